What follows belongs to an exercise in optimizing a design on an open flow for small area, a short achievable clock period and few clock cycles per item; a production flow would make more cautious choices. Where RTL was checked, it was by simulation tests only, not by an equivalence proof against the original. Order is by start time. A run may have started before the one above it ended, and the first run may already hold edits. The series may have gaps, and a smaller design here may also do less where the tests do not look. The RTL of runs 9, 10, 13, 14, 19, 20, 22 and 23 was laid out without a check of its function.

<file path="flow/run.sh">
#!/bin/bash
# synth_recipe.tcl (not shown) runs the flow's synth.tcl, then flattens the netlist and writes it again
# the make line also repeats each setting of config.mk as NAME=value (left out here)
make -C /OpenROAD-flow-scripts/flow DESIGN_CONFIG=/design/flow/config.mk WORK_HOME=/design/flow/orfs CLKGATE_MAP_FILE= SYNTH_SCRIPT=/design/flow/synth_recipe.tcl finish
</file>
<file path="flow/config.mk">
export PLATFORM = sky130hd
export DESIGN_NAME = sdr_cbuild
export DESIGN_NICKNAME = sdr_cbuild
export VERILOG_FILES = /design/flow/design.v
export SDC_FILE = /design/flow/constraint.sdc
export NUM_CORES = 4
export LEC_CHECK = 0
export CAP_MARGIN = 20
export CORE_MARGIN = 2
export CORE_UTILIZATION = 40
export SLEW_MARGIN = 20
</file>
<file path="flow/constraint.sdc">
create_clock -name core_clock -period 13.0 [get_ports {clk}]
set_input_delay 2.6000 -clock core_clock [delete_from_list [all_inputs] [get_ports {clk}]]
set_output_delay 2.6000 -clock core_clock [all_outputs]
set_load 0.01 [all_outputs]
</file>
<file path="flow/design.v">
module sdr_cbuild (
    input  wire        clk,
    input  wire        rst,          
    input  wire        start,        
    input  wire        qam,          
    input  wire [15:0] arg,          
    output reg         busy,
    output reg         done,         
    output reg  [7:0]  err,          
    output reg  [31:0] cinfo,        
    output reg         clut_we,
    output reg  [7:0]  clut_waddr,
    output reg  [31:0] clut_wdata
);
    localparam S_IDLE  = 4'd0,
               S_CHECK = 4'd1,
               S_KSRCH = 4'd2,
               S_PSUM  = 4'd3,
               S_PSCL  = 4'd4,
               S_LEVEL = 4'd5,
               S_DIV   = 4'd6,
               S_SQRT  = 4'd7,
               S_ROUND = 4'd8,
               S_WRITE = 4'd9,
               S_DONE  = 4'd10;
    localparam DIVW = 55;    
    reg  [3:0]  state;
    reg         mode;        
    reg  [15:0] m_arg;       
    reg  [4:0]  k_side;      
    reg  [8:0]  nlev;        
    reg  [8:0]  pidx;        
    reg  [23:0] p_sum;       
    reg  [8:0]  idx;         
    reg  [8:0]  ia;          
    reg  [8:0]  ib;          
    reg         comp;        
    reg         neg;         
    reg  [DIVW-1:0] dq;      
    reg  [23:0] rem;         
    reg  [5:0]  cnt;         
    reg  [33:0] sq_x;        
    reg  [19:0] sq_rem;
    reg  [16:0] sq_root;
    reg  [15:0] val_i;       
    wire [8:0]  lev_idx = comp ? ib : ia;
    wire signed [10:0] lev = $signed({1'b0, lev_idx, 1'b0}) - $signed({2'b0, nlev}) + 11'sd1;
    wire [9:0]  lev_abs = lev[10] ? -lev[9:0] : lev[9:0];
    wire [17:0] lev_sq  = lev_abs[8:0] * lev_abs[8:0];
    wire [26:0] lev_sqm = lev_sq * m_arg[8:0];
    wire signed [10:0] plev = $signed({1'b0, pidx, 1'b0}) - $signed({2'b0, nlev}) + 11'sd1;
    wire [9:0]  plev_abs = plev[10] ? -plev[9:0] : plev[9:0];
    wire [17:0] plev_sq  = plev_abs[8:0] * plev_abs[8:0];
    wire [24:0] div_trial = {rem, dq[DIVW-1]} - {1'b0, p_sum};
    wire        div_ge    = ~div_trial[24];
    wire [19:0] sq_cur   = {sq_rem[17:0], sq_x[33:32]};
    wire [19:0] sq_test  = {1'b0, sq_root, 2'b01};
    wire        sq_ge    = sq_cur >= sq_test;
    wire [16:0] rnd      = (sq_root + 17'd1) >> 1;
    wire [15:0] rnd_sgn  = neg ? -rnd[15:0] : rnd[15:0];
    wire        pow2 = (m_arg[8:0] & (m_arg[8:0] - 9'd1)) == 9'd0;
    reg  [3:0]  log2m;
    integer     j;
    always @(*) begin
        log2m = 4'd0;
        for (j = 0; j < 9; j = j + 1)
            if (m_arg[j]) log2m = j[3:0];
    end
    always @(posedge clk) begin
        if (rst) begin
            state      <= S_IDLE;
            busy       <= 1'b0;
            done       <= 1'b0;
            err        <= 8'd0;
            cinfo      <= 32'd0;
            clut_we    <= 1'b0;
            clut_waddr <= 8'd0;
            clut_wdata <= 32'd0;
            mode       <= 1'b0;
            m_arg      <= 16'd0;
        end else begin
            done    <= 1'b0;
            clut_we <= 1'b0;
            case (state)
            S_IDLE: begin
                if (start) begin
                    mode  <= qam;
                    m_arg <= arg;
                    busy  <= 1'b1;
                    err   <= 8'd0;
                    state <= S_CHECK;
                end
            end
            S_CHECK: begin
                if (m_arg == 16'd0) begin
                    err <= 8'h11; busy <= 1'b0; done <= 1'b1; state <= S_IDLE;
                end else if (m_arg == 16'd1) begin
                    err <= 8'h21; busy <= 1'b0; done <= 1'b1; state <= S_IDLE;
                end else if (m_arg > 16'd256) begin
                    err <= 8'h31; busy <= 1'b0; done <= 1'b1; state <= S_IDLE;
                end else if (mode) begin
                    k_side <= 5'd1;
                    state  <= S_KSRCH;
                end else begin
                    nlev  <= m_arg[8:0];
                    pidx  <= 9'd0;
                    p_sum <= 24'd0;
                    state <= S_PSUM;
                end
            end
            S_KSRCH: begin
                if ((k_side + 5'd1) * (k_side + 5'd1) <= m_arg[8:0]) begin
                    k_side <= k_side + 5'd1;
                end else if (k_side * k_side != m_arg[8:0]) begin
                    err <= 8'h41; busy <= 1'b0; done <= 1'b1; state <= S_IDLE;
                end else begin
                    nlev  <= {4'd0, k_side};
                    pidx  <= 9'd0;
                    p_sum <= 24'd0;
                    state <= S_PSUM;
                end
            end
            S_PSUM: begin
                p_sum <= p_sum + plev_sq;
                pidx  <= pidx + 9'd1;
                if (pidx == nlev - 9'd1)
                    state <= mode ? S_PSCL : S_LEVEL;
                idx  <= 9'd0;
                ia   <= 9'd0;
                ib   <= 9'd0;
                comp <= 1'b0;
            end
            S_PSCL: begin
                p_sum <= p_sum * {k_side, 1'b0};
                state <= S_LEVEL;
            end
            S_LEVEL: begin
                neg   <= lev[10];
                dq    <= {lev_sqm[24:0], 30'd0};    
                rem   <= 24'd0;
                cnt   <= 6'd0;
                state <= S_DIV;
            end
            S_DIV: begin
                rem <= div_ge ? div_trial[23:0] : {rem[22:0], dq[DIVW-1]};
                dq  <= {dq[DIVW-2:0], div_ge};
                cnt <= cnt + 6'd1;
                if (cnt == DIVW - 1) state <= S_SQRT;
                sq_rem  <= 20'd0;
                sq_root <= 17'd0;
            end
            S_SQRT: begin
                if (cnt == DIVW) begin
                    sq_x <= dq[33:0];
                    cnt  <= 6'd0;
                end else begin
                    sq_rem  <= sq_ge ? sq_cur - sq_test : sq_cur;
                    sq_root <= {sq_root[15:0], sq_ge};
                    sq_x    <= {sq_x[31:0], 2'b00};
                    cnt     <= cnt + 6'd1;
                    if (cnt == 6'd16) state <= S_ROUND;
                end
            end
            S_ROUND: begin
                if (mode && !comp) begin
                    val_i <= rnd_sgn;
                    comp  <= 1'b1;
                    state <= S_LEVEL;
                end else begin
                    clut_we    <= 1'b1;
                    clut_waddr <= idx[7:0];
                    clut_wdata <= mode ? {val_i, rnd_sgn} : {rnd_sgn, 16'd0};
                    state      <= S_WRITE;
                end
            end
            S_WRITE: begin
                comp <= 1'b0;
                idx  <= idx + 9'd1;
                if (mode) begin
                    if (ib == nlev - 9'd1) begin
                        ib <= 9'd0;
                        ia <= ia + 9'd1;
                    end else begin
                        ib <= ib + 9'd1;
                    end
                end else begin
                    ia <= ia + 9'd1;
                end
                state <= (idx == m_arg[8:0] - 9'd1) ? S_DONE : S_LEVEL;
            end
            S_DONE: begin
                cinfo <= {1'b1, 13'd0, pow2, mode, pow2 ? log2m : 4'd0, 3'd0, m_arg[8:0]};
                busy  <= 1'b0;
                done  <= 1'b1;
                state <= S_IDLE;
            end
            default: state <= S_IDLE;
            endcase
        end
    end
endmodule
</file>
==> impl_metrics.tcl, run 1 <==
set metrics [dict create \
    slowest_delay_ns 0.59 \
    antenna_found_initial 1 \
    gp_congestion 0.8524 \
    first_iter_violations 1779 \
    h-tree-depth 2 \
    grt_pass1_wl_um 129100 \
    yosysSeqAreaShare_pct 28.64 \
    period_minus_slack_ns 12.36 \
    ff2ff_path_depth 43 \
    synth_area_um2 31670 \
    cp-end-kind "flop" \
    tritoncts "built" \
    drtPass1Iterations 6 \
    rr_startpoint "comp$_DFFE_PP_" \
    final_cells 4578 \
    worst_slew_pin_slew_ns 1.041 \
    drcViolationCount 0 \
    syn_avg_cell_area_um2 9.209 \
    start_util_pct 40.22 \
    num_vias 23990 \
    r2r_slack_ns 0.64 \
    dieArea_um2 81440 \
    status "finished clean" \
    dieHeight_um 285.4 \
    setup_viol_count_final 0 \
    grt_util_all_layers_pct 19.45 \
    yosys_register_bits 330 \
    netlist.area_leader.share_pct 23.33 \
    finalCritPeriodShare_pct 95.08 \
    clk_pin_slew_ns 0.06 \
    cp-start-kind "flop" \
    insertion_delay_ns 0.60 \
    postCtsHoldBufs 0 \
    r2r-end "dq[54]$_DFFE_PP_" \
    worst_clock_skew_ns 0.01918 \
    wire_per_inst_um 17.20 \
    area_growth_pct 11.40 \
    slew_violations 0 \
    cts_sinks 330 \
    multiInputGateArea_um2 20570 \
    core_area_um2 78740 \
    drv_cap 0 \
    cp_slowest_cell "or4_1" \
    layout_commonest_cell "inv_1" \
    antenna_cells 0 \
    post-route-util_pct 44.80 \
    vias_per_cell 5.240 \
    die-width_um 285.4 \
    grt_max_degree 81 \
    num_rows 103 \
    grt-ovfl-total 0 \
    ys_warn_count 1 \
    synth_edf_count 246 \
    hpwlAfterDp_um 58850 \
    worst-setup-path-type "reg2reg" \
    synth_top_flop_cell "edfxtp_1" \
    io_buffers 82 \
    finalSetupTns_ns 0 \
    worstHoldPathType "reg2reg" \
    synthCells 3439 \
    whs_ns 0.4565 \
    drt_wl_total_um 78750 \
    nets 4035 \
    ant_nets 0 \
    grt_pass1_vias 23860 \
    critPathArrivalTime_ns 12.79 \
    clk_path_buf_depth 3 \
    synthArstFlopShare_pct 0 \
    cp_common_cell "fa_1" \
    hold_start "clut_waddr[4]$_SDFFE_PP0P_" \
    worstHoldPathCells 2 \
    maxSlewHeadroom_pct 30.38 \
    hold_viol_final 0 \
    synth.distinct_cells 95 \
    placed_cells 4492 \
    drive_above_1_share_pct 6.803 \
    critical_path_required_ns 13.43 \
    worstPathMaxFanout 10 \
    mostFrequentLayoutCells "inv_1 (413), nor2_1 (345), nand2_1 (314)" \
    cts_inserted_buffers 41 \
    clock.fmax_mhz 80.91 \
    worstHoldEndpoint "clut_waddr[4]$_SDFFE_PP0P_" \
    io_pins 103 \
    fill_cells 7643 \
    synth_area_leaders "edfxtp_1 (23%), fa_1 (16%), ha_1 (11%)" \
    seqCellArea_um2 9069 \
    cts_root_buffer "clkbuf_16" \
    synth.largest_area_cell "edfxtp_1" \
]
-- cell usage after synthesis, types with 54 or more instances --
cell and number:
inv_1 413, nor2_1 349, nand2_1 315, ha_1 266, fa_1 254, edfxtp_1 246
a21oi_1 172, xnor2_1 161, o21ai_0 128, clkbuf_1 122, dfxtp_1 84, and2_1 80
nand3_1 80, xor2_1 71, and3_1 55, nor3_1 54
-- routing by layer --
layer | GRT usage [%] | vias to the layer above | part of all wire, %
met5 | 0 | - | 0
met3 | 2.776 | 98 | 5.1
met2 | 30.01 | 507 | 44
met4 | 4.149 | 0 | 1.8
li1 | - | 11710 | -
met1 | 28.91 | 11670 | 49
-- registers in the layout (all words and copies together), names as in the netlist, 17 cells and up --
name        count
p_sum          24
dq             55
sq_x           34
sq_root        17
sq_rem         18
clut_wdata     32
rem            24
-- per-stage QoR --
step	setup slack (ns)	instance area, µm²
global route	-0.01070	35280
CTS	0.2257	35100
finish	0.6400	35280
floorplan	0.5155	31740
global placement	0.4590	33670
detailed placement	0.3103	33670
-- final cells by class --
cell class	count	area share, %
Multi-Input combinational cell	2556	58.30
Sequential cell	330	25.70
Inverter	419	4.458
Timing Repair Buffer	147	3.749
Tap cell	1050	3.724
Clock buffer	46	3.022
Clock inverter	30	1.046
-- cells by family (layout without fill, tap and decap cells) --
| logic type | Yosys count | count (layout) | synth area share [%] |
|---|---|---|---|
| mux | 71 | 71 | 2.430 |
| compound gates | 598 | 598 | 12.09 |
| other cells | 2 | 21 | 0.02371 |
| simple gates | 1107 | 1107 | 16.38 |
| flops | 330 | 330 | 28.64 |
| fa+ha+maj | 520 | 520 | 26.57 |
| buf+inv | 572 | 642 | 7.064 |
| xor+xnor | 239 | 239 | 6.811 |
-- worst max-delay path by stage --
stage                   startpoint               end  depth (start not counted)
2_1_floorplan       comp$_DFFE_PP_  dq[54]$_DFFE_PP_                         45
3_3_place_gp   ib[1]$_SDFFCE_PP0P_  dq[54]$_DFFE_PP_                         43
3_5_place_dp   ib[1]$_SDFFCE_PP0P_  dq[54]$_DFFE_PP_                         43
4_1_cts             comp$_DFFE_PP_  dq[54]$_DFFE_PP_                         45
5_1_grt             comp$_DFFE_PP_  dq[54]$_DFFE_PP_                         44
6_report            comp$_DFFE_PP_  dq[54]$_DFFE_PP_                         43
-- critical path, delay by kind of cell (launching register included) --
family          cells  cell delay [ns]
flops               1             0.40
fa+ha+maj          12             5.48
xor+xnor            3             0.51
compound gates     11             2.57
simple gates        9             2.41
mux                 1             0.34
buf+inv             7             0.48
-- repair_timing --
item,4_1_cts,5_1_grt
setup buffers,0,9
setup endpoints to repair,0,3
endpoints found under the hold margin,0,0
gates resized for setup,0,14
Testbench counts, summed over its fixed seeds: cycles 1,230,930, builds 96.
Power of run 1 is left out: the tool's default activity adds up to more than one toggle a clock period on the data nets, which glitch-free logic cannot reach.
==> run 2, diff against run 1 <==
==> flow/design.v (replaced) <==
module sdr_cbuild (
    input  wire        clk,
    input  wire        rst,          
    input  wire        start,        
    input  wire        qam,          
    input  wire [15:0] arg,          
    output reg         busy,
    output reg         done,         
    output reg  [7:0]  err,          
    output reg  [31:0] cinfo,        
    output reg         clut_we,
    output reg  [7:0]  clut_waddr,
    output wire [31:0] clut_wdata
);
    localparam S_IDLE  = 3'd0,
               S_CHECK = 3'd1,
               S_SETUP = 3'd2,
               S_HALF  = 3'd3,
               S_WRITE = 3'd4;
    reg  [2:0]  state;
    reg         mode;        
    reg  [8:0]  m;           
    reg         big;         
    reg  [5:0]  cnt;         
    reg  [7:0]  R1;          
    reg  [8:0]  R2;          
    reg  [1:0]  p1, p2;      
    reg  [34:0] Rs;          
    reg  [33:0] q;           
    reg  [34:0] acc;         
    reg  [15:0] vB, vBn;     
    reg  [7:0]  a;           
    reg  [3:0]  b;           
    reg  [4:0]  kk;          
    reg  [7:0]  nm1;         
    reg  [6:0]  c0m1;        
    reg         flip_r;      
    reg         col_r;       
    assign clut_wdata = {acc[34:19], vB};
    wire even = ~m[0];       
    reg  [4:0] k_lut;
    reg        sq_lut;
    reg  [7:0] a0_lut;       
    always @(*) begin
        sq_lut = 1'b1;
        case (m)
        9'd4:   begin k_lut = 5'd2;  a0_lut = 8'd3;   end
        9'd9:   begin k_lut = 5'd3;  a0_lut = 8'd4;   end
        9'd16:  begin k_lut = 5'd4;  a0_lut = 8'd10;  end
        9'd25:  begin k_lut = 5'd5;  a0_lut = 8'd12;  end
        9'd36:  begin k_lut = 5'd6;  a0_lut = 8'd21;  end
        9'd49:  begin k_lut = 5'd7;  a0_lut = 8'd24;  end
        9'd64:  begin k_lut = 5'd8;  a0_lut = 8'd36;  end
        9'd81:  begin k_lut = 5'd9;  a0_lut = 8'd40;  end
        9'd100: begin k_lut = 5'd10; a0_lut = 8'd55;  end
        9'd121: begin k_lut = 5'd11; a0_lut = 8'd60;  end
        9'd144: begin k_lut = 5'd12; a0_lut = 8'd78;  end
        9'd169: begin k_lut = 5'd13; a0_lut = 8'd84;  end
        9'd196: begin k_lut = 5'd14; a0_lut = 8'd105; end
        9'd225: begin k_lut = 5'd15; a0_lut = 8'd112; end
        9'd256: begin k_lut = 5'd16; a0_lut = 8'd136; end
        default: begin k_lut = 5'd0; a0_lut = 8'd0; sq_lut = 1'b0; end
        endcase
    end
    wire e_zero = ~big & (m == 9'd0);
    wire e_one  = ~big & (m == 9'd1);
    wire e_big  = big | (m[8] & (|m[7:0]));
    wire e_sq   = mode & ~sq_lut;
    wire [7:0] err_code = e_zero ? 8'h11 : e_one ? 8'h21 : e_big ? 8'h31 :
                          e_sq ? 8'h41 : 8'h00;
    wire        pow2 = (m & (m - 9'd1)) == 9'd0;
    reg  [3:0]  log2m;
    integer     j;
    always @(*) begin
        log2m = 4'd0;
        for (j = 0; j < 9; j = j + 1)
            if (m[j]) log2m = j[3:0];
    end
    wire [9:0] d1a  = {1'b0, R1, 1'b1} - {1'b0, m};        
    wire       g1a  = ~d1a[9];
    wire [7:0] r1a  = g1a ? d1a[7:0] : {R1[6:0], 1'b0};
    wire [9:0] d1b  = {1'b0, r1a, 1'b1} - {1'b0, m};
    wire       g1b  = ~d1b[9];
    wire [7:0] r1b  = g1b ? d1b[7:0] : {r1a[6:0], 1'b0};
    wire [9:0]  d2   = mode ? 10'd2 : {1'b0, m} + 10'd1;
    wire [9:0]  t2a  = {R2, p1[1]};
    wire [10:0] s2a  = {1'b0, t2a} - {1'b0, d2};
    wire        g2a  = ~s2a[10];
    wire [8:0]  r2a  = g2a ? s2a[8:0] : t2a[8:0];
    wire [9:0]  t2b  = {r2a, p1[0]};
    wire [10:0] s2b  = {1'b0, t2b} - {1'b0, d2};
    wire        g2b  = ~s2b[10];
    wire [8:0]  r2b  = g2b ? s2b[8:0] : t2b[8:0];
    wire [36:0] sq_cur  = {Rs, p2};
    wire [36:0] sq_dif  = sq_cur - {1'b0, q, 2'b01};
    wire        sq_ge   = ~sq_dif[36];
    wire        in_half = (state == S_HALF);
    wire        normal  = ~in_half & ~flip_r;
    wire [34:0] acc_a   = acc ^ {35{flip_r & ~in_half}};
    wire [34:0] acc_b   = ({q, 1'b1} & {35{normal}})
                        | (in_half ? 35'h40000 : 35'd0)
                        | ((flip_r & ~in_half) ? 35'h80000 : 35'd0);
    wire        acc_c   = in_half ? even : 1'b1;
    wire [34:0] acc_sum = acc_a + acc_b + {34'd0, acc_c};
    wire [3:0]  b_nx    = (b == nm1[3:0]) ? 4'd0 : b + 4'd1;    
    wire [7:0]  a_nx    = in_half ? a : (flip_r ? 8'd0 : a + 8'd1);
    wire [3:0]  b_eff   = (~in_half & col_r) ? b_nx : b;        
    wire        last    = col_r & (~mode | (b == c0m1[3:0]));
    wire        last_nx = (a_nx == {1'b0, c0m1}) & (~mode | (b_eff == c0m1[3:0]));
    wire [7:0]  addr_inc = (~mode | (col_r & (b == nm1[3:0]))) ? 8'd0 : {3'd0, kk};
    wire [7:0]  addr_nx  = flip_r ? {4'd0, b} :
                           clut_waddr + addr_inc + {7'd0, ~mode | col_r};
    wire [8:0]  n_lev   = mode ? {4'd0, k_lut} : m;
    always @(posedge clk) begin
        if (rst) begin
            state   <= S_IDLE;
            busy    <= 1'b0;
            done    <= 1'b0;
            err     <= 8'd0;
            cinfo   <= 32'd0;
            clut_we <= 1'b0;
        end else begin
            case (state)
            S_CHECK: begin
                err <= err_code;
                if (err_code != 8'h00) begin
                    busy  <= 1'b0;
                    done  <= 1'b1;
                    state <= S_IDLE;
                end else begin
                    cinfo <= {1'b1, 13'd0, pow2, mode, pow2 ? log2m : 4'd0, 3'd0, m};
                    state <= S_SETUP;
                end
                if (m <= 9'd4) begin
                    R1  <= (m == 9'd3) ? 8'd1 : 8'd0;
                    p1  <= (m == 9'd2) ? 2'd3 : 2'd1;
                    cnt <= 6'd35;
                end else begin
                    p1 <= 2'd0;
                    if (m <= 9'd13)       begin R1 <= 8'd3;   cnt <= 6'd35; end
                    else if (m <= 9'd49)  begin R1 <= 8'd12;  cnt <= 6'd34; end
                    else if (m <= 9'd193) begin R1 <= 8'd48;  cnt <= 6'd33; end
                    else                  begin R1 <= 8'd192; cnt <= 6'd32; end
                end
                R2   <= 9'd0;
                p2   <= 2'd0;
                Rs   <= 35'd0;
                q    <= 34'd0;
                acc  <= 35'd0;
                kk   <= k_lut;
                nm1  <= n_lev[7:0] - 8'd1;
                c0m1 <= n_lev[7:1] - 7'd1;
                a    <= n_lev[8:1];
                b    <= mode ? n_lev[4:1] : 4'd0;
                clut_waddr <= mode ? a0_lut : n_lev[8:1];
            end
            S_SETUP: begin
                R1  <= r1b;
                p1  <= {g1a, g1b};
                R2  <= r2b;
                p2  <= {g2a, g2b};
                Rs  <= sq_ge ? sq_dif[34:0] : sq_cur[34:0];
                q   <= {q[32:0], sq_ge};
                acc <= {acc[33:0], sq_ge & even};
                cnt <= cnt - 6'd1;
                if (cnt == 6'd1) state <= S_HALF;
            end
            S_HALF: begin
                acc     <= acc_sum;
                vB      <= mode ? acc_sum[34:19] : 16'd0;
                flip_r  <= (a == nm1);
                col_r   <= (a == {1'b0, c0m1});
                clut_we <= 1'b1;
                state   <= S_WRITE;
            end
            S_WRITE: begin
                acc    <= acc_sum;
                a      <= a_nx;
                flip_r <= (a_nx == nm1);
                col_r  <= (a_nx == {1'b0, c0m1});
                clut_waddr <= addr_nx;
                if (mode && a == {4'd0, b_nx})
                    vBn <= acc[34:19];
                if (mode && col_r) begin
                    b  <= b_nx;
                    vB <= (a == {4'd0, b_nx}) ? acc[34:19] : vBn;
                end
                done <= last_nx & ~last;
                busy <= ~(last_nx & ~last);
                if (last) begin
                    clut_we <= 1'b0;
                    busy    <= 1'b0;
                    done    <= 1'b0;
                    state   <= S_IDLE;
                end
            end
            default: begin
                done <= 1'b0;
            end
            endcase
            if (start && !busy) begin
                mode    <= qam;
                m       <= arg[8:0];
                big     <= |arg[15:9];
                busy    <= 1'b1;
                done    <= 1'b0;
                clut_we <= 1'b0;
                state   <= S_CHECK;
            end
        end
    end
endmodule
==> run 2 against run 1 <==
  * Still clean
  * Global-route usage rose by 0.65 points
  * Non-clock buffer count fell by 41
  * Flip-flop and latch count fell by 88
  * Core utilization rose by 0.57 points
  * Register-to-register slack improved by 6.1 ns
  * Setup slack improved by 6.1 ns
  * First-iteration DRC count fell by 25%
  * Fmax rose by 98%
  * Via count fell by 40%
  * Sequential share of layout area rose by 9.1 points
==> impl_metrics.tcl, run 2 <==
set metrics [dict create \
    num_rows 77 \
    cp_common_cell "o21ai_0" \
    num_vias 14310 \
    stdcell_area_um2 20110 \
    r2r_slack_ns 6.76 \
    hpwlAfterDp_um 33920 \
    status "finished clean" \
    nets 2113 \
    synthCells 1944 \
    cp-start-kind "flop" \
    drive_above_1_share_pct 5.785 \
    cts_inserted_buffers 30 \
    largestRegisters "Rs: 35 flops, acc: 35 flops, q: 34 flops" \
    ant_nets 0 \
    slew_violations 0 \
    setup_viol_count_final 0 \
    vias_per_cell 5.546 \
    place_ws_ns 6.778 \
    placed_area_um2 19140 \
    synth_edf_count 216 \
    synthArstFlopShare_pct 0 \
    synth_most_common_cell "nor2_1" \
    synth_area_leaders "edfxtp_1 (36%), ha_1 (8.4%), xnor2_1 (5.8%)" \
    finalSetupTns_ns 0 \
    cp-end-kind "flop" \
    drt_wl_total_um 46860 \
    yosys_register_bits 242 \
    h-tree-depth 1 \
    antenna_found_initial 0 \
    wire_per_inst_um 18.16 \
    maxSlewHeadroom_pct 31.06 \
    dieHeight_um 216.0 \
    start_util_pct 40.55 \
    insertion_delay_ns 0.58 \
    setup_ws_ns 6.765 \
    die-width_um 216.0 \
    worst_slew_pin_slew_ns 1.034 \
    cts_root_buffer "clkbuf_16" \
    critical_path_required_ns 13.29 \
    path_cells "inv_1 -> ha_1 -> or2_2 -> fa_1 -> nor2b_1 -> o21ai_0 -> a21boi_1 -> o21ai_0 -> nand2b_1 -> a31oi_1 -> o21ai_1 -> mux2i_1 -> ha_1 -> nor2b_1 -> o21ai_0 -> a21boi_1 -> o21ai_0 -> a21boi_1 -> o21ai_0 -> nand2b_1 -> a31oi_1 -> buf_4 -> mux2i_1 -> nor2_1" \
    hold_viol_final 0 \
    grt_max_degree 77 \
    slowest_delay_ns 0.78 \
    yosysSeqAreaShare_pct 38.99 \
    path_buf_inv 2 \
    finalCritPeriodShare_pct 47.96 \
    gp_congestion 0.9210 \
    grt_pass1_vias 14210 \
    drcViolationCount 0 \
    ys_warn_count 1 \
    drtPass1Iterations 5 \
    rsz0062_at_grt "no" \
    antenna_cells 0 \
    dieArea_um2 46640 \
    ctsResizeCount 0 \
    cts_sinks 242 \
    post_cts_buffers 0 \
    postCtsHoldBufs 0 \
    cp_slowest_cell "o21ai_1" \
    drv_cap 0 \
    clk_path_buf_depth 3 \
    grt_pass1_wl_um 76460 \
    core_area_um2 44320 \
    critPathArrivalTime_ns 6.53 \
    tritoncts "built" \
    synth.largest_area_cell "edfxtp_1" \
    synth.distinct_cells 90 \
    synth_area_um2 17970 \
    worstHoldPathType "reg2reg" \
    synth_top_flop_cell "edfxtp_1" \
    syn_avg_cell_area_um2 9.244 \
    grt-ovfl-total 0 \
    worst-setup-path-type "reg2reg" \
    yosys-top-cells-count "nor2_1 (246), edfxtp_1 (216), nand2_1 (149)" \
    worstPathMaxFanout 13 \
    period_minus_slack_ns 6.235 \
    whs_ns 0.4579 \
    worst_clock_skew_ns 0.01813 \
    layout_commonest_cell "nor2_1" \
    area_growth_pct 11.91 \
    netlist.area_leader.share_pct 36.10 \
    mostFrequentLayoutCells "nor2_1 (245), edfxtp_1 (216), nand2_1 (148)" \
    first_iter_violations 1335 \
    io_buffers 82 \
    clock.fmax_mhz 160.4 \
    critPathTopFamily "compound AO/OA/AOI/OAI gates" \
    clk_pin_slew_ns 0.06 \
    grt_util_all_layers_pct 20.10 \
    io_pins 103 \
]
==> run 2: logic make-up after synthesis <==
group           share of synthesized area, %
buf+inv                                5.842
mux                                    4.254
simple gates                           15.35
flops                                  38.99
other cells                          0.02087
compound gates                         17.39
fa+ha+maj                              9.428
xor+xnor                               8.724
==> run 2: final timing paths <==
path | startpoint | to | depth (start not counted)
worst min-delay path | cinfo[31]$_SDFFE_PP0P_ | cinfo[31]$_SDFFE_PP0P_ | 2
worst max-delay path | m[0]$_DFFE_PP_ | R2[5]$_SDFFCE_PN0P_ | 24
worst min register to register | cinfo[31]$_SDFFE_PP0P_ | cinfo[31]$_SDFFE_PP0P_ | 2
worst max register to register | m[0]$_DFFE_PP_ | R2[5]$_SDFFCE_PN0P_ | 24
==> run 2: layout make-up <==
class	count	area (µm²)
fill	4261	24210
multi-input combinational	1493	10050
sequential	242	7007
timing repair buffer	106	1001
clock buffer	40	862.1
tap	592	740.7
inverter	91	341.6
clock inverter	16	108.9
==> run 2: metal layers <==
layer	part of all wire (%)	GRT usage [%]	vias up
met5	0	0	-
met1	46	27.46	6896
li1	-	-	6959
met2	47	33.70	389
met4	2.2	4.863	0
met3	5.4	2.748	64
==> run 2: worst reg2reg max path, stage by stage, from the launching register on <==
cell	delay (ns)
edfxtp_1	0.54
inv_1	0.32
ha_1	0.28
or2_2	0.33
fa_1	0.45
nor2b_1	0.12
o21ai_0	0.12
a21boi_1	0.21
o21ai_0	0.10
nand2b_1	0.11
a31oi_1	0.15
o21ai_1	0.78
mux2i_1	0.34
ha_1	0.30
nor2b_1	0.14
o21ai_0	0.23
a21boi_1	0.13
o21ai_0	0.23
a21boi_1	0.12
o21ai_0	0.17
nand2b_1	0.10
a31oi_1	0.19
buf_4	0.24
mux2i_1	0.21
nor2_1	0.05
==> run 2: per-stage QoR <==
step	cells	utilization, %
final	2580	45.38
after global routing	2580	45.38
after CTS	2580	45.38
after detailed placement	2524	43.19
after global placement	2524	43.19
after floorplan	1963	-
Testbench counts for the RTL of run 2, summed over its fixed seeds: cycles 13,570, builds 96.
Power of run 2 is not shown: the default activity estimate is doubtful for this run.
==> run 3, diff against run 2 <==
==> flow/design.v (replaced) <==
module sdr_cbuild (
    input  wire        clk,
    input  wire        rst,          
    input  wire        start,        
    input  wire        qam,          
    input  wire [15:0] arg,          
    output reg         busy,
    output reg         done,         
    output reg  [7:0]  err,          
    output reg  [31:0] cinfo,        
    output reg         clut_we,
    output reg  [7:0]  clut_waddr,
    output wire [31:0] clut_wdata
);
    reg         st_chk, st_setup, st_half, st_write;
    reg         flip_r;      
    reg         col_r;       
    reg         mode;        
    reg  [8:0]  m;           
    reg         big;         
    reg  [7:0]  R1;          
    reg  [8:0]  R2;          
    reg  [1:0]  p1, p2;      
    reg  [33:0] q;           
    reg  [35:0] acc;         
    reg  [15:0] vB, vBn;     
    reg  [7:0]  a;           
    reg  [3:0]  b;           
    assign clut_wdata = {acc[34:19], vB};
    wire accept = start & ~busy;
    wire even   = ~m[0];     
    reg  [4:0] k_lut;
    reg        sq_lut;
    reg  [7:0] a0_lut;       
    always @(*) begin
        sq_lut = 1'b1;
        case (m)
        9'd4:   begin k_lut = 5'd2;  a0_lut = 8'd3;   end
        9'd9:   begin k_lut = 5'd3;  a0_lut = 8'd4;   end
        9'd16:  begin k_lut = 5'd4;  a0_lut = 8'd10;  end
        9'd25:  begin k_lut = 5'd5;  a0_lut = 8'd12;  end
        9'd36:  begin k_lut = 5'd6;  a0_lut = 8'd21;  end
        9'd49:  begin k_lut = 5'd7;  a0_lut = 8'd24;  end
        9'd64:  begin k_lut = 5'd8;  a0_lut = 8'd36;  end
        9'd81:  begin k_lut = 5'd9;  a0_lut = 8'd40;  end
        9'd100: begin k_lut = 5'd10; a0_lut = 8'd55;  end
        9'd121: begin k_lut = 5'd11; a0_lut = 8'd60;  end
        9'd144: begin k_lut = 5'd12; a0_lut = 8'd78;  end
        9'd169: begin k_lut = 5'd13; a0_lut = 8'd84;  end
        9'd196: begin k_lut = 5'd14; a0_lut = 8'd105; end
        9'd225: begin k_lut = 5'd15; a0_lut = 8'd112; end
        9'd256: begin k_lut = 5'd16; a0_lut = 8'd136; end
        default: begin k_lut = 5'd0; a0_lut = 8'd0; sq_lut = 1'b0; end
        endcase
    end
    wire [8:0] n_lev = mode ? {4'd0, k_lut} : m;    
    wire [7:0] nm1   = n_lev[7:0] - 8'd1;           
    wire [7:0] c0    = n_lev[8:1];                  
    wire [7:0] c0m1  = c0 - 8'd1;
    wire e_zero = ~big & (m == 9'd0);
    wire e_one  = ~big & (m == 9'd1);
    wire e_big  = big | (m[8] & (|m[7:0]));
    wire e_sq   = mode & ~sq_lut;
    wire fail   = e_zero | e_one | e_big | e_sq;
    wire [7:0] err_code = e_zero ? 8'h11 : e_one ? 8'h21 : e_big ? 8'h31 :
                          e_sq ? 8'h41 : 8'h00;
    wire        pow2 = (m & (m - 9'd1)) == 9'd0;
    reg  [3:0]  log2m;
    integer     j;
    always @(*) begin
        log2m = 4'd0;
        for (j = 0; j < 9; j = j + 1)
            if (m[j]) log2m = j[3:0];
    end
    wire [9:0] d1a  = {1'b0, R1, 1'b1} - {1'b0, m};        
    wire       g1a  = ~d1a[9];
    wire [7:0] r1a  = g1a ? d1a[7:0] : {R1[6:0], 1'b0};
    wire [9:0] d1b  = {1'b0, r1a, 1'b1} - {1'b0, m};
    wire       g1b  = ~d1b[9];
    wire [7:0] r1b  = g1b ? d1b[7:0] : {r1a[6:0], 1'b0};
    wire [9:0]  d2n  = mode ? ~10'd2 : ~{1'b0, m};         
    wire [9:0]  t2a  = {R2, p1[1]};
    wire [10:0] s2a  = {1'b0, t2a} + {1'b0, d2n} + {10'd0, mode};
    wire        g2a  = s2a[10];
    wire [8:0]  r2a  = g2a ? s2a[8:0] : t2a[8:0];
    wire [9:0]  t2b  = {r2a, p1[0]};
    wire [10:0] s2b  = {1'b0, t2b} + {1'b0, d2n} + {10'd0, mode};
    wire        g2b  = s2b[10];
    wire [8:0]  r2b  = g2b ? s2b[8:0] : t2b[8:0];
    wire        sgn     = acc[35];
    wire        flip_w  = flip_r & ~st_setup & ~st_half;
    wire [35:0] add_a   = st_setup ? {acc[33:0], p2} :
                          st_half  ? ({2'b0, q} & {36{even}}) :
                                     (acc ^ {36{flip_w}});
    wire [35:0] add_b   = st_setup ? (sgn ? {q, 2'b11} : ~{q, 2'b01}) :
                          st_half  ? 36'h40000 :
                          flip_w   ? 36'h80000 : {1'b0, q, 1'b1};
    wire        add_c   = st_setup ? ~sgn : st_half ? even : 1'b1;
    wire [35:0] sum     = add_a + add_b + {35'd0, add_c};
    wire [3:0]  b_nx    = (b == nm1[3:0]) ? 4'd0 : b + 4'd1;    
    wire        cap     = (a == {4'd0, b_nx});                  
    wire        last    = col_r & (~mode | (b == c0m1[3:0]));
    wire [7:0]  a_inc   = a + 8'd1;
    wire [7:0]  a_next  = st_chk  ? {5'b11011, 3'd0} + (m <= 9'd13 ? 8'd5 :
                                     m <= 9'd49 ? 8'd6 : m <= 9'd193 ? 8'd7 : 8'd8) :
                          st_half ? c0 :
                          (st_write & flip_r) ? 8'd0 : a_inc;
    wire [3:0]  b_next  = (st_write & col_r & mode) ? b_nx : b;
    wire        last_nx = (a_next == c0m1) & (~mode | (b_next == c0m1[3:0]));
    wire [7:0]  addr_inc = (~mode | (col_r & (b == nm1[3:0]))) ? 8'd0 : {3'd0, k_lut};
    wire [7:0]  addr_nx  = flip_r ? {4'd0, b} :
                           clut_waddr + addr_inc + {7'd0, ~mode | col_r};
    wire        setup_last = st_setup & (a == 8'd255);
    always @(posedge clk) begin
        if (rst) begin
            st_chk   <= 1'b0;
            st_setup <= 1'b0;
            st_half  <= 1'b0;
            st_write <= 1'b0;
            busy     <= 1'b0;
            done     <= 1'b0;
            err      <= 8'd0;
            cinfo    <= 32'd0;
            clut_we  <= 1'b0;
        end else begin
            st_chk   <= accept;
            st_setup <= (st_chk & ~fail) | (st_setup & ~setup_last);
            st_half  <= setup_last;
            st_write <= st_half | (st_write & ~last);
            clut_we  <= st_half | (st_write & ~last);
            done     <= (st_chk & fail) | (st_write & ~last & last_nx);
            if (accept)
                busy <= 1'b1;
            else if ((st_chk & fail) | (st_write & last_nx))
                busy <= 1'b0;
            if (st_chk) begin
                err <= err_code;
                if (!fail)
                    cinfo <= {1'b1, 13'd0, pow2, mode, pow2 ? log2m : 4'd0, 3'd0, m};
            end
        end
    end
    always @(posedge clk) begin
        if (accept) begin
            mode <= qam;
            m    <= arg[8:0];
            big  <= |arg[15:9];
        end
        a <= a_next;
        if (st_chk) begin
            if (m <= 9'd4) begin
                R1 <= (m == 9'd3) ? 8'd1 : 8'd0;
                p1 <= (m == 9'd2) ? 2'd3 : 2'd1;
            end else begin
                p1 <= 2'd0;
                R1 <= (m <= 9'd13) ? 8'd3 : (m <= 9'd49) ? 8'd12 :
                      (m <= 9'd193) ? 8'd48 : 8'd192;
            end
            R2  <= 9'd0;
            p2  <= 2'd0;
        end else begin
            R1  <= r1b;
            p1  <= {g1a, g1b};
            R2  <= r2b;
            p2  <= {g2a, g2b};
        end
        if (st_chk)
            acc <= 36'd0;
        else
            acc <= sum;
        if (st_chk)
            q <= 34'd0;
        else if (st_setup)
            q <= {q[32:0], ~sum[35]};
        if (st_half) begin
            b          <= mode ? c0[3:0] : 4'd0;
            clut_waddr <= mode ? a0_lut : c0;
            vB         <= mode ? sum[34:19] : 16'd0;
        end
        if (st_half | st_write) begin
            flip_r <= (a_next == nm1);
            col_r  <= (a_next == c0m1);
        end
        if (st_write) begin
            clut_waddr <= addr_nx;
            if (mode && cap)
                vBn <= acc[34:19];
            if (mode && col_r) begin
                b  <= b_nx;
                vB <= cap ? acc[34:19] : vBn;
            end
        end
    end
endmodule
==> run 3 against run 2 <==
  * Still clean
  * First-iteration DRC count decreased by 33%
  * Via count decreased by 16%
  * Fmax increased by 4.4%
  * Register-to-register slack improved by 0.26 ns
  * Die area decreased by 23%
  * Setup slack improved by 0.26 ns
  * Clock skew decreased by 0.0068 ns
  * Critical path depth unchanged
  * Cell area decreased by 24%
  * Cell count decreased by 14%
  * Critical endpoint is now clut_waddr[7]$_DFFE_PP_
==> impl_metrics.tcl, run 3 <==
set metrics [dict create \
    post_cts_buffers 0 \
    num_rows 68 \
    synth_top_flop_cell "dfxtp_1" \
    dieArea_um2 36030 \
    grt-ovfl-total 0 \
    finalSetupTns_ns 0 \
    grt_util_all_layers_pct 20.85 \
    gp_congestion 0.9095 \
    synthArstFlopShare_pct 0 \
    drcViolationCount 0 \
    mostFrequentLayoutCells "nand2_1 (180), a21oi_1 (174), o21ai_0 (155)" \
    clk_path_buf_depth 2 \
    netlist.area_leader.share_pct 21.02 \
    clock.fmax_mhz 167.5 \
    finalCritPeriodShare_pct 45.93 \
    ctsResizeCount 0 \
    hold_viol_final 0 \
    insertion_delay_ns 0.46 \
    synth_most_common_cell "nand2_1" \
    largest-register "acc" \
    cp-end-kind "flop" \
    placed_cells 2179 \
    grt_pass1_wl_um 60800 \
    syn_avg_cell_area_um2 7.874 \
    antenna_found_initial 0 \
    maxSlewHeadroom_pct 28.48 \
    largest_register_ffs 36 \
    worst_clock_skew_ns 0.01133 \
    r2r_slack_ns 7.03 \
    drv_cap 0 \
    worst_slew_pin_slew_ns 1.066 \
    slowest_delay_ns 0.76 \
    cp_common_cell "nand2_1" \
    clk_pin_slew_ns 0.07 \
    worstPathMaxFanout 24 \
    drtPass1Iterations 5 \
    cts_inserted_buffers 17 \
    antenna_cells 0 \
    final_cells 2212 \
    critical_path_required_ns 13.21 \
    yosys-top-cells-count "nand2_1 (180), a21oi_1 (175), o21ai_0 (155)" \
    wire_per_inst_um 16.74 \
    ys_warn_count 1 \
    grt_max_degree 107 \
    synth.largest_area_cell "dfxtp_1" \
    fill_cells 3465 \
    ant_nets 0 \
    io_buffers 82 \
    start_util_pct 40.28 \
    synth_area_leaders "dfxtp_1 (21%), edfxtp_1 (8.0%), ha_1 (6.7%)" \
    vias_per_cell 5.461 \
    yosys_register_bits 182 \
    hpwlAfterDp_um 25850 \
    die-width_um 189.8 \
    nets 1848 \
    tritoncts "built" \
    grt_pass1_vias 11340 \
    slew_violations 0 \
    postCtsHoldBufs 0 \
    core_area_um2 34290 \
    worst-setup-path-type "reg2reg" \
    drive_above_1_share_pct 4.838 \
    critPathArrivalTime_ns 6.18 \
    cp_slowest_cell "edfxtp_1" \
    h-tree-depth 4 \
    synth_edf_count 37 \
    status "finished clean" \
    dieHeight_um 189.8 \
    io_pins 103 \
    cts_sinks 182 \
    yosysSeqAreaShare_pct 29.06 \
    first_iter_violations 898 \
    area_growth_pct 10.57 \
    synth_area_um2 13810 \
    largestRegisters "acc: 36 flops, q: 34 flops" \
    rsz0062_at_grt "no" \
    drt_wl_total_um 37030 \
    cts_root_buffer "clkbuf_16" \
    worstHoldPathType "reg2reg" \
    cp-start-kind "flop" \
    synthCells 1754 \
    period_minus_slack_ns 5.971 \
    layout_commonest_cell "nand2_1" \
    num_vias 12080 \
    synth.distinct_cells 87 \
    path_cells "or4b_1 -> a211o_1 -> o2111ai_1 -> nand2_1 -> ha_1 -> nor2b_1 -> xnor2_1 -> nand2_1 -> o31ai_1 -> nor2_1 -> a211oi_2 -> nand2_1 -> nand3_1 -> inv_1 -> ha_1 -> nor2b_1 -> o21ai_0 -> nand2b_1 -> a21o_1 -> a21o_1 -> nand3_1 -> xor2_1 -> o21ai_0 -> o31a_1" \
    setup_viol_count_final 0 \
]
-- run 3: path summary, 6_finish.rpt --
kind,from,end,depth (start not counted)
max,m[3]$_DFFE_PP_,clut_waddr[7]$_DFFE_PP_,24
min,cinfo[14]$_SDFFE_PP0P_,cinfo[14]$_SDFFE_PP0P_,2
min reg2reg,cinfo[14]$_SDFFE_PP0P_,cinfo[14]$_SDFFE_PP0P_,2
max reg2reg,m[3]$_DFFE_PP_,clut_waddr[7]$_DFFE_PP_,24
-- run 3: layout make-up --
class | instances | area (µm²) | share of cell area (%)
multi-input combinational | 1357 | 8821 | 57.76
sequential | 182 | 4024 | 26.35
timing repair buffer | 99 | 947.2 | 6.202
tap | 455 | 569.3 | 3.728
clock buffer | 19 | 442.9 | 2.900
inverter | 87 | 326.6 | 2.138
clock inverter | 13 | 140.1 | 0.9177
-- run 3: kinds of logic after synthesis --
group	share of synthesized area [%]
flip-flops	29.06
AND/OR/NAND/NOR	18.31
multiplexers	2.872
buffers and inverters	7.692
adder cells (fa/ha/maj)	8.154
XOR/XNOR	10.88
AO/OA/AOI/OAI	23.00
other	0.02715
-- run 3: through the flow --
stage / setup slack, ns / hold slack, ns / cell area [µm²] / util, %
final: 7.029 / 0.4517 / 15270 / 44.54
after detailed placement: 7.037 / 0.4452 / 14680 / 42.82
after global routing: 6.369 / 0.4790 / 15270 / 44.54
after global placement: 7.084 / 0.4419 / 14680 / 42.82
after floorplan: 7.624 / 0.4693 / 13880 / -
after CTS: 7.017 / 0.4549 / 15260 / 44.52
-- run 3: critical path: cells and delay by family, from the launching register on --
family	cells	cell delay (ns)
AO/OA/AOI/OAI	9	1.76
buffers and inverters	1	0.06
adder cells (fa/ha/maj)	2	0.69
XOR/XNOR	2	0.34
flip-flops	1	0.76
AND/OR/NAND/NOR	10	2.11
-- run 3: metal layers --
layer  up-vias  share of wire [%]  wire length [µm]  track usage [%]
met5         -                  0                 0                0
met2       317                 44             16230            32.11
li1       6068                  -                 -                -
met3        37                4.9              1819            3.357
met4         0                1.4               533            5.397
met1      5658                 50             18450            30.24
Testbench counts for the RTL of run 3, summed over its fixed seeds: cycles 13,570, builds 96.
Power of run 3 is not shown: the default activity estimate is doubtful for this run.
==> run 4, diff against run 3 <==
--- a/flow/config.mk
+++ b/flow/config.mk
@@ -7,2 +7,3 @@
 export LEC_CHECK = 0
+export ABC_CLOCK_PERIOD_IN_PS = 5000
 export CAP_MARGIN = 20
==> run 4 against run 3 <==
  * Clock-buffer cell count unchanged
  * Cell count unchanged
  * Global-route usage unchanged
  * Register-to-register slack about the same
  * Still clean on timing, DRC and antenna
  * Hold slack unchanged
  * Flip-flop and latch count unchanged
  * Synthesized cell count unchanged
  * Wire length unchanged
  * Critical endpoint unchanged
  * Cell area unchanged
  * First-iteration DRC count unchanged
  * Die area unchanged
  * Via count unchanged
==> impl_metrics.tcl, run 4 <==
set metrics [dict create \
    status "finished clean" \
    largest-register "acc" \
    synth_most_common_cell "nand2_1" \
    grt_pass1_vias 11340 \
    grt_util_all_layers_pct 20.85 \
    worstHoldPathCells 2 \
    drive_above_1_share_pct 4.838 \
    dieHeight_um 189.8 \
    worst_slew_pin_slew_ns 1.066 \
    netlist.area_leader.share_pct 21.02 \
    nets 1848 \
    maxSlewHeadroom_pct 28.48 \
    cp_common_cell "nand2_1" \
    ctsResizeCount 0 \
    ys_warn_count 1 \
    path_cells "or4b_1 -> a211o_1 -> o2111ai_1 -> nand2_1 -> ha_1 -> nor2b_1 -> xnor2_1 -> nand2_1 -> o31ai_1 -> nor2_1 -> a211oi_2 -> nand2_1 -> nand3_1 -> inv_1 -> ha_1 -> nor2b_1 -> o21ai_0 -> nand2b_1 -> a21o_1 -> a21o_1 -> nand3_1 -> xor2_1 -> o21ai_0 -> o31a_1" \
    cp-start-kind "flop" \
    drt_wl_total_um 37030 \
    synth_area_leaders "dfxtp_1 (21%), edfxtp_1 (8.0%), ha_1 (6.7%)" \
    area_growth_pct 10.57 \
    cp-end-kind "flop" \
    core_area_um2 34290 \
    insertion_delay_ns 0.46 \
    drtPass1Iterations 5 \
    path_buf_inv 1 \
    largest_register_ffs 36 \
    yosysSeqAreaShare_pct 29.06 \
    num_vias 12080 \
    cp_slowest_cell "edfxtp_1" \
    wire_per_inst_um 16.74 \
    r2r-end "clut_waddr[7]$_DFFE_PP_" \
    hpwlAfterDp_um 25850 \
    worst_clock_skew_ns 0.01133 \
    synth_area_um2 13810 \
    finalSetupTns_ns 0 \
    cts_sinks 182 \
    hold_start "cinfo[14]$_SDFFE_PP0P_" \
    antenna_found_initial 0 \
    r2r_slack_ns 7.03 \
    layout_commonest_cell "nand2_1" \
    grt_pass1_wl_um 60800 \
    io_buffers 82 \
    num_rows 68 \
    seqCellArea_um2 4024 \
    tritoncts "built" \
    synth_edf_count 37 \
    cts_root_buffer "clkbuf_16" \
    mostFrequentLayoutCells "nand2_1 (180), a21oi_1 (174), o21ai_0 (155)" \
    start_util_pct 40.28 \
    first_iter_violations 898 \
    critPathArrivalTime_ns 6.18 \
    drv_cap 0 \
    worstPathMaxFanout 24 \
    dieArea_um2 36030 \
    finalCritPeriodShare_pct 45.93 \
    largestRegisters "acc: 36 flops, q: 34 flops" \
    vias_per_cell 5.461 \
    worst-setup-path-type "reg2reg" \
    critPathTopFamily "simple AND/OR/NAND/NOR gates" \
    antenna_cells 0 \
    grt_max_degree 107 \
    gp_congestion 0.9095 \
    slowest_delay_ns 0.76 \
    synth.distinct_cells 87 \
    post_cts_buffers 0 \
    multiInputGateArea_um2 8821 \
    die-width_um 189.8 \
    setup_viol_count_final 0 \
    crit_start "m[3]$_DFFE_PP_" \
    fill_cells 3465 \
    critical_path_required_ns 13.21 \
    synthArstFlopShare_pct 0 \
    clk_path_buf_depth 2 \
    yosys_register_bits 182 \
    worstHoldEndpoint "cinfo[14]$_SDFFE_PP0P_" \
    grt-ovfl-total 0 \
    synth_top_flop_cell "dfxtp_1" \
    rr_startpoint "m[3]$_DFFE_PP_" \
    slew_violations 0 \
    synth.largest_area_cell "dfxtp_1" \
    worstHoldPathType "reg2reg" \
    postCtsHoldBufs 0 \
    hold_viol_final 0 \
    h-tree-depth 4 \
    clk_pin_slew_ns 0.07 \
    ant_nets 0 \
    period_minus_slack_ns 5.971 \
    syn_avg_cell_area_um2 7.874 \
    synthCells 1754 \
    drcViolationCount 0 \
    rsz0062_at_grt "no" \
    ff2ff_path_depth 24 \
    yosys-top-cells-count "nand2_1 (180), a21oi_1 (175), o21ai_0 (155)" \
    cts_inserted_buffers 17 \
    clock.fmax_mhz 167.5 \
    io_pins 103 \
]
==> run 4: worst reg2reg max path, cell delays in order, from the launching register on <==
cell and delay [ns]:
edfxtp_1 0.76, or4b_1 0.66, a211o_1 0.31, o2111ai_1 0.16, nand2_1 0.32, ha_1 0.43
nor2b_1 0.19, xnor2_1 0.20, nand2_1 0.08, o31ai_1 0.10, nor2_1 0.15, a211oi_2 0.46
nand2_1 0.21, nand3_1 0.19, inv_1 0.06, ha_1 0.26, nor2b_1 0.13, o21ai_0 0.15
nand2b_1 0.10, a21o_1 0.18, a21o_1 0.19, nand3_1 0.09, xor2_1 0.14, o21ai_0 0.09
o31a_1 0.12
==> run 4: worst max path at each step <==
stage,end,depth (start not counted)
floorplan,R2[0]$_SDFF_PP0_,26
global placement,vBn[0]$_DFFE_PP_,14
detailed placement,vBn[1]$_DFFE_PP_,14
CTS,vBn[5]$_DFFE_PP_,14
global route,R2[5]$_SDFF_PP0_,24
finish,clut_waddr[7]$_DFFE_PP_,24
==> run 4: layout make-up <==
type | count | share of cell area (%)
Clock buffer | 19 | 2.900
Clock inverter | 13 | 0.9177
Inverter | 87 | 2.138
Multi-Input combinational cell | 1357 | 57.76
Sequential cell | 182 | 26.35
Tap cell | 455 | 3.728
Timing Repair Buffer | 99 | 6.202
==> run 4: kinds of logic (layout without fill, tap and decap cells) <==
family          after synthesis  after routing  synth area share (%)
buf+inv                     234            218                 7.692
other cells                   1             20               0.02715
fa+ha+maj                    84             84                 8.154
compound gates              524            524                 23.00
xor+xnor                    170            170                 10.88
simple gates                520            520                 18.31
mux                          39             39                 2.872
flops                       182            182                 29.06
==> run 4: stage by stage <==
stage | utilization (%) | area, µm² | hold slack (ns) | setup WS (ns) | instances
2_1_floorplan | - | 13880 | 0.4693 | 7.624 | 1773
3_3_place_gp | 42.82 | 14680 | 0.4419 | 7.084 | 2179
3_5_place_dp | 42.82 | 14680 | 0.4452 | 7.037 | 2179
4_1_cts | 44.52 | 15260 | 0.4549 | 7.017 | 2211
5_1_grt | 44.54 | 15270 | 0.4790 | 6.369 | 2212
6_report | 44.54 | 15270 | 0.4517 | 7.029 | 2212
==> run 4: layer usage <==
layer | share of wire, % | vias to the layer above | global-route usage (%) | routed length [µm]
li1 | - | 6068 | - | -
met1 | 50 | 5658 | 30.24 | 18450
met2 | 44 | 317 | 32.11 | 16230
met3 | 4.9 | 37 | 3.357 | 1819
met4 | 1.4 | 0 | 5.397 | 533
met5 | 0 | - | 0 | 0
Power of run 4 is not shown: the default activity estimate is doubtful for this run.
==> run 5, diff against run 4 <==
--- a/flow/config.mk
+++ b/flow/config.mk
@@ -7,3 +7,3 @@
 export LEC_CHECK = 0
-export ABC_CLOCK_PERIOD_IN_PS = 5000
+export ABC_CLOCK_PERIOD_IN_PS = 3500
 export CAP_MARGIN = 20
==> run 5 against run 4 <==
  * Die area unchanged
  * Cell area did not move
  * Global-route usage unchanged
  * Clock skew stayed put
  * Fmax unchanged
  * Wire length unchanged
  * Core utilization stayed put
  * Flip-flop and latch count did not move
  * Register-to-register slack about the same
  * Non-clock buffer count stayed put
  * Critical path depth stayed put
  * Synthesized area unchanged
  * Highest routed layer unchanged
==> impl_metrics.tcl, run 5 <==
set metrics [dict create \
    synth_top_flop_cell "dfxtp_1" \
    synth.distinct_cells 87 \
    h-tree-depth 4 \
    hold_viol_final 0 \
    ctsResizeCount 0 \
    finalCritPeriodShare_pct 45.93 \
    largest_register_ffs 36 \
    worstHoldPathType "reg2reg" \
    worst_slew_pin_slew_ns 1.066 \
    post_cts_buffers 0 \
    antenna_found_initial 0 \
    cp-start-kind "flop" \
    rsz0062_at_grt "no" \
    io_pins 103 \
    hpwlAfterDp_um 25850 \
    maxSlewHeadroom_pct 28.48 \
    period_minus_slack_ns 5.971 \
    area_growth_pct 10.57 \
    core_area_um2 34290 \
    cp-end-kind "flop" \
    grt-ovfl-total 0 \
    drcViolationCount 0 \
    io_buffers 82 \
    post-route-util_pct 44.54 \
    num_vias 12080 \
    r2r_slack_ns 7.03 \
    grt_max_degree 107 \
    synth_most_common_cell "nand2_1" \
    syn_avg_cell_area_um2 7.874 \
    crit_start "m[3]$_DFFE_PP_" \
    mostFrequentLayoutCells "nand2_1 (180), a21oi_1 (174), o21ai_0 (155)" \
    netlist.area_leader.share_pct 21.02 \
    slew_violations 0 \
    drtPass1Iterations 5 \
    clk_path_buf_depth 2 \
    yosys-top-cells-count "nand2_1 (180), a21oi_1 (175), o21ai_0 (155)" \
    synth_edf_count 37 \
    synthCells 1754 \
    finalSetupTns_ns 0 \
    largest-register "acc" \
    synth_area_leaders "dfxtp_1 (21%), edfxtp_1 (8.0%), ha_1 (6.7%)" \
    dieArea_um2 36030 \
    layout_commonest_cell "nand2_1" \
    drv_cap 0 \
    grt_util_all_layers_pct 20.85 \
    gp_congestion 0.9095 \
    insertion_delay_ns 0.46 \
    dieHeight_um 189.8 \
    drt_wl_total_um 37030 \
    hold_start "cinfo[14]$_SDFFE_PP0P_" \
    drive_above_1_share_pct 4.838 \
    worst_clock_skew_ns 0.01133 \
    yosysSeqAreaShare_pct 29.06 \
    critical_path_required_ns 13.21 \
    nets 1848 \
    setup_viol_count_final 0 \
    worst-setup-path-type "reg2reg" \
    critPathArrivalTime_ns 6.18 \
    clock.fmax_mhz 167.5 \
    start_util_pct 40.28 \
    wire_per_inst_um 16.74 \
    grt_pass1_wl_um 60800 \
    cts_inserted_buffers 17 \
    num_rows 68 \
    postCtsHoldBufs 0 \
    ys_warn_count 1 \
    worstPathMaxFanout 24 \
    synthArstFlopShare_pct 0 \
    grt_pass1_vias 11340 \
    tritoncts "built" \
    synth.largest_area_cell "dfxtp_1" \
    clk_pin_slew_ns 0.07 \
    largestRegisters "acc: 36 flops, q: 34 flops" \
    vias_per_cell 5.461 \
    yosys_register_bits 182 \
    synth_area_um2 13810 \
    cts_sinks 182 \
    antenna_cells 0 \
    first_iter_violations 898 \
    die-width_um 189.8 \
    status "finished clean" \
    rr_startpoint "m[3]$_DFFE_PP_" \
    ant_nets 0 \
    cts_root_buffer "clkbuf_16" \
]
-- run 5: cell counts after synthesis --
Identical to the previous run, type by type.
-- run 5: worst max-delay path, stage by stage (launching register included) --
cell       delay [ns]
edfxtp_1         0.76
or4b_1           0.65
a211o_1          0.31
o2111ai_1        0.16
nand2_1          0.32
ha_1             0.43
nor2b_1          0.19
xnor2_1          0.20
nand2_1          0.08
o31ai_1          0.10
nor2_1           0.15
a211oi_2         0.46
nand2_1          0.21
nand3_1          0.19
inv_1            0.06
ha_1             0.26
nor2b_1          0.13
o21ai_0          0.15
nand2b_1         0.10
a21o_1           0.18
a21o_1           0.19
nand3_1          0.09
xor2_1           0.14
o21ai_0          0.09
o31a_1           0.12
-- run 5: worst paths after layout --
path,end,cells after the start
worst max-delay path,clut_waddr[7]$_DFFE_PP_,24
worst min-delay path,cinfo[14]$_SDFFE_PP0P_,2
worst max register to register,clut_waddr[7]$_DFFE_PP_,24
worst min register to register,cinfo[14]$_SDFFE_PP0P_,2
-- run 5: layout make-up --
type                            instances  area (µm²)
Clock buffer                           19       442.9
Inverter                               87       326.6
Timing Repair Buffer                   99       947.2
Fill cell                            3465       19020
Clock inverter                         13       140.1
Tap cell                              455       569.3
Sequential cell                       182        4024
Multi-Input combinational cell       1357        8821
-- run 5: cells by family after synthesis --
logic type      synth area share (%)
other cells                  0.02715
mux                            2.872
xor+xnor                       10.88
compound gates                 23.00
flops                          29.06
buf+inv                        7.692
simple gates                   18.31
fa+ha+maj                      8.154
-- run 5: per-stage QoR --
stage                     worst slack [ns]  cell area [µm²]  hold WS [ns]  std cells
final                                7.029            15270        0.4517       2212
after global routing                 6.369            15270        0.4790       2212
after CTS                            7.017            15260        0.4549       2211
after detailed placement             7.037            14680        0.4452       2179
after global placement               7.084            14680        0.4419       2179
after floorplan                      7.624            13880        0.4693       1773
-- run 5: layer usage --
| layer | vias up | global-route usage (%) | routed length (µm) |
|---|---|---|---|
| li1 | 6068 | - | - |
| met3 | 37 | 3.357 | 1819 |
| met1 | 5658 | 30.24 | 18450 |
| met2 | 317 | 32.11 | 16230 |
| met4 | 0 | 5.397 | 533 |
| met5 | - | 0 | 0 |
Power of run 5 is not shown: the default activity estimate is doubtful for this run.
==> run 6, diff against run 5 <==
==> flow/flow/run.sh (new file) <==
#!/bin/bash
set -euo pipefail
export SETUP_SLACK_MARGIN=${SETUP_MARGIN:-9.0}
bash standard.sh synth > synth.log 2>&1
bash standard.sh > layout.log 2>&1
==> flow/standard.sh (new file) <==
#!/bin/bash
# synth_recipe.tcl (not shown) runs the flow's synth.tcl, then flattens the netlist and writes it again
# the make line also repeats each setting of config.mk as NAME=value (left out here)
make -C /OpenROAD-flow-scripts/flow DESIGN_CONFIG=/design/flow/config.mk WORK_HOME=/design/flow/orfs CLKGATE_MAP_FILE= SYNTH_SCRIPT=/design/flow/synth_recipe.tcl "${@:-finish}"
--- a/flow/config.mk
+++ b/flow/config.mk
@@ -7,3 +7,2 @@
 export LEC_CHECK = 0
-export ABC_CLOCK_PERIOD_IN_PS = 3500
 export CAP_MARGIN = 20
removed: flow/run.sh
==> run 6 against run 5 <==
  * Flip-flop and latch count did not move
  * Highest routed layer unchanged
  * Setup slack better by 1.1 ns
  * Fmax rose by 23%
  * Hold slack better by 0.012 ns
  * Cell count grew 6.2%
==> impl_metrics.tcl, run 6 <==
set metrics [dict create \
    clk_path_buf_depth 2 \
    grt_util_all_layers_pct 23.91 \
    status "finished clean" \
    h-tree-depth 4 \
    worst_clock_skew_ns 0.01872 \
    vias_per_cell 5.557 \
    mostFrequentLayoutCells "nand2_1 (176), a21oi_1 (163), o21ai_0 (135)" \
    clk_pin_slew_ns 0.08 \
    ant_nets 0 \
    synthArstFlopShare_pct 0 \
    largestRegisters "acc: 36 flops, q: 34 flops" \
    synth_most_common_cell "nand2_1" \
    cp_slowest_cell "edfxtp_1" \
    core_area_um2 34290 \
    stdcell_area_um2 17390 \
    drt_wl_total_um 43660 \
    placed_area_um2 14900 \
    drcViolationCount 0 \
    maxSlewHeadroom_pct 46.53 \
    critPathArrivalTime_ns 5.10 \
    worstHoldPathType "reg2reg" \
    hold_viol_final 0 \
    start_util_pct 40.28 \
    layout_commonest_cell "nand2_1" \
    largest_register_ffs 36 \
    drive_above_1_share_pct 17.32 \
    synth_top_flop_cell "dfxtp_1" \
    yosys_register_bits 182 \
    nets 1985 \
    gp_congestion 0.9261 \
    dieArea_um2 36030 \
    area_growth_pct 25.89 \
    synthCells 1754 \
    period_minus_slack_ns 4.870 \
    worstPathMaxFanout 10 \
    num_rows 68 \
    num_vias 13050 \
    cts_inserted_buffers 17 \
    io_buffers 82 \
    ys_warn_count 1 \
    cts_root_buffer "clkbuf_16" \
    finalSetupTns_ns 0 \
    die-width_um 189.8 \
    antenna_found_initial 1 \
    drtPass1Iterations 5 \
    post-route-util_pct 50.71 \
    cp-start-kind "flop" \
    setup_viol_count_final 0 \
    largest-register "acc" \
    drv_cap 0 \
    netlist.area_leader.share_pct 21.02 \
    finalCritPeriodShare_pct 37.46 \
    rsz0062_at_grt "yes" \
    yosys-top-cells-count "nand2_1 (180), a21oi_1 (175), o21ai_0 (155)" \
    hpwlAfterDp_um 26900 \
    yosysSeqAreaShare_pct 29.06 \
    synth_edf_count 37 \
    grt_max_degree 101 \
    grt_pass1_vias 12430 \
    slowest_delay_ns 0.46 \
    grt-ovfl-total 0 \
    critical_path_required_ns 13.23 \
    cp-end-kind "flop" \
    worst_slew_pin_slew_ns 0.8001 \
    slew_violations 0 \
    worst-setup-path-type "reg2reg" \
    dieHeight_um 189.8 \
    clock.fmax_mhz 205.3 \
    syn_avg_cell_area_um2 7.874 \
    first_iter_violations 1145 \
    tritoncts "built" \
    cts_sinks 182 \
    setup_ws_ns 8.130 \
    io_pins 103 \
    place_ws_ns 6.853 \
    insertion_delay_ns 0.47 \
    synth_area_leaders "dfxtp_1 (21%), edfxtp_1 (8.0%), ha_1 (6.7%)" \
    synth.distinct_cells 87 \
    grt_pass1_wl_um 67970 \
    synth.largest_area_cell "dfxtp_1" \
    synth_area_um2 13810 \
    antenna_cells 0 \
    wire_per_inst_um 18.58 \
]
==> run 6: cells by family after synthesis <==
family	count (synthesis)	synth area share, %
other cells	1	0.02715
mux	39	2.872
fa+ha+maj	84	8.154
xor+xnor	170	10.88
buf+inv	234	7.692
flops	182	29.06
compound gates	524	23.00
simple gates	520	18.31
==> run 6: worst max-delay path: cells and delay by family (launching register included) <==
family | cells | cell delay, ns
AO/OA/AOI/OAI | 9 | 1.60
AND/OR/NAND/NOR | 8 | 1.15
buffers and inverters | 5 | 0.62
flip-flops | 1 | 0.46
adder cells (fa/ha/maj) | 2 | 0.45
multiplexers | 1 | 0.18
XOR/XNOR | 1 | 0.15
==> run 6: metrics by stage <==
| step | cells | hold WS, ns |
|---|---|---|
| detailed placement | 2180 | 0.4532 |
| global placement | 2178 | 0.4509 |
| CTS | 2307 | 0.4635 |
| floorplan | 1773 | 0.4693 |
| finish | 2349 | 0.4634 |
| global route | 2349 | 0.4764 |
==> run 6: path summary, 6_finish.rpt <==
path / cells after the start / to / start / slack [ns]
setup reg to reg: 26 / clut_waddr[7]$_DFFE_PP_ / m[7]$_DFFE_PP_ / 8.13
setup / recovery: 26 / clut_waddr[7]$_DFFE_PP_ / m[7]$_DFFE_PP_ / 8.13
hold reg to reg: 2 / cinfo[15]$_SDFFE_PP0P_ / cinfo[15]$_SDFFE_PP0P_ / 0.46
hold / removal: 2 / cinfo[15]$_SDFFE_PP0P_ / cinfo[15]$_SDFFE_PP0P_ / 0.46
==> run 6: what timing repair did <==
| action | CTS | global route |
|---|---|---|
| hold buffers | 0 | 0 |
| setup endpoints to repair | 124 | 91 |
| setup buffers | 87 | 41 |
| resized for setup | 132 | 67 |
| pin swaps | 60 | 53 |
| cloned | 8 | 1 |
==> run 6: cell type report <==
class,instances,area (µm²)
tap,455,569.3
clock buffer,19,432.9
sequential,182,4061
inverter,87,377.9
fill,3296,16900
multi-input combinational,1358,9404
timing repair buffer,235,2405
clock inverter,13,136.4
==> run 6: per-layer routing <==
layer | vias to the layer above | global-route usage [%] | part of all wire [%]
met3 | 76 | 4.833 | 6.6
met1 | 6186 | 32.48 | 46
li1 | 6348 | - | -
met5 | - | 0 | 0
met2 | 443 | 37.11 | 44
met4 | 0 | 9.720 | 3.3
Power of run 6 is not shown: the default activity estimate is doubtful for this run.
==> run 7, diff against run 6 <==
--- a/flow/design.v
+++ b/flow/design.v
@@ -17,2 +17,4 @@
     reg         col_r;       
+    reg         lastc_r;     
+    reg         bw_r;        
     reg         mode;        
@@ -26,4 +28,8 @@
     reg  [15:0] vB, vBn;     
-    reg  [7:0]  a;           
+    reg  [7:0]  rc;          
+    reg         ph;          
+    reg  [3:0]  p;           
+    reg  [4:0]  jp1;         
     reg  [3:0]  b;           
+    reg  [4:0]  kk;          
     assign clut_wdata = {acc[34:19], vB};
@@ -55,6 +61,6 @@
     end
-    wire [8:0] n_lev = mode ? {4'd0, k_lut} : m;    
-    wire [7:0] nm1   = n_lev[7:0] - 8'd1;           
+    wire [8:0] n_lev = mode ? {4'd0, kk} : m;       
     wire [7:0] c0    = n_lev[8:1];                  
-    wire [7:0] c0m1  = c0 - 8'd1;
+    wire [7:0] h1m1  = (n_lev[8:1] - {7'd0, even});  
+    wire [7:0] h2m1  = c0 - 8'd1;                   
     wire e_zero = ~big & (m == 9'd0);
@@ -80,5 +86,5 @@
     wire [7:0] r1b  = g1b ? d1b[7:0] : {r1a[6:0], 1'b0};
-    wire [9:0]  d2n  = mode ? ~10'd2 : ~{1'b0, m};         
+    wire [9:0]  x2n  = ~(mode ? 10'd1 : {1'b0, m});
     wire [9:0]  t2a  = {R2, p1[1]};
-    wire [10:0] s2a  = {1'b0, t2a} + {1'b0, d2n} + {10'd0, mode};
+    wire [10:0] s2a  = {1'b0, t2a} + {1'b0, x2n};
     wire        g2a  = s2a[10];
@@ -86,3 +92,3 @@
     wire [9:0]  t2b  = {r2a, p1[0]};
-    wire [10:0] s2b  = {1'b0, t2b} + {1'b0, d2n} + {10'd0, mode};
+    wire [10:0] s2b  = {1'b0, t2b} + {1'b0, x2n};
     wire        g2b  = s2b[10];
@@ -90,25 +96,23 @@
     wire        sgn     = acc[35];
-    wire        flip_w  = flip_r & ~st_setup & ~st_half;
-    wire [35:0] add_a   = st_setup ? {acc[33:0], p2} :
-                          st_half  ? ({2'b0, q} & {36{even}}) :
-                                     (acc ^ {36{flip_w}});
+    wire [35:0] add_a   = st_setup ? {acc[33:0], p2} : (acc ^ {36{flip_r}});
     wire [35:0] add_b   = st_setup ? (sgn ? {q, 2'b11} : ~{q, 2'b01}) :
                           st_half  ? 36'h40000 :
-                          flip_w   ? 36'h80000 : {1'b0, q, 1'b1};
+                          flip_r   ? 36'h80000 : {1'b0, q, 1'b1};
     wire        add_c   = st_setup ? ~sgn : st_half ? even : 1'b1;
     wire [35:0] sum     = add_a + add_b + {35'd0, add_c};
-    wire [3:0]  b_nx    = (b == nm1[3:0]) ? 4'd0 : b + 4'd1;    
-    wire        cap     = (a == {4'd0, b_nx});                  
-    wire        last    = col_r & (~mode | (b == c0m1[3:0]));
-    wire [7:0]  a_inc   = a + 8'd1;
-    wire [7:0]  a_next  = st_chk  ? {5'b11011, 3'd0} + (m <= 9'd13 ? 8'd5 :
-                                     m <= 9'd49 ? 8'd6 : m <= 9'd193 ? 8'd7 : 8'd8) :
-                          st_half ? c0 :
-                          (st_write & flip_r) ? 8'd0 : a_inc;
-    wire [3:0]  b_next  = (st_write & col_r & mode) ? b_nx : b;
-    wire        last_nx = (a_next == c0m1) & (~mode | (b_next == c0m1[3:0]));
-    wire [7:0]  addr_inc = (~mode | (col_r & (b == nm1[3:0]))) ? 8'd0 : {3'd0, k_lut};
-    wire [7:0]  addr_nx  = flip_r ? {4'd0, b} :
+    wire        rbit    = ~sum[35];                     
+    wire        setup_last = st_setup & (rc == 8'd0);
+    wire        turn    = flip_r | col_r;
+    wire [7:0]  rc_dec  = rc - 8'd1;
+    wire [7:0]  rc_n    = turn ? (flip_r ? h2m1 : h1m1) : rc_dec;
+    wire        rcz_n   = turn ? (flip_r ? (h2m1 == 8'd0) : (h1m1 == 8'd0)) : (rc == 8'd1);
+    wire        ph_n    = ph ^ turn;
+    wire        lastc_n = col_r ? (jp1 + 5'd1 == kk) : lastc_r;
+    wire        last    = col_r & lastc_r;
+    wire        last_nx = rcz_n & ph_n & (~mode | lastc_n);
+    wire        cap     = (p == jp1[3:0]) & ~jp1[4];       
+    wire [3:0]  b_nx    = bw_r ? 4'd0 : b + 4'd1;
+    wire [7:0]  addr_inc = (~mode | (col_r & bw_r)) ? 8'd0 : {3'd0, kk};
+    wire [7:0]  addr_nx  = flip_r ? {4'd0, b & {4{mode}}} :
                            clut_waddr + addr_inc + {7'd0, ~mode | col_r};
-    wire        setup_last = st_setup & (a == 8'd255);
     always @(posedge clk) begin
@@ -148,3 +152,2 @@
         end
-        a <= a_next;
         if (st_chk) begin
@@ -158,4 +161,7 @@
             end
+            rc  <= (m <= 9'd13) ? 8'd34 : (m <= 9'd49) ? 8'd33 :
+                   (m <= 9'd193) ? 8'd32 : 8'd31;
             R2  <= 9'd0;
             p2  <= 2'd0;
+            kk  <= k_lut;
         end else begin
@@ -168,2 +174,4 @@
             acc <= 36'd0;
+        else if (setup_last)
+            acc <= {2'b0, q[32:0] & {33{even}}, rbit & even};
         else
@@ -173,5 +181,16 @@
         else if (st_setup)
-            q <= {q[32:0], ~sum[35]};
+            q <= {q[32:0], rbit};
+        if (st_setup)
+            rc <= rc_dec;
+        flip_r <= 1'b0;
+        col_r  <= 1'b0;
         if (st_half) begin
-            b          <= mode ? c0[3:0] : 4'd0;
+            rc         <= h1m1;
+            ph         <= 1'b0;
+            flip_r     <= (h1m1 == 8'd0);
+            p          <= 4'd0;
+            jp1        <= 5'd1;
+            lastc_r    <= ~mode;
+            b          <= c0[3:0];
+            bw_r       <= ({1'b0, c0[3:0]} == kk - 5'd1);
             clut_waddr <= mode ? a0_lut : c0;
@@ -179,13 +198,18 @@
         end
-        if (st_half | st_write) begin
-            flip_r <= (a_next == nm1);
-            col_r  <= (a_next == c0m1);
-        end
         if (st_write) begin
+            rc      <= rc_n;
+            ph      <= ph_n;
+            flip_r  <= rcz_n & ~ph_n;
+            col_r   <= rcz_n & ph_n;
+            lastc_r <= lastc_n | ~mode;
             clut_waddr <= addr_nx;
+            p       <= col_r ? 4'd0 : p + 4'd1;
             if (mode && cap)
                 vBn <= acc[34:19];
-            if (mode && col_r) begin
-                b  <= b_nx;
-                vB <= cap ? acc[34:19] : vBn;
+            if (col_r) begin
+                jp1  <= jp1 + 5'd1;
+                b    <= b_nx;
+                bw_r <= ({1'b0, b_nx} == kk - 5'd1);
+                if (mode)
+                    vB <= cap ? acc[34:19] : vBn;
             end
==> flow/run.sh (new file) <==
#!/bin/bash
# synth_recipe.tcl (not shown) runs the flow's synth.tcl, then flattens the netlist and writes it again
# the make line also repeats each setting of config.mk as NAME=value (left out here)
make -C /OpenROAD-flow-scripts/flow DESIGN_CONFIG=/design/flow/config.mk WORK_HOME=/design/flow/orfs CLKGATE_MAP_FILE= SYNTH_SCRIPT=/design/flow/synth_recipe.tcl finish
removed: flow/flow/run.sh
removed: flow/standard.sh
==> run 7 against run 6 <==
  * Wire length is 9.1% lower
  * Fmax is 15% lower
  * Synthesized cell count is 1.5% higher
  * Register-to-register slack worse by 0.83 ns
  * Synthesized area is 6.0% higher
  * Cell count is 3.7% lower
  * Hold slack worse by 0.014 ns
  * Critical path type unchanged
  * Highest routed layer unchanged
==> impl_metrics.tcl, run 7 <==
set metrics [dict create \
    crit_start "m[2]$_DFFE_PP_" \
    syn_avg_cell_area_um2 8.221 \
    synth_area_leaders "dfxtp_1 (20%), edfxtp_1 (11%), xnor2_1 (7.4%)" \
    rsz0062_at_grt "no" \
    synth_compound_area_share_pct 20.82 \
    io_pins 103 \
    synthAdderAreaFrac_pct 8.106 \
    io_buffers 82 \
    ff2ff_path_depth 20 \
    drcViolationCount 0 \
    num_rows 70 \
    period_minus_slack_ns 5.699 \
    antenna_found_initial 0 \
    drtPass1Iterations 5 \
    grt_util_all_layers_pct 20.96 \
    start_util_pct 40.26 \
    grt_max_degree 74 \
    tritoncts "built" \
    area_growth_pct 10.23 \
    num_vias 12590 \
    rr_startpoint "m[2]$_DFFE_PP_" \
    yosysSeqAreaShare_pct 30.92 \
    status "finished clean" \
    netlist.area_leader.share_pct 19.84 \
    finalCritPeriodShare_pct 43.84 \
    ant_nets 0 \
    whs_ns 0.4495 \
    cts_root_buffer "clkbuf_16" \
    drt_wl_total_um 39670 \
    cp-end-kind "flop" \
    worst_clock_skew_ns 0.01456 \
    core_area_um2 36350 \
    clock.fmax_mhz 175.5 \
    cts_sinks 199 \
    h-tree-depth 4 \
    synth-simple-area-share_pct 19.34 \
    hold_start "cinfo[31]$_SDFFE_PP0P_" \
    insertion_delay_ns 0.46 \
    postCtsHoldBufs 0 \
    worstHoldPathType "reg2reg" \
    synthArstFlopShare_pct 0 \
    slew_violations 0 \
    synth_top_flop_cell "dfxtp_1" \
    synth.largest_area_cell "dfxtp_1" \
    antenna_cells 0 \
    r2r-end "R1[1]$_DFF_P_" \
    synth.distinct_cells 101 \
    post_cts_buffers 0 \
    yosys-top-cells-count "nand2_1 (217), a21oi_1 (161), dfxtp_1 (145)" \
    r2r_slack_ns 7.30 \
    vias_per_cell 5.567 \
    drv_cap 0 \
    grt_pass1_vias 12290 \
    ys_warn_count 1 \
    hold_viol_final 0 \
    finalSetupTns_ns 0 \
    largestRegisters "acc: 36 flops, q: 34 flops" \
    cp-start-kind "flop" \
    ctsResizeCount 0 \
    drive_above_1_share_pct 5.912 \
    nets 1890 \
    critPathArrivalTime_ns 6.08 \
    worstHoldPathCells 2 \
    dieHeight_um 195.3 \
    dieArea_um2 38130 \
    synth_comb_area_leader "compound AO/OA/AOI/OAI gates" \
    worst-setup-path-type "reg2reg" \
    synth_most_common_cell "nand2_1" \
    worstHoldEndpoint "cinfo[31]$_SDFFE_PP0P_" \
    die-width_um 195.3 \
    synth_edf_count 54 \
    synth_area_um2 14630 \
    first_iter_violations 947 \
    hpwlAfterDp_um 28320 \
    mostFrequentLayoutCells "nand2_1 (217), a21oi_1 (161), dfxtp_1 (141)" \
    maxSlewHeadroom_pct 40.06 \
    grt_pass1_wl_um 64690 \
    clk_pin_slew_ns 0.07 \
    cts_inserted_buffers 17 \
    synth_mux_area_share_pct 4.327 \
    synth-xor-area-share_pct 10.29 \
    setup_viol_count_final 0 \
    yosys_register_bits 199 \
    worstPathMaxFanout 19 \
    worst_slew_pin_slew_ns 0.8970 \
    largest_register_ffs 36 \
    clk_path_buf_depth 2 \
    synthCells 1780 \
    largest-register "acc" \
    grt-ovfl-total 0 \
    gp_congestion 0.8839 \
    layout_commonest_cell "nand2_1" \
    critical_path_required_ns 13.38 \
    wire_per_inst_um 17.55 \
]
==> run 7: changes by cell type in the layout (fill, tap and decap cells not counted), sizes merged, moves of 18 or more <==
cell,change
nor3,+21
xor2,-30
nor2b,-18
nand3,+19
clkdlybuf4s50,+38
mux2i,+19
xnor2,+32
dlygate4sd2,-24
inv,-38
nand2,+39
buf,-126
==> run 7: critical path, cell delays in order (launching register included) <==
cell      delay (ns)
edfxtp_1        0.87
clkinv_1        0.58
fa_1            0.60
a21o_1          0.19
a21oi_1         0.22
o21bai_1        0.09
a21oi_1         0.22
o21bai_1        0.13
a21oi_4         0.33
or2_2           0.19
ha_1            0.14
inv_1           0.06
fa_1            0.40
a21o_1          0.19
a21oi_1         0.25
o21bai_1        0.11
a21oi_1         0.22
o21ai_0         0.21
buf_4           0.23
mux2_2          0.27
o21ai_0         0.13
==> run 7: how the worst max path moves through the flow <==
stage,cells past startpoint,endpoint,slack (ns)
finish,20,R1[1]$_DFF_P_,7.30
global route,20,R1[1]$_DFF_P_,6.75
CTS,20,R1[1]$_DFF_P_,7.37
detailed placement,20,R1[1]$_DFF_P_,7.43
global placement,20,R1[1]$_DFF_P_,7.58
floorplan,25,R2[0]$_SDFF_PP0_,8.16
==> run 7: area by class of cell <==
| cell class | count | area [µm²] |
|---|---|---|
| Sequential cell | 199 | 4532 |
| Multi-Input combinational cell | 1410 | 9293 |
| Inverter | 50 | 187.7 |
| Timing Repair Buffer | 102 | 970.9 |
| Clock buffer | 19 | 442.9 |
| Fill cell | 3581 | 20220 |
| Tap cell | 468 | 585.6 |
| Clock inverter | 13 | 117.6 |
==> run 7: routing by layer <==
metal  part of all wire (%)  routed length (µm)  GRT usage (%)
met5                      0                   0              0
met3                    4.8                1921          3.351
met4                    1.8                 733          5.711
met1                     47               18600          27.79
met2                     46               18420          35.37
==> run 7: logic make-up (layout without fill, tap and decap cells) <==
| kind of cell | Yosys count | after routing |
|---|---|---|
| xor+xnor | 171 | 171 |
| simple gates | 578 | 578 |
| buf+inv | 190 | 184 |
| mux | 61 | 61 |
| compound gates | 490 | 490 |
| other cells | 1 | 20 |
| flops | 199 | 199 |
| fa+ha+maj | 90 | 90 |
==> run 7: per-stage QoR <==
stage	utilization [%]	worst slack, ns	area, µm²	cells
final	44.38	7.301	16130	2261
after global routing	44.38	6.754	16130	2261
after CTS	44.38	7.369	16130	2261
after detailed placement	42.83	7.432	15570	2229
after global placement	42.83	7.577	15570	2229
after floorplan	-	8.165	14700	1799
Testbench counts for the RTL of run 7, summed over its fixed seeds: cycles 13,570, builds 96.
Power of run 7 is not shown: the default activity estimate is doubtful for this run.
==> run 8, diff against run 7 <==
==> flow/flow/run.sh (new file) <==
#!/bin/bash
set -euo pipefail
export SETUP_SLACK_MARGIN=${SETUP_MARGIN:-9.0}
bash standard.sh synth > synth.log 2>&1
bash standard.sh > layout.log 2>&1
==> flow/standard.sh (new file) <==
#!/bin/bash
# synth_recipe.tcl (not shown) runs the flow's synth.tcl, then flattens the netlist and writes it again
# the make line also repeats each setting of config.mk as NAME=value (left out here)
make -C /OpenROAD-flow-scripts/flow DESIGN_CONFIG=/design/flow/config.mk WORK_HOME=/design/flow/orfs CLKGATE_MAP_FILE= SYNTH_SCRIPT=/design/flow/synth_recipe.tcl "${@:-finish}"
removed: flow/run.sh
==> run 8 against run 7 <==
  * Core utilization up 3.2 points
  * Largest cell class unchanged
  * Synthesized cell count unchanged
  * Highest routed layer unchanged
  * Non-clock buffer count rose by 65
  * Via count grew 4.3%
  * Still clean
==> impl_metrics.tcl, run 8 <==
set metrics [dict create \
    grt_util_all_layers_pct 22.02 \
    slew_violations 0 \
    ant_nets 0 \
    tritoncts "built" \
    fill_cells 3501 \
    grt_pass1_vias 12570 \
    ff2ff_path_depth 21 \
    synth_area_um2 14630 \
    hpwlAfterDp_um 28180 \
    synth.largest_area_cell "dfxtp_1" \
    stdcell_area_um2 17280 \
    antenna_cells 0 \
    insertion_delay_ns 0.46 \
    drv_cap 0 \
    yosysSeqAreaShare_pct 30.92 \
    setup_viol_count_final 0 \
    hold_viol_final 0 \
    yosys-top-cells-count "nand2_1 (217), a21oi_1 (161), dfxtp_1 (145)" \
    placed_area_um2 15620 \
    cp-start-kind "flop" \
    clock.fmax_mhz 238.9 \
    syn_avg_cell_area_um2 8.221 \
    largestRegisters "acc: 36 flops, q: 34 flops" \
    vias_per_cell 5.637 \
    drt_wl_total_um 42260 \
    critical_path_required_ns 13.32 \
    finalSetupTns_ns 0 \
    postCtsHoldBufs 0 \
    first_iter_violations 1070 \
    synth_top_flop_cell "dfxtp_1" \
    cp_common_cell "o21ai_2" \
    synthCells 1780 \
    cts_inserted_buffers 17 \
    synth_edf_count 54 \
    rsz0062_at_grt "yes" \
    seqCellArea_um2 4562 \
    num_rows 70 \
    worstHoldPathCells 2 \
    worstPathMaxFanout 5 \
    worstHoldPathType "reg2reg" \
    largest-register "acc" \
    worst_clock_skew_ns 0.01420 \
    multiInputGateArea_um2 9632 \
    ys_warn_count 1 \
    start_util_pct 40.26 \
    die-width_um 195.3 \
    drtPass1Iterations 5 \
    drcViolationCount 0 \
    synth_most_common_cell "nand2_1" \
    layout_commonest_cell "nand2_1" \
    mostFrequentLayoutCells "nand2_1 (215), a21oi_1 (150), o21ai_0 (125)" \
    cp-end-kind "flop" \
    antenna_found_initial 0 \
    path_cells "buf_12 -> nor2_4 -> ha_4 -> inv_2 -> fa_2 -> nor2b_2 -> o21ai_2 -> a21boi_2 -> o31ai_4 -> a21boi_4 -> mux2i_2 -> fa_2 -> nor2b_1 -> o21ai_2 -> a21boi_2 -> o21a_1 -> o21ai_2 -> a21oi_2 -> or3_4 -> mux2i_1 -> nor2_1" \
    maxSlewHeadroom_pct 48.33 \
    finalCritPeriodShare_pct 32.20 \
    dieArea_um2 38130 \
    gp_congestion 0.9124 \
    yosys_register_bits 199 \
    cp_slowest_cell "edfxtp_1" \
    nets 1957 \
    post-route-util_pct 47.55 \
    largest_register_ffs 36 \
    grt_max_degree 81 \
    status "finished clean" \
    grt_pass1_wl_um 67540 \
    core_area_um2 36350 \
    num_vias 13120 \
    io_pins 103 \
    grt-ovfl-total 0 \
    cts_root_buffer "clkbuf_16" \
    cts_sinks 199 \
    io_buffers 82 \
    slowest_delay_ns 0.47 \
    h-tree-depth 4 \
    netlist.area_leader.share_pct 19.84 \
    placed_cells 2229 \
    worst-setup-path-type "reg2reg" \
    final_cells 2328 \
    clk_pin_slew_ns 0.08 \
    drive_above_1_share_pct 13.44 \
    synth.distinct_cells 101 \
    critPathArrivalTime_ns 4.51 \
    area_growth_pct 18.12 \
    period_minus_slack_ns 4.185 \
    dieHeight_um 195.3 \
    synth_area_leaders "dfxtp_1 (20%), edfxtp_1 (11%), xnor2_1 (7.4%)" \
    synthArstFlopShare_pct 0 \
    clk_path_buf_depth 2 \
    wire_per_inst_um 18.15 \
    worst_slew_pin_slew_ns 0.7714 \
]
## run 8: cell counts after synthesis
No cell type changed its count.
## run 8: area by class of cell
cell class | instances | area share [%]
timing repair buffer | 167 | 9.896
clock inverter | 14 | 0.7891
inverter | 50 | 1.267
sequential | 199 | 26.39
clock buffer | 18 | 2.541
tap | 468 | 3.388
multi-input combinational | 1412 | 55.73
## run 8: worst paths after layout
kind / from / to / slack [ns]
worst min-delay path: cinfo[31]$_SDFFE_PP0P_ / cinfo[31]$_SDFFE_PP0P_ / 0.46
worst max-delay path: mode$_DFFE_PP_ / R2[6]$_SDFF_PP0_ / 8.81
worst max register to register: mode$_DFFE_PP_ / R2[6]$_SDFF_PP0_ / 8.81
worst min register to register: cinfo[31]$_SDFFE_PP0P_ / cinfo[31]$_SDFFE_PP0P_ / 0.46
## run 8: timing repair
item | in CTS | in global routing
pin swaps | 18 | 16
setup endpoints to repair | 85 | 47
cloned | 6 | 0
resized for setup | 101 | 61
setup buffers | 42 | 19
## run 8: layer usage
layer	track usage [%]	part of all wire, %
met4	5.457	1.6
met3	4.266	6.8
met2	36.46	47
met1	29.53	45
met5	0	0
## run 8: cells by family (layout without fill, tap and decap cells)
| group | after synthesis | count (layout) | share of synthesized area [%] |
|---|---|---|---|
| and+or+nand+nor | 578 | 579 | 19.34 |
| AOI/OAI and AO/OA | 490 | 491 | 20.82 |
| DFF | 199 | 199 | 30.92 |
| buffers and inverters | 190 | 249 | 6.174 |
| xor gates and xnor gates | 171 | 171 | 10.29 |
| adders and majority gates | 90 | 90 | 8.106 |
| muxes | 61 | 61 | 4.327 |
| other | 1 | 20 | 0.02563 |
## run 8: metrics by stage
stage,worst slack [ns],hold slack (ns)
after detailed placement,7.381,0.4491
final,8.815,0.4632
after global placement,7.523,0.4464
after global routing,8.589,0.4894
after floorplan,8.587,0.4671
after CTS,8.851,0.4677
## run 8: critical path, delay by kind of cell, from the launching register on
kind,cells,cell delay (ns)
buf+inv,2,0.23
flops,1,0.47
fa+ha+maj,3,0.74
mux,2,0.46
simple gates,5,0.80
compound gates,9,1.33
Power of run 8 is not shown: the default activity estimate is doubtful for this run.
==> run 9, diff against run 8 <==
--- a/flow/design.v
+++ b/flow/design.v
@@ -16,3 +16,4 @@
     reg         flip_r;      
-    reg         col_r;       
+    reg         wrap_r;      
+    reg         cend_r;      
     reg         lastc_r;     
@@ -26,13 +27,14 @@
     reg  [33:0] q;           
-    reg  [35:0] acc;         
-    reg  [15:0] vB, vBn;     
+    reg  [36:0] acc;         
+    reg  [15:0] vB;          
     reg  [7:0]  rc;          
     reg         ph;          
-    reg  [3:0]  p;           
-    reg  [4:0]  jp1;         
+    reg  [4:0]  cc;          
     reg  [3:0]  b;           
     reg  [4:0]  kk;          
-    assign clut_wdata = {acc[34:19], vB};
+    assign clut_wdata = {acc[35:20], vB};
     wire accept = start & ~busy;
-    wire even   = ~m[0];     
+    wire [8:0] mb   = cinfo[8:0];
+    wire       qb_m = cinfo[16];
+    wire       even = ~mb[0];    
     reg  [4:0] k_lut;
@@ -61,6 +63,7 @@
     end
-    wire [8:0] n_lev = mode ? {4'd0, kk} : m;       
-    wire [7:0] c0    = n_lev[8:1];                  
-    wire [7:0] h1m1  = (n_lev[8:1] - {7'd0, even});  
-    wire [7:0] h2m1  = c0 - 8'd1;                   
+    wire [8:0] n_lev = qb_m ? {4'd0, kk} : mb;         
+    wire [7:0] c0    = n_lev[8:1];                    
+    wire [7:0] h1m1  = c0 - {7'd0, even};             
+    wire [7:0] h2m1  = c0 - 8'd1;                     
+    wire [3:0] kc0m1 = kk[4:1] - 4'd1;                
     wire e_zero = ~big & (m == 9'd0);
@@ -80,9 +83,9 @@
     end
-    wire [9:0] d1a  = {1'b0, R1, 1'b1} - {1'b0, m};        
+    wire [9:0] d1a  = {1'b0, R1, 1'b1} - {1'b0, mb};        
     wire       g1a  = ~d1a[9];
     wire [7:0] r1a  = g1a ? d1a[7:0] : {R1[6:0], 1'b0};
-    wire [9:0] d1b  = {1'b0, r1a, 1'b1} - {1'b0, m};
+    wire [9:0] d1b  = {1'b0, r1a, 1'b1} - {1'b0, mb};
     wire       g1b  = ~d1b[9];
     wire [7:0] r1b  = g1b ? d1b[7:0] : {r1a[6:0], 1'b0};
-    wire [9:0]  x2n  = ~(mode ? 10'd1 : {1'b0, m});
+    wire [9:0]  x2n  = ~(qb_m ? 10'd1 : {1'b0, mb});
     wire [9:0]  t2a  = {R2, p1[1]};
@@ -95,24 +98,27 @@
     wire [8:0]  r2b  = g2b ? s2b[8:0] : t2b[8:0];
-    wire        sgn     = acc[35];
-    wire [35:0] add_a   = st_setup ? {acc[33:0], p2} : (acc ^ {36{flip_r}});
-    wire [35:0] add_b   = st_setup ? (sgn ? {q, 2'b11} : ~{q, 2'b01}) :
-                          st_half  ? 36'h40000 :
-                          flip_r   ? 36'h80000 : {1'b0, q, 1'b1};
+    wire        sgn     = acc[36];
+    wire        inv     = st_setup & ~sgn;
+    wire        cst     = st_half | flip_r;
+    wire [36:0] add_a   = st_setup ? {acc[34:0], p2} : (acc ^ {37{flip_r}});
+    wire [34:0] qb      = ({1'b0, q} ^ {35{inv}}) & {35{~cst}};
+    wire [36:0] add_b   = {qb, ~cst, st_setup ? sgn : ~cst | (st_half & even)}
+                        | (st_half ? 37'h80000 : 37'd0)
+                        | (flip_r  ? 37'h100000 : 37'd0);
     wire        add_c   = st_setup ? ~sgn : st_half ? even : 1'b1;
-    wire [35:0] sum     = add_a + add_b + {35'd0, add_c};
-    wire        rbit    = ~sum[35];                     
+    wire [36:0] sum     = add_a + add_b + {36'd0, add_c};
+    wire        rbit    = ~sum[36];                     
     wire        setup_last = st_setup & (rc == 8'd0);
-    wire        turn    = flip_r | col_r;
-    wire [7:0]  rc_dec  = rc - 8'd1;
-    wire [7:0]  rc_n    = turn ? (flip_r ? h2m1 : h1m1) : rc_dec;
+    wire        turn    = flip_r | wrap_r;
+    wire [7:0]  rc_n    = turn ? (flip_r ? h2m1 : h1m1) : rc - 8'd1;
     wire        rcz_n   = turn ? (flip_r ? (h2m1 == 8'd0) : (h1m1 == 8'd0)) : (rc == 8'd1);
     wire        ph_n    = ph ^ turn;
-    wire        lastc_n = col_r ? (jp1 + 5'd1 == kk) : lastc_r;
-    wire        last    = col_r & lastc_r;
-    wire        last_nx = rcz_n & ph_n & (~mode | lastc_n);
-    wire        cap     = (p == jp1[3:0]) & ~jp1[4];       
     wire [3:0]  b_nx    = bw_r ? 4'd0 : b + 4'd1;
-    wire [7:0]  addr_inc = (~mode | (col_r & bw_r)) ? 8'd0 : {3'd0, kk};
-    wire [7:0]  addr_nx  = flip_r ? {4'd0, b & {4{mode}}} :
-                           clut_waddr + addr_inc + {7'd0, ~mode | col_r};
+    wire        cend_n  = ~cend_r & (cc == 5'd1);
+    wire        lastc_n = cend_r ? (b_nx == kc0m1) : lastc_r;
+    wire        last    = qb_m ? (cend_r & lastc_r) : wrap_r;
+    wire        last_nx = qb_m ? (cend_n & lastc_n) : (rcz_n & ph_n);
+    wire [3:0]  b_new   = cend_r ? b_nx : b;
+    wire [7:0]  addr_inc = (~qb_m | (cend_r & bw_r)) ? 8'd0 : {3'd0, kk};
+    wire [7:0]  addr_nx  = flip_r ? {4'd0, b_new & {4{qb_m}}} :
+                           clut_waddr + addr_inc + {7'd0, ~qb_m | cend_r};
     always @(posedge clk) begin
@@ -173,5 +179,5 @@
         if (st_chk)
-            acc <= 36'd0;
+            acc <= 37'd0;
         else if (setup_last)
-            acc <= {2'b0, q[32:0] & {33{even}}, rbit & even};
+            acc <= {2'b0, q[32:0] & {33{even}}, rbit & even, 1'b0};
         else
@@ -183,5 +189,6 @@
         if (st_setup)
-            rc <= rc_dec;
+            rc <= rc - 8'd1;
         flip_r <= 1'b0;
-        col_r  <= 1'b0;
+        wrap_r <= 1'b0;
+        cend_r <= 1'b0;
         if (st_half) begin
@@ -190,9 +197,8 @@
             flip_r     <= (h1m1 == 8'd0);
-            p          <= 4'd0;
-            jp1        <= 5'd1;
-            lastc_r    <= ~mode;
+            cc         <= kk;
+            lastc_r    <= 1'b0;
             b          <= c0[3:0];
             bw_r       <= ({1'b0, c0[3:0]} == kk - 5'd1);
-            clut_waddr <= mode ? a0_lut : c0;
-            vB         <= mode ? sum[34:19] : 16'd0;
+            clut_waddr <= qb_m ? a0_lut : c0;
+            vB         <= qb_m ? sum[35:20] : 16'd0;
         end
@@ -202,14 +208,11 @@
             flip_r  <= rcz_n & ~ph_n;
-            col_r   <= rcz_n & ph_n;
-            lastc_r <= lastc_n | ~mode;
+            wrap_r  <= rcz_n & ph_n;
+            cend_r  <= qb_m & cend_n;
+            cc      <= cend_r ? kk : cc - 5'd1;
+            lastc_r <= lastc_n;
             clut_waddr <= addr_nx;
-            p       <= col_r ? 4'd0 : p + 4'd1;
-            if (mode && cap)
-                vBn <= acc[34:19];
-            if (col_r) begin
-                jp1  <= jp1 + 5'd1;
+            if (cend_r) begin
                 b    <= b_nx;
                 bw_r <= ({1'b0, b_nx} == kk - 5'd1);
-                if (mode)
-                    vB <= cap ? acc[34:19] : vBn;
+                vB   <= sum[35:20];
             end
==> run 9 against run 8 <==
  * Clock skew grew 0.0027 ns
  * Fmax barely moved
  * Sequential share of layout area is 1.0 points lower
  * Hold slack got worse by 0.0033 ns
  * First-iteration DRC count shrank 24%
  * Wire length fell by 3.5%
  * Setup slack lost 0.00055 ns
  * Still clean
  * Synthesized area shrank 6.7%
  * Register-to-register slack hardly changed
  * Die area down 6.5%
  * Global-route usage rose by 0.61 points
  * Non-clock buffer count shrank 21
==> impl_metrics.tcl, run 9 <==
set metrics [dict create \
    status "finished clean" \
    layout_commonest_cell "nand2_1" \
    ys_warn_count 1 \
    worst-setup-path-type "reg2reg" \
    area_growth_pct 17.10 \
    maxSlewHeadroom_pct 32.14 \
    setup_viol_count_final 0 \
    dieArea_um2 35640 \
    cp-end-kind "flop" \
    dieHeight_um 188.8 \
    insertion_delay_ns 0.47 \
    drive_above_1_share_pct 11.41 \
    slowest_delay_ns 0.46 \
    clk_pin_slew_ns 0.08 \
    drv_cap 0 \
    synthArstFlopShare_pct 0 \
    first_iter_violations 810 \
    drt_wl_total_um 40790 \
    antenna_cells 0 \
    post-route-util_pct 47.57 \
    hold_viol_final 0 \
    vias_per_cell 5.587 \
    synth_area_leaders "dfxtp_1 (21%), edfxtp_1 (8.6%), xnor2_1 (8.0%)" \
    h-tree-depth 4 \
    wire_per_inst_um 18.39 \
    num_vias 12390 \
    finalSetupTns_ns 0 \
    largest_register_ffs 37 \
    rr_startpoint "cinfo[16]$_SDFFE_PP0P_" \
    clk_path_buf_depth 2 \
    grt_pass1_vias 12050 \
    synth_edf_count 39 \
    grt_util_all_layers_pct 22.63 \
    cp_slowest_cell "dfxtp_4" \
    rsz0062_at_grt "yes" \
    synth_area_um2 13660 \
    antenna_found_initial 0 \
    path_buf_inv 2 \
    tritoncts "built" \
    worst_slew_pin_slew_ns 0.9896 \
    critPathTopFamily "compound AO/OA/AOI/OAI gates" \
    nets 1870 \
    mostFrequentLayoutCells "nand2_1 (187), nor2_1 (183), o21ai_0 (125)" \
    grt_max_degree 86 \
    drtPass1Iterations 5 \
    postCtsHoldBufs 0 \
    cts_inserted_buffers 17 \
    clock.fmax_mhz 238.9 \
    worstPathMaxFanout 8 \
    io_buffers 82 \
    worst_clock_skew_ns 0.01691 \
    yosys_register_bits 181 \
    grt-ovfl-total 0 \
    syn_avg_cell_area_um2 7.963 \
    die-width_um 188.8 \
    synthCells 1715 \
    netlist.area_leader.share_pct 20.82 \
    fill_cells 3277 \
    hpwlAfterDp_um 27520 \
    largestRegisters "acc: 37 flops, q: 34 flops" \
    cts_root_buffer "clkbuf_16" \
    gp_congestion 0.9045 \
    path_cells "clkinvlp_4 -> nand2_1 -> ha_1 -> o21a_1 -> o31a_1 -> o211a_1 -> nand2b_4 -> mux2_4 -> ha_4 -> nor2b_4 -> o31a_1 -> o21a_1 -> o21ai_2 -> a21oi_2 -> nor3_2 -> buf_4 -> mux2i_1 -> nor2_1" \
    critPathArrivalTime_ns 4.51 \
    ant_nets 0 \
    core_area_um2 33620 \
    io_pins 103 \
    slew_violations 0 \
    grt_pass1_wl_um 64690 \
    synth_top_flop_cell "dfxtp_1" \
    cp-start-kind "flop" \
    period_minus_slack_ns 4.186 \
    start_util_pct 40.63 \
    synth.largest_area_cell "dfxtp_1" \
    crit_start "cinfo[16]$_SDFFE_PP0P_" \
    cts_sinks 181 \
    yosysSeqAreaShare_pct 29.39 \
    yosys-top-cells-count "nand2_1 (189), nor2_1 (189), dfxtp_1 (142)" \
    hold_start "cinfo[14]$_SDFFE_PP0P_" \
    largest-register "acc" \
    critical_path_required_ns 13.32 \
    finalCritPeriodShare_pct 32.20 \
    drcViolationCount 0 \
    synth.distinct_cells 79 \
    num_rows 67 \
    worstHoldPathType "reg2reg" \
]
## run 9: cell count changes in the layout (fill, tap and decap cells not counted), moves of 15 or more
cell,previous run,this run
nand2_1,215,187
nor2_1,122,183
edfxtp_1,54,39
a21oi_1,150,107
nand3_1,44,26
nand2b_1,48,19
## run 9: worst paths after layout
check	to	slack, ns	depth (start not counted)
worst max-delay path	R2[6]$_SDFF_PP0_	8.81	18
worst min register to register	cinfo[14]$_SDFFE_PP0P_	0.46	2
worst max register to register	R2[6]$_SDFF_PP0_	8.81	18
worst min-delay path	cinfo[14]$_SDFFE_PP0P_	0.46	2
## run 9: cells by family after synthesis
group	Yosys count	synth area share [%]
AOI/OAI and AO/OA	446	20.61
xor gates and xnor gates	166	10.65
adders and majority gates	93	8.960
buffers and inverters	195	6.468
DFF	181	29.39
muxes	60	4.498
other	1	0.02746
and+or+nand+nor	573	19.40
## run 9: stage by stage
step / hold WS (ns) / instances / cell area, µm² / worst slack (ns)
global route: 0.4857 / 2218 / 15990 / 8.609
CTS: 0.4617 / 2202 / 15680 / 8.790
detailed placement: 0.4477 / 2131 / 14600 / 8.059
global placement: 0.4413 / 2131 / 14600 / 8.326
floorplan: 0.4591 / 1734 / 13850 / 8.629
finish: 0.4600 / 2218 / 15990 / 8.814
## run 9: final cells by class
cell class / count / area [µm²] / share of cell area (%)
clock buffers: 17 / 425.4 / 2.660
clock inverters: 15 / 167.7 / 1.048
inverters: 51 / 198.9 / 1.244
multi-input cells: 1359 / 9175 / 57.37
flip-flops and latches: 181 / 4061 / 25.40
well taps: 448 / 560.5 / 3.505
repair buffers: 146 / 1398 / 8.740
repair inverters: 1 / 5.005 / 0.03130
## run 9: metal layers
| layer | wire, µm | vias up | part of all wire [%] | global-route usage (%) |
|---|---|---|---|---|
| li1 | - | 6079 | - | - |
| met1 | 17870 | 5824 | 44 | 28.49 |
| met2 | 19430 | 406 | 48 | 38.74 |
| met3 | 2142 | 82 | 5.3 | 3.651 |
| met4 | 1355 | 0 | 3.3 | 8.684 |
| met5 | 0 | - | 0 | 0 |
## run 9: repair_timing
| item | 4_1_cts | 5_1_grt |
|---|---|---|
| setup endpoints to repair | 89 | 63 |
| pin swaps | 14 | 20 |
| gates resized for setup | 91 | 58 |
| cloned | 3 | 0 |
| setup buffers | 36 | 16 |
## run 9: worst register-to-register path, delay by kind of cell (launching register included)
kind            cells  cell delay [ns]
buf+inv             2             0.40
compound gates      7             1.28
simple gates        5             0.83
fa+ha+maj           2             0.56
mux                 2             0.54
flops               1             0.46
Power of run 9 is not shown: the default activity estimate is doubtful for this run.
==> run 10, diff against run 9 <==
--- a/flow/design.v
+++ b/flow/design.v
@@ -36,5 +36,3 @@
     wire accept = start & ~busy;
-    wire [8:0] mb   = cinfo[8:0];
-    wire       qb_m = cinfo[16];
-    wire       even = ~mb[0];    
+    wire even   = ~m[0];     
     reg  [4:0] k_lut;
@@ -63,3 +61,3 @@
     end
-    wire [8:0] n_lev = qb_m ? {4'd0, kk} : mb;         
+    wire [8:0] n_lev = mode ? {4'd0, kk} : m;         
     wire [7:0] c0    = n_lev[8:1];                    
@@ -83,9 +81,9 @@
     end
-    wire [9:0] d1a  = {1'b0, R1, 1'b1} - {1'b0, mb};        
+    wire [9:0] d1a  = {1'b0, R1, 1'b1} - {1'b0, m};        
     wire       g1a  = ~d1a[9];
     wire [7:0] r1a  = g1a ? d1a[7:0] : {R1[6:0], 1'b0};
-    wire [9:0] d1b  = {1'b0, r1a, 1'b1} - {1'b0, mb};
+    wire [9:0] d1b  = {1'b0, r1a, 1'b1} - {1'b0, m};
     wire       g1b  = ~d1b[9];
     wire [7:0] r1b  = g1b ? d1b[7:0] : {r1a[6:0], 1'b0};
-    wire [9:0]  x2n  = ~(qb_m ? 10'd1 : {1'b0, mb});
+    wire [9:0]  x2n  = ~(mode ? 10'd1 : {1'b0, m});
     wire [9:0]  t2a  = {R2, p1[1]};
@@ -117,8 +115,8 @@
     wire        lastc_n = cend_r ? (b_nx == kc0m1) : lastc_r;
-    wire        last    = qb_m ? (cend_r & lastc_r) : wrap_r;
-    wire        last_nx = qb_m ? (cend_n & lastc_n) : (rcz_n & ph_n);
+    wire        last    = mode ? (cend_r & lastc_r) : wrap_r;
+    wire        last_nx = mode ? (cend_n & lastc_n) : (rcz_n & ph_n);
     wire [3:0]  b_new   = cend_r ? b_nx : b;
-    wire [7:0]  addr_inc = (~qb_m | (cend_r & bw_r)) ? 8'd0 : {3'd0, kk};
-    wire [7:0]  addr_nx  = flip_r ? {4'd0, b_new & {4{qb_m}}} :
-                           clut_waddr + addr_inc + {7'd0, ~qb_m | cend_r};
+    wire [7:0]  addr_inc = (~mode | (cend_r & bw_r)) ? 8'd0 : {3'd0, kk};
+    wire [7:0]  addr_nx  = flip_r ? {4'd0, b_new & {4{mode}}} :
+                           clut_waddr + addr_inc + {7'd0, ~mode | cend_r};
     always @(posedge clk) begin
@@ -201,4 +199,4 @@
             bw_r       <= ({1'b0, c0[3:0]} == kk - 5'd1);
-            clut_waddr <= qb_m ? a0_lut : c0;
-            vB         <= qb_m ? sum[35:20] : 16'd0;
+            clut_waddr <= mode ? a0_lut : c0;
+            vB         <= mode ? sum[35:20] : 16'd0;
         end
@@ -209,3 +207,3 @@
             wrap_r  <= rcz_n & ph_n;
-            cend_r  <= qb_m & cend_n;
+            cend_r  <= mode & cend_n;
             cc      <= cend_r ? kk : cc - 5'd1;
==> run 10 against run 9 <==
  * Critical path depth up 2
  * Die area up 0.94%
  * Wire length down 1.1%
  * Hold slack worse by 0.0075 ns
  * Non-clock buffer count up 24
  * Flip-flop and latch count unchanged
==> impl_metrics.tcl, run 10 <==
set metrics [dict create \
    grt_util_all_layers_pct 22.56 \
    synth_compound_area_share_pct 21.33 \
    synth_mux_area_share_pct 4.555 \
    hpwlAfterDp_um 27330 \
    drtPass1Iterations 6 \
    start_util_pct 40.91 \
    worstHoldPathCells 2 \
    grt-ovfl-total 0 \
    drv_cap 0 \
    synth_area_leaders "dfxtp_1 (21%), edfxtp_1 (8.5%), ha_1 (7.7%)" \
    critPathArrivalTime_ns 4.67 \
    cp-start-kind "flop" \
    antenna_cells 0 \
    synth_top_flop_cell "dfxtp_1" \
    tritoncts "built" \
    r2r-end "R2[5]$_SDFF_PP0_" \
    syn_avg_cell_area_um2 8.106 \
    hold_start "cinfo[31]$_SDFFE_PP0P_" \
    cts_inserted_buffers 17 \
    path_cells "inv_2 -> nor2_4 -> inv_1 -> ha_4 -> a211oi_2 -> nor2_2 -> o31a_1 -> o211a_1 -> nand2b_4 -> mux2_4 -> ha_4 -> nor2b_4 -> o31a_1 -> o21a_1 -> o21ai_2 -> a21oi_2 -> nor3_2 -> buf_4 -> mux2i_1 -> nor2_1" \
    worst_clock_skew_ns 0.01572 \
    drt_wl_total_um 40340 \
    wire_per_inst_um 18.07 \
    postCtsHoldBufs 0 \
    dieHeight_um 189.7 \
    cts_sinks 181 \
    drcViolationCount 0 \
    synthArstFlopShare_pct 0 \
    rsz0062_at_grt "yes" \
    finalSetupTns_ns 0 \
    vias_per_cell 5.629 \
    synth_edf_count 39 \
    critical_path_required_ns 13.31 \
    worst-setup-path-type "reg2reg" \
    synthCells 1701 \
    cp_slowest_cell "edfxtp_1" \
    first_iter_violations 1030 \
    worstPathMaxFanout 6 \
    critPathTopFamily "compound AO/OA/AOI/OAI gates" \
    synth_area_um2 13790 \
    ys_warn_count 1 \
    synth.largest_area_cell "dfxtp_1" \
    mostFrequentLayoutCells "nor2_1 (201), nand2_1 (168), dfxtp_1 (134)" \
    synth-xor-area-share_pct 9.909 \
    io_pins 103 \
    layout_commonest_cell "nor2_1" \
    synthAdderAreaFrac_pct 8.875 \
    core_area_um2 33700 \
    r2r_slack_ns 8.64 \
    yosys_register_bits 181 \
    ant_nets 0 \
    num_rows 67 \
    drive_above_1_share_pct 12.89 \
    synth-simple-area-share_pct 19.80 \
    num_vias 12570 \
    cp-end-kind "flop" \
    finalCritPeriodShare_pct 33.55 \
    grt_max_degree 70 \
    clock.fmax_mhz 229.3 \
    worst_slew_pin_slew_ns 0.8793 \
    largestRegisters "acc: 37 flops, q: 34 flops" \
    status "finished clean" \
    worstHoldPathType "reg2reg" \
    rr_startpoint "m[2]$_DFFE_PP_" \
    synth_comb_area_leader "compound AO/OA/AOI/OAI gates" \
    yosys-top-cells-count "nor2_1 (205), nand2_1 (170), dfxtp_1 (142)" \
    area_growth_pct 18.89 \
    grt_pass1_vias 12040 \
    hold_viol_final 0 \
    antenna_found_initial 0 \
    die-width_um 189.7 \
    dieArea_um2 35970 \
    h-tree-depth 4 \
    worstHoldEndpoint "cinfo[31]$_SDFFE_PP0P_" \
    clk_pin_slew_ns 0.08 \
    nets 1885 \
    cp.depth 20 \
    synth.distinct_cells 95 \
    cts_root_buffer "clkbuf_16" \
    setup_viol_count_final 0 \
    synth_most_common_cell "nor2_1" \
    gp_congestion 0.9232 \
    insertion_delay_ns 0.46 \
    maxSlewHeadroom_pct 41.24 \
    ff2ff_path_depth 20 \
    yosysSeqAreaShare_pct 29.11 \
    grt_pass1_wl_um 64760 \
    clk_path_buf_depth 2 \
    period_minus_slack_ns 4.362 \
    path_buf_inv 3 \
    io_buffers 82 \
    slew_violations 0 \
    slowest_delay_ns 0.44 \
    netlist.area_leader.share_pct 20.62 \
    largest-register "acc" \
    largest_register_ffs 37 \
]
run 10: cell types whose count changed in the layout (fill, tap and decap cells not counted), sizes merged, moves of 9 or more:
cell          delta
o31ai           +10
a21oi           -10
dlymetal6s2s     -9
nand2           -19
nor2            +17
buf             +21
run 10: how the worst max path moves through the flow:
stage / slack [ns] / end / start
6_report: 8.64 / R2[5]$_SDFF_PP0_ / m[2]$_DFFE_PP_
2_1_floorplan: 8.59 / R2[0]$_SDFF_PP0_ / mode$_DFFE_PP_
3_5_place_dp: 8.04 / R1[5]$_DFF_P_ / m[4]$_DFFE_PP_
5_1_grt: 8.45 / R2[5]$_SDFF_PP0_ / mode$_DFFE_PP_
3_3_place_gp: 8.19 / R1[6]$_DFF_P_ / m[4]$_DFFE_PP_
4_1_cts: 8.64 / R2[5]$_SDFF_PP0_ / mode$_DFFE_PP_
run 10: final cells by class:
class / instances / area (µm²)
Sequential cell: 181 / 4029
Fill cell: 3255 / 17310
Multi-Input combinational cell: 1351 / 9286
Tap cell: 448 / 560.5
Inverter: 51 / 207.7
Clock buffer: 22 / 485.5
Clock inverter: 10 / 140.1
Timing Repair Buffer: 170 / 1684
run 10: routing by layer:
metal | vias up | part of all wire [%] | track usage (%)
li1 | 6111 | - | -
met1 | 5900 | 48 | 32.43
met2 | 490 | 43 | 34.23
met3 | 68 | 7.1 | 3.911
met4 | 0 | 2.3 | 7.275
met5 | - | 0 | 0
run 10: per-stage QoR:
stage                     utilization (%)  worst slack (ns)  hold slack [ns]  cells  area [µm²]
after floorplan                         -             8.590           0.4662   1720       14000
after global placement              43.87             8.194           0.4371   2129       14790
after detailed placement            43.87             8.039           0.4481   2129       14790
after CTS                           47.73             8.643           0.4629   2211       16090
after global routing                48.64             8.454           0.4830   2233       16390
final                               48.64             8.638           0.4525   2233       16390
run 10: cells by family after synthesis:
kind of cell / count (synthesis)
DFF: 181
adders and majority gates: 93
xor gates and xnor gates: 156
buffers and inverters: 188
and+or+nand+nor: 575
muxes: 60
AOI/OAI and AO/OA: 447
other: 1
run 10: what timing repair did:
item                                    4_1_cts  5_1_grt
pin swaps                                    13       25
cloned                                        5        0
gates resized for setup                      74       43
endpoints found under the setup margin       84       44
setup buffers                                45       22
run 10: worst min-delay path: stages (launching register included):
cell and delay [ns]:
dfxtp_1 0.31, inv_1 0.05, a21oi_1 0.05
Power of run 10 is not shown: the default activity estimate is doubtful for this run.
==> run 11, diff against run 10 <==
--- a/flow/design.v
+++ b/flow/design.v
@@ -26,2 +26,3 @@
     reg  [1:0]  p1, p2;      
+    reg  [9:0]  x2n;         
     reg  [33:0] q;           
@@ -36,3 +37,5 @@
     wire accept = start & ~busy;
-    wire even   = ~m[0];     
+    wire [8:0] mb   = cinfo[8:0];
+    wire       qb_m = cinfo[16];
+    wire       even = ~mb[0];    
     reg  [4:0] k_lut;
@@ -61,3 +64,3 @@
     end
-    wire [8:0] n_lev = mode ? {4'd0, kk} : m;         
+    wire [8:0] n_lev = qb_m ? {4'd0, kk} : mb;         
     wire [7:0] c0    = n_lev[8:1];                    
@@ -87,3 +90,2 @@
     wire [7:0] r1b  = g1b ? d1b[7:0] : {r1a[6:0], 1'b0};
-    wire [9:0]  x2n  = ~(mode ? 10'd1 : {1'b0, m});
     wire [9:0]  t2a  = {R2, p1[1]};
@@ -96,11 +98,12 @@
     wire [8:0]  r2b  = g2b ? s2b[8:0] : t2b[8:0];
+    wire        st_sq   = st_chk | st_setup;        
     wire        sgn     = acc[36];
-    wire        inv     = st_setup & ~sgn;
+    wire        inv     = st_sq & ~sgn;
     wire        cst     = st_half | flip_r;
-    wire [36:0] add_a   = st_setup ? {acc[34:0], p2} : (acc ^ {37{flip_r}});
+    wire [36:0] add_a   = st_sq ? {acc[34:0], p2} : (acc ^ {37{flip_r}});
     wire [34:0] qb      = ({1'b0, q} ^ {35{inv}}) & {35{~cst}};
-    wire [36:0] add_b   = {qb, ~cst, st_setup ? sgn : ~cst | (st_half & even)}
+    wire [36:0] add_b   = {qb, ~cst, st_sq ? sgn : ~cst | (st_half & even)}
                         | (st_half ? 37'h80000 : 37'd0)
                         | (flip_r  ? 37'h100000 : 37'd0);
-    wire        add_c   = st_setup ? ~sgn : st_half ? even : 1'b1;
+    wire        add_c   = st_sq ? ~sgn : st_half ? even : 1'b1;
     wire [36:0] sum     = add_a + add_b + {36'd0, add_c};
@@ -115,8 +118,8 @@
     wire        lastc_n = cend_r ? (b_nx == kc0m1) : lastc_r;
-    wire        last    = mode ? (cend_r & lastc_r) : wrap_r;
-    wire        last_nx = mode ? (cend_n & lastc_n) : (rcz_n & ph_n);
+    wire        last    = qb_m ? (cend_r & lastc_r) : wrap_r;
+    wire        last_nx = qb_m ? (cend_n & lastc_n) : (rcz_n & ph_n);
     wire [3:0]  b_new   = cend_r ? b_nx : b;
-    wire [7:0]  addr_inc = (~mode | (cend_r & bw_r)) ? 8'd0 : {3'd0, kk};
-    wire [7:0]  addr_nx  = flip_r ? {4'd0, b_new & {4{mode}}} :
-                           clut_waddr + addr_inc + {7'd0, ~mode | cend_r};
+    wire [7:0]  addr_inc = (~qb_m | (cend_r & bw_r)) ? 8'd0 : {3'd0, kk};
+    wire [7:0]  addr_nx  = flip_r ? {4'd0, b_new & {4{qb_m}}} :
+                           clut_waddr + addr_inc + {7'd0, ~qb_m | cend_r};
     always @(posedge clk) begin
@@ -151,3 +154,3 @@
     always @(posedge clk) begin
-        if (accept) begin
+        if (!busy) begin
             mode <= qam;
@@ -155,17 +158,17 @@
             big  <= |arg[15:9];
-        end
-        if (st_chk) begin
-            if (m <= 9'd4) begin
-                R1 <= (m == 9'd3) ? 8'd1 : 8'd0;
-                p1 <= (m == 9'd2) ? 2'd3 : 2'd1;
+            x2n  <= ~(qam ? 10'd1 : {1'b0, arg[8:0]});
+            if (arg[8:0] <= 9'd4) begin
+                R1 <= (arg[8:0] == 9'd3) ? 8'd1 : 8'd0;
+                p1 <= (arg[8:0] == 9'd2) ? 2'd3 : 2'd1;
             end else begin
                 p1 <= 2'd0;
-                R1 <= (m <= 9'd13) ? 8'd3 : (m <= 9'd49) ? 8'd12 :
-                      (m <= 9'd193) ? 8'd48 : 8'd192;
+                R1 <= (arg[8:0] <= 9'd13) ? 8'd3 : (arg[8:0] <= 9'd49) ? 8'd12 :
+                      (arg[8:0] <= 9'd193) ? 8'd48 : 8'd192;
             end
-            rc  <= (m <= 9'd13) ? 8'd34 : (m <= 9'd49) ? 8'd33 :
-                   (m <= 9'd193) ? 8'd32 : 8'd31;
+            rc  <= (arg[8:0] <= 9'd13) ? 8'd34 : (arg[8:0] <= 9'd49) ? 8'd33 :
+                   (arg[8:0] <= 9'd193) ? 8'd32 : 8'd31;
             R2  <= 9'd0;
             p2  <= 2'd0;
-            kk  <= k_lut;
+            acc <= 37'd0;
+            q   <= 34'd0;
         end else begin
@@ -175,14 +178,12 @@
             p2  <= {g2a, g2b};
+            if (setup_last)
+                acc <= {2'b0, q[32:0] & {33{even}}, rbit & even, 1'b0};
+            else
+                acc <= sum;
+            if (st_sq)
+                q <= {q[32:0], rbit};
         end
         if (st_chk)
-            acc <= 37'd0;
-        else if (setup_last)
-            acc <= {2'b0, q[32:0] & {33{even}}, rbit & even, 1'b0};
-        else
-            acc <= sum;
-        if (st_chk)
-            q <= 34'd0;
-        else if (st_setup)
-            q <= {q[32:0], rbit};
-        if (st_setup)
+            kk <= k_lut;
+        if (st_sq)
             rc <= rc - 8'd1;
@@ -199,6 +200,6 @@
             bw_r       <= ({1'b0, c0[3:0]} == kk - 5'd1);
-            clut_waddr <= mode ? a0_lut : c0;
-            vB         <= mode ? sum[35:20] : 16'd0;
-        end
-        if (st_write) begin
+            clut_waddr <= qb_m ? a0_lut : c0;
+            vB         <= qb_m ? sum[35:20] : 16'd0;
+        end
+        if (st_write && busy) begin    
             rc      <= rc_n;
@@ -207,3 +208,3 @@
             wrap_r  <= rcz_n & ph_n;
-            cend_r  <= mode & cend_n;
+            cend_r  <= qb_m & cend_n;
             cc      <= cend_r ? kk : cc - 5'd1;
--- a/flow/config.mk
+++ b/flow/config.mk
@@ -7,2 +7,3 @@
 export LEC_CHECK = 0
+export ABC_AREA = 1
 export CAP_MARGIN = 20
==> run 11 against run 10 <==
  * Critical path type is now in2reg
  * Synthesized area shrank 0.98%
  * Global-route usage shrank 1.0 points
  * Still clean
  * Sequential share of layout area grew 3.1 points
  * Critical endpoint is now rc[4]$_DFFE_PP_
  * Cell count grew 9.0%
  * Core utilization shrank 2.1 points
  * Setup slack gained 0.34 ns
  * Critical path depth shrank 12
  * Wire length shrank 5.5%
  * Synthesized cell count grew 13%
  * Largest cell class unchanged
  * Clock-buffer cell count shrank 3
==> impl_metrics.tcl, run 11 <==
set metrics [dict create \
    critPathTopFamily "buffers and inverters" \
    finalCritPeriodShare_pct 30.91 \
    gp_congestion 0.9034 \
    yosysSeqAreaShare_pct 31.38 \
    cp-start-kind "primary input" \
    insertion_delay_ns 0.47 \
    cp-end-kind "flop" \
    path_cells "clkdlybuf4s50_1 -> nor2_1 -> nand3_1 -> a31oi_4 -> inv_1 -> nand2_2 -> a21oi_1 -> a221o_1" \
    antenna_found_initial 0 \
    status "finished clean" \
    drtPass1Iterations 6 \
    grt_util_all_layers_pct 21.54 \
    largest-register "acc" \
    slew_violations 0 \
    grt-ovfl-total 0 \
    wire_per_inst_um 15.67 \
    worstHoldPathType "reg2reg" \
    cts_inserted_buffers 17 \
    ant_nets 0 \
    path_buf_inv 2 \
    finalSetupTns_ns 0 \
    hpwlAfterDp_um 28150 \
    synthArstFlopShare_pct 0 \
    synth_area_leaders "dfxtp_1 (21%), edfxtp_1 (11%), nand2_1 (10%)" \
    rsz0062_at_grt "yes" \
    synth_mux_area_share_pct 0.1650 \
    yosys-top-cells-count "nand2_1 (375), inv_1 (203), o21ai_0 (198)" \
    critPathArrivalTime_ns 4.23 \
    ys_warn_count 1 \
    nets 2085 \
    synth_most_common_cell "nand2_1" \
    dieHeight_um 188.8 \
    synthAdderAreaFrac_pct 8.963 \
    drive_above_1_share_pct 8.917 \
    synth_edf_count 48 \
    synth_area_um2 13650 \
    netlist.area_leader.share_pct 20.82 \
    drcViolationCount 0 \
    synth.largest_area_cell "dfxtp_1" \
    worst_clock_skew_ns 0.01680 \
    synth_comb_area_leader "simple AND/OR/NAND/NOR gates" \
    mostFrequentLayoutCells "nand2_1 (370), inv_1 (199), o21ai_0 (192)" \
    layout_commonest_cell "nand2_1" \
    syn_avg_cell_area_um2 7.115 \
    slowest_delay_ns 0.52 \
    num_rows 67 \
    synth-simple-area-share_pct 23.14 \
    postCtsHoldBufs 0 \
    synth_top_flop_cell "dfxtp_1" \
    synth.distinct_cells 66 \
    dieArea_um2 35630 \
    clk_path_buf_depth 2 \
    largestRegisters "acc: 37 flops, q: 34 flops" \
    cts_root_buffer "clkbuf_16" \
    hold_viol_final 0 \
    grt_pass1_vias 12260 \
    vias_per_cell 5.314 \
    synthCells 1919 \
    grt_max_degree 73 \
    h-tree-depth 4 \
    largest_register_ffs 37 \
    clock.fmax_mhz 248.9 \
    cp_slowest_cell "clkdlybuf4s50_1" \
    worstPathMaxFanout 5 \
    synth_compound_area_share_pct 20.56 \
    drv_cap 0 \
    io_buffers 82 \
    setup_viol_count_final 0 \
    yosys_register_bits 190 \
    die-width_um 188.8 \
    period_minus_slack_ns 4.018 \
    grt_pass1_wl_um 62440 \
    tritoncts "built" \
    maxSlewHeadroom_pct 31.92 \
    area_growth_pct 14.20 \
    core_area_um2 33530 \
    first_iter_violations 948 \
    start_util_pct 40.72 \
    cts_sinks 190 \
    io_pins 103 \
    critical_path_required_ns 13.21 \
    antenna_cells 0 \
    worst-setup-path-type "in2reg" \
    drt_wl_total_um 38130 \
    worst_slew_pin_slew_ns 1.019 \
    clk_pin_slew_ns 0.07 \
    num_vias 12930 \
    synth-xor-area-share_pct 5.645 \
]
run 11: cell count changes in the layout (fill, tap and decap cells not counted), sizes merged, moves of 51 or more:
cell,change
nand3,+64
a21oi,+70
mux2i,-51
inv,+173
buf,-58
o21ai,+65
xnor2,-64
nand2,+214
run 11: layout make-up:
| type | count | area (µm²) |
|---|---|---|
| Tap cell | 448 | 560.5 |
| Fill cell | 3456 | 17940 |
| Sequential cell | 190 | 4308 |
| Inverter | 222 | 839.6 |
| Multi-Input combinational cell | 1431 | 8240 |
| Timing Repair Buffer | 110 | 1069 |
| Clock buffer | 19 | 454.2 |
| Clock inverter | 13 | 121.4 |
run 11: final timing paths:
path | cells after the start | end | slack (ns) | start
max | 8 | rc[4]$_DFFE_PP_ | 8.98 | arg[5]
min reg2reg | 2 | vB[0]$_DFF_P_ | 0.45 | vB[0]$_DFF_P_
max reg2reg | 26 | R1[4]$_DFF_P_ | 9.23 | R1[0]$_DFF_P_
min | 2 | vB[0]$_DFF_P_ | 0.45 | vB[0]$_DFF_P_
run 11: metal layers:
metal / wire length, µm / up-vias / track usage [%]
li1: - / 6534 / -
met1: 18440 / 5992 / 29.83
met2: 17140 / 358 / 34.39
met3: 1934 / 45 / 3.651
met4: 607 / 0 / 6.250
met5: 0 / - / 0
run 11: metrics by stage:
step                      setup slack (ns)  utilization [%]  instances  instance area [µm²]  hold slack (ns)
final                                8.982            46.50       2433                15590           0.4505
after detailed placement             8.256            43.61       2380                14620           0.4396
after global routing                 8.897            46.50       2433                15590           0.4718
after global placement               8.302            43.61       2380                14620           0.4367
after floorplan                      9.148                -       1938                13720           0.4260
after CTS                            8.988            45.73       2422                15330           0.4542
run 11: cells by family after synthesis:
group,count (synthesis)
xor gates and xnor gates,88
AOI/OAI and AO/OA,503
buffers and inverters,318
DFF,190
adders and majority gates,93
muxes,2
other,1
and+or+nand+nor,724
run 11: worst min-delay path: stages (launching register included):
cell	delay [ns]
dfxtp_1	0.31
nand2_1	0.06
nand2_1	0.04
run 11: timing repair:
action,4_1_cts,5_1_grt
pin swaps,1,5
gates cloned,0,1
resized for setup,48,54
setup buffers,10,10
endpoints found under the setup margin,92,78
Testbench counts for the RTL of run 11, summed over its fixed seeds: cycles 13,975, builds 96.
Power of run 11 is not shown: the default activity estimate is doubtful for this run.
==> run 12, diff against run 11 <==
--- a/flow/config.mk
+++ b/flow/config.mk
@@ -7,3 +7,2 @@
 export LEC_CHECK = 0
-export ABC_AREA = 1
 export CAP_MARGIN = 20
==> run 12 against run 11 <==
  * Die area is 2.6% higher
  * Flip-flop and latch count is the same
  * Core utilization grew 0.52 points
  * Cell area increased by 4.2%
  * Setup slack worse by 0.019 ns
  * Fmax down 0.47%
  * Critical path depth is 16 higher
  * Global-route usage shrank 0.35 points
  * Cell count shrank 7.6%
  * Hold slack better by 0.0063 ns
  * Critical path type is now reg2reg
==> impl_metrics.tcl, run 12 <==
set metrics [dict create \
    num_rows 68 \
    finalSetupTns_ns 0 \
    synthCells 1726 \
    cts_inserted_buffers 17 \
    drive_above_1_share_pct 11.10 \
    hold_viol_final 0 \
    crit_start "x2n[3]$_DFFE_PN_" \
    clk_pin_slew_ns 0.08 \
    worst_clock_skew_ns 0.01676 \
    first_iter_violations 891 \
    cp-end-kind "flop" \
    netlist.area_leader.share_pct 20.28 \
    io_pins 103 \
    critical_path_required_ns 13.33 \
    grt_pass1_vias 12100 \
    area_growth_pct 15.90 \
    cp-start-kind "flop" \
    yosys_register_bits 190 \
    ys_warn_count 1 \
    yosys-top-cells-count "nand2_1 (221), nor2_1 (154), dfxtp_1 (142)" \
    maxSlewHeadroom_pct 30.35 \
    grt_max_degree 80 \
    synth_area_um2 14010 \
    syn_avg_cell_area_um2 8.120 \
    whs_ns 0.4568 \
    layout_commonest_cell "nand2_1" \
    finalCritPeriodShare_pct 31.05 \
    ant_nets 0 \
    h-tree-depth 4 \
    gp_congestion 0.8975 \
    largestRegisters "acc: 37 flops, q: 34 flops" \
    core_area_um2 34540 \
    insertion_delay_ns 0.46 \
    clock.fmax_mhz 247.7 \
    yosysSeqAreaShare_pct 30.57 \
    clk_path_buf_depth 2 \
    drtPass1Iterations 6 \
    grt-ovfl-total 0 \
    rsz0062_at_grt "yes" \
    wire_per_inst_um 17.28 \
    tritoncts "built" \
    status "finished clean" \
    grt_pass1_wl_um 62360 \
    grt_util_all_layers_pct 21.19 \
    hpwlAfterDp_um 26530 \
    synth_area_leaders "dfxtp_1 (20%), edfxtp_1 (10%), ha_1 (7.6%)" \
    die-width_um 191.2 \
    largest_register_ffs 37 \
    synth.distinct_cells 92 \
    start_util_pct 40.57 \
    synth_top_flop_cell "dfxtp_1" \
    dieArea_um2 36550 \
    drt_wl_total_um 38830 \
    vias_per_cell 5.587 \
    cts_root_buffer "clkbuf_16" \
    worstPathMaxFanout 9 \
    drcViolationCount 0 \
    postCtsHoldBufs 0 \
    num_vias 12560 \
    mostFrequentLayoutCells "nand2_1 (220), nor2_1 (152), o21ai_0 (129)" \
    antenna_cells 0 \
    worst_slew_pin_slew_ns 1.042 \
    drv_cap 0 \
    setup_viol_count_final 0 \
    io_buffers 82 \
    slew_violations 0 \
    synthArstFlopShare_pct 0 \
    synth_edf_count 48 \
    largest-register "acc" \
    synth.largest_area_cell "dfxtp_1" \
    dieHeight_um 191.2 \
    rr_startpoint "x2n[3]$_DFFE_PN_" \
    cts_sinks 190 \
    hold_start "vB[15]$_DFF_P_" \
    worst-setup-path-type "reg2reg" \
    antenna_found_initial 0 \
    period_minus_slack_ns 4.037 \
    nets 1893 \
    worstHoldPathType "reg2reg" \
    synth_most_common_cell "nand2_1" \
    critPathArrivalTime_ns 4.37 \
]
[run 12: cell count changes in the layout (fill, tap and decap cells not counted), moves of 31 or more]
cell	before	now
nand3_1	91	32
o21ai_0	192	129
nand2_1	370	220
xnor2_1	57	88
inv_1	199	49
xor2_1	31	74
a21oi_1	168	104
o22ai_1	42	11
buf_4	24	56
mux2i_1	0	33
[run 12: worst paths after layout]
kind,endpoint,slack [ns],depth (start not counted)
worst min register to register,vB[15]$_DFF_P_,0.46,2
worst max-delay path,R2[3]$_SDFF_PN0_,8.96,24
worst min-delay path,vB[15]$_DFF_P_,0.46,2
worst max register to register,R2[3]$_SDFF_PN0_,8.96,24
[run 12: cells by family after synthesis]
kind of cell / after synthesis / synth area share, %
flops: 190 / 30.57
other cells: 1 / 0.02676
xor+xnor: 164 / 10.25
buf+inv: 188 / 6.410
mux: 48 / 3.589
fa+ha+maj: 95 / 8.874
compound gates: 459 / 20.95
simple gates: 581 / 19.33
[run 12: layout make-up]
| type | count | area (µm²) |
|---|---|---|
| timing repair buffer | 146 | 1373 |
| multi-input combinational | 1370 | 9195 |
| sequential | 190 | 4329 |
| tap | 455 | 569.3 |
| fill | 3391 | 18300 |
| clock buffer | 18 | 439.2 |
| inverter | 55 | 217.7 |
| clock inverter | 13 | 120.1 |
[run 12: metal layers]
layer	GRT usage [%]	part of all wire, %
met3	3.286	5.2
met5	0	0
met2	34.49	46
met4	7.012	2.3
met1	28.63	46
[run 12: worst max-delay path, stage by stage (launching register included)]
cell       delay, ns
edfxtp_1        0.44
ha_1            0.39
nand3_1         0.18
o2111ai_4       0.26
nand3_2         0.11
buf_4           0.14
buf_4           0.12
buf_4           0.12
buf_4           0.12
buf_4           0.12
buf_4           0.12
buf_4           0.12
buf_4           0.12
buf_4           0.12
buf_4           0.11
buf_4           0.12
buf_4           0.12
buf_4           0.12
buf_4           0.12
buf_4           0.12
a21oi_2         0.16
nor2b_4         0.19
buf_12          0.14
mux2i_2         0.20
nor2_1          0.05
[run 12: stage by stage]
step                      util, %  setup WS, ns  instance area [µm²]  std cells
after floorplan                 -         9.005                14180       1745
final                       47.02         8.963                16240       2247
after global placement      43.30         8.172                14960       2161
after detailed placement    43.30         8.095                14960       2161
after global routing        47.02         8.801                16240       2247
after CTS                   46.44         9.005                16040       2238
[run 12: repair_timing]
action	CTS	global route
pin swaps	16	16
resized for setup	87	38
setup endpoints to repair	101	61
setup buffers	42	9
gates cloned	4	0
Power of run 12 is not shown: the default activity estimate is doubtful for this run.
==> run 13, diff against run 12 <==
--- a/flow/design.v
+++ b/flow/design.v
@@ -42,3 +42,2 @@
     reg        sq_lut;
-    reg  [7:0] a0_lut;       
     always @(*) begin
@@ -46,20 +45,22 @@
         case (m)
-        9'd4:   begin k_lut = 5'd2;  a0_lut = 8'd3;   end
-        9'd9:   begin k_lut = 5'd3;  a0_lut = 8'd4;   end
-        9'd16:  begin k_lut = 5'd4;  a0_lut = 8'd10;  end
-        9'd25:  begin k_lut = 5'd5;  a0_lut = 8'd12;  end
-        9'd36:  begin k_lut = 5'd6;  a0_lut = 8'd21;  end
-        9'd49:  begin k_lut = 5'd7;  a0_lut = 8'd24;  end
-        9'd64:  begin k_lut = 5'd8;  a0_lut = 8'd36;  end
-        9'd81:  begin k_lut = 5'd9;  a0_lut = 8'd40;  end
-        9'd100: begin k_lut = 5'd10; a0_lut = 8'd55;  end
-        9'd121: begin k_lut = 5'd11; a0_lut = 8'd60;  end
-        9'd144: begin k_lut = 5'd12; a0_lut = 8'd78;  end
-        9'd169: begin k_lut = 5'd13; a0_lut = 8'd84;  end
-        9'd196: begin k_lut = 5'd14; a0_lut = 8'd105; end
-        9'd225: begin k_lut = 5'd15; a0_lut = 8'd112; end
-        9'd256: begin k_lut = 5'd16; a0_lut = 8'd136; end
-        default: begin k_lut = 5'd0; a0_lut = 8'd0; sq_lut = 1'b0; end
+        9'd4:   begin k_lut = 5'd2;   end
+        9'd9:   begin k_lut = 5'd3;   end
+        9'd16:  begin k_lut = 5'd4;  end
+        9'd25:  begin k_lut = 5'd5;  end
+        9'd36:  begin k_lut = 5'd6;  end
+        9'd49:  begin k_lut = 5'd7;  end
+        9'd64:  begin k_lut = 5'd8;  end
+        9'd81:  begin k_lut = 5'd9;  end
+        9'd100: begin k_lut = 5'd10; end
+        9'd121: begin k_lut = 5'd11; end
+        9'd144: begin k_lut = 5'd12; end
+        9'd169: begin k_lut = 5'd13; end
+        9'd196: begin k_lut = 5'd14; end
+        9'd225: begin k_lut = 5'd15; end
+        9'd256: begin k_lut = 5'd16; end
+        default: begin k_lut = 5'd0; sq_lut = 1'b0; end
         endcase
     end
+    wire [8:0] a0_sum = mb + {4'd0, kk};
+    wire [7:0] a0_lut = even ? a0_sum[8:1] : mb[8:1];
     wire [8:0] n_lev = qb_m ? {4'd0, kk} : mb;         
==> flow/flow/run.sh (replaced) <==
#!/bin/bash
# Standard ORFS layout (standard.sh, standard synthesis unchanged), with the
# timing repair asked to over-fix setup and the ports buffered with buf_4 cells: the
# clock period and constraints are the design's own; only the resizer's target slack
# and the port buffer cell differ from the default flow.
set -euo pipefail
export SETUP_SLACK_MARGIN=${SETUP_MARGIN:-9.4}
export BUFFER_PORTS_ARGS="-buffer_cell sky130_fd_sc_hd__buf_4"
bash standard.sh synth > synth.log 2>&1
bash standard.sh > layout.log 2>&1
--- a/flow/config.mk
+++ b/flow/config.mk
@@ -7,2 +7,3 @@
 export LEC_CHECK = 0
+export ABC_AREA = 1
 export CAP_MARGIN = 20
==> run 13 against run 12 <==
  * Hold slack got worse by 0.018 ns
  * Non-clock buffer count is 7 higher
  * Global-route usage rose by 0.95 points
  * Critical endpoint is now clut_waddr[2]
  * Highest routed layer unchanged
==> impl_metrics.tcl, run 13 <==
set metrics [dict create \
    synth-simple-area-share_pct 23.40 \
    synth.distinct_cells 55 \
    start_util_pct 40.28 \
    num_vias 13240 \
    place_ws_ns 8.447 \
    critPathTopFamily "flip-flops" \
    synth_compound_area_share_pct 20.01 \
    drt_wl_total_um 40230 \
    largest-register "acc" \
    die-width_um 189.8 \
    h-tree-depth 4 \
    worstPathMaxFanout 2 \
    worstHoldEndpoint "acc[22]$_SDFF_PN0_" \
    drv_cap 0 \
    cts_sinks 190 \
    hold_viol_final 0 \
    clk_path_buf_depth 2 \
    io_pins 103 \
    cp_slowest_cell "edfxtp_1" \
    antenna_cells 0 \
    worstHoldPathType "reg2reg" \
    grt_util_all_layers_pct 22.14 \
    path_cells "buf_6" \
    maxSlewHeadroom_pct 47.85 \
    critical_path_required_ns 10.40 \
    synthArstFlopShare_pct 0 \
    ant_nets 0 \
    final_cells 2511 \
    syn_avg_cell_area_um2 7.100 \
    worst_clock_skew_ns 0.01950 \
    yosys_register_bits 190 \
    hpwlAfterDp_um 29170 \
    core_area_um2 34290 \
    slowest_delay_ns 0.42 \
    worstHoldPathCells 2 \
    worst-setup-path-type "reg2out" \
    grt_max_degree 74 \
    yosysSeqAreaShare_pct 31.02 \
    layout_commonest_cell "nand2_1" \
    vias_per_cell 5.273 \
    synth_comb_area_leader "simple AND/OR/NAND/NOR gates" \
    drcViolationCount 0 \
    grt_pass1_vias 12420 \
    dieHeight_um 189.8 \
    area_growth_pct 17.11 \
    yosys-top-cells-count "nand2_1 (399), inv_1 (209), o21ai_0 (192)" \
    synth_area_leaders "dfxtp_1 (21%), nand2_1 (11%), edfxtp_1 (10%)" \
    ys_warn_count 1 \
    synthCells 1945 \
    insertion_delay_ns 0.47 \
    clk_pin_slew_ns 0.08 \
    rr_startpoint "m[1]$_DFFE_PN_" \
    synth_top_flop_cell "dfxtp_1" \
    postCtsHoldBufs 0 \
    grt-ovfl-total 0 \
    first_iter_violations 918 \
    grt_pass1_wl_um 64370 \
    worst_slew_pin_slew_ns 0.7815 \
    slew_violations 0 \
    synth_mux_area_share_pct 0.08154 \
    r2r_slack_ns 9.49 \
    gp_congestion 0.9660 \
    synth_most_common_cell "nand2_1" \
    finalSetupTns_ns 0 \
    netlist.area_leader.share_pct 20.59 \
    cts_inserted_buffers 17 \
    drtPass1Iterations 5 \
    synthAdderAreaFrac_pct 9.368 \
    synth_edf_count 48 \
    path_buf_inv 1 \
    drive_above_1_share_pct 17.32 \
    period_minus_slack_ns 3.631 \
    antenna_found_initial 0 \
    wire_per_inst_um 16.02 \
    setup_viol_count_final 0 \
    cp-end-kind "output pin" \
    placed_cells 2418 \
    ff2ff_path_depth 22 \
    largest_register_ffs 37 \
    synth-xor-area-share_pct 6.089 \
    mostFrequentLayoutCells "nand2_1 (392), inv_1 (197), o21ai_0 (178)" \
    synth.largest_area_cell "dfxtp_1" \
    critPathArrivalTime_ns 1.03 \
    tritoncts "built" \
    dieArea_um2 36030 \
    hold_start "q[20]$_SDFFE_PN0P_" \
    num_rows 68 \
    cts_root_buffer "clkbuf_16" \
    setup_ws_ns 9.369 \
    cp-start-kind "flop" \
    rsz0062_at_grt "yes" \
    largestRegisters "acc: 37 flops, q: 34 flops" \
    clock.fmax_mhz 275.4 \
    synth_area_um2 13810 \
    nets 2161 \
    r2r-end "R1[3]$_DFF_P_" \
    finalCritPeriodShare_pct 27.93 \
    status "finished clean" \
    io_buffers 82 \
]
run 13: per-stage QoR:
stage	hold WS [ns]	utilization (%)	cell area [µm²]
5_1_grt	0.4617	47.16	16170
4_1_cts	0.4402	45.40	15570
3_3_place_gp	0.4317	42.68	14630
6_report	0.4390	47.16	16170
2_1_floorplan	0.4259	-	13910
3_5_place_dp	0.4352	42.68	14630
run 13: cell type report:
cell class              count  area, µm²
well taps                 455      569.3
fillers                  3439      18120
inverters                 222      852.1
clock buffers              18      439.2
flip-flops and latches    190       4362
clock inverters            14      123.9
repair buffers            153       1286
multi-input cells        1458       8532
repair inverters            1      7.507
run 13: tightest hold or removal path, stage by stage, from the launching register on:
cell	delay, ns
dfxtp_1	0.31
nand2_1	0.06
nand2_1	0.04
run 13: per-layer routing:
metal	up-vias	GRT usage (%)	routed length (µm)
met5	-	0	0
met4	0	6.619	826
met3	52	3.099	1870
met2	325	35.81	18250
met1	6175	30.69	19280
li1	6689	-	-
run 13: cells by family after synthesis:
| family | Yosys count |
|---|---|
| other cells | 1 |
| buf+inv | 316 |
| xor+xnor | 96 |
| flops | 190 |
| fa+ha+maj | 98 |
| simple gates | 747 |
| mux | 1 |
| compound gates | 496 |
run 13: repair_timing:
| action | 4_1_cts | 5_1_grt |
|---|---|---|
| gates cloned | 1 | 1 |
| setup buffers | 25 | 34 |
| setup endpoints to repair | 106 | 88 |
| gates resized for setup | 71 | 94 |
| pin swaps | 3 | 22 |
run 13: worst max path at each step:
stage                               to                     from  cells after the start
finish                   clut_waddr[2]  clut_waddr[2]$_DFFE_PP_                      1
global route           rc[4]$_DFFE_PP_                   arg[2]                     13
CTS                      clut_waddr[3]  clut_waddr[3]$_DFFE_PP_                      1
detailed placement  acc[28]$_SDFF_PN0_        st_chk$_SDFF_PP0_                     17
global placement    acc[32]$_SDFF_PN0_        st_chk$_SDFF_PP0_                     18
floorplan              rc[4]$_DFFE_PP_                   arg[2]                     12
Power of run 13 is not shown: the default activity estimate is doubtful for this run.
==> run 14, diff against run 13 <==
==> flow/flow/run.sh (replaced) <==
#!/bin/bash
set -euo pipefail
export SETUP_SLACK_MARGIN=${SETUP_MARGIN:-9.0}
bash standard.sh synth > synth.log 2>&1
bash standard.sh > layout.log 2>&1
==> run 14 against run 13 <==
  * Flip-flop and latch count unchanged
  * Non-clock buffer count decreased by 35
  * Clock skew decreased by 0.0099 ns
  * Die area unchanged
  * Hold slack improved by 0.013 ns
  * Setup slack got worse by 0.32 ns
  * Clock-buffer cell count unchanged
  * Via count decreased by 2.5%
  * Core utilization decreased by 1.3 points
  * Synthesized area unchanged
  * Largest cell class unchanged
==> impl_metrics.tcl, run 14 <==
set metrics [dict create \
    status "finished clean" \
    yosys_register_bits 190 \
    synth_most_common_cell "nand2_1" \
    synthCells 1945 \
    tritoncts "built" \
    synth.largest_area_cell "dfxtp_1" \
    cts_root_buffer "clkbuf_16" \
    nets 2125 \
    start_util_pct 40.28 \
    dieArea_um2 36030 \
    finalCritPeriodShare_pct 30.40 \
    grt_util_all_layers_pct 21.72 \
    yosys-top-cells-count "nand2_1 (399), inv_1 (209), o21ai_0 (192)" \
    fill_cells 3530 \
    area_growth_pct 14.00 \
    synth_area_leaders "dfxtp_1 (21%), nand2_1 (11%), edfxtp_1 (10%)" \
    worstPathMaxFanout 3 \
    grt-ovfl-total 0 \
    seqCellArea_um2 4318 \
    largest_register_ffs 37 \
    num_vias 12920 \
    die-width_um 189.8 \
    worst_slew_pin_slew_ns 0.7738 \
    postCtsHoldBufs 0 \
    drt_wl_total_um 39200 \
    maxSlewHeadroom_pct 48.36 \
    hpwlAfterDp_um 29110 \
    layout_commonest_cell "nand2_1" \
    core_area_um2 34290 \
    multiInputGateArea_um2 8297 \
    synthArstFlopShare_pct 0 \
    path_cells "clkdlybuf4s50_1" \
    h-tree-depth 4 \
    clk_pin_slew_ns 0.08 \
    cp-start-kind "flop" \
    placed_cells 2419 \
    io_pins 103 \
    path_buf_inv 1 \
    r2r-end "R2[6]$_SDFF_PN0_" \
    ant_nets 0 \
    drtPass1Iterations 5 \
    first_iter_violations 917 \
    synth_edf_count 48 \
    hold_viol_final 0 \
    cp-end-kind "output pin" \
    cts_inserted_buffers 17 \
    drive_above_1_share_pct 8.663 \
    worst-setup-path-type "reg2out" \
    setup_viol_count_final 0 \
    netlist.area_leader.share_pct 20.59 \
    drcViolationCount 0 \
    setup_ws_ns 9.048 \
    period_minus_slack_ns 3.952 \
    worst_clock_skew_ns 0.009646 \
    drv_cap 0 \
    final_cells 2475 \
    num_rows 68 \
    clk_path_buf_depth 2 \
    io_buffers 82 \
    slew_violations 0 \
    clock.fmax_mhz 253.0 \
    insertion_delay_ns 0.46 \
    vias_per_cell 5.218 \
    place_ws_ns 8.225 \
    ys_warn_count 1 \
    cp_slowest_cell "clkdlybuf4s50_1" \
    grt_pass1_vias 12140 \
    cts_sinks 190 \
    critPathTopFamily "buffers and inverters" \
    rsz0062_at_grt "no" \
    antenna_found_initial 0 \
    rr_startpoint "x2n[0]$_DFFE_PN_" \
    dieHeight_um 189.8 \
    finalSetupTns_ns 0 \
    largestRegisters "acc: 37 flops, q: 34 flops" \
    cp.depth 1 \
    mostFrequentLayoutCells "nand2_1 (397), inv_1 (205), o21ai_0 (187)" \
    grt_max_degree 53 \
    antenna_cells 0 \
    critPathArrivalTime_ns 1.35 \
    gp_congestion 0.9300 \
    synth_top_flop_cell "dfxtp_1" \
    syn_avg_cell_area_um2 7.100 \
    yosysSeqAreaShare_pct 31.02 \
    critical_path_required_ns 10.40 \
    synth.distinct_cells 55 \
    grt_pass1_wl_um 62870 \
    worstHoldPathType "reg2reg" \
    r2r_slack_ns 9.29 \
    ff2ff_path_depth 20 \
    cp-endpoint "clut_wdata[22]" \
    crit_start "acc[26]$_SDFF_PN0_" \
    synth_area_um2 13810 \
    largest-register "acc" \
    wire_per_inst_um 15.84 \
    slowest_delay_ns 0.54 \
]
==> run 14: cell counts after synthesis <==
No cell type changed its count.
==> run 14: cell type report <==
type                    instances  share of cell area [%]
well taps                     455                   3.616
repair buffers                118                   7.089
clock buffers                  18                   2.861
multi-input cells            1458                   52.70
clock inverters                14                  0.9379
inverters                     222                   5.365
flip-flops and latches        190                   27.43
==> run 14: tightest hold or removal path: cells and delay by family (launching register included) <==
kind / cells / cell delay, ns
AND/OR/NAND/NOR: 2 / 0.10
flip-flops: 1 / 0.31
==> run 14: through the flow <==
step	cell area, µm²	util [%]	hold WS, ns
floorplan	13880	-	0.4259
global placement	14820	43.22	0.4364
detailed placement	14820	43.22	0.4379
CTS	15550	45.34	0.4526
global route	15740	45.91	0.4669
finish	15740	45.91	0.4520
==> run 14: how the worst min path moves through the flow <==
| stage | start | endpoint | slack [ns] | cells past startpoint |
|---|---|---|---|---|
| after floorplan | q[19]$_SDFFE_PN0P_ | acc[21]$_SDFF_PN0_ | 0.43 | 2 |
| after global placement | q[20]$_SDFFE_PN0P_ | acc[22]$_SDFF_PN0_ | 0.44 | 2 |
| after detailed placement | q[20]$_SDFFE_PN0P_ | acc[22]$_SDFF_PN0_ | 0.44 | 2 |
| after CTS | q[20]$_SDFFE_PN0P_ | acc[22]$_SDFF_PN0_ | 0.45 | 2 |
| after global routing | vB[9]$_DFF_P_ | vB[9]$_DFF_P_ | 0.47 | 2 |
| final | vB[13]$_DFF_P_ | vB[13]$_DFF_P_ | 0.45 | 2 |
==> run 14: kinds of logic (layout without fill, tap and decap cells) <==
logic type	count (synthesis)	after routing	share of synthesized area (%)
mux	1	1	0.08154
xor+xnor	96	96	6.089
fa+ha+maj	98	98	9.368
simple gates	747	747	23.40
buf+inv	316	372	10.00
flops	190	190	31.02
compound gates	496	496	20.01
other cells	1	20	0.02716
==> run 14: repair_timing <==
item,CTS,global route
pin swaps,1,5
setup buffers,10,14
setup endpoints to repair,95,71
gates resized for setup,60,45
endpoints found under the hold margin,0,0
==> run 14: layer usage <==
| layer | track usage, % | share of wire, % | vias up |
|---|---|---|---|
| li1 | - | - | 6617 |
| met1 | 30.20 | 49 | 6011 |
| met2 | 35.63 | 46 | 260 |
| met3 | 2.859 | 3.7 | 27 |
| met4 | 5.546 | 1.3 | 0 |
| met5 | 0 | 0 | - |
Power of run 14 is not shown: the default activity estimate is doubtful for this run.
==> run 15, diff against run 14 <==
--- a/flow/design.v
+++ b/flow/design.v
@@ -27,4 +27,4 @@
     reg  [9:0]  x2n;         
-    reg  [33:0] q;           
-    reg  [36:0] acc;         
+    reg  [32:0] q;           
+    reg  [34:0] acc;         
     reg  [15:0] vB;          
@@ -35,3 +35,3 @@
     reg  [4:0]  kk;          
-    assign clut_wdata = {acc[35:20], vB};
+    assign clut_wdata = {acc[34:19], vB};
     wire accept = start & ~busy;
@@ -100,13 +100,13 @@
     wire        st_sq   = st_chk | st_setup;        
-    wire        sgn     = acc[36];
+    wire        sgn     = acc[34];
     wire        inv     = st_sq & ~sgn;
     wire        cst     = st_half | flip_r;
-    wire [36:0] add_a   = st_sq ? {acc[34:0], p2} : (acc ^ {37{flip_r}});
-    wire [34:0] qb      = ({1'b0, q} ^ {35{inv}}) & {35{~cst}};
-    wire [36:0] add_b   = {qb, ~cst, st_sq ? sgn : ~cst | (st_half & even)}
-                        | (st_half ? 37'h80000 : 37'd0)
-                        | (flip_r  ? 37'h100000 : 37'd0);
-    wire        add_c   = st_sq ? ~sgn : st_half ? even : 1'b1;
-    wire [36:0] sum     = add_a + add_b + {36'd0, add_c};
-    wire        rbit    = ~sum[36];                     
+    wire [34:0] add_a   = st_sq ? {acc[32:0], p2} : (acc ^ {35{flip_r}});
+    wire [32:0] qb      = (q ^ {33{inv}}) & {33{~cst}};
+    wire [34:0] add_b   = {qb, st_sq, st_sq ? sgn : (~cst | (st_half & even))}
+                        | (st_half ? 35'h40000 : 35'd0)
+                        | (flip_r  ? 35'h80000 : 35'd0);
+    wire        add_c   = st_sq ? ~sgn : ~st_half;
+    wire [34:0] sum     = add_a + add_b + {34'd0, add_c};
+    wire        rbit    = ~sum[34];                     
     wire        setup_last = st_setup & (rc == 8'd0);
@@ -168,8 +168,8 @@
             end
-            rc  <= (arg[8:0] <= 9'd13) ? 8'd34 : (arg[8:0] <= 9'd49) ? 8'd33 :
-                   (arg[8:0] <= 9'd193) ? 8'd32 : 8'd31;
+            rc  <= (arg[8:0] <= 9'd13) ? 8'd33 : (arg[8:0] <= 9'd49) ? 8'd32 :
+                   (arg[8:0] <= 9'd193) ? 8'd31 : 8'd30;
             R2  <= 9'd0;
             p2  <= 2'd0;
-            acc <= 37'd0;
-            q   <= 34'd0;
+            acc <= 35'd0;
+            q   <= 33'd0;
         end else begin
@@ -180,3 +180,3 @@
             if (setup_last)
-                acc <= {2'b0, q[32:0] & {33{even}}, rbit & even, 1'b0};
+                acc <= {1'b0, q[31:0] & {32{even}}, rbit & even, 1'b0};
             else
@@ -184,3 +184,3 @@
             if (st_sq)
-                q <= {q[32:0], rbit};
+                q <= {q[31:0], rbit};
         end
@@ -202,3 +202,3 @@
             clut_waddr <= qb_m ? a0_lut : c0;
-            vB         <= qb_m ? sum[35:20] : 16'd0;
+            vB         <= qb_m ? sum[34:19] : 16'd0;
         end
@@ -216,3 +216,3 @@
                 bw_r <= ({1'b0, b_nx} == kk - 5'd1);
-                vB   <= sum[35:20];
+                vB   <= sum[34:19];
             end
==> flow/flow/run.sh (replaced) <==
#!/bin/bash
# Standard ORFS layout (standard.sh, standard synthesis unchanged), with the
# timing repair asked to over-fix setup and the ports buffered with buf_4 cells: the
# clock period and constraints are the design's own; only the resizer's target slack
# and the port buffer cell differ from the default flow.
set -euo pipefail
export SETUP_SLACK_MARGIN=${SETUP_MARGIN:-9.8}
export BUFFER_PORTS_ARGS="-buffer_cell sky130_fd_sc_hd__buf_4"
bash standard.sh synth > synth.log 2>&1
bash standard.sh > layout.log 2>&1
==> run 15 against run 14 <==
  * Cell area up 13%
  * Still clean
  * Sequential share of layout area down 2.8 points
  * Critical path type unchanged
  * Largest cell class unchanged
  * Hold slack better by 0.0065 ns
==> impl_metrics.tcl, run 15 <==
set metrics [dict create \
    status "finished clean" \
    setup_ws_ns 9.341 \
    clk_pin_slew_ns 0.07 \
    critical_path_required_ns 10.40 \
    postCtsHoldBufs 0 \
    synth.distinct_cells 57 \
    synth_edf_count 48 \
    layout_commonest_cell "nand2_1" \
    worst_clock_skew_ns 0.01750 \
    drv_cap 0 \
    ant_nets 0 \
    worstHoldPathType "reg2reg" \
    area_growth_pct 28.86 \
    num_rows 67 \
    synth_most_common_cell "nand2_1" \
    rsz0062_at_grt "yes" \
    antenna_found_initial 0 \
    first_iter_violations 1047 \
    largest_register_ffs 35 \
    path_cells "buf_12 -> buf_6" \
    mostFrequentLayoutCells "nand2_1 (383), inv_1 (187), o21ai_0 (168)" \
    netlist.area_leader.share_pct 20.24 \
    synth_area_leaders "dfxtp_1 (20%), nand2_1 (11%), edfxtp_1 (10%)" \
    synth.largest_area_cell "dfxtp_1" \
    hold_viol_final 0 \
    ys_warn_count 1 \
    largestRegisters "acc: 35 flops, q: 33 flops" \
    core_area_um2 33700 \
    io_buffers 82 \
    dieArea_um2 35860 \
    insertion_delay_ns 0.47 \
    place_ws_ns 8.524 \
    yosys-top-cells-count "nand2_1 (414), a21oi_1 (200), inv_1 (198)" \
    synth_top_flop_cell "dfxtp_1" \
    synthArstFlopShare_pct 0 \
    cp_slowest_cell "dfxtp_4" \
    grt-ovfl-total 0 \
    synth_area_um2 13750 \
    dieHeight_um 189.4 \
    largest-register "acc" \
    clk_path_buf_depth 2 \
    num_vias 14050 \
    worstHoldPathCells 2 \
    drcViolationCount 0 \
    grt_pass1_vias 13210 \
    tritoncts "built" \
    maxSlewHeadroom_pct 37.05 \
    period_minus_slack_ns 3.659 \
    cts_inserted_buffers 17 \
    drive_above_1_share_pct 25.07 \
    drtPass1Iterations 6 \
    nets 2272 \
    worstPathMaxFanout 2 \
    wire_per_inst_um 17.34 \
    clock.fmax_mhz 273.3 \
    slew_violations 0 \
    placed_area_um2 14610 \
    worst-setup-path-type "reg2out" \
    synthCells 1985 \
    gp_congestion 0.9556 \
    finalCritPeriodShare_pct 28.15 \
    syn_avg_cell_area_um2 6.925 \
    critPathArrivalTime_ns 1.06 \
    grt_pass1_wl_um 69500 \
    worst_slew_pin_slew_ns 0.9443 \
    antenna_cells 0 \
    grt_util_all_layers_pct 24.43 \
    yosys_register_bits 187 \
    setup_viol_count_final 0 \
    finalSetupTns_ns 0 \
    h-tree-depth 4 \
    drt_wl_total_um 45410 \
    slowest_delay_ns 0.36 \
    ff2ff_path_depth 23 \
    hpwlAfterDp_um 30600 \
    io_pins 103 \
    start_util_pct 40.79 \
    die-width_um 189.4 \
    stdcell_area_um2 17710 \
    yosysSeqAreaShare_pct 30.73 \
    cp-start-kind "flop" \
    cts_sinks 187 \
    grt_max_degree 75 \
    cp-end-kind "output pin" \
    vias_per_cell 5.366 \
    cts_root_buffer "clkbuf_16" \
]
[run 15: cell count changes after synthesis, sizes merged, moves of 5 or more]
cell    delta
inv       -10
xor2       -6
nor2      +25
o21ai      +8
clkbuf     +5
nor3      +12
nand2     +19
a21oi     +32
o22ai     -40
[run 15: area by class of cell]
| cell class | instances | area, µm² |
|---|---|---|
| Clock buffer | 17 | 425.4 |
| Clock inverter | 15 | 155.1 |
| Fill cell | 3276 | 15990 |
| Inverter | 212 | 807.0 |
| Multi-Input combinational cell | 1511 | 9079 |
| Sequential cell | 187 | 4355 |
| Tap cell | 448 | 560.5 |
| Timing Repair Buffer | 228 | 2330 |
[run 15: stage by stage]
stage	utilization, %	std cells	hold WS, ns
after CTS	49.65	2562	0.4606
after detailed placement	43.34	2448	0.4423
after global placement	43.34	2448	0.4424
after global routing	52.56	2618	0.4799
final	52.56	2618	0.4585
after floorplan	-	2004	0.4410
[run 15: worst max-delay path, delay by kind of cell, from the launching register on]
| kind | cells | cell delay (ns) |
|---|---|---|
| DFF | 1 | 0.36 |
| buffers and inverters | 2 | 0.24 |
[run 15: routing by layer]
metal  vias up  global-route usage, %  part of all wire [%]
met4         0                  8.318                   2.7
met3        85                  3.633                   6.1
li1       6962                      -                     -
met1      6524                  32.38                    44
met5         -                      0                     0
met2       478                  40.62                    47
[run 15: path summary, 6_finish.rpt]
| check | start | endpoint | slack (ns) |
|---|---|---|---|
| hold / removal | vB[12]$_DFF_P_ | vB[12]$_DFF_P_ | 0.46 |
| setup reg to reg | m[1]$_DFFE_PN_ | R1[5]$_DFF_P_ | 9.59 |
| setup / recovery | busy$_SDFFE_PP0P_ | busy | 9.34 |
| hold reg to reg | vB[12]$_DFF_P_ | vB[12]$_DFF_P_ | 0.46 |
[run 15: kinds of logic (layout without fill, tap and decap cells)]
family                     after synthesis  count (layout)  synth area share (%)
adders and majority gates               95              95                 9.084
other                                    1              20               0.02728
muxes                                    2               2                0.1638
buffers and inverters                  307             472                 9.685
and+or+nand+nor                        808             809                 25.09
DFF                                    187             187                 30.73
xor gates and xnor gates                86              86                 5.480
AOI/OAI and AO/OA                      499             499                 19.74
[run 15: repair_timing]
item / in CTS / in global routing
gates resized for setup: 263 / 131
pin swaps: 40 / 56
gates cloned: 6 / 5
setup buffers: 76 / 51
endpoints found under the setup margin: 140 / 139
Testbench counts for the RTL of run 15, summed over its fixed seeds: cycles 13,879, builds 96.
Power of run 15 is not shown: the default activity estimate is doubtful for this run.
==> run 16, diff against run 15 <==
--- a/flow/design.v
+++ b/flow/design.v
@@ -77,9 +77,17 @@
                           e_sq ? 8'h41 : 8'h00;
-    wire        pow2 = (m & (m - 9'd1)) == 9'd0;
-    reg  [3:0]  log2m;
-    integer     j;
+    reg         pow2;        
+    reg  [3:0]  log2m;       
     always @(*) begin
-        log2m = 4'd0;
-        for (j = 0; j < 9; j = j + 1)
-            if (m[j]) log2m = j[3:0];
+        pow2 = 1'b1;
+        case (m)
+        9'd2:   log2m = 4'd1;
+        9'd4:   log2m = 4'd2;
+        9'd8:   log2m = 4'd3;
+        9'd16:  log2m = 4'd4;
+        9'd32:  log2m = 4'd5;
+        9'd64:  log2m = 4'd6;
+        9'd128: log2m = 4'd7;
+        9'd256: log2m = 4'd8;
+        default: begin pow2 = 1'b0; log2m = 4'd0; end
+        endcase
     end
@@ -150,3 +158,3 @@
                 if (!fail)
-                    cinfo <= {1'b1, 13'd0, pow2, mode, pow2 ? log2m : 4'd0, 3'd0, m};
+                    cinfo <= {1'b1, 13'd0, pow2, mode, log2m, 3'd0, m};
             end
@@ -165,7 +173,7 @@
                 p1 <= 2'd0;
-                R1 <= (arg[8:0] <= 9'd13) ? 8'd3 : (arg[8:0] <= 9'd49) ? 8'd12 :
-                      (arg[8:0] <= 9'd193) ? 8'd48 : 8'd192;
+                R1 <= ~(|arg[8:4]) ? 8'd3 : ~(|arg[8:6]) ? 8'd12 :
+                      ~(arg[8] | (&arg[7:5])) ? 8'd48 : 8'd192;
             end
-            rc  <= (arg[8:0] <= 9'd13) ? 8'd33 : (arg[8:0] <= 9'd49) ? 8'd32 :
-                   (arg[8:0] <= 9'd193) ? 8'd31 : 8'd30;
+            rc  <= ~(|arg[8:4]) ? 8'd33 : ~(|arg[8:6]) ? 8'd32 :
+                   ~(arg[8] | (&arg[7:5])) ? 8'd31 : 8'd30;
             R2  <= 9'd0;
--- a/flow/flow/run.sh
+++ b/flow/flow/run.sh
@@ -6,3 +6,3 @@
 set -euo pipefail
-export SETUP_SLACK_MARGIN=${SETUP_MARGIN:-9.8}
+export SETUP_SLACK_MARGIN=${SETUP_MARGIN:-9.4}
 export BUFFER_PORTS_ARGS="-buffer_cell sky130_fd_sc_hd__buf_4"
==> run 16 against run 15 <==
  * Still clean
  * Core utilization fell by 6.3 points
  * Fmax is 0.35% higher
  * Flip-flop and latch count unchanged
  * Clock-buffer cell count unchanged
  * Clock skew down 0.00078 ns
  * Cell count down 3.8%
  * Setup slack improved by 0.013 ns
  * Non-clock buffer count decreased by 99
  * Synthesized cell count down 0.40%
  * Critical path type unchanged
==> impl_metrics.tcl, run 16 <==
set metrics [dict create \
    synthCells 1977 \
    yosys-top-cells-count "nand2_1 (423), inv_1 (210), o21ai_0 (179)" \
    largest_register_ffs 35 \
    fill_cells 3492 \
    r2r_slack_ns 9.60 \
    nets 2166 \
    wire_per_inst_um 16.66 \
    worst-setup-path-type "reg2out" \
    slew_violations 0 \
    worstHoldPathCells 2 \
    hold_viol_final 0 \
    cts_root_buffer "clkbuf_16" \
    path_buf_inv 1 \
    dieHeight_um 189.9 \
    drive_above_1_share_pct 14.63 \
    drt_wl_total_um 41970 \
    grt_pass1_vias 12500 \
    synthArstFlopShare_pct 0 \
    r2r-end "R2[4]$_SDFF_PN0_" \
    hold_start "vB[8]$_DFF_P_" \
    gp_congestion 0.8865 \
    cp_slowest_cell "edfxtp_1" \
    vias_per_cell 5.351 \
    period_minus_slack_ns 3.647 \
    critical_path_required_ns 10.40 \
    mostFrequentLayoutCells "nand2_1 (417), inv_1 (207), o21ai_0 (169)" \
    worst_clock_skew_ns 0.01671 \
    grt_pass1_wl_um 65230 \
    ys_warn_count 1 \
    die-width_um 189.9 \
    first_iter_violations 1008 \
    yosysSeqAreaShare_pct 30.55 \
    yosys_register_bits 187 \
    synth_edf_count 48 \
    path_cells "buf_6" \
    synth_area_leaders "dfxtp_1 (20%), nand2_1 (11%), edfxtp_1 (10%)" \
    worstPathMaxFanout 2 \
    largest-register "acc" \
    antenna_cells 0 \
    grt_max_degree 72 \
    netlist.area_leader.share_pct 20.13 \
    cp-end-kind "output pin" \
    start_util_pct 40.32 \
    place_ws_ns 8.474 \
    critPathArrivalTime_ns 1.05 \
    drcViolationCount 0 \
    synth_most_common_cell "nand2_1" \
    setup_viol_count_final 0 \
    cts_sinks 187 \
    num_vias 13480 \
    finalSetupTns_ns 0 \
    hpwlAfterDp_um 30440 \
    clock.fmax_mhz 274.2 \
    synth.largest_area_cell "dfxtp_1" \
    synth_top_flop_cell "dfxtp_1" \
    io_pins 103 \
    ant_nets 0 \
    drv_cap 0 \
    status "finished clean" \
    clk_pin_slew_ns 0.08 \
    drtPass1Iterations 5 \
    rr_startpoint "x2n[0]$_DFFE_PN_" \
    io_buffers 82 \
    worstHoldPathType "reg2reg" \
    grt-ovfl-total 0 \
    synth.distinct_cells 63 \
    clk_path_buf_depth 2 \
    synth_area_um2 13830 \
    tritoncts "built" \
    setup_ws_ns 9.353 \
    grt_util_all_layers_pct 22.68 \
    seqCellArea_um2 4295 \
    largestRegisters "acc: 35 flops, q: 33 flops" \
    core_area_um2 34290 \
    critPathTopFamily "flip-flops" \
    num_rows 68 \
    cp-start-kind "flop" \
    maxSlewHeadroom_pct 30.28 \
    ff2ff_path_depth 20 \
    syn_avg_cell_area_um2 6.993 \
    h-tree-depth 4 \
    multiInputGateArea_um2 8471 \
    cts_inserted_buffers 17 \
    dieArea_um2 36070 \
    finalCritPeriodShare_pct 28.05 \
    area_growth_pct 14.79 \
    worstHoldEndpoint "vB[8]$_DFF_P_" \
    layout_commonest_cell "nand2_1" \
    rsz0062_at_grt "yes" \
    worst_slew_pin_slew_ns 1.046 \
    slowest_delay_ns 0.43 \
    whs_ns 0.4562 \
    antenna_found_initial 0 \
    insertion_delay_ns 0.47 \
    postCtsHoldBufs 0 \
]
==> run 16: cell count changes after synthesis, moves of 9 or more <==
cell / change
a21oi_1: -24
o21ai_0: -18
nand3_1: +24
nand2_1: +9
inv_1: +12
nor2_1: -23
==> run 16: layer usage <==
layer	share of wire [%]	vias up	GRT usage (%)	wire length (µm)
li1	-	6721	-	-
met1	48	6325	32.52	20330
met2	44	380	35.06	18430
met3	5.4	53	2.951	2274
met4	2.2	0	7.603	930
met5	0	-	0	0
==> run 16: worst max path at each step <==
stage                                        from                 to  slack (ns)  cells past startpoint
final                     clut_waddr[2]$_DFFE_PP_      clut_waddr[2]        9.35                      1
after global routing      clut_waddr[3]$_DFFE_PP_      clut_waddr[3]        9.33                      1
after CTS                 clut_waddr[2]$_DFFE_PP_      clut_waddr[2]        9.34                      1
after detailed placement        st_chk$_SDFF_PP0_  q[0]$_SDFFE_PN0P_        8.47                     19
after global placement          st_chk$_SDFF_PP0_  q[0]$_SDFFE_PN0P_        8.67                     19
after floorplan                            arg[8]    rc[2]$_DFFE_PP_        9.39                      9
==> run 16: logic make-up (layout without fill, tap and decap cells) <==
kind of cell / Yosys count / after routing / synth area share [%]
simple gates: 816 / 816 / 25.67
compound gates: 469 / 469 / 19.03
buf+inv: 320 / 388 / 10.03
flops: 187 / 187 / 30.55
fa+ha+maj: 95 / 95 / 9.032
xor+xnor: 88 / 88 / 5.575
other cells: 1 / 20 / 0.02712
mux: 1 / 1 / 0.08144
==> run 16: cell type report <==
cell class,instances,share of cell area (%)
flip-flops and latches,187,27.07
inverters,227,5.598
repair buffers,129,6.591
clock inverters,15,1.104
well taps,455,3.587
multi-input cells,1489,53.37
clock buffers,17,2.681
==> run 16: metrics by stage <==
stage               std cells  area (µm²)  util [%]
global route             2519       15870     46.29
finish                   2519       15870     46.29
floorplan                1996       13900         -
CTS                      2497       15520     45.27
detailed placement       2446       14620     42.64
global placement         2446       14610     42.62
==> run 16: repair_timing <==
action | 4_1_cts | 5_1_grt
cloned | 0 | 2
gates resized for setup | 61 | 53
pin swaps | 0 | 8
setup buffers | 19 | 20
setup endpoints to repair | 100 | 87
==> run 16: worst reg2reg max path: cells and delay by family (launching register included) <==
family	cells	cell delay (ns)
AND/OR/NAND/NOR	8	0.76
buffers and inverters	1	0.06
adder cells (fa/ha/maj)	3	0.93
flip-flops	1	0.37
AO/OA/AOI/OAI	7	0.84
multiplexers	1	0.33
Testbench counts for the RTL of run 16, summed over its fixed seeds: cycles 13,890, builds 96.
Power of run 16 is not shown: the default activity estimate is doubtful for this run.
==> run 17, diff against run 16 <==
--- a/flow/design.v
+++ b/flow/design.v
@@ -77,17 +77,9 @@
                           e_sq ? 8'h41 : 8'h00;
-    reg         pow2;        
-    reg  [3:0]  log2m;       
+    wire        pow2 = (m & (m - 9'd1)) == 9'd0;
+    reg  [3:0]  log2m;
+    integer     j;
     always @(*) begin
-        pow2 = 1'b1;
-        case (m)
-        9'd2:   log2m = 4'd1;
-        9'd4:   log2m = 4'd2;
-        9'd8:   log2m = 4'd3;
-        9'd16:  log2m = 4'd4;
-        9'd32:  log2m = 4'd5;
-        9'd64:  log2m = 4'd6;
-        9'd128: log2m = 4'd7;
-        9'd256: log2m = 4'd8;
-        default: begin pow2 = 1'b0; log2m = 4'd0; end
-        endcase
+        log2m = 4'd0;
+        for (j = 0; j < 9; j = j + 1)
+            if (m[j]) log2m = j[3:0];
     end
@@ -158,3 +150,3 @@
                 if (!fail)
-                    cinfo <= {1'b1, 13'd0, pow2, mode, log2m, 3'd0, m};
+                    cinfo <= {1'b1, 13'd0, pow2, mode, pow2 ? log2m : 4'd0, 3'd0, m};
             end
@@ -173,7 +165,7 @@
                 p1 <= 2'd0;
-                R1 <= ~(|arg[8:4]) ? 8'd3 : ~(|arg[8:6]) ? 8'd12 :
-                      ~(arg[8] | (&arg[7:5])) ? 8'd48 : 8'd192;
+                R1 <= (arg[8:0] <= 9'd13) ? 8'd3 : (arg[8:0] <= 9'd49) ? 8'd12 :
+                      (arg[8:0] <= 9'd193) ? 8'd48 : 8'd192;
             end
-            rc  <= ~(|arg[8:4]) ? 8'd33 : ~(|arg[8:6]) ? 8'd32 :
-                   ~(arg[8] | (&arg[7:5])) ? 8'd31 : 8'd30;
+            rc  <= (arg[8:0] <= 9'd13) ? 8'd33 : (arg[8:0] <= 9'd49) ? 8'd32 :
+                   (arg[8:0] <= 9'd193) ? 8'd31 : 8'd30;
             R2  <= 9'd0;
==> run 17 against run 16 <==
  * Still clean on timing, DRC and antenna
  * Die area is 0.57% lower
  * Critical path depth unchanged
  * Clock-buffer cell count rose by 3
  * Core utilization is 1.4 points higher
  * Wire length rose by 1.7%
==> impl_metrics.tcl, run 17 <==
set metrics [dict create \
    status "finished clean" \
    setup_ws_ns 9.344 \
    layout_commonest_cell "nand2_1" \
    area_growth_pct 17.00 \
    grt_pass1_wl_um 66670 \
    setup_viol_count_final 0 \
    maxSlewHeadroom_pct 25.05 \
    synth_most_common_cell "nand2_1" \
    synthCells 1985 \
    period_minus_slack_ns 3.656 \
    gp_congestion 0.9390 \
    synth.distinct_cells 57 \
    grt_util_all_layers_pct 23.17 \
    first_iter_violations 1146 \
    hpwlAfterDp_um 30190 \
    hold_viol_final 0 \
    drtPass1Iterations 6 \
    path_buf_inv 1 \
    yosys_register_bits 187 \
    cp-start-kind "flop" \
    dieHeight_um 189.4 \
    grt_pass1_vias 12910 \
    critPathArrivalTime_ns 1.06 \
    whs_ns 0.4529 \
    vias_per_cell 5.389 \
    worstPathMaxFanout 2 \
    start_util_pct 40.79 \
    largest-register "acc" \
    largest_register_ffs 35 \
    clk_path_buf_depth 2 \
    clk_pin_slew_ns 0.08 \
    synth.largest_area_cell "dfxtp_1" \
    antenna_found_initial 0 \
    drv_cap 0 \
    grt_max_degree 78 \
    yosysSeqAreaShare_pct 30.73 \
    cts_root_buffer "clkbuf_16" \
    stdcell_area_um2 16080 \
    io_pins 103 \
    path_cells "buf_6" \
    grt-ovfl-total 0 \
    cts_inserted_buffers 17 \
    critical_path_required_ns 10.40 \
    rsz0062_at_grt "yes" \
    die-width_um 189.4 \
    slowest_delay_ns 0.44 \
    synthArstFlopShare_pct 0 \
    placed_area_um2 14550 \
    num_vias 13620 \
    netlist.area_leader.share_pct 20.24 \
    largestRegisters "acc: 35 flops, q: 33 flops" \
    r2r_slack_ns 9.42 \
    postCtsHoldBufs 0 \
    yosys-top-cells-count "nand2_1 (414), a21oi_1 (200), inv_1 (198)" \
    ant_nets 0 \
    place_ws_ns 8.349 \
    finalSetupTns_ns 0 \
    worst-setup-path-type "reg2out" \
    drt_wl_total_um 42710 \
    cp-end-kind "output pin" \
    worstHoldPathType "reg2reg" \
    synth_area_um2 13750 \
    synth_edf_count 48 \
    cts_sinks 187 \
    syn_avg_cell_area_um2 6.925 \
    wire_per_inst_um 16.90 \
    finalCritPeriodShare_pct 28.13 \
    cp_slowest_cell "edfxtp_1" \
    worst_clock_skew_ns 0.01381 \
    insertion_delay_ns 0.46 \
    drcViolationCount 0 \
    clock.fmax_mhz 273.5 \
    synth_top_flop_cell "dfxtp_1" \
    mostFrequentLayoutCells "nand2_1 (404), inv_1 (194), o21ai_0 (185)" \
    antenna_cells 0 \
    nets 2182 \
    ys_warn_count 1 \
    slew_violations 0 \
    io_buffers 82 \
    num_rows 67 \
    tritoncts "built" \
    worst_slew_pin_slew_ns 1.123 \
    dieArea_um2 35860 \
    drive_above_1_share_pct 15.87 \
    core_area_um2 33700 \
    h-tree-depth 4 \
    synth_area_leaders "dfxtp_1 (20%), nand2_1 (11%), edfxtp_1 (10%)" \
    critPathTopFamily "flip-flops" \
]
run 17: final cells by class:
class	instances	area, µm²
fillers	3411	17620
multi-input cells	1510	8651
flip-flops and latches	187	4298
repair buffers	139	1194
inverters	212	807.0
well taps	448	560.5
clock buffers	20	467.9
clock inverters	11	105.1
run 17: cell families after synthesis:
kind of cell,after synthesis,share of synthesized area [%]
buffers and inverters,307,9.685
adders and majority gates,95,9.084
xor gates and xnor gates,86,5.480
muxes,2,0.1638
AOI/OAI and AO/OA,499,19.74
and+or+nand+nor,808,25.09
other,1,0.02728
DFF,187,30.73
run 17: worst paths after layout:
check | to | from | cells after the start
max | clut_waddr[2] | clut_waddr[2]$_DFFE_PP_ | 1
min reg2reg | vB[10]$_DFF_P_ | vB[10]$_DFF_P_ | 2
max reg2reg | R1[1]$_DFF_P_ | m[3]$_DFFE_PN_ | 20
min | vB[10]$_DFF_P_ | vB[10]$_DFF_P_ | 2
run 17: repair_timing:
action / CTS / global route
setup buffers: 18 / 27
cloned: 0 / 3
gates resized for setup: 68 / 96
endpoints found under the hold margin: 0 / 0
setup endpoints to repair: 104 / 82
pin swaps: 1 / 17
run 17: routing by layer:
layer  wire length (µm)  GRT usage, %
met5                  0             0
met4                866         6.679
met3               2104         2.929
met2              20500         39.53
met1              19230         30.67
run 17: through the flow:
stage	utilization (%)	cells
6_report	47.72	2527
5_1_grt	47.72	2527
4_1_cts	45.90	2497
3_5_place_dp	43.18	2448
3_3_place_gp	43.18	2448
2_1_floorplan	-	2004
run 17: worst register-to-register path, delay by kind of cell, from the launching register on:
kind	cells	cell delay, ns
flops	1	0.40
mux	1	0.38
fa+ha+maj	2	0.56
simple gates	6	0.59
buf+inv	3	0.35
compound gates	8	1.22
Testbench counts for the RTL of run 17, summed over its fixed seeds: cycles 13,879, builds 96.
Power of run 17 is not shown: the default activity estimate is doubtful for this run.
==> run 18, diff against run 17 <==
--- a/flow/design.v
+++ b/flow/design.v
@@ -77,9 +77,17 @@
                           e_sq ? 8'h41 : 8'h00;
-    wire        pow2 = (m & (m - 9'd1)) == 9'd0;
-    reg  [3:0]  log2m;
-    integer     j;
+    reg         pow2;        
+    reg  [3:0]  log2m;       
     always @(*) begin
-        log2m = 4'd0;
-        for (j = 0; j < 9; j = j + 1)
-            if (m[j]) log2m = j[3:0];
+        pow2 = 1'b1;
+        case (m)
+        9'd2:   log2m = 4'd1;
+        9'd4:   log2m = 4'd2;
+        9'd8:   log2m = 4'd3;
+        9'd16:  log2m = 4'd4;
+        9'd32:  log2m = 4'd5;
+        9'd64:  log2m = 4'd6;
+        9'd128: log2m = 4'd7;
+        9'd256: log2m = 4'd8;
+        default: begin pow2 = 1'b0; log2m = 4'd0; end
+        endcase
     end
@@ -150,3 +158,3 @@
                 if (!fail)
-                    cinfo <= {1'b1, 13'd0, pow2, mode, pow2 ? log2m : 4'd0, 3'd0, m};
+                    cinfo <= {1'b1, 13'd0, pow2, mode, log2m, 3'd0, m};
             end
@@ -165,7 +173,7 @@
                 p1 <= 2'd0;
-                R1 <= (arg[8:0] <= 9'd13) ? 8'd3 : (arg[8:0] <= 9'd49) ? 8'd12 :
-                      (arg[8:0] <= 9'd193) ? 8'd48 : 8'd192;
+                R1 <= ~(|arg[8:4]) ? 8'd3 : ~(|arg[8:6]) ? 8'd12 :
+                      ~(arg[8] | (&arg[7:5])) ? 8'd48 : 8'd192;
             end
-            rc  <= (arg[8:0] <= 9'd13) ? 8'd33 : (arg[8:0] <= 9'd49) ? 8'd32 :
-                   (arg[8:0] <= 9'd193) ? 8'd31 : 8'd30;
+            rc  <= ~(|arg[8:4]) ? 8'd33 : ~(|arg[8:6]) ? 8'd32 :
+                   ~(arg[8] | (&arg[7:5])) ? 8'd31 : 8'd30;
             R2  <= 9'd0;
==> flow/flow/run.sh (replaced) <==
#!/bin/bash
# Standard ORFS layout (standard.sh, standard synthesis unchanged), with the
# timing repair asked to over-fix setup and the ports buffered with buf_2 cells: the
# clock period and constraints are the design's own; only the resizer's target slack
# and the port buffer cell differ from the default flow.
set -euo pipefail
export SETUP_SLACK_MARGIN=${SETUP_MARGIN:-9.4}
export BUFFER_PORTS_ARGS="-buffer_cell sky130_fd_sc_hd__buf_2"
bash standard.sh synth > synth.log 2>&1
bash standard.sh > layout.log 2>&1
--- a/flow/config.mk
+++ b/flow/config.mk
@@ -10,3 +10,4 @@
 export CORE_MARGIN = 2
-export CORE_UTILIZATION = 40
+export CORE_UTILIZATION = 55
+export CTS_BUF_LIST = sky130_fd_sc_hd__clkbuf_8
 export SLEW_MARGIN = 20
==> run 18 against run 17 <==
  * Still clean on timing, DRC and antenna
  * Fmax up 0.24%
  * Critical path depth stayed put
  * Cell count down 4.5%
  * First-iteration DRC count up 12%
  * Clock skew grew 0.012 ns
  * Register-to-register slack improved by 0.18 ns
  * Via count shrank 1.1%
  * Setup slack improved by 0.0086 ns
  * Core utilization up 14 points
  * Clock-buffer cell count decreased by 3
==> impl_metrics.tcl, run 18 <==
set metrics [dict create \
    status "finished clean" \
    slowest_delay_ns 0.42 \
    worst-setup-path-type "reg2out" \
    cp-end-kind "output pin" \
    path_cells "buf_2" \
    yosysSeqAreaShare_pct 30.55 \
    dieHeight_um 162.6 \
    hpwlAfterDp_um 29030 \
    worstHoldPathType "reg2reg" \
    drt_wl_total_um 40690 \
    period_minus_slack_ns 3.648 \
    tritoncts "built" \
    layout_commonest_cell "nand2_1" \
    maxSlewHeadroom_pct 33.78 \
    worstPathMaxFanout 3 \
    critPathTopFamily "flip-flops" \
    synthArstFlopShare_pct 0 \
    grt-ovfl-total 0 \
    cts_sinks 187 \
    setup_viol_count_final 0 \
    cp-start-kind "flop" \
    yosys_register_bits 187 \
    critical_path_required_ns 10.40 \
    grt_max_degree 72 \
    grt_util_all_layers_pct 30.05 \
    cp_slowest_cell "edfxtp_1" \
    num_vias 13470 \
    cts_root_buffer "clkbuf_8" \
    dieArea_um2 26420 \
    nets 2186 \
    synth_most_common_cell "nand2_1" \
    grt_pass1_vias 12120 \
    clk_pin_slew_ns 0.11 \
    drive_above_1_share_pct 16.46 \
    hold_viol_final 0 \
    die-width_um 162.6 \
    largest_register_ffs 35 \
    netlist.area_leader.share_pct 20.13 \
    worst_clock_skew_ns 0.02547 \
    io_pins 103 \
    grt_pass1_wl_um 63470 \
    synthCells 1977 \
    h-tree-depth 4 \
    vias_per_cell 5.581 \
    drtPass1Iterations 6 \
    critPathArrivalTime_ns 1.05 \
    synth.distinct_cells 63 \
    worst_slew_pin_slew_ns 0.9922 \
    finalCritPeriodShare_pct 28.06 \
    seqCellArea_um2 4303 \
    antenna_cells 0 \
    synth_area_leaders "dfxtp_1 (20%), nand2_1 (11%), edfxtp_1 (10%)" \
    clock.fmax_mhz 274.1 \
    num_rows 58 \
    yosys-top-cells-count "nand2_1 (423), inv_1 (210), o21ai_0 (179)" \
    area_growth_pct 12.06 \
    ys_warn_count 1 \
    multiInputGateArea_um2 8536 \
    placed_cells 2322 \
    finalSetupTns_ns 0 \
    io_buffers 82 \
    largestRegisters "acc: 35 flops, q: 33 flops" \
    drv_cap 0 \
    synth_area_um2 13830 \
    core_area_um2 24960 \
    syn_avg_cell_area_um2 6.993 \
    antenna_found_initial 0 \
    slew_violations 0 \
    wire_per_inst_um 16.86 \
    gp_congestion 0.9345 \
    rsz0062_at_grt "yes" \
    final_cells 2414 \
    fill_cells 2396 \
    insertion_delay_ns 0.48 \
    path_buf_inv 1 \
    start_util_pct 55.38 \
    cts_inserted_buffers 17 \
    ant_nets 0 \
    synth.largest_area_cell "dfxtp_1" \
    first_iter_violations 1282 \
    synth_edf_count 48 \
    drcViolationCount 0 \
    mostFrequentLayoutCells "nand2_1 (416), inv_1 (204), o21ai_0 (169)" \
    synth_top_flop_cell "dfxtp_1" \
    clk_path_buf_depth 2 \
    largest-register "acc" \
]
## run 18: cell types whose count changed after synthesis, moves of 8 or more
cell      delta
a21oi_1     -24
nand3_1     +24
nor2_1      -23
o21ai_0     -18
inv_1       +12
nand2_1      +9
a21oi_2      +8
nand3b_1     +8
nor2_2       -8
## run 18: logic make-up after synthesis
kind of cell	after synthesis	share of synthesized area, %
buffers and inverters	320	10.03
AOI/OAI and AO/OA	469	19.03
DFF	187	30.55
xor gates and xnor gates	88	5.575
and+or+nand+nor	816	25.67
muxes	1	0.08144
adders and majority gates	95	9.032
other	1	0.02712
## run 18: worst paths after layout
check / startpoint / depth (start not counted) / slack, ns / endpoint
max reg2reg: m[4]$_DFFE_PN_ / 21 / 9.60 / R1[3]$_DFF_P_
min: vB[5]$_DFF_P_ / 2 / 0.46 / vB[5]$_DFF_P_
min reg2reg: vB[5]$_DFF_P_ / 2 / 0.46 / vB[5]$_DFF_P_
max: clut_waddr[7]$_DFFE_PP_ / 1 / 9.35 / clut_waddr[7]
## run 18: timing repair
item | in CTS | in global routing
setup buffers | 29 | 29
pin swaps | 0 | 21
endpoints found under the setup margin | 106 | 83
cloned | 0 | 2
resized for setup | 62 | 76
hold buffers | 0 | 0
## run 18: metrics by stage
stage                     instance area, µm²  hold WS (ns)  utilization, %  worst slack (ns)
after global routing                   15490        0.4629           62.06             9.284
after floorplan                        13900        0.4395               -             9.391
final                                  15490        0.4582           62.06             9.352
after CTS                              15000        0.4569           60.07             9.327
after global placement                 14260        0.4328           57.11             8.711
after detailed placement               14260        0.4374           57.11             8.578
## run 18: final cells by class
class                      count  area share [%]
timing repair inverter         1         0.05653
clock inverter                15          0.9852
tap                          330           2.665
clock buffer                  17           1.510
sequential                   187           27.77
inverter                     227           5.750
timing repair buffer         148           6.170
multi-input combinational   1489           55.09
## run 18: routing by layer
metal / share of wire, % / track usage [%] / up-vias / routed length [µm]
li1: - / - / 6755 / -
met1: 48 / 45.54 / 6192 / 19510
met2: 43 / 45.18 / 470 / 17420
met3: 7.3 / 3.769 / 55 / 2970
met4: 1.9 / 7.603 / 0 / 789
met5: 0 / 0 / - / 0
Testbench counts for the RTL of run 18, summed over its fixed seeds: cycles 13,890, builds 96.
Power of run 18 is not shown: the default activity estimate is doubtful for this run.
==> run 19, diff against run 18 <==
--- a/flow/design.v
+++ b/flow/design.v
@@ -26,3 +26,2 @@
     reg  [1:0]  p1, p2;      
-    reg  [9:0]  x2n;         
     reg  [32:0] q;           
@@ -99,2 +98,3 @@
     wire [7:0] r1b  = g1b ? d1b[7:0] : {r1a[6:0], 1'b0};
+    wire [9:0]  x2n  = ~(mode ? 10'd1 : {1'b0, m});
     wire [9:0]  t2a  = {R2, p1[1]};
@@ -167,3 +167,2 @@
             big  <= |arg[15:9];
-            x2n  <= ~(qam ? 10'd1 : {1'b0, arg[8:0]});
             if (arg[8:0] <= 9'd4) begin
--- a/flow/config.mk
+++ b/flow/config.mk
@@ -11,3 +11,2 @@
 export CORE_UTILIZATION = 55
-export CTS_BUF_LIST = sky130_fd_sc_hd__clkbuf_8
 export SLEW_MARGIN = 20
==> run 19 against run 18 <==
  * Critical endpoint is now clut_waddr[0]
  * Fmax rose by 0.52%
  * Critical path depth did not move
  * Still clean
  * Clock-buffer cell count grew 3
==> impl_metrics.tcl, run 19 <==
set metrics [dict create \
    mostFrequentLayoutCells "nand2_1 (400), inv_1 (189), a21oi_1 (182)" \
    vias_per_cell 5.677 \
    synth_edf_count 39 \
    synth_compound_area_share_pct 18.89 \
    setup_viol_count_final 0 \
    nets 2199 \
    critical_path_required_ns 10.40 \
    num_rows 57 \
    placed_cells 2313 \
    yosysSeqAreaShare_pct 29.28 \
    die-width_um 160.7 \
    drcViolationCount 0 \
    dieHeight_um 160.7 \
    insertion_delay_ns 0.45 \
    status "finished clean" \
    netlist.area_leader.share_pct 20.61 \
    clk_path_buf_depth 2 \
    area_growth_pct 16.17 \
    grt-ovfl-total 0 \
    synth_comb_area_leader "simple AND/OR/NAND/NOR gates" \
    synthCells 1974 \
    path_cells "buf_2" \
    grt_pass1_vias 12580 \
    worst_slew_pin_slew_ns 0.8105 \
    synth_mux_area_share_pct 0.1668 \
    worstHoldPathType "reg2reg" \
    grt_util_all_layers_pct 30.52 \
    syn_avg_cell_area_um2 6.840 \
    synth-simple-area-share_pct 26.33 \
    antenna_cells 0 \
    start_util_pct 55.85 \
    io_pins 103 \
    tritoncts "built" \
    final_cells 2421 \
    maxSlewHeadroom_pct 45.83 \
    synth_area_um2 13500 \
    drtPass1Iterations 6 \
    h-tree-depth 4 \
    synth-xor-area-share_pct 5.838 \
    finalSetupTns_ns 0 \
    drive_above_1_share_pct 17.55 \
    hpwlAfterDp_um 28390 \
    slowest_delay_ns 0.42 \
    critPathTopFamily "flip-flops" \
    worstPathMaxFanout 2 \
    ant_nets 0 \
    worst-setup-path-type "reg2out" \
    largest_register_ffs 35 \
    synthArstFlopShare_pct 0 \
    cts_inserted_buffers 17 \
    cts_root_buffer "clkbuf_16" \
    cp_slowest_cell "edfxtp_1" \
    drv_cap 0 \
    grt_pass1_wl_um 64040 \
    synth_most_common_cell "nand2_1" \
    synthAdderAreaFrac_pct 9.248 \
    drt_wl_total_um 40950 \
    fill_cells 2223 \
    wire_per_inst_um 16.91 \
    synth_top_flop_cell "dfxtp_1" \
    r2r_slack_ns 9.37 \
    dieArea_um2 25820 \
    rsz0062_at_grt "yes" \
    gp_congestion 0.9896 \
    hold_viol_final 0 \
    clk_pin_slew_ns 0.08 \
    num_vias 13750 \
    clock.fmax_mhz 275.6 \
    path_buf_inv 1 \
    first_iter_violations 1208 \
    critPathArrivalTime_ns 1.03 \
    layout_commonest_cell "nand2_1" \
    largest-register "acc" \
    cp-end-kind "output pin" \
    antenna_found_initial 0 \
    slew_violations 0 \
    io_buffers 82 \
    cts_sinks 178 \
    synth.distinct_cells 57 \
    synth_area_leaders "dfxtp_1 (21%), nand2_1 (12%), edfxtp_1 (8.7%)" \
    synth.largest_area_cell "dfxtp_1" \
    yosys_register_bits 178 \
    largestRegisters "acc: 35 flops, q: 33 flops" \
    worst_clock_skew_ns 0.01716 \
    finalCritPeriodShare_pct 27.92 \
    grt_max_degree 99 \
    cp-start-kind "flop" \
    ys_warn_count 1 \
    yosys-top-cells-count "nand2_1 (418), inv_1 (199), a21oi_1 (196)" \
    period_minus_slack_ns 3.629 \
    core_area_um2 24180 \
]
run 19: cell types whose count changed after synthesis, moves of 6 or more:
cell      change
nand3b_1      -6
o211ai_1      +7
nor2_1       +11
nor2_2        +9
inv_1        -11
a21oi_2       -9
edfxtp_1      -9
clkinv_1      +6
nand4_1      +18
a21oi_1      +20
nand3_1      -12
run 19: area by class of cell:
class	count	area, µm²	share of cell area [%]
repair inverters	1	5.005	0.03191
well taps	324	405.4	2.584
flip-flops and latches	178	4004	25.52
clock inverters	12	110.1	0.7019
clock buffers	20	467.9	2.983
repair buffers	165	1102	7.027
multi-input cells	1501	8732	55.67
inverters	220	859.6	5.480
run 19: tightest hold or removal path, stage by stage, from the launching register on:
cell and delay (ns):
dfxtp_1 0.31, nand2_1 0.06, nand2_1 0.04
run 19: what timing repair did:
action	4_1_cts	5_1_grt
endpoints found under the setup margin	93	81
pin swaps	9	30
resized for setup	60	108
hold buffers	0	0
cloned	2	3
setup buffers	28	43
run 19: per-layer routing:
metal	vias up	wire [µm]	track usage [%]
met5	-	0	0
met4	0	732	8.559
met3	62	2910	4.442
met2	538	18520	48.26
met1	6363	18790	43.51
li1	6782	-	-
run 19: worst paths after layout:
| path | from | cells after the start | end |
|---|---|---|---|
| setup / recovery | clut_waddr[0]$_DFFE_PP_ | 1 | clut_waddr[0] |
| hold / removal | vB[0]$_DFF_P_ | 2 | vB[0]$_DFF_P_ |
| setup reg to reg | mode$_DFFE_PN_ | 22 | R2[3]$_SDFF_PN0_ |
| hold reg to reg | vB[0]$_DFF_P_ | 2 | vB[0]$_DFF_P_ |
run 19: cell families (layout without fill, tap and decap cells):
family,count (synthesis),after routing
flip-flops,178,178
buffers and inverters,316,418
adder cells (fa/ha/maj),95,95
multiplexers,2,2
XOR/XNOR,90,90
other,1,20
AND/OR/NAND/NOR,822,824
AO/OA/AOI/OAI,470,470
run 19: stage by stage:
| step | utilization, % | cell area [µm²] | setup slack (ns) | hold WS [ns] |
|---|---|---|---|---|
| after global routing | 64.88 | 15690 | 9.184 | 0.4649 |
| final | 64.88 | 15690 | 9.371 | 0.4477 |
| after floorplan | - | 13610 | 9.340 | 0.4397 |
| after CTS | 61.81 | 14940 | 9.365 | 0.4509 |
| after global placement | 57.72 | 13960 | 8.218 | 0.4329 |
| after detailed placement | 57.72 | 13960 | 8.114 | 0.4347 |
Power of run 19 is not shown: the default activity estimate is doubtful for this run.
==> run 20, diff against run 19 <==
--- a/flow/flow/run.sh
+++ b/flow/flow/run.sh
@@ -6,3 +6,3 @@
 set -euo pipefail
-export SETUP_SLACK_MARGIN=${SETUP_MARGIN:-9.4}
+export SETUP_SLACK_MARGIN=${SETUP_MARGIN:-9.25}
 export BUFFER_PORTS_ARGS="-buffer_cell sky130_fd_sc_hd__buf_2"
==> run 20 against run 19 <==
  * Critical path type unchanged
  * Cell count shrank 1.4%
  * Register-to-register slack gained 0.03 ns
  * Still clean
  * Die area is the same
  * Synthesized area is the same
  * Global-route usage is essentially flat
  * Via count shrank 2.3%
  * Synthesized cell count is the same
  * Largest cell class unchanged
  * Non-clock buffer count shrank 35
  * Sequential share of layout area grew 0.36 points
==> impl_metrics.tcl, run 20 <==
set metrics [dict create \
    cp-end-kind "output pin" \
    gp_congestion 0.9271 \
    io_buffers 82 \
    synth_area_leaders "dfxtp_1 (21%), nand2_1 (12%), edfxtp_1 (8.7%)" \
    largest_register_ffs 35 \
    wire_per_inst_um 16.88 \
    dieHeight_um 160.7 \
    core_area_um2 24180 \
    synth_area_um2 13500 \
    path_cells "buf_2" \
    yosys-top-cells-count "nand2_1 (418), inv_1 (199), a21oi_1 (196)" \
    rsz0062_at_grt "yes" \
    critical_path_required_ns 10.40 \
    num_vias 13420 \
    worstPathMaxFanout 5 \
    grt_max_degree 72 \
    final_cells 2386 \
    cts_root_buffer "clkbuf_16" \
    drive_above_1_share_pct 14.40 \
    crit_start "clut_we$_SDFF_PP0_" \
    mostFrequentLayoutCells "nand2_1 (403), inv_1 (191), a21oi_1 (186)" \
    period_minus_slack_ns 3.699 \
    maxSlewHeadroom_pct 47.84 \
    worst_slew_pin_slew_ns 0.7806 \
    status "finished clean" \
    syn_avg_cell_area_um2 6.840 \
    path_buf_inv 1 \
    largestRegisters "acc: 35 flops, q: 33 flops" \
    start_util_pct 55.85 \
    grt-ovfl-total 0 \
    cts_sinks 178 \
    synth_top_flop_cell "dfxtp_1" \
    synth.largest_area_cell "dfxtp_1" \
    rr_startpoint "mode$_DFFE_PN_" \
    nets 2164 \
    num_rows 57 \
    hold_viol_final 0 \
    grt_pass1_wl_um 63960 \
    critPathArrivalTime_ns 1.10 \
    worst-setup-path-type "reg2out" \
    die-width_um 160.7 \
    clk_path_buf_depth 2 \
    antenna_cells 0 \
    tritoncts "built" \
    drtPass1Iterations 5 \
    hpwlAfterDp_um 28190 \
    synth.distinct_cells 57 \
    yosysSeqAreaShare_pct 29.28 \
    setup_viol_count_final 0 \
    grt_pass1_vias 12390 \
    postCtsHoldBufs 0 \
    insertion_delay_ns 0.44 \
    drt_wl_total_um 40270 \
    cp-start-kind "flop" \
    slowest_delay_ns 0.48 \
    synthArstFlopShare_pct 0 \
    io_pins 103 \
    vias_per_cell 5.626 \
    clk_pin_slew_ns 0.07 \
    hold_start "vB[14]$_DFF_P_" \
    drcViolationCount 0 \
    antenna_found_initial 0 \
    area_growth_pct 13.57 \
    yosys_register_bits 178 \
    placed_cells 2314 \
    worst_clock_skew_ns 0.02007 \
    grt_util_all_layers_pct 30.47 \
    clock.fmax_mhz 270.4 \
    finalSetupTns_ns 0 \
    slew_violations 0 \
    finalCritPeriodShare_pct 28.45 \
    layout_commonest_cell "nand2_1" \
    fill_cells 2324 \
    dieArea_um2 25820 \
    largest-register "acc" \
    cts_inserted_buffers 17 \
    ant_nets 0 \
    first_iter_violations 1054 \
    drv_cap 0 \
    synthCells 1974 \
    synth_edf_count 39 \
    critPathTopFamily "flip-flops" \
    netlist.area_leader.share_pct 20.61 \
    cp_slowest_cell "dfxtp_1" \
    worstHoldPathType "reg2reg" \
    ys_warn_count 1 \
    synth_most_common_cell "nand2_1" \
    h-tree-depth 4 \
]
## run 20: cell counts after synthesis
No cell type changed its count.
## run 20: worst reg2reg max path, stage by stage (launching register included)
cell	delay, ns
edfxtp_1	0.50
buf_6	0.17
nor2_4	0.08
inv_2	0.06
fa_2	0.36
nand3_1	0.09
nand2_2	0.09
nand2_2	0.08
nand2_2	0.06
nand2_2	0.10
nand2_4	0.10
mux2_4	0.35
ha_4	0.29
nand2_1	0.06
o21ai_2	0.14
nand2_1	0.06
nand2_1	0.06
nand2_1	0.07
nand2_2	0.10
a21boi_2	0.07
or2_4	0.30
nand2_8	0.10
a21oi_1	0.07
o21a_1	0.12
## run 20: cells by family (layout without fill, tap and decap cells)
kind of cell	count (synthesis)	in the layout	synth area share, %
and+or+nand+nor	822	825	26.33
AOI/OAI and AO/OA	470	470	18.89
buffers and inverters	316	382	10.22
DFF	178	178	29.28
adders and majority gates	95	95	9.248
xor gates and xnor gates	90	90	5.838
muxes	2	2	0.1668
other	1	20	0.02777
## run 20: path summary, 6_finish.rpt
kind / slack, ns / end / cells past startpoint
max reg2reg: 9.40 / R2[1]$_SDFF_PN0_ / 23
min: 0.45 / vB[14]$_DFF_P_ / 2
max: 9.30 / clut_we / 1
min reg2reg: 0.45 / vB[14]$_DFF_P_ / 2
## run 20: what timing repair did
action / CTS / global route
gates cloned: 5 / 1
endpoints found under the setup margin: 71 / 59
pin swaps: 5 / 26
setup buffers: 11 / 23
gates resized for setup: 35 / 76
## run 20: per-stage QoR
step                      instance area (µm²)  util, %  setup slack, ns  hold WS, ns
after floorplan                         13570        -            9.278       0.4397
after global placement                  13930    57.63            8.506       0.4336
after detailed placement                13930    57.63            8.426       0.4342
after CTS                               14840    61.38            9.253       0.4514
after global routing                    15330    63.43            9.170       0.4636
final                                   15330    63.43            9.301       0.4483
## run 20: layout make-up
type	instances	area (µm²)	share of cell area [%]
clock buffers	20	479.2	3.125
clock inverters	12	116.4	0.7588
inverters	220	842.1	5.491
multi-input cells	1502	8645	56.37
flip-flops and latches	178	3969	25.88
well taps	324	405.4	2.644
repair buffers	130	878.3	5.728
## run 20: per-layer routing
metal	vias up	part of all wire (%)	GRT usage [%]	wire (µm)
met5	-	0	0	0
met4	0	1.8	7.862	705
met3	63	6.8	3.745	2735
met2	481	44	47.77	17710
met1	6166	47	44.49	19120
li1	6714	-	-	-
Power of run 20 is not shown: the default activity estimate is doubtful for this run.
==> run 21, diff against run 20 <==
--- a/flow/design.v
+++ b/flow/design.v
@@ -26,2 +26,3 @@
     reg  [1:0]  p1, p2;      
+    reg  [9:0]  x2n;         
     reg  [32:0] q;           
@@ -98,3 +99,2 @@
     wire [7:0] r1b  = g1b ? d1b[7:0] : {r1a[6:0], 1'b0};
-    wire [9:0]  x2n  = ~(mode ? 10'd1 : {1'b0, m});
     wire [9:0]  t2a  = {R2, p1[1]};
@@ -167,2 +167,3 @@
             big  <= |arg[15:9];
+            x2n  <= ~(qam ? 10'd1 : {1'b0, arg[8:0]});
             if (arg[8:0] <= 9'd4) begin
--- a/flow/flow/run.sh
+++ b/flow/flow/run.sh
@@ -6,3 +6,3 @@
 set -euo pipefail
-export SETUP_SLACK_MARGIN=${SETUP_MARGIN:-9.25}
+export SETUP_SLACK_MARGIN=${SETUP_MARGIN:-9.4}
 export BUFFER_PORTS_ARGS="-buffer_cell sky130_fd_sc_hd__buf_2"
==> run 21 against run 20 <==
  * Still clean
  * Via count rose by 0.53%
  * Synthesized cell count rose by 0.15%
  * First-iteration DRC count rose by 13%
  * Core utilization decreased by 1.3 points
  * Die area increased by 2.3%
  * Flip-flop and latch count is 9 higher
  * Global-route usage is 0.48 points lower
  * Clock skew is 0.0032 ns lower
  * Sequential share of layout area grew 1.7 points
  * Hold slack improved by 0.0031 ns
  * Critical endpoint is now clut_waddr[7]
==> impl_metrics.tcl, run 21 <==
set metrics [dict create \
    ys_warn_count 1 \
    setup_ws_ns 9.400 \
    synth_top_flop_cell "dfxtp_1" \
    synth.distinct_cells 63 \
    worst_clock_skew_ns 0.01685 \
    critPathTopFamily "flip-flops" \
    postCtsHoldBufs 0 \
    cp-end-kind "output pin" \
    dieHeight_um 162.6 \
    slew_violations 0 \
    vias_per_cell 5.637 \
    largest-register "acc" \
    setup_viol_count_final 0 \
    wl_met3_um 3136 \
    io_pins 103 \
    final_cells 2394 \
    worst-setup-path-type "reg2out" \
    synth.largest_area_cell "dfxtp_1" \
    drtPass1Iterations 6 \
    cp-start-kind "flop" \
    drt_wl_total_um 40670 \
    synth_area_um2 13830 \
    area_growth_pct 12.24 \
    top_layer_used "met4" \
    clk_pin_slew_ns 0.08 \
    period_minus_slack_ns 3.600 \
    slowest_delay_ns 0.41 \
    grt_max_degree 72 \
    mostFrequentLayoutCells "nand2_1 (415), inv_1 (204), o21ai_0 (169)" \
    clk_path_buf_depth 2 \
    path_cells "buf_2" \
    grt_pass1_wl_um 63310 \
    grt-ovfl-total 0 \
    wire_per_inst_um 16.99 \
    largestRegisters "acc: 35 flops, q: 33 flops" \
    critical_path_required_ns 10.40 \
    ant_nets 0 \
    cts_root_buffer "clkbuf_16" \
    placed_cells 2322 \
    tritoncts "built" \
    cts_sinks 187 \
    yosysSeqAreaShare_pct 30.55 \
    grt_pass1_vias 12050 \
    largest_register_ffs 35 \
    dr_wl_met2_um 17450 \
    yosys_register_bits 187 \
    core_area_um2 24960 \
    path_buf_inv 1 \
    layout_commonest_cell "nand2_1" \
    finalSetupTns_ns 0 \
    drcViolationCount 0 \
    first_iter_violations 1190 \
    rr_startpoint "x2n[0]$_DFFE_PN_" \
    netlist.area_leader.share_pct 20.13 \
    worstHoldPathType "reg2reg" \
    hpwlAfterDp_um 29030 \
    clock.fmax_mhz 277.7 \
    cts_inserted_buffers 17 \
    h-tree-depth 4 \
    hold_viol_final 0 \
    status "finished clean" \
    synth_most_common_cell "nand2_1" \
    finalCritPeriodShare_pct 27.70 \
    drv_cap 0 \
    yosys-top-cells-count "nand2_1 (423), inv_1 (210), o21ai_0 (179)" \
    critPathArrivalTime_ns 1.00 \
    antenna_found_initial 0 \
    cp_slowest_cell "edfxtp_1" \
    gp_congestion 0.9345 \
    synthArstFlopShare_pct 0 \
    insertion_delay_ns 0.44 \
    antenna_cells 0 \
    synthCells 1977 \
    hold_start "vB[5]$_DFF_P_" \
    dieArea_um2 26420 \
    die-width_um 162.6 \
    synth_edf_count 48 \
    whs_ns 0.4515 \
    drive_above_1_share_pct 15.21 \
    nets 2166 \
    synth_area_leaders "dfxtp_1 (20%), nand2_1 (11%), edfxtp_1 (10%)" \
    crit_start "clut_waddr[7]$_DFFE_PP_" \
    worst_slew_pin_slew_ns 0.9576 \
    num_vias 13500 \
    start_util_pct 55.38 \
    wl_met1_um 19350 \
    syn_avg_cell_area_um2 6.993 \
    io_buffers 82 \
    fill_cells 2367 \
    rsz0062_at_grt "yes" \
    grt_util_all_layers_pct 30.00 \
    maxSlewHeadroom_pct 36.09 \
    num_rows 58 \
    worstPathMaxFanout 3 \
    place_ws_ns 8.578 \
]
## run 21: path summary, 6_finish.rpt
path                      end  slack, ns  depth (start not counted)
max             clut_waddr[7]       9.40                          1
min             vB[5]$_DFF_P_       0.45                          2
max reg2reg  R2[7]$_SDFF_PN0_       9.59                         24
min reg2reg     vB[5]$_DFF_P_       0.45                          2
## run 21: cells by family after synthesis
| logic type | after synthesis | synth area share, % |
|---|---|---|
| compound gates | 469 | 19.03 |
| mux | 1 | 0.08144 |
| flops | 187 | 30.55 |
| simple gates | 816 | 25.67 |
| other cells | 1 | 0.02712 |
| buf+inv | 320 | 10.03 |
| xor+xnor | 88 | 5.575 |
| fa+ha+maj | 95 | 9.032 |
## run 21: worst register-to-register path, cell delays in order, from the launching register on
cell and delay, ns:
edfxtp_1 0.35, ha_1 0.16, inv_1 0.06, fa_2 0.39
o21ai_2 0.14, nand2_1 0.06, nand2_1 0.09, nand2_1 0.10
nand2_4 0.09, buf_4 0.13, nor2_1 0.05, a21oi_2 0.21
ha_1 0.33, a21oi_2 0.17, nand2_1 0.07, nand2_1 0.07
nand2_1 0.06, a21oi_1 0.20, nor2_1 0.06, o21ai_1 0.18
nand2_1 0.07, nand2_1 0.06, nand3_1 0.08, o21ai_2 0.06
nor2_1 0.05
## run 21: metal layers
metal  vias up  GRT usage (%)
li1       6715              -
met1      6207          45.32
met2       517          44.93
met3        56          4.202
met4         0          7.643
met5         -              0
## run 21: final cells by class
| cell class | count | area [µm²] | area share, % |
|---|---|---|---|
| sequential | 187 | 4275 | 27.55 |
| clock inverter | 15 | 152.6 | 0.9837 |
| timing repair inverter | 1 | 8.758 | 0.05644 |
| tap | 330 | 412.9 | 2.661 |
| multi-input combinational | 1489 | 8549 | 55.10 |
| inverter | 227 | 893.4 | 5.757 |
| timing repair buffer | 128 | 799.5 | 5.152 |
| clock buffer | 17 | 425.4 | 2.741 |
## run 21: repair_timing
action / in CTS / in global routing
gates cloned: 0 / 2
pin swaps: 0 / 21
setup endpoints to repair: 93 / 79
resized for setup: 42 / 82
setup buffers: 16 / 22
## run 21: metrics by stage
step / utilization [%] / instance area, µm²
after floorplan: - / 13900
after global placement: 57.11 / 14260
after detailed placement: 57.11 / 14260
after CTS: 60.29 / 15050
after global routing: 62.16 / 15520
final: 62.16 / 15520
Testbench counts for the RTL of run 21, summed over its fixed seeds: cycles 13,890, builds 96.
Power of run 21 is not shown: the default activity estimate is doubtful for this run.
==> run 22, diff against run 21 <==
--- a/flow/design.v
+++ b/flow/design.v
@@ -34,3 +34,2 @@
     reg  [3:0]  b;           
-    reg  [4:0]  kk;          
     assign clut_wdata = {acc[34:19], vB};
@@ -63,2 +62,3 @@
     end
+    wire [4:0] kk    = k_lut;                         
     wire [8:0] a0_sum = mb + {4'd0, kk};
@@ -194,4 +194,2 @@
         end
-        if (st_chk)
-            kk <= k_lut;
         if (st_sq)
==> run 22 against run 21 <==
  * Clock-buffer cell count up 4
  * Hold slack better by 0.0015 ns
  * Die area fell by 3.5%
  * Setup slack got worse by 0.56 ns
  * Largest cell class unchanged
==> impl_metrics.tcl, run 22 <==
set metrics [dict create \
    status "finished clean" \
    synth_area_um2 13340 \
    synth.distinct_cells 64 \
    insertion_delay_ns 0.45 \
    yosysSeqAreaShare_pct 30.55 \
    rr_startpoint "x2n[0]$_DFFE_PN_" \
    clk_pin_slew_ns 0.07 \
    wire_per_inst_um 18.41 \
    worst_clock_skew_ns 0.01263 \
    cp-end-kind "flop" \
    critPathTopFamily "compound AO/OA/AOI/OAI gates" \
    synth_area_leaders "dfxtp_1 (21%), edfxtp_1 (9.7%), nand2_1 (8.4%)" \
    period_minus_slack_ns 4.156 \
    yosys-top-cells-count "nand2_1 (299), inv_1 (227), o21ai_0 (203)" \
    h-tree-depth 4 \
    drive_above_1_share_pct 21.17 \
    critPathArrivalTime_ns 4.49 \
    grt_pass1_wl_um 66090 \
    cts_inserted_buffers 17 \
    worst_slew_pin_slew_ns 0.7183 \
    largestRegisters "acc: 35 flops, q: 33 flops" \
    hpwlAfterDp_um 28580 \
    worstHoldPathType "reg2reg" \
    grt-ovfl-total 0 \
    clk_path_buf_depth 2 \
    nets 2123 \
    cts_sinks 182 \
    r2r_slack_ns 8.84 \
    slowest_delay_ns 0.38 \
    worstPathMaxFanout 8 \
    finalSetupTns_ns 0 \
    hold_viol_final 0 \
    postCtsHoldBufs 0 \
    synth_top_flop_cell "dfxtp_1" \
    clock.fmax_mhz 240.6 \
    io_pins 103 \
    largest_register_ffs 35 \
    synth.largest_area_cell "dfxtp_1" \
    path_buf_inv 1 \
    antenna_found_initial 0 \
    crit_start "x2n[0]$_DFFE_PN_" \
    worst-setup-path-type "reg2reg" \
    cp-start-kind "flop" \
    synth_most_common_cell "nand2_1" \
    area_growth_pct 19.79 \
    place_ws_ns 8.329 \
    grt_util_all_layers_pct 32.32 \
    cp.depth 24 \
    ant_nets 0 \
    tritoncts "built" \
    antenna_cells 0 \
    cp-endpoint "R2[4]$_SDFF_PN0_" \
    drtPass1Iterations 6 \
    post-route-util_pct 67.65 \
    netlist.area_leader.share_pct 20.87 \
    setup_viol_count_final 0 \
    drcViolationCount 0 \
    die-width_um 159.7 \
    r2r-end "R2[4]$_SDFF_PN0_" \
    vias_per_cell 5.771 \
    grt_pass1_vias 12440 \
    gp_congestion 0.9885 \
    start_util_pct 56.48 \
    num_rows 56 \
    yosys_register_bits 182 \
    path_cells "ha_2 -> inv_2 -> fa_2 -> o21ai_2 -> a21oi_1 -> o21bai_1 -> nand2_1 -> nand2_1 -> a21oi_2 -> or2_4 -> nand2_8 -> mux2_4 -> fa_2 -> a21oi_2 -> o21bai_1 -> a21oi_1 -> nor2_1 -> nor2_1 -> o21bai_1 -> a21o_1 -> nand2_4 -> nand2_8 -> o21ai_2 -> a21oi_1" \
    cp_slowest_cell "edfxtp_1" \
    finalCritPeriodShare_pct 31.97 \
    syn_avg_cell_area_um2 7.108 \
    num_vias 13510 \
    ff2ff_path_depth 24 \
    grt_max_degree 71 \
    synthCells 1876 \
    synth_edf_count 43 \
    dieArea_um2 25510 \
    setup_ws_ns 8.844 \
    critical_path_required_ns 13.34 \
    maxSlewHeadroom_pct 52.00 \
    core_area_um2 23610 \
    rsz0062_at_grt "yes" \
    drt_wl_total_um 43100 \
    cts_root_buffer "clkbuf_16" \
    ys_warn_count 1 \
    io_buffers 82 \
    first_iter_violations 1117 \
    largest-register "acc" \
    synthArstFlopShare_pct 0 \
    layout_commonest_cell "nand2_1" \
    mostFrequentLayoutCells "nand2_1 (285), inv_1 (217), o21ai_0 (186)" \
    drv_cap 0 \
    dieHeight_um 159.7 \
    slew_violations 0 \
]
==> run 22: worst min-delay path: cells and delay by family, from the launching register on <==
family          cells  cell delay [ns]
flops               1             0.31
compound gates      1             0.05
buf+inv             1             0.05
==> run 22: logic make-up (layout without fill, tap and decap cells) <==
group                    after synthesis  count (layout)  share of synthesized area, %
AO/OA/AOI/OAI                        525             526                         22.13
XOR/XNOR                              83              83                         5.451
adder cells (fa/ha/maj)               94              94                         9.214
buffers and inverters                333             458                         10.62
flip-flops                           182             182                         30.55
multiplexers                           2               2                        0.1689
other                                  1              20                       0.02812
AND/OR/NAND/NOR                      656             657                         21.83
==> run 22: stage by stage <==
| step | area (µm²) | hold WS (ns) | instances |
|---|---|---|---|
| 2_1_floorplan | 13470 | 0.4539 | 1895 |
| 3_3_place_gp | 13840 | 0.4304 | 2212 |
| 3_5_place_dp | 13840 | 0.4402 | 2212 |
| 4_1_cts | 15400 | 0.4528 | 2308 |
| 5_1_grt | 15970 | 0.4795 | 2341 |
| 6_report | 15970 | 0.4529 | 2341 |
==> run 22: how the worst min path moves through the flow <==
stage	from	end	slack [ns]	cells past startpoint
after global routing	cinfo[15]$_SDFFE_PP0P_	cinfo[15]$_SDFFE_PP0P_	0.48	2
after floorplan	q[2]$_SDFFE_PN0N_	acc[4]$_SDFF_PN0_	0.45	2
final	cinfo[15]$_SDFFE_PP0P_	cinfo[15]$_SDFFE_PP0P_	0.45	2
after CTS	cinfo[15]$_SDFFE_PP0P_	cinfo[15]$_SDFFE_PP0P_	0.45	2
after global placement	cinfo[15]$_SDFFE_PP0P_	cinfo[15]$_SDFFE_PP0P_	0.43	2
after detailed placement	vB[12]$_DFF_P_	vB[12]$_DFF_P_	0.44	2
==> run 22: routing by layer <==
layer / vias to the layer above / part of all wire (%) / GRT usage, % / wire, µm
li1: 6578 / - / - / -
met1: 6309 / 43 / 42.45 / 18490
met2: 536 / 49 / 55.86 / 20960
met3: 88 / 5.7 / 3.532 / 2461
met4: 0 / 2.8 / 10.12 / 1192
met5: - / 0 / 0 / 0
==> run 22: what timing repair did <==
| item | 4_1_cts | 5_1_grt |
|---|---|---|
| setup buffers | 56 | 32 |
| pin swaps | 13 | 30 |
| cloned | 8 | 1 |
| gates resized for setup | 101 | 98 |
| endpoints found under the setup margin | 96 | 82 |
==> run 22: area by class of cell <==
class | instances | area [µm²]
Inverter | 238 | 934.6
Sequential cell | 182 | 4131
Tap cell | 319 | 399.1
Multi-Input combinational cell | 1382 | 8461
Timing Repair inverter | 1 | 8.758
Clock inverter | 11 | 133.9
Timing Repair Buffer | 187 | 1423
Fill cell | 2088 | 7639
Clock buffer | 21 | 483.0
Power of run 22 is not shown: the default activity estimate is doubtful for this run.
==> run 23, diff against run 22 <==
--- a/flow/design.v
+++ b/flow/design.v
@@ -26,3 +26,4 @@
     reg  [1:0]  p1, p2;      
-    reg  [9:0]  x2n;         
+    reg  [8:0]  x2n;         
+    reg         q1lo;        
     reg  [32:0] q;           
@@ -34,2 +35,3 @@
     reg  [3:0]  b;           
+    reg  [4:0]  kk;          
     assign clut_wdata = {acc[34:19], vB};
@@ -62,3 +64,2 @@
     end
-    wire [4:0] kk    = k_lut;                         
     wire [8:0] a0_sum = mb + {4'd0, kk};
@@ -100,3 +101,3 @@
     wire [9:0]  t2a  = {R2, p1[1]};
-    wire [10:0] s2a  = {1'b0, t2a} + {1'b0, x2n};
+    wire [10:0] s2a  = {1'b0, t2a} + {2'b01, x2n};
     wire        g2a  = s2a[10];
@@ -104,3 +105,3 @@
     wire [9:0]  t2b  = {r2a, p1[0]};
-    wire [10:0] s2b  = {1'b0, t2b} + {1'b0, x2n};
+    wire [10:0] s2b  = {1'b0, t2b} + {2'b01, x2n};
     wire        g2b  = s2b[10];
@@ -167,3 +168,4 @@
             big  <= |arg[15:9];
-            x2n  <= ~(qam ? 10'd1 : {1'b0, arg[8:0]});
+            x2n  <= ~arg[8:0];
+            q1lo <= 1'b0;
             if (arg[8:0] <= 9'd4) begin
@@ -186,3 +188,4 @@
             R2  <= r2b;
-            p2  <= {g2a, g2b};
+            p2  <= mode ? {q1lo, p1[1]} : {g2a, g2b};
+            q1lo <= p1[0];
             if (setup_last)
@@ -194,2 +197,4 @@
         end
+        if (st_chk)
+            kk <= k_lut;
         if (st_sq)
==> run 23 against run 22 <==
  * Setup slack better by 0.50 ns
  * Critical path type is now reg2out
  * Register-to-register slack better by 0.73 ns
  * Cell count grew 2.1%
==> impl_metrics.tcl, run 23 <==
set metrics [dict create \
    drtPass1Iterations 6 \
    synth.distinct_cells 64 \
    worst_slew_pin_slew_ns 0.9592 \
    largest-register "acc" \
    antenna_cells 0 \
    maxSlewHeadroom_pct 35.90 \
    placed_cells 2313 \
    yosysSeqAreaShare_pct 30.50 \
    largest_register_ffs 35 \
    num_vias 13650 \
    finalCritPeriodShare_pct 28.15 \
    setup_ws_ns 9.341 \
    wire_per_inst_um 17.63 \
    synth_top_flop_cell "dfxtp_1" \
    setup_viol_count_final 0 \
    grt_max_degree 73 \
    synthArstFlopShare_pct 0 \
    whs_ns 0.4546 \
    worstPathMaxFanout 3 \
    critPathArrivalTime_ns 1.06 \
    slowest_delay_ns 0.44 \
    io_pins 103 \
    yosys_register_bits 188 \
    grt_pass1_vias 12230 \
    synth.largest_area_cell "dfxtp_1" \
    seqCellArea_um2 4309 \
    rsz0062_at_grt "yes" \
    mostFrequentLayoutCells "nand2_1 (371), inv_1 (204), a21oi_1 (204)" \
    io_buffers 82 \
    cts_inserted_buffers 17 \
    final_cells 2389 \
    clk_path_buf_depth 2 \
    worst-setup-path-type "reg2out" \
    start_util_pct 55.57 \
    insertion_delay_ns 0.45 \
    period_minus_slack_ns 3.659 \
    drcViolationCount 0 \
    grt-ovfl-total 0 \
    tritoncts "built" \
    yosys-top-cells-count "nand2_1 (376), a21oi_1 (214), inv_1 (213), o21ai_0 (213), nor2_1 (156)" \
    first_iter_violations 1390 \
    antenna_found_initial 0 \
    synth_area_um2 13910 \
    die-width_um 163.1 \
    largestRegisters "acc: 35 flops, q: 33 flops" \
    gp_congestion 0.9928 \
    critical_path_required_ns 10.40 \
    num_rows 58 \
    nets 2161 \
    fill_cells 2380 \
    synth_edf_count 48 \
    met2_usage_pct 48.75 \
    grtUsageMet3_pct 4.292 \
    grt_pass1_wl_um 64400 \
    grt_util_all_layers_pct 30.54 \
    synth_most_common_cell "nand2_1" \
    worst_clock_skew_ns 0.01660 \
    vias_per_cell 5.714 \
    dieHeight_um 163.1 \
    syn_avg_cell_area_um2 7.066 \
    slew_violations 0 \
    layout_commonest_cell "nand2_1" \
    synthCells 1969 \
    grt_use_met1_pct 44.10 \
    cp_slowest_cell "edfxtp_1" \
    area_growth_pct 12.08 \
    ys_warn_count 1 \
    grt_busiest_layer "met2" \
    critPathTopFamily "flip-flops" \
    cp-end-kind "output pin" \
    cts_sinks 188 \
    drive_above_1_share_pct 16.32 \
    finalSetupTns_ns 0 \
    synth_area_leaders "dfxtp_1 (20%), edfxtp_1 (10%), nand2_1 (10%)" \
    clk_pin_slew_ns 0.08 \
    status "finished clean" \
    path_cells "buf_2" \
    h-tree-depth 4 \
    clock.fmax_mhz 273.3 \
    path_buf_inv 1 \
    place_ws_ns 8.655 \
    cp-start-kind "flop" \
    hpwlAfterDp_um 30470 \
    worstHoldPathType "reg2reg" \
    drt_wl_total_um 42130 \
    ant_nets 0 \
    hold_viol_final 0 \
    core_area_um2 25040 \
    cts_root_buffer "clkbuf_16" \
    multiInputGateArea_um2 8527 \
    dieArea_um2 26590 \
    drv_cap 0 \
    netlist.area_leader.share_pct 20.14 \
]
==> run 23: cell count changes in the layout (fill, tap and decap cells not counted), moves of 13 or more <==
cell,before,now
buf_4,90,48
o21ai_0,186,201
nand3_1,75,92
a31oi_1,21,7
a21oi_1,175,204
inv_1,217,204
nand2_1,285,371
==> run 23: tightest hold or removal path, delay by kind of cell, from the launching register on <==
family,cells,cell delay [ns]
DFF,1,0.32
and+or+nand+nor,2,0.10
==> run 23: area by class of cell <==
class / count / share of cell area, %
Multi-Input combinational cell: 1478 / 54.68
Sequential cell: 188 / 27.63
Timing Repair Buffer: 135 / 5.689
Inverter: 226 / 5.520
Clock buffer: 18 / 2.889
Tap cell: 330 / 2.648
Clock inverter: 14 / 0.9388
==> run 23: cells by family (layout without fill, tap and decap cells) <==
kind of cell	Yosys count	in the layout	synth area share (%)
xor+xnor	82	82	5.216
other cells	1	20	0.02695
flops	188	188	30.50
simple gates	752	753	24.29
buf+inv	323	393	10.17
fa+ha+maj	95	95	8.975
compound gates	528	528	20.82
==> run 23: repair_timing <==
item	CTS	global route
resized for setup	49	65
pin swaps	2	19
setup endpoints to repair	88	80
setup buffers	14	27
cloned	0	3
hold buffers	0	0
==> run 23: per-layer routing <==
layer  routed length (µm)  up-vias
met5                    0        -
met4                  688        0
met3                 3072       60
met2                18860      536
met1                19510     6338
li1                     -     6717
==> run 23: through the flow <==
step	utilization, %	instance area, µm²
after floorplan	-	13990
final	62.28	15590
after detailed placement	57.23	14330
after global placement	57.23	14330
after CTS	60.50	15150
after global routing	62.28	15590
==> run 23: path summary, 6_finish.rpt <==
path	start	endpoint	slack, ns	cells after the start
setup / recovery	clut_waddr[1]$_DFFE_PP_	clut_waddr[1]	9.34	1
hold reg to reg	vB[2]$_DFF_P_	vB[2]$_DFF_P_	0.45	2
hold / removal	vB[2]$_DFF_P_	vB[2]$_DFF_P_	0.45	2
setup reg to reg	x2n[0]$_DFFE_PN_	R2[3]$_SDFF_PN0_	9.57	20
Power of run 23 is not shown: the default activity estimate is doubtful for this run.
==> run 24, diff against run 23 <==
--- a/flow/design.v
+++ b/flow/design.v
@@ -26,4 +26,3 @@
     reg  [1:0]  p1, p2;      
-    reg  [8:0]  x2n;         
-    reg         q1lo;        
+    reg  [9:0]  x2n;         
     reg  [32:0] q;           
@@ -101,3 +100,3 @@
     wire [9:0]  t2a  = {R2, p1[1]};
-    wire [10:0] s2a  = {1'b0, t2a} + {2'b01, x2n};
+    wire [10:0] s2a  = {1'b0, t2a} + {1'b0, x2n};
     wire        g2a  = s2a[10];
@@ -105,3 +104,3 @@
     wire [9:0]  t2b  = {r2a, p1[0]};
-    wire [10:0] s2b  = {1'b0, t2b} + {2'b01, x2n};
+    wire [10:0] s2b  = {1'b0, t2b} + {1'b0, x2n};
     wire        g2b  = s2b[10];
@@ -168,4 +167,3 @@
             big  <= |arg[15:9];
-            x2n  <= ~arg[8:0];
-            q1lo <= 1'b0;
+            x2n  <= ~(qam ? 10'd1 : {1'b0, arg[8:0]});
             if (arg[8:0] <= 9'd4) begin
@@ -188,4 +186,3 @@
             R2  <= r2b;
-            p2  <= mode ? {q1lo, p1[1]} : {g2a, g2b};
-            q1lo <= p1[0];
+            p2  <= {g2a, g2b};
             if (setup_last)
--- a/flow/flow/run.sh
+++ b/flow/flow/run.sh
@@ -6,3 +6,3 @@
 set -euo pipefail
-export SETUP_SLACK_MARGIN=${SETUP_MARGIN:-9.4}
+export SETUP_SLACK_MARGIN=${SETUP_MARGIN:-9.25}
 export BUFFER_PORTS_ARGS="-buffer_cell sky130_fd_sc_hd__buf_2"
==> run 24 against run 23 <==
  * Still clean
  * Sequential share of layout area increased by 0.29 points
  * Hold slack got worse by 0.0041 ns
  * Critical path depth unchanged
  * Non-clock buffer count decreased by 25
  * Register-to-register slack got worse by 0.09 ns
  * Wire length decreased by 4.4%
  * Flip-flop and latch count decreased by 1
  * Clock skew decreased by 0.0012 ns
  * Via count decreased by 1.3%
  * Cell count decreased by 0.50%
  * Cell area decreased by 2.7%
==> impl_metrics.tcl, run 24 <==
set metrics [dict create \
    synth.largest_area_cell "dfxtp_1" \
    path_cells "buf_2" \
    io_buffers 82 \
    cp-end-kind "output pin" \
    period_minus_slack_ns 3.737 \
    dieArea_um2 26420 \
    cts_root_buffer "clkbuf_16" \
    crit_start "acc[34]$_SDFF_PP0_" \
    hold_start "vB[14]$_DFF_P_" \
    critPathTopFamily "flip-flops" \
    setup_ws_ns 9.263 \
    cts_sinks 187 \
    grt_util_all_layers_pct 29.94 \
    cp_slowest_cell "dfxtp_1" \
    critPathArrivalTime_ns 1.14 \
    drtPass1Iterations 6 \
    largestRegisters "acc: 35 flops, q: 33 flops" \
    gp_congestion 1.003 \
    setup_viol_count_final 0 \
    grt-ovfl-total 0 \
    synth_most_common_cell "nand2_1" \
    worst_clock_skew_ns 0.01536 \
    drive_above_1_share_pct 12.12 \
    rr_startpoint "st_chk$_SDFF_PP0_" \
    synthArstFlopShare_pct 0 \
    fill_cells 2419 \
    critical_path_required_ns 10.40 \
    clock.fmax_mhz 267.6 \
    clk_path_buf_depth 2 \
    final_cells 2377 \
    num_vias 13470 \
    cp-start-kind "flop" \
    insertion_delay_ns 0.43 \
    area_growth_pct 9.719 \
    cts_inserted_buffers 17 \
    dieHeight_um 162.6 \
    yosysSeqAreaShare_pct 30.55 \
    synth_edf_count 48 \
    largest-register "acc" \
    tritoncts "built" \
    place_ws_ns 8.616 \
    finalSetupTns_ns 0 \
    drcViolationCount 0 \
    wire_per_inst_um 16.95 \
    worst_slew_pin_slew_ns 0.9249 \
    synth_top_flop_cell "dfxtp_1" \
    yosys_register_bits 187 \
    die-width_um 162.6 \
    mostFrequentLayoutCells "nand2_1 (418), inv_1 (208), o21ai_0 (172)" \
    antenna_found_initial 2 \
    layout_commonest_cell "nand2_1" \
    ant_nets 0 \
    core_area_um2 24960 \
    slew_violations 0 \
    netlist.area_leader.share_pct 20.13 \
    synth_area_leaders "dfxtp_1 (20%), nand2_1 (11%), edfxtp_1 (10%)" \
    vias_per_cell 5.667 \
    io_pins 103 \
    grt_pass1_vias 12280 \
    nets 2148 \
    start_util_pct 55.38 \
    first_iter_violations 1090 \
    finalCritPeriodShare_pct 28.75 \
    worstHoldPathType "reg2reg" \
    hold_viol_final 0 \
    ys_warn_count 1 \
    postCtsHoldBufs 0 \
    synthCells 1977 \
    synth_area_um2 13830 \
    yosys-top-cells-count "nand2_1 (423), inv_1 (210), o21ai_0 (179)" \
    syn_avg_cell_area_um2 6.993 \
    h-tree-depth 4 \
    placed_cells 2322 \
    clk_pin_slew_ns 0.07 \
    worst-setup-path-type "reg2out" \
    drt_wl_total_um 40290 \
    drv_cap 0 \
    rsz0062_at_grt "yes" \
    synth.distinct_cells 63 \
    worstPathMaxFanout 5 \
    num_rows 58 \
    hpwlAfterDp_um 29420 \
    path_buf_inv 1 \
    status "finished clean" \
    grt_max_degree 72 \
    grt_pass1_wl_um 63380 \
    maxSlewHeadroom_pct 38.27 \
    slowest_delay_ns 0.52 \
    largest_register_ffs 35 \
]
[run 24: logic make-up after synthesis]
family                   synth area share [%]
AND/OR/NAND/NOR                         25.67
multiplexers                          0.08144
XOR/XNOR                                5.575
AO/OA/AOI/OAI                           19.03
adder cells (fa/ha/maj)                 9.032
buffers and inverters                   10.03
flip-flops                              30.55
other                                 0.02712
[run 24: path summary, 6_finish.rpt]
kind	end	slack [ns]	cells past startpoint
setup / recovery	clut_wdata[31]	9.26	1
hold / removal	vB[14]$_DFF_P_	0.45	2
setup reg to reg	acc[28]$_SDFF_PN0_	9.48	20
hold reg to reg	vB[14]$_DFF_P_	0.45	2
[run 24: stage by stage]
stage | hold WS (ns) | utilization [%] | area [µm²]
4_1_cts | 0.4528 | 59.91 | 14960
6_report | 0.4505 | 60.77 | 15170
5_1_grt | 0.4827 | 60.76 | 15170
3_3_place_gp | 0.4344 | 57.08 | 14250
2_1_floorplan | 0.4395 | - | 13900
3_5_place_dp | 0.4373 | 57.08 | 14250
[run 24: timing repair]
| action | CTS | global route |
|---|---|---|
| resized for setup | 19 | 37 |
| gates cloned | 0 | 1 |
| setup buffers | 10 | 11 |
| pin swaps | 0 | 6 |
| setup endpoints to repair | 71 | 59 |
[run 24: area by class of cell]
type | instances | area [µm²] | area share, %
repair buffers | 110 | 645.6 | 4.256
clock buffers | 22 | 511.7 | 3.373
well taps | 330 | 412.9 | 2.722
multi-input cells | 1489 | 8413 | 55.46
clock inverters | 10 | 72.57 | 0.4784
diodes | 1 | 2.502 | 0.01650
inverters | 227 | 867.1 | 5.716
repair inverters | 1 | 8.758 | 0.05774
flip-flops and latches | 187 | 4235 | 27.92
[run 24: routing by layer]
metal	global-route usage, %	vias up	part of all wire (%)
met4	6.999	2	1.3
li1	-	6683	-
met2	46.40	546	44
met1	44.37	6201	48
met3	3.845	39	7.4
met5	0	-	0.025
Testbench counts for the RTL of run 24, summed over its fixed seeds: cycles 13,890, builds 96.
Power of run 24 is not shown: the default activity estimate is doubtful for this run.
==> run 25, diff against run 24 <==
--- a/flow/flow/run.sh
+++ b/flow/flow/run.sh
@@ -6,3 +6,3 @@
 set -euo pipefail
-export SETUP_SLACK_MARGIN=${SETUP_MARGIN:-9.25}
+export SETUP_SLACK_MARGIN=${SETUP_MARGIN:-9.5}
 export BUFFER_PORTS_ARGS="-buffer_cell sky130_fd_sc_hd__buf_2"
==> run 25 against run 24 <==
  * Synthesized area is the same
  * Highest routed layer is now met4
  * Register-to-register slack gained 0.14 ns
  * Fmax grew 3.4%
  * Hold slack gained 0.0091 ns
  * Die area is the same
==> impl_metrics.tcl, run 25 <==
set metrics [dict create \
    cts_inserted_buffers 17 \
    yosys_register_bits 187 \
    num_rows 58 \
    synth_edf_count 48 \
    grtUsageMet3_pct 3.616 \
    ff2ff_path_depth 20 \
    nets 2212 \
    synth_top_flop_cell "dfxtp_1" \
    yosysSeqAreaShare_pct 30.55 \
    core_area_um2 24960 \
    start_util_pct 55.38 \
    synth_area_leaders "dfxtp_1 (20%), nand2_1 (11%), edfxtp_1 (10%)" \
    worstHoldEndpoint "acc[25]$_SDFF_PN0_" \
    clk_path_buf_depth 2 \
    setup_viol_count_final 0 \
    synth.largest_area_cell "dfxtp_1" \
    cp-start-kind "flop" \
    largestRegisters "acc: 35 flops, q: 33 flops" \
    grt_max_degree 72 \
    area_growth_pct 18.53 \
    clock.fmax_mhz 276.7 \
    critPathArrivalTime_ns 1.01 \
    multiInputGateArea_um2 8645 \
    dieHeight_um 162.6 \
    hpwlAfterDp_um 29650 \
    worst_slew_pin_slew_ns 0.9886 \
    finalCritPeriodShare_pct 27.80 \
    wire_per_inst_um 17.42 \
    fill_cells 2190 \
    layout_commonest_cell "nand2_1" \
    insertion_delay_ns 0.44 \
    largest_register_ffs 35 \
    largest-register "acc" \
    drv_cap 0 \
    cts_sinks 187 \
    worstPathMaxFanout 2 \
    dieArea_um2 26420 \
    first_iter_violations 1370 \
    antenna_cells 0 \
    path_cells "buf_2" \
    rsz0062_at_grt "yes" \
    grt_use_met1_pct 43.66 \
    finalSetupTns_ns 0 \
    h-tree-depth 4 \
    antenna_found_initial 0 \
    ys_warn_count 1 \
    vias_per_cell 5.694 \
    ant_nets 0 \
    critPathTopFamily "flip-flops" \
    grt_pass1_vias 12400 \
    period_minus_slack_ns 3.614 \
    drtPass1Iterations 7 \
    synth.distinct_cells 63 \
    cp_slowest_cell "edfxtp_1" \
    grt-ovfl-total 0 \
    worst-setup-path-type "reg2out" \
    status "finished clean" \
    grt_pass1_wl_um 64470 \
    maxSlewHeadroom_pct 34.02 \
    drive_above_1_share_pct 19.43 \
    clk_pin_slew_ns 0.08 \
    worstHoldPathType "reg2reg" \
    worst_clock_skew_ns 0.01753 \
    synthCells 1977 \
    rr_startpoint "x2n[0]$_DFFE_PN_" \
    worstHoldPathCells 2 \
    io_buffers 82 \
    yosys-top-cells-count "nand2_1 (423), inv_1 (210), o21ai_0 (179)" \
    path_buf_inv 1 \
    io_pins 103 \
    r2r_slack_ns 9.62 \
    critical_path_required_ns 10.40 \
    synth_area_um2 13830 \
    tritoncts "built" \
    netlist.area_leader.share_pct 20.13 \
    hold_viol_final 0 \
    synth_most_common_cell "nand2_1" \
    mostFrequentLayoutCells "nand2_1 (412), inv_1 (200), o21ai_0 (167)" \
    synthArstFlopShare_pct 0 \
    num_vias 13890 \
    slew_violations 0 \
    syn_avg_cell_area_um2 6.993 \
    r2r-end "R2[6]$_SDFF_PN0_" \
    cp-end-kind "output pin" \
    met2_usage_pct 48.82 \
    slowest_delay_ns 0.42 \
    hold_start "q[23]$_SDFFE_PN0P_" \
    drt_wl_total_um 42520 \
    cts_root_buffer "clkbuf_16" \
    die-width_um 162.6 \
    drcViolationCount 0 \
    gp_congestion 0.9281 \
    grt_busiest_layer "met2" \
    grt_util_all_layers_pct 30.52 \
    postCtsHoldBufs 0 \
    seqCellArea_um2 4333 \
]
[run 25: cell counts after synthesis]
Identical to the previous run, type by type.
[run 25: logic make-up after synthesis]
group,Yosys count,share of synthesized area [%]
AO/OA/AOI/OAI,469,19.03
XOR/XNOR,88,5.575
adder cells (fa/ha/maj),95,9.032
buffers and inverters,320,10.03
flip-flops,187,30.55
multiplexers,1,0.08144
other,1,0.02712
AND/OR/NAND/NOR,816,25.67
[run 25: worst max path at each step]
stage	from	endpoint	slack [ns]	cells after the start
final	clut_waddr[2]$_DFFE_PP_	clut_waddr[2]	9.39	1
after global routing	clut_waddr[2]$_DFFE_PP_	clut_waddr[2]	9.35	1
after CTS	clut_waddr[2]$_DFFE_PP_	clut_waddr[2]	9.38	1
after detailed placement	st_chk$_SDFF_PP0_	q[0]$_SDFFE_PN0P_	8.58	19
after global placement	st_chk$_SDFF_PP0_	q[0]$_SDFFE_PN0P_	8.70	19
after floorplan	arg[8]	p1[1]$_DFF_P_	9.46	9
[run 25: what timing repair did]
item | 4_1_cts | 5_1_grt
setup buffers | 41 | 42
cloned | 0 | 4
resized for setup | 123 | 115
pin swaps | 2 | 29
endpoints found under the setup margin | 129 | 123
[run 25: per-layer routing]
metal  up-vias  wire length [µm]
met3        60              3028
met1      6489             19450
li1       6812                 -
met4         0               843
met5         -                 0
met2       532             19190
[run 25: layout make-up]
type	instances	area share, %
multi-input cells	1490	52.75
flip-flops and latches	187	26.44
repair buffers	173	9.230
inverters	227	5.451
clock buffers	17	2.596
well taps	330	2.519
clock inverters	15	0.9620
repair inverters	1	0.05344
[run 25: per-stage QoR]
stage / cell area (µm²) / cells / hold slack, ns / worst slack, ns / utilization [%]
2_1_floorplan: 13940 / 1996 / 0.4395 / 9.463 / -
3_3_place_gp: 14290 / 2321 / 0.4337 / 8.700 / 57.23
3_5_place_dp: 14290 / 2321 / 0.4360 / 8.580 / 57.23
4_1_cts: 15550 / 2394 / 0.4491 / 9.383 / 62.28
5_1_grt: 16390 / 2440 / 0.4709 / 9.347 / 65.65
6_report: 16390 / 2440 / 0.4596 / 9.386 / 65.65
Power of run 25 is not shown: the default activity estimate is doubtful for this run.
==> run 26, diff against run 25 <==
--- a/flow/flow/run.sh
+++ b/flow/flow/run.sh
@@ -6,3 +6,3 @@
 set -euo pipefail
-export SETUP_SLACK_MARGIN=${SETUP_MARGIN:-9.5}
+export SETUP_SLACK_MARGIN=${SETUP_MARGIN:-9.4}
 export BUFFER_PORTS_ARGS="-buffer_cell sky130_fd_sc_hd__buf_2"
--- a/flow/config.mk
+++ b/flow/config.mk
@@ -12 +12,2 @@
 export SLEW_MARGIN = 20
+export TNS_END_PERCENT = 20
==> run 26 against run 25 <==
  * Die area unchanged
  * Highest routed layer unchanged
  * Sequential share of layout area up 1.1 points
  * Flip-flop and latch count unchanged
==> impl_metrics.tcl, run 26 <==
set metrics [dict create \
    status "finished clean" \
    worst_slew_pin_slew_ns 0.9820 \
    dieHeight_um 162.6 \
    synthArstFlopShare_pct 0 \
    hold_viol_final 0 \
    drcViolationCount 0 \
    grt_pass1_wl_um 63090 \
    io_pins 103 \
    worstPathMaxFanout 5 \
    synth_edf_count 48 \
    yosysSeqAreaShare_pct 30.55 \
    grt-ovfl-total 0 \
    rr_startpoint "x2n[0]$_DFFE_PN_" \
    clk_pin_slew_ns 0.07 \
    period_minus_slack_ns 3.663 \
    path_cells "buf_2" \
    netlist.area_leader.share_pct 20.13 \
    synth.largest_area_cell "dfxtp_1" \
    dieArea_um2 26420 \
    finalCritPeriodShare_pct 28.17 \
    grt_max_degree 72 \
    clk_path_buf_depth 2 \
    vias_per_cell 5.590 \
    mostFrequentLayoutCells "nand2_1 (416), inv_1 (204), o21ai_0 (168)" \
    drv_cap 0 \
    yosys-top-cells-count "nand2_1 (423), inv_1 (210), o21ai_0 (179)" \
    cp_slowest_cell "dfxtp_2" \
    maxSlewHeadroom_pct 34.46 \
    syn_avg_cell_area_um2 6.993 \
    cts_root_buffer "clkbuf_16" \
    grt_pass1_vias 11980 \
    setup_viol_count_final 0 \
    largest-register "acc" \
    area_growth_pct 11.51 \
    crit_start "cinfo[0]$_SDFFE_PP0P_" \
    num_vias 13350 \
    tritoncts "built" \
    cts_inserted_buffers 17 \
    grt_util_all_layers_pct 29.88 \
    hpwlAfterDp_um 29030 \
    nets 2159 \
    io_buffers 82 \
    gp_congestion 0.9345 \
    h-tree-depth 4 \
    synth_area_leaders "dfxtp_1 (20%), nand2_1 (11%), edfxtp_1 (10%)" \
    slowest_delay_ns 0.46 \
    synth_top_flop_cell "dfxtp_1" \
    ys_warn_count 1 \
    first_iter_violations 1216 \
    rsz0062_at_grt "yes" \
    synth_most_common_cell "nand2_1" \
    synthCells 1977 \
    start_util_pct 55.38 \
    largestRegisters "acc: 35 flops, q: 33 flops" \
    slew_violations 0 \
    worstHoldPathType "reg2reg" \
    core_area_um2 24960 \
    clock.fmax_mhz 273.0 \
    wire_per_inst_um 16.95 \
    synth_area_um2 13830 \
    drtPass1Iterations 6 \
    critical_path_required_ns 10.40 \
    antenna_found_initial 1 \
    insertion_delay_ns 0.44 \
    worst_clock_skew_ns 0.01754 \
    largest_register_ffs 35 \
    cp-start-kind "flop" \
    ant_nets 0 \
    hold_start "vB[5]$_DFF_P_" \
    layout_commonest_cell "nand2_1" \
    drive_above_1_share_pct 14.00 \
    yosys_register_bits 187 \
    drt_wl_total_um 40490 \
    die-width_um 162.6 \
    worst-setup-path-type "reg2out" \
    cp-end-kind "output pin" \
    finalSetupTns_ns 0 \
    critPathTopFamily "flip-flops" \
    critPathArrivalTime_ns 1.06 \
    num_rows 58 \
    cts_sinks 187 \
    path_buf_inv 1 \
    synth.distinct_cells 63 \
]
==> run 26: layer usage <==
| metal | global-route usage (%) | up-vias | part of all wire (%) | wire length [µm] |
|---|---|---|---|---|
| li1 | - | 6704 | - | - |
| met1 | 45.12 | 6148 | 49 | 19830 |
| met2 | 44.85 | 444 | 43 | 17310 |
| met3 | 4.202 | 52 | 6.6 | 2673 |
| met4 | 7.442 | 0 | 1.6 | 666 |
| met5 | 0 | - | 0 | 0 |
==> run 26: worst reg2reg max path: cells and delay by family, from the launching register on <==
| family | cells | cell delay (ns) |
|---|---|---|
| buffers and inverters | 1 | 0.06 |
| DFF | 1 | 0.35 |
| AOI/OAI and AO/OA | 7 | 0.88 |
| muxes | 1 | 0.33 |
| and+or+nand+nor | 8 | 0.73 |
| adders and majority gates | 3 | 0.96 |
==> run 26: logic make-up after synthesis <==
family                   after synthesis  synth area share (%)
buffers and inverters                320                 10.03
other                                  1               0.02712
XOR/XNOR                              88                 5.575
multiplexers                           1               0.08144
AND/OR/NAND/NOR                      816                 25.67
AO/OA/AOI/OAI                        469                 19.03
adder cells (fa/ha/maj)               95                 9.032
flip-flops                           187                 30.55
==> run 26: metrics by stage <==
stage / std cells / util (%) / hold slack, ns / area, µm² / setup slack, ns
after global placement: 2322 / 57.11 / 0.4328 / 14260 / 8.711
final: 2388 / 61.76 / 0.4529 / 15420 / 9.337
after CTS: 2362 / 59.96 / 0.4522 / 14970 / 9.321
after global routing: 2387 / 61.75 / 0.4576 / 15410 / 9.305
after floorplan: 1996 / - / 0.4395 / 13900 / 9.391
after detailed placement: 2322 / 57.11 / 0.4374 / 14260 / 8.578
==> run 26: layout make-up <==
| type | count | area [µm²] |
|---|---|---|
| flip-flops and latches | 187 | 4244 |
| fillers | 2374 | 9547 |
| clock buffers | 17 | 425.4 |
| repair inverters | 1 | 8.758 |
| inverters | 227 | 893.4 |
| well taps | 330 | 412.9 |
| repair buffers | 121 | 740.7 |
| multi-input cells | 1489 | 8537 |
| diodes | 1 | 2.502 |
| clock inverters | 15 | 152.6 |
==> run 26: repair_timing <==
| action | in CTS | in global routing |
|---|---|---|
| endpoints found under the setup margin | 93 | 92 |
| gates resized for setup | 28 | 71 |
| cloned | 0 | 2 |
| hold buffers | 0 | 0 |
| setup buffers | 8 | 23 |
| pin swaps | 0 | 22 |
==> run 26: final timing paths <==
path                                    endpoint  slack [ns]  depth (start not counted)
worst min register to register     vB[5]$_DFF_P_        0.45                          2
worst max-delay path                    cinfo[0]        9.34                          1
worst min-delay path               vB[5]$_DFF_P_        0.45                          2
worst max register to register  R2[6]$_SDFF_PN0_        9.60                         20
Power of run 26 is not shown: the default activity estimate is doubtful for this run.
==> run 27, diff against run 26 <==
--- a/flow/config.mk
+++ b/flow/config.mk
@@ -11,3 +11,3 @@
 export CORE_UTILIZATION = 55
+export GPL_ROUTABILITY_DRIVEN = 0
 export SLEW_MARGIN = 20
-export TNS_END_PERCENT = 20
==> run 27 against run 26 <==
  * Still clean
  * Core utilization rose by 0.39 points
  * Register-to-register slack barely moved
  * Hold slack got worse by 0.0036 ns
  * Clock skew fell by 0.0023 ns
  * Die area is the same
  * Fmax increased by 0.88%
  * Clock-buffer cell count stayed put
  * Via count increased by 0.81%
  * Cell count up 0.21%
  * Critical endpoint is now clut_waddr[7]
==> impl_metrics.tcl, run 27 <==
set metrics [dict create \
    largest-register "acc" \
    worstHoldPathType "reg2reg" \
    placed_cells 2321 \
    cp_slowest_cell "edfxtp_1" \
    r2r-end "acc[28]$_SDFF_PN0_" \
    syn_avg_cell_area_um2 6.993 \
    critPathTopFamily "flip-flops" \
    dieArea_um2 26420 \
    cp.depth 1 \
    synth_top_flop_cell "dfxtp_1" \
    path_cells "buf_2" \
    yosys-top-cells-count "nand2_1 (423), inv_1 (210), o21ai_0 (179)" \
    mostFrequentLayoutCells "nand2_1 (416), inv_1 (204), o21ai_0 (171)" \
    clk_pin_slew_ns 0.08 \
    worstPathMaxFanout 3 \
    worst-setup-path-type "reg2out" \
    worstHoldEndpoint "vB[0]$_DFF_P_" \
    grt_util_all_layers_pct 29.22 \
    start_util_pct 55.38 \
    drive_above_1_share_pct 14.64 \
    hold_viol_final 0 \
    drt_wl_total_um 40270 \
    rr_startpoint "st_half$_SDFF_PP0_" \
    antenna_cells 0 \
    clk_path_buf_depth 2 \
    synth_most_common_cell "nand2_1" \
    yosysSeqAreaShare_pct 30.55 \
    nets 2165 \
    synth.distinct_cells 63 \
    fill_cells 2374 \
    worst_slew_pin_slew_ns 0.9427 \
    crit_start "clut_waddr[7]$_DFFE_PP_" \
    critical_path_required_ns 10.40 \
    synth.largest_area_cell "dfxtp_1" \
    grt-ovfl-total 0 \
    worst_clock_skew_ns 0.01523 \
    h-tree-depth 4 \
    ff2ff_path_depth 18 \
    cp-start-kind "flop" \
    cts_inserted_buffers 17 \
    hpwlAfterDp_um 28770 \
    vias_per_cell 5.623 \
    core_area_um2 24960 \
    critPathArrivalTime_ns 1.03 \
    yosys_register_bits 187 \
    worstHoldPathCells 2 \
    postCtsHoldBufs 0 \
    largest_register_ffs 35 \
    clock.fmax_mhz 275.4 \
    grt_pass1_wl_um 61760 \
    drv_cap 0 \
    path_buf_inv 1 \
    slowest_delay_ns 0.42 \
    hold_start "vB[0]$_DFF_P_" \
    post-route-util_pct 62.15 \
    insertion_delay_ns 0.44 \
    cts_root_buffer "clkbuf_16" \
    io_pins 103 \
    drtPass1Iterations 6 \
    area_growth_pct 12.22 \
    cp-end-kind "output pin" \
    r2r_slack_ns 9.59 \
    first_iter_violations 1158 \
    period_minus_slack_ns 3.631 \
    grt_max_degree 72 \
    synth_area_leaders "dfxtp_1 (20%), nand2_1 (11%), edfxtp_1 (10%)" \
    netlist.area_leader.share_pct 20.13 \
    finalSetupTns_ns 0 \
    wire_per_inst_um 16.83 \
    cts_sinks 187 \
    ant_nets 0 \
    io_buffers 82 \
    synth_edf_count 48 \
    synthCells 1977 \
    dieHeight_um 162.6 \
    antenna_found_initial 1 \
    rsz0062_at_grt "yes" \
    largestRegisters "acc: 35 flops, q: 33 flops" \
    synth_area_um2 13830 \
    finalCritPeriodShare_pct 27.93 \
    die-width_um 162.6 \
    final_cells 2393 \
    status "finished clean" \
    drcViolationCount 0 \
    maxSlewHeadroom_pct 37.09 \
    num_vias 13460 \
    num_rows 58 \
    setup_viol_count_final 0 \
    tritoncts "built" \
    slew_violations 0 \
    synthArstFlopShare_pct 0 \
    grt_pass1_vias 11930 \
    layout_commonest_cell "nand2_1" \
    ys_warn_count 1 \
]
==> run 27: cell counts after synthesis <==
Identical to the previous run, type by type.
==> run 27: per-layer routing <==
layer,global-route usage (%),wire [µm],up-vias
li1,-,-,6718
met1,43.49,18880,6152
met2,44.10,17420,525
met3,5.169,3291,61
met4,6.597,672,0
met5,0,0,-
==> run 27: worst min-delay path, cell delays in order (launching register included) <==
cell,delay (ns)
dfxtp_1,0.31
nand2_1,0.06
nand2_1,0.04
==> run 27: cell type report <==
class	instances	area, µm²	area share [%]
clock buffer	17	425.4	2.742
clock inverter	15	186.4	1.202
inverter	227	885.9	5.710
multi-input combinational	1489	8521	54.92
sequential	187	4270	27.52
tap	330	412.9	2.661
timing repair buffer	128	813.3	5.242
==> run 27: cell families (layout without fill, tap and decap cells) <==
family | after synthesis | in the layout | share of synthesized area, %
other cells | 1 | 20 | 0.02712
compound gates | 469 | 469 | 19.03
xor+xnor | 88 | 88 | 5.575
buf+inv | 320 | 387 | 10.03
flops | 187 | 187 | 30.55
simple gates | 816 | 816 | 25.67
mux | 1 | 1 | 0.08144
fa+ha+maj | 95 | 95 | 9.032
==> run 27: worst max path at each step <==
| stage | slack [ns] | to |
|---|---|---|
| after floorplan | 9.39 | rc[2]$_DFFE_PP_ |
| after global placement | 8.75 | q[0]$_SDFFE_PN0P_ |
| after detailed placement | 8.58 | acc[22]$_SDFF_PN0_ |
| after CTS | 9.37 | clut_waddr[7] |
| after global routing | 9.34 | clut_waddr[7] |
| final | 9.37 | clut_waddr[7] |
==> run 27: what timing repair did <==
| item | CTS | global route |
|---|---|---|
| setup endpoints to repair | 96 | 75 |
| setup buffers | 20 | 18 |
| cloned | 0 | 2 |
| pin swaps | 0 | 12 |
| resized for setup | 44 | 63 |
==> run 27: per-stage QoR <==
step	instance area (µm²)	worst slack (ns)	hold WS, ns
after floorplan	13900	9.391	0.4395
after global placement	14250	8.746	0.4332
after detailed placement	14250	8.577	0.4348
after CTS	15120	9.368	0.4522
after global routing	15510	9.344	0.4663
final	15510	9.369	0.4493
Power of run 27 is not shown: the default activity estimate is doubtful for this run.
==> run 28, diff against run 27 <==
--- a/flow/config.mk
+++ b/flow/config.mk
@@ -10,4 +10,3 @@
 export CORE_MARGIN = 2
-export CORE_UTILIZATION = 55
-export GPL_ROUTABILITY_DRIVEN = 0
+export CORE_UTILIZATION = 62
 export SLEW_MARGIN = 20
==> run 28 against run 27 <==
  * Still clean on timing, DRC and antenna
  * Register-to-register slack worse by 0.02 ns
  * Critical path depth unchanged
  * First-iteration DRC count up 12%
  * Core utilization up 8.3 points
  * Setup slack better by 0.026 ns
  * Cell count down 2.1%
  * Via count up 1.6%
  * Sequential share of layout area up 0.32 points
  * Synthesized cell count unchanged
  * Wire length down 0.97%
  * Flip-flop and latch count unchanged
  * Synthesized area unchanged
==> impl_metrics.tcl, run 28 <==
set metrics [dict create \
    status "finished clean" \
    drcViolationCount 0 \
    synth_most_common_cell "nand2_1" \
    antenna_found_initial 0 \
    slew_violations 0 \
    clk_path_buf_depth 2 \
    largest-register "acc" \
    num_vias 13670 \
    cts_inserted_buffers 17 \
    vias_per_cell 5.834 \
    synth_top_flop_cell "dfxtp_1" \
    h-tree-depth 4 \
    cts_sinks 187 \
    rsz0062_at_grt "yes" \
    wire_per_inst_um 17.02 \
    die-width_um 153.3 \
    layout_commonest_cell "nand2_1" \
    ys_warn_count 1 \
    path_cells "buf_2" \
    nets 2165 \
    gp_congestion 0.9958 \
    dieHeight_um 153.3 \
    maxSlewHeadroom_pct 42.26 \
    grt_pass1_wl_um 63500 \
    ant_nets 0 \
    dieArea_um2 23510 \
    hpwlAfterDp_um 28240 \
    critPathArrivalTime_ns 1.00 \
    worst_slew_pin_slew_ns 0.8651 \
    area_growth_pct 11.14 \
    num_rows 54 \
    synthArstFlopShare_pct 0 \
    clk_pin_slew_ns 0.08 \
    cp_slowest_cell "edfxtp_1" \
    worstHoldPathType "reg2reg" \
    start_util_pct 63.35 \
    worstPathMaxFanout 2 \
    drv_cap 0 \
    drt_wl_total_um 39880 \
    worst_clock_skew_ns 0.02056 \
    yosys-top-cells-count "nand2_1 (423), inv_1 (210), o21ai_0 (179)" \
    synth.distinct_cells 63 \
    grt-ovfl-total 0 \
    drive_above_1_share_pct 14.64 \
    netlist.area_leader.share_pct 20.13 \
    clock.fmax_mhz 277.4 \
    synth_area_leaders "dfxtp_1 (20%), nand2_1 (11%), edfxtp_1 (10%)" \
    yosysSeqAreaShare_pct 30.55 \
    cts_root_buffer "clkbuf_16" \
    synth_edf_count 48 \
    insertion_delay_ns 0.44 \
    path_buf_inv 1 \
    critical_path_required_ns 10.40 \
    cp-start-kind "flop" \
    worst-setup-path-type "reg2out" \
    largestRegisters "acc: 35 flops, q: 33 flops" \
    yosys_register_bits 187 \
    largest_register_ffs 35 \
    grt_util_all_layers_pct 32.83 \
    slowest_delay_ns 0.40 \
    tritoncts "built" \
    finalSetupTns_ns 0 \
    antenna_cells 0 \
    synthCells 1977 \
    finalCritPeriodShare_pct 27.73 \
    grt_pass1_vias 12460 \
    io_pins 103 \
    setup_viol_count_final 0 \
    cp-end-kind "output pin" \
    critPathTopFamily "flip-flops" \
    syn_avg_cell_area_um2 6.993 \
    grt_max_degree 72 \
    core_area_um2 21820 \
    synth.largest_area_cell "dfxtp_1" \
    synth_area_um2 13830 \
    io_buffers 82 \
    first_iter_violations 1301 \
    drtPass1Iterations 6 \
    mostFrequentLayoutCells "nand2_1 (416), inv_1 (205), o21ai_0 (169)" \
    hold_viol_final 0 \
    period_minus_slack_ns 3.604 \
]
[run 28: through the flow]
| step | setup slack (ns) | util (%) | hold slack (ns) | cells | cell area, µm² |
|---|---|---|---|---|---|
| global route | 9.353 | 70.41 | 0.4811 | 2343 | 15370 |
| detailed placement | 8.645 | 65.03 | 0.4369 | 2272 | 14190 |
| CTS | 9.398 | 68.68 | 0.4541 | 2322 | 14990 |
| floorplan | 9.391 | - | 0.4395 | 1996 | 13900 |
| finish | 9.396 | 70.41 | 0.4506 | 2343 | 15370 |
| global placement | 8.769 | 65.03 | 0.4330 | 2272 | 14190 |
[run 28: timing repair]
item | 4_1_cts | 5_1_grt
pin swaps | 0 | 11
setup buffers | 18 | 18
cloned | 0 | 3
resized for setup | 44 | 62
hold buffers | 0 | 0
setup endpoints to repair | 92 | 81
[run 28: per-layer routing]
layer  track usage [%]  up-vias  part of all wire [%]  routed length (µm)
li1                  -     6722                     -                   -
met1             47.96     6269                    45               17800
met2             51.38      621                    44               17720
met3             5.047       56                   9.2                3684
met4             7.427        0                   1.7                 674
met5                 0        -                     0                   0
[run 28: final cells by class]
class,count,area [µm²]
Multi-Input combinational cell,1489,8487
Fill cell,1881,6457
Sequential cell,187,4278
Inverter,227,872.1
Timing Repair Buffer,127,795.8
Clock buffer,17,425.4
Tap cell,280,350.3
Clock inverter,15,148.9
Timing Repair inverter,1,8.758
[run 28: final timing paths]
path	startpoint	endpoint	slack [ns]	depth (start not counted)
hold reg to reg	vB[1]$_DFF_P_	vB[1]$_DFF_P_	0.45	2
setup / recovery	clut_waddr[7]$_DFFE_PP_	clut_waddr[7]	9.40	1
setup reg to reg	x2n[0]$_DFFE_PN_	R2[3]$_SDFF_PN0_	9.57	20
hold / removal	vB[1]$_DFF_P_	vB[1]$_DFF_P_	0.45	2
[run 28: kinds of logic after synthesis]
group | Yosys count | share of synthesized area, %
AO/OA/AOI/OAI | 469 | 19.03
AND/OR/NAND/NOR | 816 | 25.67
other | 1 | 0.02712
flip-flops | 187 | 30.55
adder cells (fa/ha/maj) | 95 | 9.032
buffers and inverters | 320 | 10.03
XOR/XNOR | 88 | 5.575
multiplexers | 1 | 0.08144
Power of run 28 is not shown: the default activity estimate is doubtful for this run.
==> run 29, diff against run 28 <==
--- a/flow/design.v
+++ b/flow/design.v
@@ -117,3 +117,20 @@
     wire        add_c   = st_sq ? ~sgn : ~st_half;
-    wire [34:0] sum     = add_a + add_b + {34'd0, add_c};
+    reg  [34:0] bk_g, bk_p;
+    integer     bs, bi;
+    always @(*) begin
+        bk_g = add_a & add_b;
+        bk_p = add_a ^ add_b;
+        bk_g[0] = bk_g[0] | (bk_p[0] & add_c);
+        for (bs = 1; bs < 35; bs = bs * 2)
+            for (bi = 2 * bs - 1; bi < 35; bi = bi + 2 * bs) begin
+                bk_g[bi] = bk_g[bi] | (bk_p[bi] & bk_g[bi - bs]);
+                bk_p[bi] = bk_p[bi] & bk_p[bi - bs];
+            end
+        for (bs = 16; bs >= 1; bs = bs / 2)
+            for (bi = 3 * bs - 1; bi < 35; bi = bi + 2 * bs) begin
+                bk_g[bi] = bk_g[bi] | (bk_p[bi] & bk_g[bi - bs]);
+                bk_p[bi] = bk_p[bi] & bk_p[bi - bs];
+            end
+    end
+    wire [34:0] sum     = (add_a ^ add_b) ^ {bk_g[33:0], add_c};
     wire        rbit    = ~sum[34];                     
==> run 29 against run 28 <==
  * Critical path type unchanged
  * Wire length is 12% lower
  * Clock-buffer cell count is 5 higher
  * Critical path depth stayed put
  * Clock skew is 0.0099 ns lower
  * Synthesized cell count is 14% lower
==> impl_metrics.tcl, run 29 <==
set metrics [dict create \
    status "finished clean" \
    num_vias 11960 \
    largestRegisters "acc: 35 flops, q: 33 flops" \
    cp_slowest_cell "edfxtp_1" \
    die-width_um 148.7 \
    io_pins 103 \
    grt_max_degree 63 \
    largest-register "acc" \
    largest_register_ffs 35 \
    ant_nets 0 \
    tritoncts "built" \
    worst_clock_skew_ns 0.01065 \
    clk_pin_slew_ns 0.08 \
    worstHoldPathType "reg2reg" \
    drive_above_1_share_pct 20.14 \
    ys_warn_count 1 \
    path_cells "buf_2" \
    finalCritPeriodShare_pct 27.86 \
    synthArstFlopShare_pct 0 \
    yosys_register_bits 187 \
    clk_path_buf_depth 2 \
    fill_cells 1641 \
    dieArea_um2 22110 \
    rsz0062_at_grt "yes" \
    cts_root_buffer "clkbuf_16" \
    cp-start-kind "flop" \
    gp_congestion 0.9807 \
    netlist.area_leader.share_pct 21.44 \
    finalSetupTns_ns 0 \
    worst-setup-path-type "reg2out" \
    synth_top_flop_cell "dfxtp_1" \
    synthCells 1696 \
    io_buffers 82 \
    h-tree-depth 4 \
    yosysSeqAreaShare_pct 32.55 \
    slowest_delay_ns 0.42 \
    first_iter_violations 851 \
    synth.distinct_cells 62 \
    grt_pass1_vias 11170 \
    period_minus_slack_ns 3.622 \
    postCtsHoldBufs 0 \
    grt_pass1_wl_um 54620 \
    post-route-util_pct 73.47 \
    start_util_pct 63.73 \
    critPathArrivalTime_ns 1.02 \
    drv_cap 0 \
    synth_area_leaders "dfxtp_1 (21%), edfxtp_1 (11%), ha_1 (8.4%)" \
    drcViolationCount 0 \
    drtPass1Iterations 5 \
    synth_area_um2 12980 \
    area_growth_pct 15.28 \
    critical_path_required_ns 10.40 \
    mostFrequentLayoutCells "nand2_1 (256), inv_1 (178), o21ai_0 (156)" \
    vias_per_cell 5.756 \
    core_area_um2 20360 \
    antenna_cells 0 \
    dieHeight_um 148.7 \
    setup_viol_count_final 0 \
    hpwlAfterDp_um 23550 \
    wire_per_inst_um 16.87 \
    grt-ovfl-total 0 \
    synth_most_common_cell "nand2_1" \
    critPathTopFamily "flip-flops" \
    cp-end-kind "output pin" \
    maxSlewHeadroom_pct 24.58 \
    cts_inserted_buffers 17 \
    path_buf_inv 1 \
    num_rows 52 \
    nets 1925 \
    syn_avg_cell_area_um2 7.653 \
    antenna_found_initial 0 \
    grt_util_all_layers_pct 30.91 \
    synth.largest_area_cell "dfxtp_1" \
    slew_violations 0 \
    layout_commonest_cell "nand2_1" \
    drt_wl_total_um 35040 \
    insertion_delay_ns 0.44 \
    synth_edf_count 48 \
    clock.fmax_mhz 276.1 \
    yosys-top-cells-count "nand2_1 (266), inv_1 (186), o21ai_0 (175)" \
    hold_viol_final 0 \
    worstPathMaxFanout 3 \
    worst_slew_pin_slew_ns 1.129 \
    cts_sinks 187 \
]
## run 29: cell count changes after synthesis, sizes merged, moves of 7 or more
cell,change
o21ai,-10
o221ai,+7
nand2,-153
inv,-33
nand3b,-10
fa,+16
a21oi,-31
nand3,-49
o22ai,+15
nor2,-36
xnor2,+7
## run 29: path summary, 6_finish.rpt
path | start | endpoint | slack [ns] | cells after the start
setup / recovery | clut_waddr[6]$_DFFE_PP_ | clut_waddr[6] | 9.38 | 1
hold / removal | vB[15]$_DFF_P_ | vB[15]$_DFF_P_ | 0.45 | 2
setup reg to reg | st_chk$_SDFF_PP0_ | acc[30]$_SDFF_PN0_ | 9.47 | 22
hold reg to reg | vB[15]$_DFF_P_ | vB[15]$_DFF_P_ | 0.45 | 2
## run 29: what timing repair did
action | in CTS | in global routing
setup buffers | 33 | 24
endpoints found under the hold margin | 0 | 0
cloned | 5 | 4
pin swaps | 9 | 35
endpoints found under the setup margin | 90 | 71
gates resized for setup | 65 | 91
## run 29: stage by stage
step	std cells	hold WS (ns)	setup WS [ns]	area, µm²
after floorplan	1715	0.4441	9.313	13090
after global placement	1979	0.4348	8.330	13330
after detailed placement	1979	0.4401	8.222	13330
after CTS	2049	0.4570	9.352	14420
after global routing	2077	0.4812	9.311	14960
final	2077	0.4533	9.378	14960
## run 29: cell type report
| class | count | area, µm² | share of cell area, % |
|---|---|---|---|
| multi-input cells | 1234 | 7893 | 52.75 |
| flip-flops and latches | 187 | 4275 | 28.58 |
| repair buffers | 152 | 1090 | 7.284 |
| inverters | 198 | 758.2 | 5.068 |
| clock buffers | 22 | 486.7 | 3.253 |
| well taps | 270 | 337.8 | 2.258 |
| clock inverters | 10 | 91.34 | 0.6105 |
| repair inverters | 4 | 30.03 | 0.2007 |
## run 29: cells by family (layout without fill, tap and decap cells)
group | Yosys count | after routing | share of synthesized area, %
and+or+nand+nor | 565 | 566 | 19.51
AOI/OAI and AO/OA | 439 | 439 | 19.16
buffers and inverters | 295 | 386 | 10.02
DFF | 187 | 187 | 32.55
adders and majority gates | 111 | 111 | 12.09
xor gates and xnor gates | 96 | 96 | 6.478
muxes | 2 | 2 | 0.1735
other | 1 | 20 | 0.02889
## run 29: per-layer routing
| metal | GRT usage (%) | share of wire [%] | up-vias |
|---|---|---|---|
| li1 | - | - | 5881 |
| met1 | 41.34 | 44 | 5566 |
| met2 | 52.01 | 47 | 431 |
| met3 | 4.110 | 6.1 | 78 |
| met4 | 10.19 | 3.1 | 0 |
| met5 | 0 | 0 | - |
Testbench counts for the RTL of run 29, summed over its fixed seeds: cycles 13,890, builds 96.
Power of run 29 is not shown: the default activity estimate is doubtful for this run.
==> run 30, diff against run 29 <==
--- a/flow/config.mk
+++ b/flow/config.mk
@@ -10,3 +10,3 @@
 export CORE_MARGIN = 2
-export CORE_UTILIZATION = 62
+export CORE_UTILIZATION = 55
 export SLEW_MARGIN = 20
==> run 30 against run 29 <==
  * Register-to-register slack improved by 0.08 ns
  * Via count decreased by 1.0%
  * Clock-buffer cell count fell by 4
  * Global-route usage is 2.3 points lower
  * Setup slack gained 0.0077 ns
  * Hold slack worse by 0.0021 ns
  * Wire length is 0.90% higher
  * Non-clock buffer count increased by 7
  * Core utilization fell by 9.0 points
  * Critical endpoint is now clut_waddr[7]
  * Clock skew about the same
  * Critical path depth unchanged
  * Still clean on timing, DRC and antenna
  * Cell count up 2.5%
==> impl_metrics.tcl, run 30 <==
set metrics [dict create \
    syn_avg_cell_area_um2 7.653 \
    cp_slowest_cell "edfxtp_1" \
    synthArstFlopShare_pct 0 \
    ff2ff_path_depth 22 \
    synth_area_um2 12980 \
    synth_most_common_cell "nand2_1" \
    placed_cells 2030 \
    num_vias 11840 \
    critical_path_required_ns 10.40 \
    multiInputGateArea_um2 7834 \
    worstHoldPathType "reg2reg" \
    worst_clock_skew_ns 0.01096 \
    cp-endpoint "clut_waddr[7]" \
    layout_commonest_cell "nand2_1" \
    hold_viol_final 0 \
    insertion_delay_ns 0.44 \
    worst-setup-path-type "reg2out" \
    finalCritPeriodShare_pct 27.80 \
    r2r_slack_ns 9.55 \
    cp.depth 1 \
    grt_util_all_layers_pct 28.63 \
    dieHeight_um 157.6 \
    cp-end-kind "output pin" \
    grt_pass1_vias 11050 \
    synthCells 1696 \
    gp_congestion 0.9554 \
    grt_max_degree 63 \
    rr_startpoint "st_chk$_SDFF_PP0_" \
    slowest_delay_ns 0.41 \
    dieArea_um2 24840 \
    seqCellArea_um2 4278 \
    io_buffers 82 \
    ys_warn_count 1 \
    path_cells "buf_2" \
    setup_viol_count_final 0 \
    critPathArrivalTime_ns 1.01 \
    slew_violations 0 \
    maxSlewHeadroom_pct 48.55 \
    worst_slew_pin_slew_ns 0.7717 \
    largestRegisters "acc: 35 flops, q: 33 flops" \
    antenna_found_initial 0 \
    vias_per_cell 5.560 \
    synth.distinct_cells 62 \
    finalSetupTns_ns 0 \
    netlist.area_leader.share_pct 21.44 \
    critPathTopFamily "flip-flops" \
    grt_pass1_wl_um 56190 \
    r2r-end "acc[30]$_SDFF_PN0_" \
    largest_register_ffs 35 \
    die-width_um 157.6 \
    nets 1928 \
    io_pins 103 \
    area_growth_pct 15.90 \
    postCtsHoldBufs 0 \
    wire_per_inst_um 16.61 \
    cts_sinks 187 \
    synth_edf_count 48 \
    synth.largest_area_cell "dfxtp_1" \
    mostFrequentLayoutCells "nand2_1 (253), inv_1 (179), o21ai_0 (163)" \
    fill_cells 2096 \
    cts_root_buffer "clkbuf_16" \
    path_buf_inv 1 \
    clk_pin_slew_ns 0.08 \
    h-tree-depth 4 \
    core_area_um2 23330 \
    start_util_pct 55.63 \
    tritoncts "built" \
    drv_cap 0 \
    clk_path_buf_depth 2 \
    grt-ovfl-total 0 \
    worstPathMaxFanout 2 \
    synth_top_flop_cell "dfxtp_1" \
    clock.fmax_mhz 276.7 \
    cp-start-kind "flop" \
    rsz0062_at_grt "yes" \
    synth_area_leaders "dfxtp_1 (21%), edfxtp_1 (11%), ha_1 (8.4%)" \
    ant_nets 0 \
    drt_wl_total_um 35350 \
    crit_start "clut_waddr[7]$_DFFE_PP_" \
    drive_above_1_share_pct 19.83 \
    drcViolationCount 0 \
    cts_inserted_buffers 17 \
    status "finished clean" \
    yosysSeqAreaShare_pct 32.55 \
    final_cells 2129 \
    yosys_register_bits 187 \
    first_iter_violations 917 \
    num_rows 56 \
    drtPass1Iterations 5 \
    antenna_cells 0 \
    largest-register "acc" \
    hpwlAfterDp_um 24090 \
    period_minus_slack_ns 3.615 \
    yosys-top-cells-count "nand2_1 (266), inv_1 (186), o21ai_0 (175)" \
]
[run 30: cell count changes in the layout (fill, tap and decap cells not counted), sizes merged]
| cell | previous run | this run |
|---|---|---|
| inv | 197 | 198 |
| buf | 149 | 153 |
| nor2 | 141 | 140 |
| clkbuf | 23 | 19 |
| clkinv | 6 | 7 |
| bufbuf | 2 | 5 |
| clkinvlp | 9 | 8 |
[run 30: cell type report]
| type | count | area share, % |
|---|---|---|
| Multi-Input combinational cell | 1233 | 52.08 |
| Clock buffer | 18 | 2.853 |
| Inverter | 198 | 5.032 |
| Timing Repair Buffer | 159 | 8.027 |
| Tap cell | 319 | 2.653 |
| Timing Repair inverter | 1 | 0.04991 |
| Clock inverter | 14 | 0.8651 |
| Sequential cell | 187 | 28.44 |
[run 30: metrics by stage]
stage / util, % / hold WS [ns] / setup WS [ns] / area, µm²
6_report: 64.47 / 0.4511 / 9.385 / 15040
3_3_place_gp: 57.44 / 0.4343 / 8.117 / 13400
5_1_grt: 64.47 / 0.4793 / 9.353 / 15040
4_1_cts: 62.18 / 0.4549 / 9.385 / 14510
2_1_floorplan: - / 0.4441 / 9.313 / 13090
3_5_place_dp: 57.44 / 0.4386 / 8.059 / 13400
[run 30: layer usage]
metal  wire, µm  vias to the layer above  global-route usage (%)
met2      16530                      314                   46.72
li1           -                     5875                       -
met5          0                        -                       0
met4        806                        0                   9.567
met3       1521                       59                   2.874
met1      16490                     5589                   39.86
[run 30: cell families (layout without fill, tap and decap cells)]
kind of cell	count (synthesis)	count (layout)	share of synthesized area, %
AO/OA/AOI/OAI	439	439	19.16
XOR/XNOR	96	96	6.478
adder cells (fa/ha/maj)	111	111	12.09
buffers and inverters	295	390	10.02
flip-flops	187	187	32.55
multiplexers	2	2	0.1735
other	1	20	0.02889
AND/OR/NAND/NOR	565	565	19.51
[run 30: worst min path at each step]
stage | start | to | slack [ns] | cells past startpoint
floorplan | q[32]$_SDFFE_PN0P_ | q[32]$_SDFFE_PN0P_ | 0.44 | 2
global placement | vB[15]$_DFF_P_ | vB[15]$_DFF_P_ | 0.43 | 2
detailed placement | vB[15]$_DFF_P_ | vB[15]$_DFF_P_ | 0.44 | 2
CTS | vB[15]$_DFF_P_ | vB[15]$_DFF_P_ | 0.45 | 2
global route | vB[4]$_DFF_P_ | vB[4]$_DFF_P_ | 0.48 | 2
finish | vB[15]$_DFF_P_ | vB[15]$_DFF_P_ | 0.45 | 2
[run 30: what timing repair did]
action	4_1_cts	5_1_grt
gates cloned	7	2
endpoints found under the setup margin	94	59
pin swaps	8	27
setup buffers	26	32
resized for setup	64	69
Power of run 30 is not shown: the default activity estimate is doubtful for this run.

==> static timing again, ports no longer ideal <==
How much do the figures lean on ideal ports? The routed layouts below were timed once more, with nothing changed but the port constraints.
Step 1 (the two cells are an assumption about what drives the block):
set clk [get_ports {clk}]
set_driving_cell -lib_cell sky130_fd_sc_hd__clkbuf_16 $clk
set_driving_cell -lib_cell sky130_fd_sc_hd__buf_2 [delete_from_list [all_inputs] $clk]
Step 2 adds t to the input delays and takes it off the output delays; t is the mean of the earliest and latest rising clock arrival at the registers after step 1. Input paths then give back, and output paths get back, about the clock's delay inside the block.
Slacks: no drivers / after step 1 / after step 2; pairs: no drivers / after step 1.
| run | t, ns | setup slack, ns | clock arrival spread, ns | worst data-port slew with drivers (ns) |
|---|---|---|---|---|
| run 1 | 0.655 | 0.640 / 0.640 / 0.640 | 0.019 / 0.019 | 0.06 |
| run 2 | 0.625 | 6.765 / 6.765 / 6.765 | 0.020 / 0.021 | 0.04 |
| run 3 | 0.503 | 7.029 / 7.029 / 7.029 | 0.012 / 0.012 | 0.03 |
| run 4 | 0.503 | 7.029 / 7.029 / 7.029 | 0.012 / 0.012 | 0.03 |
| run 5 | 0.503 | 7.029 / 7.029 / 7.029 | 0.012 / 0.012 | 0.03 |
| run 6 | 0.516 | 8.130 / 8.130 / 8.130 | 0.021 / 0.021 | 0.04 |
| run 7 | 0.504 | 7.301 / 7.301 / 7.301 | 0.014 / 0.015 | 0.03 |
| run 8 | 0.507 | 8.815 / 8.815 / 8.815 | 0.016 / 0.016 | 0.05 |
| run 9 | 0.510 | 8.814 / 8.814 / 8.779 | 0.018 / 0.017 | 0.04 |
| run 10 | 0.502 | 8.638 / 8.638 / 8.638 | 0.017 / 0.016 | 0.07 |
| run 11 | 0.508 | 8.982 / 8.992 / 8.503 | 0.017 / 0.017 | 0.03 |
| run 12 | 0.504 | 8.963 / 8.963 / 8.644 | 0.017 / 0.017 | 0.04 |
| run 13 | 0.514 | 9.369 / 9.311 / 8.908 | 0.019 / 0.019 | 0.06 |
| run 14 | 0.508 | 9.048 / 8.992 / 8.744 | 0.011 / 0.011 | 0.03 |
| run 15 | 0.513 | 9.341 / 9.288 / 9.092 | 0.019 / 0.018 | 0.06 |
| run 16 | 0.514 | 9.353 / 9.301 / 8.976 | 0.017 / 0.018 | 0.04 |
| run 17 | 0.510 | 9.344 / 9.292 / 9.061 | 0.014 / 0.013 | 0.03 |
| run 18 | 0.516 | 9.352 / 9.305 / 8.983 | 0.025 / 0.026 | 0.05 |
| run 19 | 0.493 | 9.371 / 9.318 / 9.028 | 0.017 / 0.017 | 0.03 |
| run 20 | 0.484 | 9.301 / 9.252 / 8.935 | 0.020 / 0.020 | 0.03 |
| run 21 | 0.482 | 9.400 / 9.349 / 9.026 | 0.017 / 0.017 | 0.05 |
| run 22 | 0.491 | 8.844 / 8.844 / 8.844 | 0.013 / 0.013 | 0.04 |
| run 23 | 0.489 | 9.341 / 9.291 / 9.053 | 0.017 / 0.017 | 0.04 |
| run 24 | 0.476 | 9.263 / 9.212 / 8.951 | 0.015 / 0.016 | 0.03 |
| run 25 | 0.480 | 9.386 / 9.336 / 9.064 | 0.018 / 0.018 | 0.05 |
| run 26 | 0.482 | 9.337 / 9.287 / 8.929 | 0.017 / 0.017 | 0.05 |
| run 27 | 0.482 | 9.369 / 9.322 / 8.993 | 0.017 / 0.017 | 0.06 |
| run 28 | 0.487 | 9.396 / 9.343 / 8.963 | 0.022 / 0.022 | 0.05 |
| run 29 | 0.481 | 9.378 / 9.330 / 9.019 | 0.011 / 0.011 | 0.03 |
| run 30 | 0.485 | 9.385 / 9.338 / 9.021 | 0.011 / 0.011 | 0.03 |
After both steps every run listed still meets setup and hold. For run 11, which loses most, drivers alone change the setup slack by +0.010 ns; drivers and shift together by -0.479 ns.
